This is an optimization exercise on Yosys and OpenROAD, whose aim is small area, a short achievable clock period and few clock cycles per item, not a production implementation.
Only simulation tests tie the RTL to the original design; equivalence was not proved.
Runs are listed by start time; runs that overlapped did not see each other's results, and the first one shown may already differ from the original design.
Some runs may be left out. An edit can pass the tests and still lose a function that they never use.

==> design/flow/design.v <==
module mc10_fsk_runs (
    input  wire        clk,
    input  wire        rst,
    input  wire        in_valid,
    input  wire [15:0] in_sample,
    input  wire        in_last,
    output wire        in_ready,
    output reg         run_valid,
    output reg  [19:0] run_len,
    output reg         done_valid,
    output reg         done_trunc,
    output reg  [19:0] done_trunc_idx,
    output reg  [19:0] done_count,
    output reg         done_nosig
);
    localparam integer W         = 60;    
    localparam integer DEPTH     = 128;   
    localparam integer TRIG_DIV  = 6;
    localparam [2:0] S_TURN = 3'd0,
                     S_WIN  = 3'd1,
                     S_HIGH = 3'd2,
                     S_LOW  = 3'd3,
                     S_DONE = 3'd4;
    reg [2:0]  state;
    reg [15:0] mem [0:DEPTH-1];
    reg [19:0] wr_cnt;       
    reg        n_known;      
    reg [19:0] n_total;      
    reg [19:0] idx;          
    reg [19:0] anchor;       
    reg [19:0] turn_start;   
    reg [19:0] win_ptr;      
    reg [19:0] win_end;      
    reg [6:0]  wn;           
    reg signed [23:0] wsum;  
    reg signed [15:0] wmin;
    reg signed [15:0] wmax;
    reg [19:0] run;          
    reg [19:0] skip;         
    reg [19:0] count;        
    wire [19:0] idx_back = (idx >= W) ? (idx - W) : 20'd0;
    wire [19:0] ws       = (idx_back > anchor) ? idx_back : anchor;
    wire [20:0] wr_limit = {1'b0, ws} + DEPTH;
    assign in_ready = (state != S_DONE) && !n_known && ({1'b0, wr_cnt} < wr_limit);
    wire accept = in_valid && in_ready;
    wire signed [31:0] wn_s    = {25'd0, wn};
    wire signed [31:0] wsum_s  = {{8{wsum[23]}}, wsum};
    wire signed [31:0] wspan_s = {{16{wmax[15]}}, wmax} - {{16{wmin[15]}}, wmin};
    wire signed [31:0] trig_rhs = TRIG_DIV * wsum_s + wn_s * wspan_s;
    function above_mean;
        input [15:0] s;
        begin
            above_mean = ($signed({{16{s[15]}}, s}) * wn_s) > wsum_s;
        end
    endfunction
    function below_trigger;
        input [15:0] s;
        begin
            below_trigger = (TRIG_DIV * wn_s * $signed({{16{s[15]}}, s})) < trig_rhs;
        end
    endfunction
    wire [15:0] la0 = mem[idx[6:0]];
    wire [15:0] la1 = mem[idx[6:0] + 7'd1];
    wire [15:0] la2 = mem[idx[6:0] + 7'd2];
    wire [15:0] la3 = mem[idx[6:0] + 7'd3];
    wire ex1 = !n_known || ({1'b0, idx} + 21'd1 < {1'b0, n_total});
    wire ex2 = !n_known || ({1'b0, idx} + 21'd2 < {1'b0, n_total});
    wire ex3 = !n_known || ({1'b0, idx} + 21'd3 < {1'b0, n_total});
    wire any_above = above_mean(la0) ||
                     (ex1 && above_mean(la1)) ||
                     (ex2 && above_mean(la2)) ||
                     (ex3 && above_mean(la3));
    wire at_end    = n_known && (idx == n_total);         
    wire have_la   = n_known || ({1'b0, wr_cnt} >= {1'b0, idx} + 21'd4);
    wire have_cur  = wr_cnt > idx;
    wire [15:0] win_s = mem[win_ptr[6:0]];
    wire [19:0] idx_next = idx + 20'd1;
    always @(posedge clk) begin
        if (accept)
            mem[wr_cnt[6:0]] <= in_sample;
    end
    always @(posedge clk) begin
        if (rst) begin
            state          <= S_TURN;
            wr_cnt         <= 20'd0;
            n_known        <= 1'b0;
            n_total        <= 20'd0;
            idx            <= 20'd0;
            anchor         <= 20'd0;
            turn_start     <= 20'd0;
            win_ptr        <= 20'd0;
            win_end        <= 20'd0;
            wn             <= 7'd0;
            wsum           <= 24'sd0;
            wmin           <= 16'sd0;
            wmax           <= 16'sd0;
            run            <= 20'd0;
            skip           <= 20'd0;
            count          <= 20'd0;
            run_valid      <= 1'b0;
            run_len        <= 20'd0;
            done_valid     <= 1'b0;
            done_trunc     <= 1'b0;
            done_trunc_idx <= 20'd0;
            done_count     <= 20'd0;
            done_nosig     <= 1'b0;
        end else begin
            run_valid  <= 1'b0;
            done_valid <= 1'b0;
            if (accept) begin
                wr_cnt <= wr_cnt + 20'd1;
                if (in_last) begin
                    n_known <= 1'b1;
                    n_total <= wr_cnt + 20'd1;
                end
            end
            case (state)
                S_TURN: begin
                    if (n_known || ({1'b0, wr_cnt} >= {1'b0, ws} + W)) begin
                        turn_start <= idx;
                        win_ptr    <= ws;
                        if (n_known && ({1'b0, n_total} < {1'b0, ws} + W)) begin
                            win_end <= n_total;
                            wn      <= n_total - ws;
                        end else begin
                            win_end <= ws + W;
                            wn      <= W;
                        end
                        wsum  <= 24'sd0;
                        wmin  <= 16'sh7fff;
                        wmax  <= 16'sh8000;
                        state <= S_WIN;
                    end
                end
                S_WIN: begin
                    wsum <= wsum + {{8{win_s[15]}}, win_s};
                    if ($signed(win_s) < wmin) wmin <= win_s;
                    if ($signed(win_s) > wmax) wmax <= win_s;
                    win_ptr <= win_ptr + 20'd1;
                    if (win_ptr + 20'd1 == win_end) begin
                        run   <= 20'd0;
                        state <= S_HIGH;
                    end
                end
                S_HIGH: begin
                    if (have_la) begin
                        if (any_above) begin
                            idx <= idx_next;
                            run <= run + 20'd1;
                            if (n_known && idx_next == n_total) begin
                                done_valid     <= 1'b1;
                                done_trunc     <= 1'b1;
                                done_trunc_idx <= turn_start;
                                done_count     <= count;
                                done_nosig     <= 1'b0;
                                state          <= S_DONE;
                            end
                        end else begin
                            if (run != 20'd0) begin
                                run_valid <= 1'b1;
                                run_len   <= run;
                                count     <= count + 20'd1;
                            end
                            skip  <= 20'd0;
                            state <= S_LOW;
                        end
                    end
                end
                S_LOW: begin
                    if (!at_end && have_cur && below_trigger(la0)) begin
                        idx  <= idx_next;
                        skip <= skip + 20'd1;
                    end else if (at_end || have_cur) begin
                        if (skip > W)
                            anchor <= idx;
                        if (idx == turn_start) begin
                            idx <= idx_next;
                            if (n_known && idx_next == n_total)
                                state <= S_DONE;
                            else
                                state <= S_TURN;
                        end else if (at_end) begin
                            state <= S_DONE;
                        end else begin
                            state <= S_TURN;
                        end
                        if ((idx == turn_start) ? (n_known && idx_next == n_total) : at_end) begin
                            done_valid     <= 1'b1;
                            done_trunc     <= 1'b0;
                            done_trunc_idx <= 20'd0;
                            done_count     <= count;
                            done_nosig     <= (count == 20'd0);
                        end
                    end
                end
                default: begin
                    wr_cnt  <= 20'd0;
                    n_known <= 1'b0;
                    n_total <= 20'd0;
                    idx     <= 20'd0;
                    anchor  <= 20'd0;
                    count   <= 20'd0;
                    state   <= S_TURN;
                end
            endcase
        end
    end
endmodule
==> design/flow/run.sh <==
#!/bin/bash
# synth_recipe.tcl (not shown) runs the flow's synth.tcl, then flattens the netlist and writes it again
# the make line also repeats each setting of config.mk as NAME=value (left out here)
make -C /OpenROAD-flow-scripts/flow DESIGN_CONFIG=/design/flow/config.mk WORK_HOME=/design/flow/orfs CLKGATE_MAP_FILE= SYNTH_SCRIPT=/design/flow/synth_recipe.tcl finish
==> design/flow/config.mk <==
export PLATFORM = sky130hd
export DESIGN_NAME = mc10_fsk_runs
export DESIGN_NICKNAME = mc10_fsk_runs
export VERILOG_FILES = /design/flow/design.v
export SDC_FILE = /design/flow/constraint.sdc
export NUM_CORES = 4
export LEC_CHECK = 0
export CAP_MARGIN = 20
export CORE_MARGIN = 2
export CORE_UTILIZATION = 40
export SLEW_MARGIN = 20
==> design/flow/constraint.sdc <==
create_clock -name core_clock -period 12.0 [get_ports {clk}]
set_input_delay 2.4000 -clock core_clock [delete_from_list [all_inputs] [get_ports {clk}]]
set_output_delay 2.4000 -clock core_clock [all_outputs]
set_load 0.01 [all_outputs]
==> flow_summary.toml, run 1 <==
[sta]
hold_viol = 0
grt_setup_unrepaired = "no"
fin_crit_ps = 11620
worst_pin_slew_ps = 1190
slew_headroom = 0.203
fin_worst_skew_ps = 108
post-route-period-util = 0.968
setup_viol = 0
slew_viol_final = 0
hold_slack_ps = 456
fmax_ghz = 0.0861

[worst_setup_path]
slowest_delay_ps = 650
crit_path_frequent_cell = "buf_4"
setup.worst_path.start_class = "register"
worstSetupPathType = "reg2reg"
slowest_stage = "mux4_2"
crit_buf_inv = 12
arrival_ps = 12460
end_kind = "register"
ff2ff_path_depth = 43
required_ps = 12840
crit_family = "adder cells"
r2r-start = "idx[0]"
reg2reg_setup_slack_ps = 380
crit_fanout = 23

[synth]
mappedNetlistNets = 14800
synth_edf_count = 2048
async_flop_share = 0
yosysSeqAreaShare = 0.344
netlist.area_leader.share = 0.380
ys_ff_latch = 2393
synth_area_leaders = "mux4_2 (38%), edfxtp_1 (31%), fa_1 (6.1%)"
synthCells = 13500
synth_flop_cell = "edfxtp_1"
synth_warnings = 1
yosysUniqueCellTypes = 90
syn-cell-area_mm2 = 0.199
yosys.area.top_type = "mux4_2"
syn_area_per_cell_um2 = 14.8

[layout]
multi_input_area_mm2 = 0.124
fin_area_mm2 = 0.222
area_delta_synth_final_pct = 11.7
nFillCells = 43600
final_cells = 20400
fin_nets = 14900
drive_gt1_frac = 0.353
regArea_mm2 = 0.0685

[drt]
drt_iter0_markers = 22800
antenna_left = 0
avgViaCountPerCell = 6.93
dr.pass1.iters = 7
wl_per_cell_um = 37.2
drc_errors = 0
wl_um = 760000
num_vias = 142000

[min_path]
hold_path_class = "reg2reg"
min_path_cells = 2
holdPathEnd = "done_count[15]"
min_from = "done_count[15]"

[status]
status = "complete, no violations"

[cts]
htreeDepth = 5
holdBufCountCts = 0
cts_buffers = 282
worstSkewPairLatency_ps = 1040
cts_root_buffer = "clkbuf_16"
cts_tree = "done"
clock-sinks = 2393
cts_buffer_depth = 4
clkTransAtPathRegs_ps = 70

[placed_design]
dp_cells = 19900
post-dp-hpwl_um = 524000
place_congestion = 0.995
dpl-instance-area_mm2 = 0.212
portBuffers = 84

[global_routing]
grt_pass1_vias = 135000
antenna_found_initial = 59
grt_max_degree = 115
grt_pass1_wl_um = 1060000
grt_overflow = 0
grt_use_total = 0.298

[job]
drv_cap = 0

[floorplanning]
die_area_mm2 = 0.503
rows = 259
core_mm2 = 0.496
die_h_um = 709
num_io_pins = 85
initial_core_util = 0.401
die_x_um = 709
synthesized netlist by cell type (22+ instances only):
master / number
a211oi_1: 75
a21o_1: 97
a21oi_1: 377
a221oi_1: 22
a31oi_1: 41
and2_1: 87
and3_1: 74
buf_1: 295
buf_2: 37
clkbuf_1: 706
dfxtp_1: 345
edfxtp_1: 2048
fa_1: 603
ha_1: 750
inv_1: 1120
mux2_2: 22
mux2i_1: 201
mux4_2: 3354
nand2_1: 496
nand2b_1: 251
nand3_1: 207
nand4_1: 85
nor2_1: 596
nor2b_1: 283
nor3_1: 100
nor4_1: 41
o2111ai_1: 22
o211ai_1: 37
o21a_1: 60
o21ai_0: 215
o21bai_1: 27
o31ai_1: 28
or2_2: 29
or3_1: 55
or4_1: 24
xnor2_1: 254
xor2_1: 116
per-stage QoR:
step / worst slack, ps / utilization / TNS, ps
floorplan: 6.91 / - / 0
global placement: -395 / 0.427 / -24560
detailed placement: -297 / 0.427 / -14550
CTS: 13.2 / 0.446 / 0
global route: 23.3 / 0.448 / 0
finish: 379 / 0.448 / 0
cells in the final DEF (no fill, tap or decap), drive strengths merged, types with 283 or more instances in the layout:
cell and instances:
fa 603, inv 1146, nor2b 283, nand2 496, mux4 3354, clkbuf 343
dfxtp 345, edfxtp 2048, nor2 596, a21oi 378, buf 730, ha 750
final cells by class:
cell class	count	area share
inverter	1133	0.0192
tap	6655	0.0375
multi-input combinational	8895	0.557
clock inverter	163	0.00883
antenna	40	0.000450
sequential	2393	0.308
timing repair buffer	802	0.0356
clock buffer	338	0.0335
kinds of logic (layout without fill, tap and decap cells):
logic type / count (synthesis) / count (layout) / synth area share
compound gates: 1217 / 1217 / 0.0398
xor+xnor: 370 / 370 / 0.0163
simple gates: 2377 / 2377 / 0.0598
other cells: 0 / 40 / 0
fa+ha+maj: 1353 / 1353 / 0.108
flops: 2393 / 2393 / 0.344
mux: 3578 / 3578 / 0.391
buf+inv: 2177 / 2436 / 0.0414
metal layers:
metal  global-route usage  part of all wire  up-vias
met5              0.00260           0.00032        -
met4                0.193             0.081       38
met3                0.126              0.16     2175
met2                0.418              0.42    11400
met1                0.378              0.34    73300
li1                     -                 -    54600
repair_timing:
action / 4_1_cts / 5_1_grt
pin swaps: 0 / 1
cloned: 0 / 5
setup buffers: 0 / 5
endpoints found under the setup margin: 153 / 153
gates resized for setup: 8 / 59
worst min-delay path, stage by stage, from the launching register on:
cell and delay, ps:
dfxtp_1 310, nand2_1 50, mux2i_1 50
how the worst max path moves through the flow:
stage	startpoint	endpoint	slack, ps	depth (start not counted)
after floorplan	idx[0]	skip[13]	7	47
after global placement	idx[0]	count[5]	-400	43
after detailed placement	idx[0]	count[7]	-300	41
after CTS	idx[0]	register	10	42
after global routing	idx[0]	count[8]	20	43
final	idx[0]	register	380	43
state kept, by name (all words and copies together), names as in the netlist, 16 cells and up, named ones only:
signal,flops
anchor,20
count,20
done_count,20
done_trunc_idx,20
idx,20
mem,2048
n_total,20
run,20
run_len,20
skip,20
turn_start,20
win_end,20
win_ptr,20
wmax,16
wmin,16
wr_cnt,20
wsum,24
Testbench counts, summed over its fixed seeds: cycles 686,867, samples 234,355.
Power of run 1 is not shown: the default activity estimate is doubtful for this run.
==> run 2, diff against run 1 <==
==> design/flow/design.v (replaced) <==
module mc10_fsk_runs (
    input  wire        clk,
    input  wire        rst,
    input  wire        in_valid,
    input  wire [15:0] in_sample,
    input  wire        in_last,
    output wire        in_ready,
    output reg         run_valid,
    output wire [19:0] run_len,
    output reg         done_valid,
    output reg         done_trunc,
    output wire [19:0] done_trunc_idx,
    output wire [19:0] done_count,
    output wire        done_nosig
);
    localparam integer FD  = 64;      
    localparam integer FAW = 6;
    localparam [3:0] S_SCAN  = 4'd0,
                     S_HIGH  = 4'd1,
                     S_LOW   = 4'd2,
                     S_TSTART= 4'd3,
                     S_ROT   = 4'd4,
                     S_BCALC = 4'd5,
                     S_TRUNC = 4'd6,
                     S_DONE  = 4'd7,
                     S_D0    = 4'd8,
                     S_D1    = 4'd9,
                     S_D2    = 4'd10,
                     S_D3    = 4'd11,
                     S_D4    = 4'd12,
                     S_D5    = 4'd13;
    reg [16:0]    fmem [0:FD-1];
    reg [FAW-1:0] fhead, ftail;
    reg [FAW:0]   fcnt;
    reg           in_ready_r;
    assign in_ready = in_ready_r;
    wire push = in_valid & in_ready_r;
    always @(posedge clk) begin
        if (push)
            fmem[ftail] <= {in_last, in_sample};
    end
    reg [3:0]  state;
    reg        ret_low;           
    reg [3:0]  lv;                
    reg [15:0] ls0, ls1, ls2, ls3;    
    reg [19:0] lx0, lx1, lx2, lx3;    
    reg        ll0, ll1, ll2, ll3;    
    reg [60*16-1:0] tv;           
    reg signed [22:0] A;
    reg signed [22:0] B;
    reg signed [21:0] R;
    reg        bvalid;
    reg        exact;
    reg [19:0] idx;
    reg [19:0] run;
    reg [19:0] count;
    reg [5:0]  skip;              
    reg [5:0]  age;               
    reg [5:0]  since;             
    reg [5:0]  nvt;               
    reg [5:0]  scnt;
    reg [5:0]  wn;
    reg [5:0]  rem;
    reg signed [15:0] fmax, fmin, gmax, gmin;
    reg        nosig_r;
    assign run_len        = run;
    assign done_trunc_idx = run;
    assign done_count     = count;
    assign done_nosig     = nosig_r;
    wire [15:0] t59 = tv[59*16 +: 16];
    wire signed [22:0] m0 = {lx0[19], lx0, 2'b00};
    wire signed [22:0] m1 = {lx1[19], lx1, 2'b00};
    wire signed [22:0] m2 = {lx2[19], lx2, 2'b00};
    wire signed [22:0] m3 = {lx3[19], lx3, 2'b00};
    wire signed [22:0] Rx = {R[21], R};
    wire ex1 = ~ll0;
    wire ex2 = ex1 & ~ll1;
    wire ex3 = ex2 & ~ll2;
    wire anyA = (m0 > A) | (ex1 & (m1 > A)) | (ex2 & (m2 > A)) | (ex3 & (m3 > A));
    wire anyR = (m0 > Rx) | (ex1 & (m1 > Rx)) | (ex2 & (m2 > Rx)) | (ex3 & (m3 > Rx));
    wire have_la = lv[0] & (ll0 | (lv[1] & (ll1 | (lv[2] & (ll2 | lv[3])))));
    wire ltA   = m0 < A;
    wire ltB   = m0 < B;
    wire bsure = ltA | (exact & ltB);
    wire nbel  = bvalid & ~ltB;
    wire since_full = (since == 6'd60);
    wire anyN  = since_full ? anyR : anyA;
    reg [3:0] nstate;
    reg adv_h, adv_l, adv_f, tnew, rot, rot_inc, report, fin_norm, anchor_ev;
    reg scan_acc;
    wire [5:0] scnt_m4 = scnt - 6'd4;
    wire scan_fifo = (state == S_SCAN) & (scnt >= 6'd4);
    wire [FAW-1:0] rd_addr = fhead + (scan_fifo ? scnt_m4[FAW-1:0] : {FAW{1'b0}});
    wire [16:0] rd = fmem[rd_addr];
    reg [15:0] sc_s;
    reg        sc_l;
    reg        sc_av;
    always @(*) begin
        case (scnt[1:0])
            2'd0: begin sc_s = ls0; sc_l = ll0; end
            2'd1: begin sc_s = ls1; sc_l = ll1; end
            2'd2: begin sc_s = ls2; sc_l = ll2; end
            default: begin sc_s = ls3; sc_l = ll3; end
        endcase
        sc_av = lv[scnt[1:0]];
        if (scnt >= 6'd4) begin
            sc_s  = rd[15:0];
            sc_l  = rd[16];
            sc_av = lv[3] & ({1'b0, fcnt} > {1'b0, scnt_m4});
        end
    end
    always @(*) begin
        nstate    = state;
        adv_h     = 1'b0;
        adv_l     = 1'b0;
        adv_f     = 1'b0;
        tnew      = 1'b0;
        rot       = 1'b0;
        rot_inc   = 1'b0;
        report    = 1'b0;
        fin_norm  = 1'b0;
        anchor_ev = 1'b0;
        scan_acc  = 1'b0;
        case (state)
            S_HIGH: begin
                if (have_la) begin
                    if (anyA) begin
                        adv_h = 1'b1;
                        if (ll0) nstate = S_TRUNC;
                    end else begin
                        report = (run != 20'd0);
                        if (ll0 && run != 20'd0) begin
                            nstate = S_LOW;
                        end else if (bsure) begin
                            adv_l = 1'b1;
                            if (ll0) begin fin_norm = 1'b1; nstate = S_DONE; end
                            else nstate = S_LOW;
                        end else if (nbel) begin
                            if (run == 20'd0) begin
                                adv_f = 1'b1;
                                if (ll0) begin fin_norm = 1'b1; nstate = S_DONE; end
                                else nstate = S_TSTART;
                            end else begin
                                nstate = S_TSTART;
                            end
                        end else begin
                            nstate = S_LOW;
                        end
                    end
                end
            end
            S_LOW: begin
                if (lv[0]) begin
                    if (bsure) begin
                        adv_l = 1'b1;
                        if (ll0) begin fin_norm = 1'b1; nstate = S_DONE; end
                    end else if (nbel) begin
                        if (skip == 6'd0 && run == 20'd0) begin
                            adv_f = 1'b1;
                            if (ll0) begin fin_norm = 1'b1; nstate = S_DONE; end
                            else nstate = S_TSTART;
                        end else if (skip == 6'd61) begin
                            anchor_ev = 1'b1;
                            nstate = S_SCAN;
                        end else begin
                            tnew = 1'b1;
                            nstate = S_HIGH;
                            if (have_la && anyN) begin
                                adv_h = 1'b1;
                                if (ll0) nstate = S_TRUNC;
                            end
                        end
                    end else if (bvalid) begin
                        nstate = (age == 6'd60) ? S_BCALC : S_ROT;
                    end
                end
            end
            S_TSTART: begin
                tnew = 1'b1;
                nstate = S_HIGH;
                if (have_la && anyN) begin
                    adv_h = 1'b1;
                    if (ll0) nstate = S_TRUNC;
                end
            end
            S_ROT: begin
                rot = 1'b1;
                rot_inc = ({1'b0, scnt} + {1'b0, age}) <= 7'd59;
                if (scnt == 6'd59) nstate = S_BCALC;
            end
            S_BCALC: begin
                nstate = ret_low ? S_LOW : S_HIGH;
            end
            S_TRUNC: begin
                nstate = S_DONE;
            end
            S_DONE: begin
                nstate = S_SCAN;
            end
            S_SCAN: begin
                if (sc_av) begin
                    scan_acc = 1'b1;
                    if (sc_l || scnt == 6'd59)
                        nstate = (scnt == 6'd59) ? S_BCALC : S_D0;
                end
            end
            S_D0: nstate = S_D1;
            S_D1: if (scnt == 6'd22) nstate = S_D2;
            S_D2: nstate = S_D3;
            S_D3: if (scnt == 6'd22) nstate = S_D4;
            S_D4: if (scnt == 6'd59) nstate = S_D5;
            S_D5: nstate = S_BCALC;
            default: nstate = S_DONE;
        endcase
    end
    wire adv = adv_h | adv_l | adv_f;
    wire        f_reset = tnew | anchor_ev | (state == S_DONE);
    wire signed [15:0] fmax_b = f_reset ? 16'sh8000 : fmax;
    wire signed [15:0] fmin_b = f_reset ? 16'sh7fff : fmin;
    wire signed [15:0] f_in   = (state == S_SCAN) ? sc_s : t59;
    wire        f_inc  = scan_acc | rot_inc | (adv & (tnew | (age != 6'd60)));
    wire signed [15:0] s0 = ls0;
    wire signed [16:0] fspan = {fmax[15], fmax} - {fmin[15], fmin};
    wire signed [16:0] gspan = {gmax[15], gmax} - {gmin[15], gmin};
    wire [16:0] span_sel = (state == S_BCALC) ? fspan : gspan;
    wire signed [22:0] span10 = {2'b00, span_sel, 3'b000} + {4'b0000, span_sel, 1'b0};
    wire signed [22:0] b_new  = A + span10 + {22'd0, (state == S_BCALC) & (rem != 6'd0)};
    wire [6:0] rem_sh = {rem, A[22]};
    wire       dge    = rem_sh >= {1'b0, wn};
    wire [6:0] rem_d  = dge ? (rem_sh - {1'b0, wn}) : rem_sh;
    wire [11:0] rem60 = {rem, 6'd0} - {4'd0, rem, 2'd0};
    wire        t_en = adv | rot;
    wire [15:0] t_in = rot ? t59 : ls0;
    wire [3:0] lv_s = adv ? {1'b0, lv[3:1]} : lv;
    wire       fne  = (fcnt != 0);
    wire [3:0] fsel;
    assign fsel[0] = fne & ~lv_s[0];
    assign fsel[1] = fne & ~lv_s[1] & lv_s[0];
    assign fsel[2] = fne & ~lv_s[2] & lv_s[1];
    assign fsel[3] = fne & ~lv_s[3] & lv_s[2];
    wire       pop  = |fsel;
    wire [15:0] rs  = rd[15:0];
    wire [19:0] rx  = {rs, 4'd0} - {{4{rs[15]}}, rs};
    always @(posedge clk) begin
        if (rst) begin
            state      <= S_DONE;
            fhead      <= {FAW{1'b0}};
            ftail      <= {FAW{1'b0}};
            fcnt       <= {(FAW+1){1'b0}};
            in_ready_r <= 1'b0;
            lv         <= 4'd0;
            run_valid  <= 1'b0;
            done_valid <= 1'b0;
            done_trunc <= 1'b0;
            nosig_r    <= 1'b0;
            bvalid     <= 1'b0;
            exact      <= 1'b0;
            ret_low    <= 1'b0;
        end else begin
            state <= nstate;
            if (push) ftail <= ftail + 1'b1;
            if (pop)  fhead <= fhead + 1'b1;
            fcnt <= fcnt + {{FAW{1'b0}}, push} - {{FAW{1'b0}}, pop};
            in_ready_r <= ({1'b0, fcnt} + {{(FAW+1){1'b0}}, push}) < FD;
            lv <= lv_s | fsel;
            run_valid  <= report;
            done_valid <= fin_norm | (state == S_TRUNC);
            done_trunc <= (state == S_TRUNC);
            if (fin_norm | (state == S_TRUNC))
                nosig_r <= fin_norm & (count == 20'd0);
            if (tnew & since_full) begin
                bvalid <= 1'b0;
                exact  <= 1'b0;
            end else if (state == S_BCALC) begin
                bvalid <= 1'b1;
                exact  <= 1'b1;
            end else if (!bvalid) begin
                bvalid <= 1'b1;
            end
            if (state == S_ROT && scnt == 6'd59)
                ret_low <= 1'b1;
            else if (state == S_LOW && nstate == S_BCALC)
                ret_low <= 1'b1;
            else if (state == S_SCAN || state == S_D5)
                ret_low <= 1'b0;
        end
        if (fsel[0]) begin ls0 <= rs; lx0 <= rx; ll0 <= rd[16]; end
        else if (adv) begin ls0 <= ls1; lx0 <= lx1; ll0 <= ll1; end
        if (fsel[1]) begin ls1 <= rs; lx1 <= rx; ll1 <= rd[16]; end
        else if (adv) begin ls1 <= ls2; lx1 <= lx2; ll1 <= ll2; end
        if (fsel[2]) begin ls2 <= rs; lx2 <= rx; ll2 <= rd[16]; end
        else if (adv) begin ls2 <= ls3; lx2 <= lx3; ll2 <= ll3; end
        if (fsel[3]) begin ls3 <= rs; lx3 <= rx; ll3 <= rd[16]; end
        if (t_en) tv <= {tv[58*16+15:0], t_in};
        if (rst || state == S_DONE)
            R <= 22'sd0;
        else if (adv)
            R <= R + {{6{s0[15]}}, s0} - ((nvt == 6'd60) ? {{6{t59[15]}}, t59} : 22'sd0);
        if (rst || state == S_DONE) nvt <= 6'd0;
        else if (adv && nvt != 6'd60) nvt <= nvt + 6'd1;
        if (rst || state == S_DONE || anchor_ev) since <= 6'd0;
        else if (adv && !since_full) since <= since + 6'd1;
        if (rst || state == S_DONE) idx <= 20'd0;
        else if (adv) idx <= idx + 20'd1;
        if (rst || state == S_DONE) count <= 20'd0;
        else if (report) count <= count + 20'd1;
        if (rst || state == S_DONE || anchor_ev) begin
            gmax <= 16'sh8000;
            gmin <= 16'sh7fff;
        end else if (adv) begin
            if (s0 > gmax) gmax <= s0;
            if (s0 < gmin) gmin <= s0;
        end
        if (f_inc) begin
            fmax <= (f_in > fmax_b) ? f_in : fmax_b;
            fmin <= (f_in < fmin_b) ? f_in : fmin_b;
        end else begin
            fmax <= fmax_b;
            fmin <= fmin_b;
        end
        if (state == S_TRUNC)
            run <= idx - run;
        else if (tnew || anchor_ev || state == S_DONE)
            run <= adv_h ? 20'd1 : 20'd0;
        else if (adv_h)
            run <= run + 20'd1;
        if (tnew || anchor_ev || state == S_DONE)
            skip <= 6'd0;
        else if (adv_l && skip != 6'd61)
            skip <= skip + 6'd1;
        if (tnew)
            age <= adv ? 6'd1 : 6'd0;
        else if (adv && age != 6'd60)
            age <= age + 6'd1;
        if (state == S_DONE || anchor_ev || (state == S_LOW && nstate == S_ROT) ||
            state == S_D0 || state == S_D2 || (state == S_D3 && nstate == S_D4))
            scnt <= 6'd0;
        else if ((state == S_SCAN && scan_acc) || state == S_ROT ||
                 state == S_D1 || state == S_D3 || state == S_D4)
            scnt <= scnt + 6'd1;
        if (state == S_SCAN && scan_acc)
            wn <= scnt + 6'd1;
        case (state)
            S_SCAN:  if (scan_acc) A <= A + {{7{sc_s[15]}}, sc_s};
            S_D0:    A <= A + {2'b00, wn, 15'd0};
            S_D1:    A <= {A[21:0], dge};
            S_D2:    A <= {11'd0, rem60};
            S_D3:    A <= {A[21:0], dge};
            S_D4:    A <= A + B;
            S_D5:    A <= A - 23'sd1966080;
            S_DONE:  A <= 23'sd0;
            default: if (tnew && since_full) A <= Rx;
                     else if (anchor_ev) A <= 23'sd0;
        endcase
        if (state == S_D2)
            B <= A;
        else if (state == S_BCALC || (!bvalid && !(state == S_D3 || state == S_D4 || state == S_D5)))
            B <= b_new;
        if (state == S_DONE || anchor_ev || state == S_D0 || state == S_D2)
            rem <= 6'd0;
        else if (state == S_D1 || state == S_D3)
            rem <= rem_d[5:0];
    end
endmodule
==> flow_summary.toml, run 2 <==
[sta]
post-route-period-util = 0.789
hold_slack_ps = 395
setup_viol = 0
fmax_ghz = 0.106
setup_tns_ps = 0
slew_headroom = 0.248
slew_viol_final = 0
hold_viol = 0
fin_worst_skew_ps = 48.8
grt_setup_unrepaired = "no"
fin_crit_ps = 9470
worst_pin_slew_ps = 1130

[status]
status = "complete, no violations"

[synth]
yosys.area_share.simple = 0.0589
synth_compound_area_frac = 0.0568
synthXorXnorAreaFrac = 0.0198
synth_warnings = 1
netlist.area_leader.share = 0.645
synth_fa_ha_area_frac = 0.0653
synth_flop_cell = "edfxtp_1"
synth_comb_area_leader = "multiplexers"
syn_area_per_cell_um2 = 16.1
synth_area_leaders = "edfxtp_1 (64%), mux4_2 (7.2%), ha_1 (5.6%)"
synthMuxAreaShare = 0.0940
yosys.cell_count.top_type = "edfxtp_1"
ys_ff_latch = 2461
syn-cell-area_mm2 = 0.106
yosysUniqueCellTypes = 103
mappedNetlistNets = 7104
synth_common_cells = "edfxtp_1 (2270), ha_1 (476), nor2_1 (451)"
yosysSeqAreaShare = 0.681
async_flop_share = 0
synth_edf_count = 2270
synthCells = 6561
yosys.area.top_type = "edfxtp_1"

[floorplanning]
num_io_pins = 85
initial_core_util = 0.402
rows = 188
die_x_um = 518
die_area_mm2 = 0.268
die_h_um = 518
core_mm2 = 0.263

[min_path]
min_path_cells = 0
holdPathEnd = "tv[921]"
min_from = "tv[905]"
hold_path_class = "reg2reg"

[worst_setup_path]
crit_fanout = 36
crit_buf_inv = 5
required_ps = 12520
slowest_stage = "fa_4"
crit_family = "compound AO/OA/AOI/OAI gates"
arrival_ps = 9990
worstSetupPathType = "reg2reg"
setup.worst_path.start_class = "register"
r2r-end = "A[21]"
slowest_delay_ps = 1290
end_kind = "register"
r2r-start = "scnt[2]"
ff2ff_path_depth = 30
reg2reg_setup_slack_ps = 2530

[cts]
ctsResizeCount = 0
cts_root_buffer = "clkbuf_16"
htreeDepth = 5
cts_buffer_depth = 4
holdBufCountCts = 0
post_cts_buffers = 0
clock-sinks = 2461
clkTransAtPathRegs_ps = 60
cts_buffers = 270
worstSkewPairLatency_ps = 840
cts_tree = "done"

[layout]
largest_register_ffs = 1088
final_cell_mix = "edfxtp_1 (2270), ha_1 (475), nor2_1 (445), inv_1 (354), mux4_2 (337)"
multi_input_area_mm2 = 0.0313
nFillCells = 22400
regArea_mm2 = 0.0720
fin_nets = 7364
area_delta_synth_final_pct = 13.2
drive_gt1_frac = 0.148
final_common_cell = "edfxtp_1"
final_util = 0.455

[drt]
dr.pass1.iters = 6
wl_per_cell_um = 23.5
antenna_left = 0
drc_errors = 0
avgViaCountPerCell = 5.45
drt_iter0_markers = 6043
num_vias = 57500
wl_um = 248000

[placed_design]
place_congestion = 0.894
portBuffers = 84
post-dp-hpwl_um = 158000

[global_routing]
grt_pass1_wl_um = 369000
grt_use_total = 0.181
grt_pass1_vias = 57500
grt_overflow = 0
grt_max_degree = 205
antenna_found_initial = 6

[job]
drv_cap = 0
-- run 2: layout make-up --
cell class,instances,share of cell area
inverter,356,0.0112
timing repair buffer,223,0.0165
clock inverter,130,0.0107
clock buffer,351,0.0615
tap,3515,0.0367
sequential,2461,0.602
multi-input combinational,3509,0.262
antenna,7,0.000146
-- run 2: through the flow --
step                      cells  worst slack (ps)  area, um2
after floorplan            6561               962     106000
after global placement    10100              2740     111000
after detailed placement  10100              2580     111000
after CTS                 10500              2530     120000
after global routing      10500              2000     120000
final                     10600              2530     120000
-- run 2: logic make-up (layout without fill, tap and decap cells) --
logic type	Yosys count	after routing
multiplexers	536	536
adder cells (fa/ha/maj)	524	524
flip-flops	2461	2461
AO/OA/AOI/OAI	913	913
XOR/XNOR	233	233
other	0	7
AND/OR/NAND/NOR	1303	1303
buffers and inverters	591	1060
-- run 2: how the worst max path moves through the flow --
| stage | to | cells past startpoint | from |
|---|---|---|---|
| after detailed placement | A[21] | 27 | scnt[2] |
| after global placement | A[21] | 28 | scnt[1] |
| after global routing | A[21] | 29 | scnt[2] |
| after CTS | A[21] | 27 | scnt[2] |
| final | A[21] | 30 | scnt[2] |
| after floorplan | tv[0] | 16 | A[22] |
-- run 2: per-layer routing --
layer	track usage	vias to the layer above	part of all wire
met1	0.253	29400	0.44
met2	0.293	1719	0.47
met5	0	-	0.00011
met4	0.0539	4	0.030
li1	-	25900	-
met3	0.0256	408	0.057
-- run 2: worst reg2reg max path, delay by kind of cell, from the launching register on --
kind,cells,cell delay [ps]
fa+ha+maj,4,1960
buf+inv,5,1260
flops,1,440
simple gates,7,1520
mux,4,1350
compound gates,10,2650
Testbench counts for the RTL of run 2, summed over its fixed seeds: cycles 239,215, samples 234,355.
Power of run 2 is not shown: the default activity estimate is doubtful for this run.
==> run 3, diff against run 2 <==
==> design/flow/design.v (replaced) <==
module mc10_fsk_runs (
    input  wire        clk,
    input  wire        rst,
    input  wire        in_valid,
    input  wire [15:0] in_sample,
    input  wire        in_last,
    output wire        in_ready,
    output reg         run_valid,
    output wire [19:0] run_len,
    output reg         done_valid,
    output reg         done_trunc,
    output wire [19:0] done_trunc_idx,
    output wire [19:0] done_count,
    output wire        done_nosig
);
    localparam integer FD  = 55;      
    localparam integer FAW = 6;
    localparam [3:0] S_SCAN  = 4'd0,
                     S_HIGH  = 4'd1,
                     S_LOW   = 4'd2,
                     S_TSTART= 4'd3,
                     S_ROT   = 4'd4,
                     S_BC1   = 4'd5,
                     S_TRUNC = 4'd6,
                     S_DONE  = 4'd7,
                     S_D0    = 4'd8,
                     S_D1    = 4'd9,
                     S_D2    = 4'd10,
                     S_D3    = 4'd11,
                     S_D4    = 4'd12,
                     S_D5    = 4'd13,
                     S_SCEND = 4'd14,
                     S_BC2   = 4'd15;
    reg [15:0]    fmem [0:FD-1];
    reg [FAW-1:0] lpos0, lpos1;       
    reg           lpv0, lpv1;
    reg [FAW-1:0] fhead, ftail, raddr;
    reg [FAW:0]   fcnt;
    reg           in_ready_r;
    assign in_ready = in_ready_r;
    wire push = in_valid & in_ready_r;
    always @(posedge clk) begin
        if (push)
            fmem[ftail] <= in_sample;
    end
    wire [15:0] rd_s = fmem[raddr];
    wire        rd_l = (lpv0 & (lpos0 == raddr)) | (lpv1 & (lpos1 == raddr));
    wire [16:0] rd = {rd_l, rd_s};
    reg [3:0]  state;
    reg        ret_low;           
    reg        hv;                
    reg [15:0] hs;
    reg        hl;
    reg [3:0]  lv;                
    reg [15:0] ls0, ls1, ls2, ls3;    
    reg [19:0] lx0, lx1, lx2, lx3;    
    reg        ll0, ll1, ll2, ll3;    
    reg [60*16-1:0] tv;           
    reg [5:0]  rofs;              
    reg        rot_st;            
    reg signed [22:0] A;
    reg signed [22:0] B;
    reg signed [21:0] R;
    reg        bvalid;
    reg        exact;
    reg [19:0] idx;
    reg [19:0] run;
    reg        run_nz;
    reg [19:0] count;
    reg [5:0]  skip;              
    reg [5:0]  age;               
    reg [5:0]  since;             
    reg [5:0]  nvt;               
    reg [5:0]  scnt;
    reg [5:0]  wn;
    reg [5:0]  rem;
    reg signed [15:0] fmax, fmin, gmax, gmin;
    reg [16:0] span_r;
    reg        nosig_r;
    reg        scv;               
    reg [15:0] scs;
    reg        scl;
    reg        scan_on;           
    assign run_len        = run;
    assign done_trunc_idx = run;
    assign done_count     = count;
    assign done_nosig     = nosig_r;
    wire [15:0] t59   = tv[59*16 +: 16];
    wire [15:0] old_s = t59;
    wire        adv_ok = (rofs == 6'd0) | (since == 6'd0);
    wire signed [22:0] m0 = {lx0[19], lx0, 2'b00};
    wire signed [22:0] m1 = {lx1[19], lx1, 2'b00};
    wire signed [22:0] m2 = {lx2[19], lx2, 2'b00};
    wire signed [22:0] m3 = {lx3[19], lx3, 2'b00};
    wire signed [22:0] Rx = {R[21], R};
    wire ex1 = ~ll0;
    wire ex2 = ex1 & ~ll1;
    wire ex3 = ex2 & ~ll2;
    wire anyA = (m0 > A) | (ex1 & (m1 > A)) | (ex2 & (m2 > A)) | (ex3 & (m3 > A));
    wire anyR = (m0 > Rx) | (ex1 & (m1 > Rx)) | (ex2 & (m2 > Rx)) | (ex3 & (m3 > Rx));
    wire have_la = lv[0] & (ll0 | (lv[1] & (ll1 | (lv[2] & (ll2 | lv[3])))));
    wire ltA   = m0 < A;
    wire ltB   = m0 < B;
    wire bsure = ltA | (exact & ltB);
    wire nbel  = bvalid & ~ltB;
    wire since_full = (since == 6'd60);
    wire anyN  = since_full ? anyR : anyA;
    reg [3:0] nstate;
    reg adv_h, adv_l, adv_f, tnew, rot_inc, report, fin_norm, anchor_ev;
    reg [15:0] sc_s;
    reg        sc_l;
    reg        sc_av;
    always @(*) begin
        case (scnt[1:0])
            2'd0: begin sc_s = ls0; sc_l = ll0; end
            2'd1: begin sc_s = ls1; sc_l = ll1; end
            2'd2: begin sc_s = ls2; sc_l = ll2; end
            default: begin sc_s = ls3; sc_l = ll3; end
        endcase
        sc_av = lv[scnt[1:0]];
        if (scnt == 6'd4) begin
            sc_s  = hs;
            sc_l  = hl;
            sc_av = lv[3] & hv;
        end else if (scnt > 6'd4) begin
            sc_s  = rd[15:0];
            sc_l  = rd[16];
            sc_av = lv[3] & hv & ({1'b0, fcnt} > {1'b0, scnt} - 7'd5);
        end
    end
    wire sc_issue = (state == S_SCAN) & scan_on & sc_av;
    wire [6:0] rofs_age = {1'b0, rofs} + {1'b0, age};
    wire       rot_go   = (rofs == 6'd0) | rot_st;
    wire       rot_in   = rofs_age <= 7'd59;
    wire       rot_last = rofs_age == 7'd59;
    always @(*) begin
        nstate    = state;
        adv_h     = 1'b0;
        adv_l     = 1'b0;
        adv_f     = 1'b0;
        tnew      = 1'b0;
        rot_inc   = 1'b0;
        report    = 1'b0;
        fin_norm  = 1'b0;
        anchor_ev = 1'b0;
        case (state)
            S_HIGH: begin
                if (have_la) begin
                    if (anyA) begin
                        if (adv_ok) begin
                            adv_h = 1'b1;
                            if (ll0) nstate = S_TRUNC;
                        end
                    end else begin
                        report = run_nz;
                        if ((ll0 && run_nz) || !adv_ok) begin
                            nstate = S_LOW;
                        end else if (bsure) begin
                            adv_l = 1'b1;
                            if (ll0) begin fin_norm = 1'b1; nstate = S_DONE; end
                            else nstate = S_LOW;
                        end else if (nbel) begin
                            if (!run_nz) begin
                                adv_f = 1'b1;
                                if (ll0) begin fin_norm = 1'b1; nstate = S_DONE; end
                                else nstate = S_TSTART;
                            end else begin
                                nstate = S_TSTART;
                            end
                        end else begin
                            nstate = S_LOW;
                        end
                    end
                end
            end
            S_LOW: begin
                if (lv[0]) begin
                    if (bsure) begin
                        if (adv_ok) begin
                            adv_l = 1'b1;
                            if (ll0) begin fin_norm = 1'b1; nstate = S_DONE; end
                        end
                    end else if (nbel) begin
                        if (skip == 6'd0 && !run_nz) begin
                            if (adv_ok) begin
                                adv_f = 1'b1;
                                if (ll0) begin fin_norm = 1'b1; nstate = S_DONE; end
                                else nstate = S_TSTART;
                            end
                        end else if (skip == 6'd61) begin
                            anchor_ev = 1'b1;
                            nstate = S_SCAN;
                        end else begin
                            tnew = 1'b1;
                            nstate = S_HIGH;
                            if (have_la && anyN && adv_ok) begin
                                adv_h = 1'b1;
                                if (ll0) nstate = S_TRUNC;
                            end
                        end
                    end else if (bvalid) begin
                        if (age == 6'd60) begin
                            nstate = S_BC1;
                        end else begin
                            rot_inc = rot_go & rot_in;
                            nstate = (rot_inc & rot_last) ? S_BC1 : S_ROT;
                        end
                    end
                end
            end
            S_TSTART: begin
                tnew = 1'b1;
                nstate = S_HIGH;
                if (have_la && anyN && adv_ok) begin
                    adv_h = 1'b1;
                    if (ll0) nstate = S_TRUNC;
                end
            end
            S_ROT: begin
                rot_inc = rot_go & rot_in;
                if (rot_inc & rot_last) nstate = S_BC1;
            end
            S_BC1:   nstate = S_BC2;
            S_BC2:   nstate = ret_low ? S_LOW : S_HIGH;
            S_TRUNC: nstate = S_DONE;
            S_DONE:  nstate = S_SCAN;
            S_SCAN: begin
                if (sc_issue && (sc_l || scnt == 6'd59))
                    nstate = S_SCEND;
            end
            S_SCEND: nstate = (wn == 6'd60) ? S_BC1 : S_D0;
            S_D0: nstate = S_D1;
            S_D1: if (scnt == 6'd22) nstate = S_D2;
            S_D2: nstate = S_D3;
            S_D3: if (scnt == 6'd22) nstate = S_D4;
            S_D4: if (scnt == 6'd59) nstate = S_D5;
            S_D5: nstate = S_BC1;
            default: nstate = S_DONE;
        endcase
    end
    wire adv = adv_h | adv_l | adv_f;
    wire        f_reset = tnew | anchor_ev | (state == S_DONE);
    wire signed [15:0] fmax_b = f_reset ? 16'sh8000 : fmax;
    wire signed [15:0] fmin_b = f_reset ? 16'sh7fff : fmin;
    wire        scan_acc = scv & ((state == S_SCAN) | (state == S_SCEND));
    wire signed [15:0] f_in   = scan_acc ? scs : t59;
    wire        f_inc  = scan_acc | rot_inc | (adv & (tnew | (age != 6'd60)));
    wire signed [15:0] s0 = ls0;
    wire [16:0] fspan = {fmax[15], fmax} - {fmin[15], fmin};
    wire [16:0] gspan = {gmax[15], gmax} - {gmin[15], gmin};
    wire signed [22:0] span10 = {2'b00, span_r, 3'b000} + {4'b0000, span_r, 1'b0};
    wire signed [22:0] b_new  = A + span10 + {22'd0, (state == S_BC2) & (rem != 6'd0)};
    wire [6:0] rem_sh = {rem, A[22]};
    wire       dge    = rem_sh >= {1'b0, wn};
    wire [6:0] rem_d  = dge ? (rem_sh - {1'b0, wn}) : rem_sh;
    wire [11:0] rem60 = {rem, 6'd0} - {4'd0, rem, 2'd0};
    wire [15:0] t_in = adv ? ls0 : t59;
    wire [3:0] lv_s = adv ? {1'b0, lv[3:1]} : lv;
    wire [3:0] fsel;
    assign fsel[0] = hv & ~lv_s[0];
    assign fsel[1] = hv & ~lv_s[1] & lv_s[0];
    assign fsel[2] = hv & ~lv_s[2] & lv_s[1];
    assign fsel[3] = hv & ~lv_s[3] & lv_s[2];
    wire       take_h = |fsel;
    wire       fne    = (fcnt != 0);
    wire       hload  = fne & (~hv | take_h);
    wire [19:0] hx    = {hs, 4'd0} - {{4{hs[15]}}, hs};
    wire [FAW:0]   fcnt_p  = fcnt + {{FAW{1'b0}}, push};
    wire [FAW:0]   fcnt_pm = fcnt_p - 1'b1;
    wire           nl_two  = (lpv0 & lpv1) | ((lpv0 | lpv1) & push & in_last);
    wire [FAW-1:0] fhead_inc = (fhead == FD-1) ? {FAW{1'b0}} : fhead + 1'b1;
    wire [FAW-1:0] ftail_inc = (ftail == FD-1) ? {FAW{1'b0}} : ftail + 1'b1;
    wire [FAW-1:0] raddr_inc = (raddr == FD-1) ? {FAW{1'b0}} : raddr + 1'b1;
    always @(posedge clk) begin
        if (rst) begin
            state      <= S_DONE;
            fhead      <= {FAW{1'b0}};
            ftail      <= {FAW{1'b0}};
            raddr      <= {FAW{1'b0}};
            fcnt       <= {(FAW+1){1'b0}};
            lpv0       <= 1'b0;
            lpv1       <= 1'b0;
            rofs       <= 6'd0;
            rot_st     <= 1'b0;
            in_ready_r <= 1'b0;
            lv         <= 4'd0;
            hv         <= 1'b0;
            run_valid  <= 1'b0;
            done_valid <= 1'b0;
            done_trunc <= 1'b0;
            nosig_r    <= 1'b0;
            bvalid     <= 1'b0;
            exact      <= 1'b0;
            ret_low    <= 1'b0;
            scv        <= 1'b0;
            scan_on    <= 1'b0;
        end else begin
            state <= nstate;
            if (adv) rofs <= 6'd0;
            else     rofs <= (rofs == 6'd59) ? 6'd0 : rofs + 6'd1;
            if (rot_inc & rot_last) rot_st <= 1'b0;
            else if (rot_inc)       rot_st <= 1'b1;
            if (push) ftail <= ftail_inc;
            if (hload) fhead <= fhead_inc;
            fcnt <= hload ? fcnt_pm : fcnt_p;
            in_ready_r <= (fcnt_p < FD) & !nl_two;
            if (push && in_last && !lpv0) begin
                lpv0  <= 1'b1;
                lpos0 <= ftail;
            end else if (hload && lpv0 && lpos0 == raddr)
                lpv0  <= 1'b0;
            if (push && in_last && lpv0) begin
                lpv1  <= 1'b1;
                lpos1 <= ftail;
            end else if (hload && lpv1 && lpos1 == raddr)
                lpv1  <= 1'b0;
            if (sc_issue && scnt > 6'd4)
                raddr <= raddr_inc;
            else if (!(state == S_SCAN && scnt > 6'd4))
                raddr <= hload ? fhead_inc : fhead;
            hv <= hload | (hv & ~take_h);
            lv <= lv_s | fsel;
            scv <= sc_issue;
            if (state == S_DONE || anchor_ev)
                scan_on <= 1'b1;
            else if (sc_issue && (sc_l || scnt == 6'd59))
                scan_on <= 1'b0;
            run_valid  <= report;
            done_valid <= fin_norm | (state == S_TRUNC);
            done_trunc <= (state == S_TRUNC);
            if (fin_norm | (state == S_TRUNC))
                nosig_r <= fin_norm & (count == 20'd0);
            if (tnew & since_full) begin
                bvalid <= 1'b0;
                exact  <= 1'b0;
            end else if (state == S_BC2) begin
                bvalid <= 1'b1;
                exact  <= 1'b1;
            end else if (!bvalid) begin
                bvalid <= 1'b1;
            end
            if (state == S_LOW && (nstate == S_ROT || nstate == S_BC1))
                ret_low <= 1'b1;
            else if (state == S_SCEND)
                ret_low <= 1'b0;
        end
        if (hload) begin hs <= rd[15:0]; hl <= rd[16]; end
        if (fsel[0]) begin ls0 <= hs; lx0 <= hx; ll0 <= hl; end
        else if (adv) begin ls0 <= ls1; lx0 <= lx1; ll0 <= ll1; end
        if (fsel[1]) begin ls1 <= hs; lx1 <= hx; ll1 <= hl; end
        else if (adv) begin ls1 <= ls2; lx1 <= lx2; ll1 <= ll2; end
        if (fsel[2]) begin ls2 <= hs; lx2 <= hx; ll2 <= hl; end
        else if (adv) begin ls2 <= ls3; lx2 <= lx3; ll2 <= ll3; end
        if (fsel[3]) begin ls3 <= hs; lx3 <= hx; ll3 <= hl; end
        tv <= {tv[58*16+15:0], t_in};
        if (sc_issue) begin scs <= sc_s; scl <= sc_l; end
        if (rst || state == S_DONE)
            R <= 22'sd0;
        else if (adv)
            R <= R + {{6{s0[15]}}, s0} - ((nvt == 6'd60) ? {{6{old_s[15]}}, old_s} : 22'sd0);
        if (rst || state == S_DONE) nvt <= 6'd0;
        else if (adv && nvt != 6'd60) nvt <= nvt + 6'd1;
        if (rst || state == S_DONE || anchor_ev) since <= 6'd0;
        else if (adv && !since_full) since <= since + 6'd1;
        if (rst || state == S_DONE) idx <= 20'd0;
        else if (adv) idx <= idx + 20'd1;
        if (rst || state == S_DONE) count <= 20'd0;
        else if (report) count <= count + 20'd1;
        if (rst || state == S_DONE || anchor_ev) begin
            gmax <= 16'sh8000;
            gmin <= 16'sh7fff;
        end else if (adv) begin
            if (s0 > gmax) gmax <= s0;
            if (s0 < gmin) gmin <= s0;
        end
        span_r <= (state == S_BC1) ? fspan : gspan;
        if (f_inc) begin
            fmax <= (f_in > fmax_b) ? f_in : fmax_b;
            fmin <= (f_in < fmin_b) ? f_in : fmin_b;
        end else begin
            fmax <= fmax_b;
            fmin <= fmin_b;
        end
        if (state == S_TRUNC) begin
            run <= idx - run;
        end else if (tnew || anchor_ev || state == S_DONE) begin
            run    <= adv_h ? 20'd1 : 20'd0;
            run_nz <= adv_h;
        end else if (adv_h) begin
            run    <= run + 20'd1;
            run_nz <= 1'b1;
        end
        if (tnew || anchor_ev || state == S_DONE)
            skip <= 6'd0;
        else if (adv_l && skip != 6'd61)
            skip <= skip + 6'd1;
        if (tnew)
            age <= adv ? 6'd1 : 6'd0;
        else if (adv && age != 6'd60)
            age <= age + 6'd1;
        if (state == S_DONE || anchor_ev ||
            state == S_D0 || state == S_D2 || (state == S_D3 && nstate == S_D4))
            scnt <= 6'd0;
        else if (sc_issue ||
                 state == S_D1 || state == S_D3 || state == S_D4)
            scnt <= scnt + 6'd1;
        if (sc_issue)
            wn <= scnt + 6'd1;
        case (state)
            S_SCAN, S_SCEND: if (scv) A <= A + {{7{scs[15]}}, scs};
            S_D0:    A <= A + {2'b00, wn, 15'd0};
            S_D1:    A <= {A[21:0], dge};
            S_D2:    A <= {11'd0, rem60};
            S_D3:    A <= {A[21:0], dge};
            S_D4:    A <= A + B;
            S_D5:    A <= A - 23'sd1966080;
            S_DONE:  A <= 23'sd0;
            default: if (tnew && since_full) A <= Rx;
                     else if (anchor_ev) A <= 23'sd0;
        endcase
        if (state == S_D2)
            B <= A;
        else if (state == S_BC2 || (!bvalid && (state == S_HIGH || state == S_LOW || state == S_TSTART)))
            B <= b_new;
        if (state == S_DONE || anchor_ev || state == S_D0 || state == S_D2)
            rem <= 6'd0;
        else if (state == S_D1 || state == S_D3)
            rem <= rem_d[5:0];
    end
endmodule
==> design/flow/config.mk (replaced) <==
export PLATFORM = sky130hd
export DESIGN_NAME = mc10_fsk_runs
export DESIGN_NICKNAME = mc10_fsk_runs
export VERILOG_FILES = /design/flow/design.v
export SDC_FILE = /design/flow/constraint.sdc
export NUM_CORES = 4
export LEC_CHECK = 0
export CAP_MARGIN = 60
export CORE_MARGIN = 2
export CORE_UTILIZATION = 50
export SETUP_SLACK_MARGIN = 5
export SLEW_MARGIN = 60
==> flow_summary.toml, run 3 <==
[status]
status = "complete, no violations"

[worst_setup_path]
worstSetupPathType = "reg2reg"
crit_fanout = 32
required_ps = 12690
path_cells = "inv_1 -> ha_1 -> nand4_1 -> nor4_1 -> o31ai_1 -> and2_1 -> mux2i_1 -> or2_1 -> o32a_1 -> buf_4 -> nand2_1 -> ha_1 -> nor2b_1 -> o21a_1 -> o21a_1 -> o21a_1 -> o21a_1 -> o21a_1 -> o21a_1 -> o21ai_0 -> nand3_1 -> and3_2 -> mux2i_1"
r2r-start = "A[19]"
timing.critical_path.depth = 23
slowest_delay_ps = 680
arrival_ps = 6840
crit_path_frequent_cell = "o21a_1"
crit_buf_inv = 2
slowest_stage = "edfxtp_1"
crit_family = "simple AND/OR/NAND/NOR gates"
reg2reg_setup_slack_ps = 5840
end_kind = "register"
crit_path_start = "A[19]"
endpoint = "fmax[15]"
r2r-end = "fmax[15]"
ff2ff_path_depth = 23
setup.worst_path.start_class = "register"

[sta]
fin_crit_ps = 6160
setup_viol = 0
post-route-period-util = 0.513
hold_viol = 0
grt_setup_unrepaired = "no"
slew_headroom = 0.543
worst_pin_slew_ps = 678
setup_tns_ps = 0
fin_worst_skew_ps = 120
fmax_ghz = 0.162
slew_viol_final = 0

[synth]
yosysSeqAreaShare = 0.640
synthCells = 6464
syn-cell-area_mm2 = 0.0911
synth_warnings = 1
yosys.area.top_type = "edfxtp_1"
synth_common_cells = "dfxtp_1 (1192), edfxtp_1 (1148), ha_1 (462)"
synth_area_leaders = "edfxtp_1 (38%), dfxtp_1 (26%), mux4_2 (6.7%)"
mappedNetlistNets = 6991
ys_ff_latch = 2340
syn_area_per_cell_um2 = 14.1
yosys.cell_count.top_type = "dfxtp_1"
yosysUniqueCellTypes = 100
netlist.area_leader.share = 0.378
async_flop_share = 0
synth_flop_cell = "dfxtp_1"
synth_edf_count = 1148

[cts]
worstSkewPairLatency_ps = 890
clock-sinks = 2340
cts_tree = "done"
holdBufCountCts = 0
ctsResizeCount = 0
htreeDepth = 4
cts_buffers = 226
cts_buffer_depth = 3
cts_root_buffer = "clkbuf_16"
clkTransAtPathRegs_ps = 70
post_cts_buffers = 0

[layout]
largest_register_ffs = 960
fin_nets = 7209
final_cell_mix = "dfxtp_1 (1176), edfxtp_1 (1148), ha_1 (458), nor2_1 (376), inv_1 (324)"
final_common_cell = "dfxtp_1"
multi_input_area_mm2 = 0.0312
regArea_mm2 = 0.0584
area_delta_synth_final_pct = 14.3
drive_gt1_frac = 0.161
nFillCells = 14200

[placed_design]
place_congestion = 0.916
portBuffers = 84
post-dp-hpwl_um = 162000

[drt]
dr.pass1.iters = 8
wl_per_cell_um = 24.9
wl_um = 231000
drc_errors = 0
drt_iter0_markers = 4453
avgViaCountPerCell = 5.70
antenna_left = 0
num_vias = 52700

[floorplanning]
die_h_um = 431
num_io_pins = 85
rows = 156
initial_core_util = 0.504
die_x_um = 431
die_area_mm2 = 0.186
core_mm2 = 0.181

[global_routing]
grt_pass1_wl_um = 342000
grt_overflow = 0
grt_max_degree = 68
antenna_found_initial = 15
grt_use_total = 0.248
grt_pass1_vias = 52200

[min_path]
min_from = "tv[6]"
hold_path_class = "reg2reg"

[job]
drv_cap = 0
[run 3: routing by layer]
| metal | share of wire | GRT usage |
|---|---|---|
| met5 | 0.000052 | 0 |
| met4 | 0.032 | 0.0803 |
| met3 | 0.055 | 0.0351 |
| met2 | 0.48 | 0.404 |
| met1 | 0.44 | 0.344 |
[run 3: layout make-up]
class / instances / share of cell area
sequential: 2340 / 0.560
multi-input combinational: 3565 / 0.300
timing repair buffer: 219 / 0.0221
clock inverter: 125 / 0.0156
clock buffer: 299 / 0.0618
tap: 2370 / 0.0285
antenna: 6 / 0.000144
inverter: 330 / 0.0119
[run 3: worst min-delay path by stage]
| stage | to | slack, ps | cells past startpoint |
|---|---|---|---|
| 2_1_floorplan | tv[100] | 310 | 0 |
| 4_1_cts | tv[952] | 250 | 0 |
| 3_3_place_gp | tv[390] | 310 | 0 |
| 6_report | tv[22] | 260 | 0 |
| 3_5_place_dp | tv[277] | 310 | 0 |
| 5_1_grt | tv[952] | 250 | 0 |
[run 3: cells by family (layout without fill, tap and decap cells)]
logic type	count (synthesis)	count (layout)	share of synthesized area
xor gates and xnor gates	228	228	0.0219
buffers and inverters	559	973	0.0253
adders and majority gates	507	507	0.0733
other	0	6	0
muxes	518	518	0.0997
DFF	2340	2340	0.640
AOI/OAI and AO/OA	961	961	0.0684
and+or+nand+nor	1351	1351	0.0713
[run 3: stage by stage]
stage,instance area [um2],instances,utilization,hold slack [ps],setup WS [ps]
after floorplan,91100,6464,-,310,6730
after global placement,94600,8773,0.523,309,5670
after detailed placement,95900,8818,0.530,312,5850
after CTS,104000,9242,0.574,254,5810
after global routing,104000,9249,0.576,255,5350
final,104000,9254,0.576,259,5840
Testbench counts for the RTL of run 3, summed over its fixed seeds: cycles 239,303, samples 234,355.
Power of run 3 is not shown: the default activity estimate is doubtful for this run.
==> run 4, diff against run 3 <==
--- a/design/flow/design.v
+++ b/design/flow/design.v
@@ -31,6 +31,9 @@
                      S_D5    = 4'd13,
                      S_SCEND = 4'd14,
                      S_BC2   = 4'd15;
+    reg rst_r;
+    always @(posedge clk) rst_r <= rst;
+    wire rst_o = rst | rst_r;
     reg [15:0]    fmem [0:FD-1];
     reg [FAW-1:0] lpos0, lpos1;       
     reg           lpv0, lpv1;
@@ -38,10 +41,16 @@
     reg [FAW:0]   fcnt;
     reg           in_ready_r;
     assign in_ready = in_ready_r;
-    wire push = in_valid & in_ready_r;
+    wire        acc = in_valid & in_ready_r;
+    reg         iv_r;
+    reg  [15:0] is_r;
+    reg         il_r;
+    wire        push = iv_r;
     always @(posedge clk) begin
+        is_r <= in_sample;
+        il_r <= in_last;
         if (push)
-            fmem[ftail] <= in_sample;
+            fmem[ftail] <= is_r;
     end
     wire [15:0] rd_s = fmem[raddr];
     wire        rd_l = (lpv0 & (lpos0 == raddr)) | (lpv1 & (lpos1 == raddr));
@@ -61,6 +70,7 @@
     reg signed [22:0] A;
     reg signed [22:0] B;
     reg signed [21:0] R;
+    reg signed [21:0] Rn;         
     reg        bvalid;
     reg        exact;
     reg [19:0] idx;
@@ -88,6 +98,10 @@
     wire [15:0] t59   = tv[59*16 +: 16];
     wire [15:0] old_s = t59;
     wire        adv_ok = (rofs == 6'd0) | (since == 6'd0);
+    reg  [3:0] fa;                
+    reg  [3:0] fr;                
+    reg        la, la_v;          
+    reg        lb, lb_v;          
     wire signed [22:0] m0 = {lx0[19], lx0, 2'b00};
     wire signed [22:0] m1 = {lx1[19], lx1, 2'b00};
     wire signed [22:0] m2 = {lx2[19], lx2, 2'b00};
@@ -96,13 +110,12 @@
     wire ex1 = ~ll0;
     wire ex2 = ex1 & ~ll1;
     wire ex3 = ex2 & ~ll2;
-    wire anyA = (m0 > A) | (ex1 & (m1 > A)) | (ex2 & (m2 > A)) | (ex3 & (m3 > A));
-    wire anyR = (m0 > Rx) | (ex1 & (m1 > Rx)) | (ex2 & (m2 > Rx)) | (ex3 & (m3 > Rx));
+    wire anyA = fa[0] | (ex1 & fa[1]) | (ex2 & fa[2]) | (ex3 & fa[3]);
+    wire anyR = fr[0] | (ex1 & fr[1]) | (ex2 & fr[2]) | (ex3 & fr[3]);
     wire have_la = lv[0] & (ll0 | (lv[1] & (ll1 | (lv[2] & (ll2 | lv[3])))));
-    wire ltA   = m0 < A;
-    wire ltB   = m0 < B;
-    wire bsure = ltA | (exact & ltB);
-    wire nbel  = bvalid & ~ltB;
+    wire bsure = (la_v & la) | (exact & lb_v & lb);
+    wire nbel  = bvalid & lb_v & ~lb;
+    wire amb   = bvalid & lb_v & la_v & ~exact & ~la & lb;
     wire since_full = (since == 6'd60);
     wire anyN  = since_full ? anyR : anyA;
     reg [3:0] nstate;
@@ -198,7 +211,7 @@
                                 if (ll0) nstate = S_TRUNC;
                             end
                         end
-                    end else if (bvalid) begin
+                    end else if (amb) begin
                         if (age == 6'd60) begin
                             nstate = S_BC1;
                         end else begin
@@ -242,7 +255,7 @@
     wire        f_reset = tnew | anchor_ev | (state == S_DONE);
     wire signed [15:0] fmax_b = f_reset ? 16'sh8000 : fmax;
     wire signed [15:0] fmin_b = f_reset ? 16'sh7fff : fmin;
-    wire        scan_acc = scv & ((state == S_SCAN) | (state == S_SCEND));
+    wire        scan_acc = scv;           
     wire signed [15:0] f_in   = scan_acc ? scs : t59;
     wire        f_inc  = scan_acc | rot_inc | (adv & (tnew | (age != 6'd60)));
     wire signed [15:0] s0 = ls0;
@@ -256,6 +269,11 @@
     wire [11:0] rem60 = {rem, 6'd0} - {4'd0, rem, 2'd0};
     wire [15:0] t_in = adv ? ls0 : t59;
     wire [3:0] lv_s = adv ? {1'b0, lv[3:1]} : lv;
+    wire [3:0] fill;
+    assign fill[0] = hv & ~lv[0];
+    assign fill[1] = hv & ~lv[1] & lv[0];
+    assign fill[2] = hv & ~lv[2] & lv[1];
+    assign fill[3] = hv & ~lv[3] & lv[2];
     wire [3:0] fsel;
     assign fsel[0] = hv & ~lv_s[0];
     assign fsel[1] = hv & ~lv_s[1] & lv_s[0];
@@ -265,14 +283,87 @@
     wire       fne    = (fcnt != 0);
     wire       hload  = fne & (~hv | take_h);
     wire [19:0] hx    = {hs, 4'd0} - {{4{hs[15]}}, hs};
+    wire signed [15:0] hsv = hs;
+    wire signed [22:0] mh  = {hx[19], hx, 2'b00};
+    wire [15:0] t58   = tv[58*16 +: 16];
+    wire        nvt_a = (nvt >= 6'd59);
+    wire        nvt_h = (nvt == 6'd60);
+    wire signed [15:0] src_a = lv[1] ? ls1 : hs;
+    wire signed [15:0] src_h = lv[0] ? ls0 : hs;
+    wire signed [16:0] t58e  = {t58[15], t58};
+    wire signed [21:0] t58x  = nvt_a ? {{6{t58[15]}}, t58} : 22'sd0;
+    wire signed [21:0] t58y  = nvt_h ? {{6{t58[15]}}, t58} : 22'sd0;
+    wire signed [21:0] rn_a  = Rn + {{6{src_a[15]}}, src_a} - t58x;
+    wire signed [21:0] rn_h  = R  + {{6{src_h[15]}}, src_h} - t58y;
+    wire signed [22:0] Rnx   = {Rn[21], Rn};
+    wire gtA0 = A < m0;
+    wire gtA1 = A < m1;
+    wire gtA2 = A < m2;
+    wire gtA3 = A < m3;
+    wire ltA0 = m0 < A;
+    wire ltA1 = m1 < A;
+    wire signed [24:0] h64 = {{3{hsv[15]}}, hsv, 6'd0};
+    wire signed [24:0] h4  = {{7{hsv[15]}}, hsv, 2'd0};
+    wire signed [24:0] qha = {{2{A[22]}}, A} - h64 + h4;
+    wire signed [24:0] qhr = {{3{R[21]}}, R} - h64 + h4;
+    wire gtHA = qha[24];
+    wire gtHR = qhr[24];
+    wire ltB0 = m0 < B;
+    wire ltB1 = m1 < B;
+    wire gtRn0 = Rnx < m1;
+    wire gtRn1 = Rnx < m2;
+    wire gtRn2 = Rnx < m3;
+    wire signed [24:0] q3 = {{3{Rn[21]}}, Rn} - h64 + h4;
+    wire gtRn3 = q3[24];
+    wire a_to_r = tnew & since_full;
+    wire b_chg  = (state == S_D2) | (state == S_BC2) |
+                  (!bvalid && (state == S_HIGH || state == S_LOW || state == S_TSTART));
+    wire [3:0] srcH = adv ? {1'b1, ~lv[3:1]} : ~lv;
+    wire [3:0] gtA_sh = {1'b0, gtA3, gtA2, gtA1};
+    wire [3:0] gtA_ho = {gtA3, gtA2, gtA1, gtA0};
+    wire [3:0] fr_sh  = {1'b0, fr[3:1]};
+    wire [3:0] gtRn   = {1'b0, gtRn2, gtRn1, gtRn0};
+    wire [3:0] srcH_a = {1'b1, ~lv[3:1]};      
+    wire [3:0] srcH_h = ~lv;                   
+    wire [3:0] faR_a  = (srcH_a & {4{gtHR}}) | (~srcH_a & fr_sh);
+    wire [3:0] faR_h  = (srcH_h & {4{gtHR}}) | (~srcH_h & fr);
+    wire [3:0] faA_a  = (srcH_a & {4{gtHA}}) | (~srcH_a & gtA_sh);
+    wire [3:0] faA_h  = (srcH_h & {4{gtHA}}) | (~srcH_h & gtA_ho);
+    wire [3:0] fa_nx  = adv ? (a_to_r ? faR_a : faA_a) : (a_to_r ? faR_h : faA_h);
+    wire [3:0] fr_a   = (srcH_a & {4{gtRn3}}) | (~srcH_a & gtRn);
+    wire [3:0] fr_h   = (srcH_h & {4{gtHR}})  | (~srcH_h & fr);
+    wire [3:0] fr_nx  = adv ? fr_a : fr_h;
+    wire       la_nx  = adv ? ltA1 : ltA0;
+    wire       la_vnx = ~a_to_r & (adv ? lv[1] : lv[0]);
+    wire       lb_nx  = adv ? ltB1 : ltB0;
+    wire       lb_vnx = ~b_chg & (adv ? lv[1] : lv[0]);
     wire [FAW:0]   fcnt_p  = fcnt + {{FAW{1'b0}}, push};
     wire [FAW:0]   fcnt_pm = fcnt_p - 1'b1;
-    wire           nl_two  = (lpv0 & lpv1) | ((lpv0 | lpv1) & push & in_last);
+    wire           fcnt_ok0 = fcnt_p < FD;         
+    wire           fcnt_ok1 = fcnt_p < FD - 1;     
+    wire [1:0]     nlast0  = {1'b0, lpv0} + {1'b0, lpv1} + {1'b0, push & il_r};
+    wire           nl_two  = (nlast0 >= 2'd2) | ((nlast0 != 2'd0) & acc & in_last);
     wire [FAW-1:0] fhead_inc = (fhead == FD-1) ? {FAW{1'b0}} : fhead + 1'b1;
     wire [FAW-1:0] ftail_inc = (ftail == FD-1) ? {FAW{1'b0}} : ftail + 1'b1;
     wire [FAW-1:0] raddr_inc = (raddr == FD-1) ? {FAW{1'b0}} : raddr + 1'b1;
     always @(posedge clk) begin
-        if (rst) begin
+        if (rst_o) begin
+            in_ready_r <= 1'b0;
+            iv_r       <= 1'b0;
+            run_valid  <= 1'b0;
+            done_valid <= 1'b0;
+            done_trunc <= 1'b0;
+            nosig_r    <= 1'b0;
+        end else begin
+            iv_r       <= acc;
+            in_ready_r <= (acc ? fcnt_ok1 : fcnt_ok0) & !nl_two;
+            run_valid  <= report;
+            done_valid <= fin_norm | (state == S_TRUNC);
+            done_trunc <= (state == S_TRUNC);
+            if (fin_norm | (state == S_TRUNC))
+                nosig_r <= fin_norm & (count == 20'd0);
+        end
+        if (rst_r) begin
             state      <= S_DONE;
             fhead      <= {FAW{1'b0}};
             ftail      <= {FAW{1'b0}};
@@ -282,13 +373,8 @@
             lpv1       <= 1'b0;
             rofs       <= 6'd0;
             rot_st     <= 1'b0;
-            in_ready_r <= 1'b0;
             lv         <= 4'd0;
             hv         <= 1'b0;
-            run_valid  <= 1'b0;
-            done_valid <= 1'b0;
-            done_trunc <= 1'b0;
-            nosig_r    <= 1'b0;
             bvalid     <= 1'b0;
             exact      <= 1'b0;
             ret_low    <= 1'b0;
@@ -303,13 +389,12 @@
             if (push) ftail <= ftail_inc;
             if (hload) fhead <= fhead_inc;
             fcnt <= hload ? fcnt_pm : fcnt_p;
-            in_ready_r <= (fcnt_p < FD) & !nl_two;
-            if (push && in_last && !lpv0) begin
+            if (push && il_r && !lpv0) begin
                 lpv0  <= 1'b1;
                 lpos0 <= ftail;
             end else if (hload && lpv0 && lpos0 == raddr)
                 lpv0  <= 1'b0;
-            if (push && in_last && lpv0) begin
+            if (push && il_r && lpv0) begin
                 lpv1  <= 1'b1;
                 lpos1 <= ftail;
             end else if (hload && lpv1 && lpos1 == raddr)
@@ -325,11 +410,6 @@
                 scan_on <= 1'b1;
             else if (sc_issue && (sc_l || scnt == 6'd59))
                 scan_on <= 1'b0;
-            run_valid  <= report;
-            done_valid <= fin_norm | (state == S_TRUNC);
-            done_trunc <= (state == S_TRUNC);
-            if (fin_norm | (state == S_TRUNC))
-                nosig_r <= fin_norm & (count == 20'd0);
             if (tnew & since_full) begin
                 bvalid <= 1'b0;
                 exact  <= 1'b0;
@@ -345,28 +425,44 @@
                 ret_low <= 1'b0;
         end
         if (hload) begin hs <= rd[15:0]; hl <= rd[16]; end
-        if (fsel[0]) begin ls0 <= hs; lx0 <= hx; ll0 <= hl; end
-        else if (adv) begin ls0 <= ls1; lx0 <= lx1; ll0 <= ll1; end
-        if (fsel[1]) begin ls1 <= hs; lx1 <= hx; ll1 <= hl; end
-        else if (adv) begin ls1 <= ls2; lx1 <= lx2; ll1 <= ll2; end
-        if (fsel[2]) begin ls2 <= hs; lx2 <= hx; ll2 <= hl; end
-        else if (adv) begin ls2 <= ls3; lx2 <= lx3; ll2 <= ll3; end
-        if (fsel[3]) begin ls3 <= hs; lx3 <= hx; ll3 <= hl; end
+        if (adv | fill[0]) begin
+            if (lv[1]) begin ls0 <= ls1; lx0 <= lx1; ll0 <= ll1; end
+            else       begin ls0 <= hs;  lx0 <= hx;  ll0 <= hl;  end
+        end
+        if (adv | fill[1]) begin
+            if (lv[2]) begin ls1 <= ls2; lx1 <= lx2; ll1 <= ll2; end
+            else       begin ls1 <= hs;  lx1 <= hx;  ll1 <= hl;  end
+        end
+        if (adv | fill[2]) begin
+            if (lv[3]) begin ls2 <= ls3; lx2 <= lx3; ll2 <= ll3; end
+            else       begin ls2 <= hs;  lx2 <= hx;  ll2 <= hl;  end
+        end
+        if (adv | fill[3]) begin ls3 <= hs; lx3 <= hx; ll3 <= hl; end
+        fa   <= fa_nx;
+        fr   <= fr_nx;
+        la   <= la_nx;
+        la_v <= la_vnx;
+        lb   <= lb_nx;
+        lb_v <= lb_vnx;
         tv <= {tv[58*16+15:0], t_in};
         if (sc_issue) begin scs <= sc_s; scl <= sc_l; end
-        if (rst || state == S_DONE)
+        if (rst_r || state == S_DONE)
             R <= 22'sd0;
         else if (adv)
-            R <= R + {{6{s0[15]}}, s0} - ((nvt == 6'd60) ? {{6{old_s[15]}}, old_s} : 22'sd0);
-        if (rst || state == S_DONE) nvt <= 6'd0;
+            R <= Rn;
+        if (rst_r || state == S_DONE)
+            Rn <= {{6{src_h[15]}}, src_h};
+        else
+            Rn <= adv ? rn_a : rn_h;
+        if (rst_r || state == S_DONE) nvt <= 6'd0;
         else if (adv && nvt != 6'd60) nvt <= nvt + 6'd1;
-        if (rst || state == S_DONE || anchor_ev) since <= 6'd0;
+        if (rst_r || state == S_DONE || anchor_ev) since <= 6'd0;
         else if (adv && !since_full) since <= since + 6'd1;
-        if (rst || state == S_DONE) idx <= 20'd0;
+        if (rst_r || state == S_DONE) idx <= 20'd0;
         else if (adv) idx <= idx + 20'd1;
-        if (rst || state == S_DONE) count <= 20'd0;
+        if (rst_r || state == S_DONE) count <= 20'd0;
         else if (report) count <= count + 20'd1;
-        if (rst || state == S_DONE || anchor_ev) begin
+        if (rst_r || state == S_DONE || anchor_ev) begin
             gmax <= 16'sh8000;
             gmin <= 16'sh7fff;
         end else if (adv) begin
@@ -374,12 +470,12 @@
             if (s0 < gmin) gmin <= s0;
         end
         span_r <= (state == S_BC1) ? fspan : gspan;
-        if (f_inc) begin
-            fmax <= (f_in > fmax_b) ? f_in : fmax_b;
-            fmin <= (f_in < fmin_b) ? f_in : fmin_b;
-        end else begin
-            fmax <= fmax_b;
-            fmin <= fmin_b;
+        if (f_reset) begin
+            fmax <= f_inc ? f_in : 16'sh8000;
+            fmin <= f_inc ? f_in : 16'sh7fff;
+        end else if (f_inc) begin
+            if (f_in > fmax) fmax <= f_in;
+            if (f_in < fmin) fmin <= f_in;
         end
         if (state == S_TRUNC) begin
             run <= idx - run;
==> flow_summary.toml, run 4 <==
[synth]
yosysUniqueCellTypes = 100
netlist.area_leader.share = 0.365
yosys.cell_count.top_type = "dfxtp_1"
yosysSeqAreaShare = 0.614
mappedNetlistNets = 8032
async_flop_share = 0
synth_common_cells = "dfxtp_1 (1213), edfxtp_1 (1180), inv_1 (585)"
synth_warnings = 1
synth_area_leaders = "edfxtp_1 (36%), dfxtp_1 (25%), ha_1 (7.4%)"
syn_area_per_cell_um2 = 13.3
ys_ff_latch = 2393
syn-cell-area_mm2 = 0.0972
synthCells = 7324
synth_flop_cell = "dfxtp_1"
synth_edf_count = 1180
yosys.area.top_type = "edfxtp_1"

[worst_setup_path]
crit_fanout = 54
end_kind = "register"
crit_buf_inv = 2
required_ps = 12770
arrival_ps = 5900
setup.worst_path.start_class = "register"
slowest_delay_ps = 650
path_cells = "buf_6 -> nand2_1 -> o21a_1 -> fa_1 -> inv_1 -> ha_1 -> a211oi_1 -> o21ai_0 -> a2111oi_2 -> o31ai_2 -> a41o_1 -> a211oi_1 -> a21oi_1 -> xnor2_1 -> nand2_1 -> a31oi_1"
slowest_stage = "dfxtp_2"
r2r-start = "lv[1]"
worstSetupPathType = "reg2reg"
crit_family = "compound AO/OA/AOI/OAI gates"
crit_path_start = "lv[1]"

[sta]
setup_tns_ps = 0
fin_ws_ps = 6870
slew_viol_final = 0
post-route-period-util = 0.427
slew_headroom = 0.572
fin_crit_ps = 5130
fin_worst_skew_ps = 78.1
grt_setup_unrepaired = "no"
setup_viol = 0
worst_pin_slew_ps = 639
fmax_ghz = 0.195
hold_viol = 0

[cts]
holdBufCountCts = 0
ctsResizeCount = 0
cts_buffer_depth = 3
cts_root_buffer = "clkbuf_16"
htreeDepth = 4
worstSkewPairLatency_ps = 890
post_cts_buffers = 0
clkTransAtPathRegs_ps = 70
cts_buffers = 234
clock-sinks = 2393
cts_tree = "done"

[placed_design]
portBuffers = 84
post-place-ws_ps = 6840
post-dp-hpwl_um = 169000
place_congestion = 0.953

[layout]
drive_gt1_frac = 0.133
area_delta_synth_final_pct = 14.1
largest_register_ffs = 960
nFillCells = 15400
final_cell_mix = "edfxtp_1 (1180), dfxtp_1 (1177), inv_1 (584), ha_1 (576), nand2_1 (484)"
final_common_cell = "edfxtp_1"
fin_nets = 8294

[floorplanning]
die_x_um = 445
die_area_mm2 = 0.198
rows = 161
die_h_um = 445
initial_core_util = 0.504
core_mm2 = 0.193
num_io_pins = 85

[drt]
avgViaCountPerCell = 5.65
wl_um = 244000
drc_errors = 0
drt_iter0_markers = 5230
dr.pass1.iters = 8
num_vias = 58400
antenna_left = 0
wl_per_cell_um = 23.6

[global_routing]
antenna_found_initial = 7
grt_overflow = 0
grt_use_total = 0.245
grt_pass1_wl_um = 364000
grt_max_degree = 84
grt_pass1_vias = 57200

[min_path]
min_from = "tv[925]"
hold_path_class = "reg2reg"

[job]
drv_cap = 0

[status]
status = "complete, no violations"
## run 4: cell count changes in the layout (fill, tap and decap cells not counted), sizes merged, moves of 52 or more
cell,change
mux2,-97
fa,+67
o21ai,+125
ha,+114
nand3,-52
nand2,+165
inv,+256
## run 4: final timing paths
| check | to | slack [ps] | cells after the start |
|---|---|---|---|
| max | Rn[21] | 6870 | 16 |
| min | tv[941] | 300 | 0 |
| max reg2reg | Rn[21] | 6870 | 16 |
| min reg2reg | tv[941] | 300 | 0 |
## run 4: layout make-up
class	count	area (um2)	share of cell area
Timing Repair Buffer	278	2990	0.0270
Clock buffer	312	6530	0.0589
Inverter	586	2200	0.0199
Sequential cell	2393	59800	0.539
Tap cell	2526	3160	0.0285
Antenna cell	2	5.00	0.0000451
Multi-Input combinational cell	4093	34600	0.312
Clock inverter	134	1580	0.0143
## run 4: cells by family (layout without fill, tap and decap cells)
logic type	after synthesis	in the layout	synth area share
other	0	2	0
buffers and inverters	838	1310	0.0339
AOI/OAI and AO/OA	1219	1219	0.0797
muxes	410	410	0.0777
and+or+nand+nor	1507	1507	0.0727
xor gates and xnor gates	269	269	0.0242
adders and majority gates	688	688	0.0972
DFF	2393	2393	0.614
## run 4: metal layers
metal,global-route usage,up-vias,wire (um)
met4,0.0941,6,9490
met1,0.339,29200,106000
met3,0.0352,415,14800
li1,-,27000,-
met5,0,-,34
met2,0.393,1731,113000
## run 4: metrics by stage
| step | hold WS [ps] | instances | util | area [um2] |
|---|---|---|---|---|
| floorplan | 310 | 7324 | - | 97200 |
| CTS | 299 | 10300 | 0.574 | 111000 |
| finish | 296 | 10300 | 0.575 | 111000 |
| global route | 306 | 10300 | 0.575 | 111000 |
| global placement | 310 | 9807 | 0.525 | 101000 |
| detailed placement | 312 | 9861 | 0.532 | 102000 |
Testbench counts for the RTL of run 4, summed over its fixed seeds: cycles 239,319, samples 234,355.
Power of run 4 is not shown: the default activity estimate is doubtful for this run.
==> run 5, diff against run 4 <==
--- a/design/flow/design.v
+++ b/design/flow/design.v
@@ -15,22 +15,23 @@
 );
     localparam integer FD  = 55;      
     localparam integer FAW = 6;
-    localparam [3:0] S_SCAN  = 4'd0,
-                     S_HIGH  = 4'd1,
-                     S_LOW   = 4'd2,
-                     S_TSTART= 4'd3,
-                     S_ROT   = 4'd4,
-                     S_BC1   = 4'd5,
-                     S_TRUNC = 4'd6,
-                     S_DONE  = 4'd7,
-                     S_D0    = 4'd8,
-                     S_D1    = 4'd9,
-                     S_D2    = 4'd10,
-                     S_D3    = 4'd11,
-                     S_D4    = 4'd12,
-                     S_D5    = 4'd13,
-                     S_SCEND = 4'd14,
-                     S_BC2   = 4'd15;
+    localparam [4:0] S_SCAN  = 5'd0,
+                     S_HIGH  = 5'd1,
+                     S_LOW   = 5'd2,
+                     S_TSTART= 5'd3,
+                     S_ROT   = 5'd4,
+                     S_BC1   = 5'd5,
+                     S_TRUNC = 5'd6,
+                     S_DONE  = 5'd7,
+                     S_D0    = 5'd8,
+                     S_D1    = 5'd9,
+                     S_D2    = 5'd10,
+                     S_D3    = 5'd11,
+                     S_D4    = 5'd12,
+                     S_D5    = 5'd13,
+                     S_SCEND = 5'd14,
+                     S_BC2   = 5'd15,
+                     S_BC1B  = 5'd16;
     reg rst_r;
     always @(posedge clk) rst_r <= rst;
     wire rst_o = rst | rst_r;
@@ -55,7 +56,7 @@
     wire [15:0] rd_s = fmem[raddr];
     wire        rd_l = (lpv0 & (lpos0 == raddr)) | (lpv1 & (lpos1 == raddr));
     wire [16:0] rd = {rd_l, rd_s};
-    reg [3:0]  state;
+    reg [4:0]  state;
     reg        ret_low;           
     reg        hv;                
     reg [15:0] hs;
@@ -81,11 +82,15 @@
     reg [5:0]  age;               
     reg [5:0]  since;             
     reg [5:0]  nvt;               
+    reg        nvt59;             
+    reg        nvt60;             
     reg [5:0]  scnt;
     reg [5:0]  wn;
     reg [5:0]  rem;
     reg signed [15:0] fmax, fmin, gmax, gmin;
-    reg [16:0] span_r;
+    reg [16:0] span_r;            
+    reg [19:0] span10_r;          
+    reg        bdly;              
     reg        nosig_r;
     reg        scv;               
     reg [15:0] scs;
@@ -97,7 +102,8 @@
     assign done_nosig     = nosig_r;
     wire [15:0] t59   = tv[59*16 +: 16];
     wire [15:0] old_s = t59;
-    wire        adv_ok = (rofs == 6'd0) | (since == 6'd0);
+    reg         rn_ok;            
+    wire        adv_ok = ((rofs == 6'd0) | (since == 6'd0)) & rn_ok;
     reg  [3:0] fa;                
     reg  [3:0] fr;                
     reg        la, la_v;          
@@ -112,13 +118,13 @@
     wire ex3 = ex2 & ~ll2;
     wire anyA = fa[0] | (ex1 & fa[1]) | (ex2 & fa[2]) | (ex3 & fa[3]);
     wire anyR = fr[0] | (ex1 & fr[1]) | (ex2 & fr[2]) | (ex3 & fr[3]);
-    wire have_la = lv[0] & (ll0 | (lv[1] & (ll1 | (lv[2] & (ll2 | lv[3])))));
+    reg  have_la;                 
     wire bsure = (la_v & la) | (exact & lb_v & lb);
     wire nbel  = bvalid & lb_v & ~lb;
     wire amb   = bvalid & lb_v & la_v & ~exact & ~la & lb;
     wire since_full = (since == 6'd60);
     wire anyN  = since_full ? anyR : anyA;
-    reg [3:0] nstate;
+    reg [4:0] nstate;
     reg adv_h, adv_l, adv_f, tnew, rot_inc, report, fin_norm, anchor_ev;
     reg [15:0] sc_s;
     reg        sc_l;
@@ -233,7 +239,8 @@
                 rot_inc = rot_go & rot_in;
                 if (rot_inc & rot_last) nstate = S_BC1;
             end
-            S_BC1:   nstate = S_BC2;
+            S_BC1:   nstate = S_BC1B;
+            S_BC1B:  nstate = S_BC2;
             S_BC2:   nstate = ret_low ? S_LOW : S_HIGH;
             S_TRUNC: nstate = S_DONE;
             S_DONE:  nstate = S_SCAN;
@@ -261,8 +268,8 @@
     wire signed [15:0] s0 = ls0;
     wire [16:0] fspan = {fmax[15], fmax} - {fmin[15], fmin};
     wire [16:0] gspan = {gmax[15], gmax} - {gmin[15], gmin};
-    wire signed [22:0] span10 = {2'b00, span_r, 3'b000} + {4'b0000, span_r, 1'b0};
-    wire signed [22:0] b_new  = A + span10 + {22'd0, (state == S_BC2) & (rem != 6'd0)};
+    reg        bcin_r;            
+    wire signed [22:0] b_new  = A + {3'b000, span10_r} + {22'd0, bcin_r};
     wire [6:0] rem_sh = {rem, A[22]};
     wire       dge    = rem_sh >= {1'b0, wn};
     wire [6:0] rem_d  = dge ? (rem_sh - {1'b0, wn}) : rem_sh;
@@ -286,15 +293,17 @@
     wire signed [15:0] hsv = hs;
     wire signed [22:0] mh  = {hx[19], hx, 2'b00};
     wire [15:0] t58   = tv[58*16 +: 16];
-    wire        nvt_a = (nvt >= 6'd59);
-    wire        nvt_h = (nvt == 6'd60);
+    wire        nvt_a = nvt59;
+    wire        nvt_h = nvt60;
     wire signed [15:0] src_a = lv[1] ? ls1 : hs;
     wire signed [15:0] src_h = lv[0] ? ls0 : hs;
     wire signed [16:0] t58e  = {t58[15], t58};
     wire signed [21:0] t58x  = nvt_a ? {{6{t58[15]}}, t58} : 22'sd0;
     wire signed [21:0] t58y  = nvt_h ? {{6{t58[15]}}, t58} : 22'sd0;
-    wire signed [21:0] rn_a  = Rn + {{6{src_a[15]}}, src_a} - t58x;
-    wire signed [21:0] rn_h  = R  + {{6{src_h[15]}}, src_h} - t58y;
+    wire signed [15:0] ls1v  = ls1;
+    wire signed [15:0] ls0v  = ls0;
+    wire signed [21:0] rn_a  = Rn + {{6{ls1v[15]}}, ls1v} - t58x;
+    wire signed [21:0] rn_h  = R  + {{6{ls0v[15]}}, ls0v} - t58y;
     wire signed [22:0] Rnx   = {Rn[21], Rn};
     wire gtA0 = A < m0;
     wire gtA1 = A < m1;
@@ -316,8 +325,8 @@
     wire signed [24:0] q3 = {{3{Rn[21]}}, Rn} - h64 + h4;
     wire gtRn3 = q3[24];
     wire a_to_r = tnew & since_full;
-    wire b_chg  = (state == S_D2) | (state == S_BC2) |
-                  (!bvalid && (state == S_HIGH || state == S_LOW || state == S_TSTART));
+    wire b_ld   = !bvalid && !bdly && (state == S_HIGH || state == S_LOW || state == S_TSTART);
+    wire b_chg  = (state == S_D2) | (state == S_BC2) | b_ld;
     wire [3:0] srcH = adv ? {1'b1, ~lv[3:1]} : ~lv;
     wire [3:0] gtA_sh = {1'b0, gtA3, gtA2, gtA1};
     wire [3:0] gtA_ho = {gtA3, gtA2, gtA1, gtA0};
@@ -337,6 +346,17 @@
     wire       la_vnx = ~a_to_r & (adv ? lv[1] : lv[0]);
     wire       lb_nx  = adv ? ltB1 : ltB0;
     wire       lb_vnx = ~b_chg & (adv ? lv[1] : lv[0]);
+    wire [3:0] lv_nx = lv_s | fsel;
+    wire       nl0_a = lv[1] ? ll1 : hl;
+    wire       nl1_a = lv[2] ? ll2 : hl;
+    wire       nl2_a = lv[3] ? ll3 : hl;
+    wire       nl0_h = lv[0] ? ll0 : hl;
+    wire       nl1_h = lv[1] ? ll1 : hl;
+    wire       nl2_h = lv[2] ? ll2 : hl;
+    wire       nl0   = adv ? nl0_a : nl0_h;
+    wire       nl1   = adv ? nl1_a : nl1_h;
+    wire       nl2   = adv ? nl2_a : nl2_h;
+    wire       hla_nx = lv_nx[0] & (nl0 | (lv_nx[1] & (nl1 | (lv_nx[2] & (nl2 | lv_nx[3])))));
     wire [FAW:0]   fcnt_p  = fcnt + {{FAW{1'b0}}, push};
     wire [FAW:0]   fcnt_pm = fcnt_p - 1'b1;
     wire           fcnt_ok0 = fcnt_p < FD;         
@@ -377,6 +397,7 @@
             hv         <= 1'b0;
             bvalid     <= 1'b0;
             exact      <= 1'b0;
+            bdly       <= 1'b0;
             ret_low    <= 1'b0;
             scv        <= 1'b0;
             scan_on    <= 1'b0;
@@ -413,9 +434,12 @@
             if (tnew & since_full) begin
                 bvalid <= 1'b0;
                 exact  <= 1'b0;
+                bdly   <= 1'b1;
             end else if (state == S_BC2) begin
                 bvalid <= 1'b1;
                 exact  <= 1'b1;
+            end else if (bdly) begin
+                bdly   <= 1'b0;
             end else if (!bvalid) begin
                 bvalid <= 1'b1;
             end
@@ -438,6 +462,7 @@
             else       begin ls2 <= hs;  lx2 <= hx;  ll2 <= hl;  end
         end
         if (adv | fill[3]) begin ls3 <= hs; lx3 <= hx; ll3 <= hl; end
+        have_la <= hla_nx;
         fa   <= fa_nx;
         fr   <= fr_nx;
         la   <= la_nx;
@@ -450,12 +475,22 @@
             R <= 22'sd0;
         else if (adv)
             R <= Rn;
-        if (rst_r || state == S_DONE)
-            Rn <= {{6{src_h[15]}}, src_h};
-        else
-            Rn <= adv ? rn_a : rn_h;
-        if (rst_r || state == S_DONE) nvt <= 6'd0;
-        else if (adv && nvt != 6'd60) nvt <= nvt + 6'd1;
+        if (rst_r || state == S_DONE) begin
+            Rn    <= {{6{ls0v[15]}}, ls0v};
+            rn_ok <= lv[0];
+        end else begin
+            Rn    <= adv ? rn_a : rn_h;
+            rn_ok <= adv ? lv[1] : lv[0];
+        end
+        if (rst_r || state == S_DONE) begin
+            nvt   <= 6'd0;
+            nvt59 <= 1'b0;
+            nvt60 <= 1'b0;
+        end else if (adv && !nvt60) begin
+            nvt   <= nvt + 6'd1;
+            nvt59 <= (nvt >= 6'd58);
+            nvt60 <= (nvt == 6'd59);
+        end
         if (rst_r || state == S_DONE || anchor_ev) since <= 6'd0;
         else if (adv && !since_full) since <= since + 6'd1;
         if (rst_r || state == S_DONE) idx <= 20'd0;
@@ -469,7 +504,9 @@
             if (s0 > gmax) gmax <= s0;
             if (s0 < gmin) gmin <= s0;
         end
-        span_r <= (state == S_BC1) ? fspan : gspan;
+        span_r   <= (state == S_BC1) ? fspan : gspan;
+        span10_r <= {span_r, 3'b000} + {2'b00, span_r, 1'b0};
+        bcin_r   <= (state == S_BC1B) & (rem != 6'd0);
         if (f_reset) begin
             fmax <= f_inc ? f_in : 16'sh8000;
             fmin <= f_inc ? f_in : 16'sh7fff;
@@ -516,7 +553,7 @@
         endcase
         if (state == S_D2)
             B <= A;
-        else if (state == S_BC2 || (!bvalid && (state == S_HIGH || state == S_LOW || state == S_TSTART)))
+        else if (state == S_BC2 || b_ld)
             B <= b_new;
         if (state == S_DONE || anchor_ev || state == S_D0 || state == S_D2)
             rem <= 6'd0;
--- a/design/flow/config.mk
+++ b/design/flow/config.mk
@@ -5,6 +5,7 @@
 export SDC_FILE = /design/flow/constraint.sdc
 export NUM_CORES = 4
 export LEC_CHECK = 0
+export ABC_AREA = 1
 export CAP_MARGIN = 60
 export CORE_MARGIN = 2
 export CORE_UTILIZATION = 50
==> flow_summary.toml, run 5 <==
[cts]
cts_buffers = 238
clkTransAtPathRegs_ps = 70
worstSkewPairLatency_ps = 910
post_cts_buffers = 0
ctsResizeCount = 0
holdBufCountCts = 0
cts_tree = "done"
htreeDepth = 4
cts_buffer_depth = 3
cts_root_buffer = "clkbuf_16"
clock-sinks = 2419

[worst_setup_path]
arrival_ps = 2110
path_cells = "clkdlybuf4s50_1"
crit_family = "buffers and inverters"
crit_path_start = "run[16]"
crit_fanout = 7
r2r-start = "hs[5]"
crit_buf_inv = 1
end_kind = "output pin"
required_ps = 9600
slowest_stage = "clkdlybuf4s50_1"
worstSetupPathType = "reg2out"
slowest_delay_ps = 620
setup.worst_path.start_class = "register"

[drt]
num_vias = 70500
antenna_left = 0
drc_errors = 0
drt_iter0_markers = 6659
avgViaCountPerCell = 5.66
dr.pass1.iters = 6
wl_um = 307000
wl_per_cell_um = 24.6

[global_routing]
grt_overflow = 0
grt_pass1_wl_um = 448000
grt_use_total = 0.299
grt_max_degree = 168
grt_pass1_vias = 67400
antenna_found_initial = 24

[job]
drv_cap = 0

[synth]
netlist.area_leader.share = 0.356
yosysSeqAreaShare = 0.605
syn-cell-area_mm2 = 0.0996
async_flop_share = 0
synth_flop_cell = "dfxtp_1"
synth_warnings = 1
synth_edf_count = 1180
synth_common_cells = "dfxtp_1 (1239), edfxtp_1 (1180), nand2_1 (1099)"
synth_area_leaders = "edfxtp_1 (36%), dfxtp_1 (25%), ha_1 (7.3%)"
yosys.area.top_type = "edfxtp_1"
synthCells = 9402
yosys.cell_count.top_type = "dfxtp_1"
mappedNetlistNets = 10100
syn_area_per_cell_um2 = 10.6
yosysUniqueCellTypes = 82
ys_ff_latch = 2419

[floorplanning]
die_h_um = 450
die_x_um = 450
rows = 163
initial_core_util = 0.504
num_io_pins = 85
core_mm2 = 0.198
die_area_mm2 = 0.203

[layout]
nFillCells = 16700
regArea_mm2 = 0.0603
largest_register_ffs = 960
drive_gt1_frac = 0.0910
final_cell_mix = "dfxtp_1 (1193), edfxtp_1 (1180), nand2_1 (1090), o21ai_0 (1002), inv_1 (938)"
final_common_cell = "dfxtp_1"
fin_nets = 10300
area_delta_synth_final_pct = 13.8
multi_input_area_mm2 = 0.0349

[placed_design]
place_congestion = 1.00
portBuffers = 84
post-dp-hpwl_um = 218000

[sta]
fin_crit_ps = 4510
post-route-period-util = 0.376
slew_viol_final = 0
worst_pin_slew_ps = 667
fmax_ghz = 0.222
grt_setup_unrepaired = "no"
fin_worst_skew_ps = 73.2
setup_viol = 0
setup_tns_ps = 0
hold_viol = 0
slew_headroom = 0.555

[min_path]
min_from = "tv[168]"
hold_path_class = "reg2reg"

[status]
status = "complete, no violations"
run 5: logic make-up after synthesis:
| logic type | after synthesis | synth area share |
|---|---|---|
| adder cells (fa/ha/maj) | 682 | 0.0931 |
| AND/OR/NAND/NOR | 2608 | 0.111 |
| XOR/XNOR | 175 | 0.0154 |
| buffers and inverters | 1309 | 0.0510 |
| flip-flops | 2419 | 0.605 |
| multiplexers | 3 | 0.000302 |
| AO/OA/AOI/OAI | 2206 | 0.124 |
run 5: routing by layer:
layer,global-route usage,share of wire,vias to the layer above
li1,-,-,32900
met5,0,0.000023,-
met4,0.166,0.063,2
met3,0.0420,0.067,656
met1,0.389,0.40,34300
met2,0.482,0.46,2654
run 5: final timing paths:
path / cells past startpoint / slack [ps] / end
max: 1 / 7490 / run_len[16]
min: 0 / 270 / tv[184]
max reg2reg: 11 / 7760 / lx2[16]
min reg2reg: 0 / 270 / tv[184]
run 5: area by class of cell:
class                           count  area share
Inverter                          974      0.0327
Sequential cell                  2419       0.532
Multi-Input combinational cell   5674       0.308
Clock buffer                      304      0.0590
Timing Repair Buffer              278      0.0251
Antenna cell                       23    0.000508
Clock inverter                    148      0.0130
Tap cell                         2640      0.0291
run 5: stage by stage:
step | setup WS (ps) | hold slack, ps | instance area [um2] | instances | utilization
2_1_floorplan | 7970 | 310 | 99600 | 9402 | -
3_3_place_gp | 7210 | 310 | 104000 | 11900 | 0.524
3_5_place_dp | 7880 | 312 | 105000 | 12000 | 0.530
4_1_cts | 7460 | 267 | 113000 | 12400 | 0.572
5_1_grt | 7290 | 261 | 113000 | 12500 | 0.573
6_report | 7490 | 270 | 113000 | 12500 | 0.573
Testbench counts for the RTL of run 5, summed over its fixed seeds: cycles 239,378, samples 234,355.
Power of run 5 is not shown: the default activity estimate is doubtful for this run.
==> run 6, diff against run 5 <==
--- a/design/flow/design.v
+++ b/design/flow/design.v
@@ -103,7 +103,7 @@
     wire [15:0] t59   = tv[59*16 +: 16];
     wire [15:0] old_s = t59;
     reg         rn_ok;            
-    wire        adv_ok = ((rofs == 6'd0) | (since == 6'd0)) & rn_ok;
+    reg         adv_ok;           
     reg  [3:0] fa;                
     reg  [3:0] fr;                
     reg        la, la_v;          
@@ -477,11 +477,18 @@
             R <= Rn;
         if (rst_r || state == S_DONE) begin
             Rn    <= {{6{ls0v[15]}}, ls0v};
-            rn_ok <= lv[0];
+            rn_ok <= lv[0] & !rst_r;
         end else begin
             Rn    <= adv ? rn_a : rn_h;
             rn_ok <= adv ? lv[1] : lv[0];
         end
+        if (rst_r)
+            adv_ok <= 1'b0;
+        else if (state == S_DONE)
+            adv_ok <= lv[0];
+        else
+            adv_ok <= (adv | (rofs == 6'd59) | anchor_ev | ((since == 6'd0) & !adv)) &
+                      (adv ? lv[1] : lv[0]);
         if (rst_r || state == S_DONE) begin
             nvt   <= 6'd0;
             nvt59 <= 1'b0;
==> flow_summary.toml, run 6 <==
[worst_setup_path]
slowest_stage = "clkdlybuf4s50_1"
crit_family = "buffers and inverters"
arrival_ps = 2050
end_kind = "output pin"
crit_path_start = "run[16]"
r2r-start = "hs[4]"
timing.critical_path.depth = 1
worstSetupPathType = "reg2out"
crit_fanout = 7
path_cells = "clkdlybuf4s50_1"
setup.worst_path.start_class = "register"
ff2ff_path_depth = 16
required_ps = 9600
slowest_delay_ps = 610
crit_buf_inv = 1

[synth]
netlist.area_leader.share = 0.357
synthCells = 9404
yosys.cell_count.top_type = "dfxtp_1"
synth_area_leaders = "edfxtp_1 (36%), dfxtp_1 (25%), ha_1 (7.4%)"
mappedNetlistNets = 10100
async_flop_share = 0
synth_edf_count = 1180
synth_warnings = 1
syn-cell-area_mm2 = 0.0993
ys_ff_latch = 2419
syn_area_per_cell_um2 = 10.6
yosys.area.top_type = "edfxtp_1"
yosysSeqAreaShare = 0.607
synth_common_cells = "dfxtp_1 (1239), edfxtp_1 (1180), nand2_1 (1108)"
yosysUniqueCellTypes = 74
synth_flop_cell = "dfxtp_1"

[min_path]
min_path_cells = 0
hold_path_class = "reg2reg"
min_from = "tv[643]"

[sta]
slew_headroom = 0.542
fmax_ghz = 0.225
fin_worst_skew_ps = 94.4
fin_ws_ps = 7550
setup_viol = 0
slew_viol_final = 0
post-route-period-util = 0.371
fin_crit_ps = 4450
hold_viol = 0
worst_pin_slew_ps = 680
setup_tns_ps = 0
grt_setup_unrepaired = "no"

[global_routing]
grt_overflow = 0
grt_pass1_wl_um = 440000
antenna_found_initial = 15
grt_pass1_vias = 67200
grt_max_degree = 149
grt_use_total = 0.292

[drt]
drc_errors = 0
wl_um = 300000
drt_iter0_markers = 6577
num_vias = 70200
antenna_left = 0
avgViaCountPerCell = 5.62
dr.pass1.iters = 8
wl_per_cell_um = 24.0

[layout]
final_cells = 12500
largest_register_ffs = 960
final_cell_mix = "dfxtp_1 (1205), edfxtp_1 (1180), nand2_1 (1102), o21ai_0 (1032), inv_1 (946)"
nFillCells = 16600
fin_nets = 10300
drive_gt1_frac = 0.0863
final_common_cell = "dfxtp_1"
area_delta_synth_final_pct = 14.1

[job]
drv_cap = 0

[cts]
htreeDepth = 4
clkTransAtPathRegs_ps = 60
holdBufCountCts = 0
ctsResizeCount = 0
cts_buffers = 238
cts_buffer_depth = 3
post_cts_buffers = 0
worstSkewPairLatency_ps = 910
cts_root_buffer = "clkbuf_16"
cts_tree = "done"
clock-sinks = 2419

[floorplanning]
initial_core_util = 0.503
core_mm2 = 0.197
die_area_mm2 = 0.202
num_io_pins = 85
die_x_um = 450
die_h_um = 450
rows = 163

[placed_design]
dp_cells = 12000
post-dp-hpwl_um = 215000
portBuffers = 84
place_congestion = 0.989
post-place-ws_ps = 7900

[status]
status = "complete, no violations"
==> run 6: cell count changes in the layout (fill, tap and decap cells not counted), sizes merged, moves of 17 or more <==
cell    change
clkbuf     +31
clkinv     -25
nand3      -23
o21ai      +39
xor2       -17
==> run 6: metrics by stage <==
stage          area, um2   util  hold WS, ps
2_1_floorplan      99300      -          310
3_3_place_gp      103000  0.523          310
3_5_place_dp      105000  0.530          312
4_1_cts           113000  0.573          287
5_1_grt           113000  0.574          284
6_report          113000  0.574          292
==> run 6: final timing paths <==
| path | endpoint | slack [ps] |
|---|---|---|
| setup / recovery | run_len[16] | 7550 |
| hold / removal | tv[659] | 290 |
| setup reg to reg | fa[1] | 7630 |
| hold reg to reg | tv[659] | 290 |
==> run 6: kinds of logic (layout without fill, tap and decap cells) <==
family	Yosys count	in the layout	share of synthesized area
AO/OA/AOI/OAI	2243	2243	0.126
AND/OR/NAND/NOR	2579	2579	0.108
other	0	27	0
adder cells (fa/ha/maj)	685	685	0.0938
XOR/XNOR	154	154	0.0136
buffers and inverters	1321	1731	0.0513
multiplexers	3	3	0.000303
flip-flops	2419	2419	0.607
==> run 6: worst reg2reg max path: cells and delay by family, from the launching register on <==
kind	cells	cell delay, ps
DFF	1	690
adders and majority gates	2	1030
AOI/OAI and AO/OA	3	900
and+or+nand+nor	8	860
buffers and inverters	3	810
==> run 6: layout make-up <==
cell class                 count  area (um2)  share of cell area
clock buffer                 333        6850              0.0604
antenna                       27        67.6            0.000596
inverter                     986        3740              0.0330
sequential                  2419       60300               0.532
timing repair buffer         292        2940              0.0259
tap                         2640        3300              0.0292
multi-input combinational   5664       34500               0.304
clock inverter               120        1590              0.0140
==> run 6: layer usage <==
layer	up-vias	wire [um]	global-route usage
li1	33000	-	-
met1	33900	121000	0.373
met2	2625	139000	0.471
met3	710	20000	0.0476
met4	8	19800	0.170
met5	-	48	0
Testbench counts for the RTL of run 6, summed over its fixed seeds: cycles 239,378, samples 234,355.
Power of run 6 is not shown: the default activity estimate is doubtful for this run.
==> run 7, diff against run 6 <==
--- a/design/flow/config.mk
+++ b/design/flow/config.mk
@@ -9,5 +9,7 @@
 export CAP_MARGIN = 60
 export CORE_MARGIN = 2
 export CORE_UTILIZATION = 50
+export CTS_CLUSTER_DIAMETER = 100
+export CTS_CLUSTER_SIZE = 22
 export SETUP_SLACK_MARGIN = 5
 export SLEW_MARGIN = 60
==> flow_summary.toml, run 7 <==
[synth]
synth_common_cells = "dfxtp_1 (1239), edfxtp_1 (1180), nand2_1 (1108)"
mappedNetlistNets = 10100
async_flop_share = 0
synth_flop_cell = "dfxtp_1"
syn-cell-area_mm2 = 0.0993
synthCells = 9404
yosys.area.top_type = "edfxtp_1"
netlist.area_leader.share = 0.357
yosysUniqueCellTypes = 74
yosys.cell_count.top_type = "dfxtp_1"
ys_ff_latch = 2419
synth_warnings = 1
syn_area_per_cell_um2 = 10.6
yosysSeqAreaShare = 0.607
synth_edf_count = 1180
synth_area_leaders = "edfxtp_1 (36%), dfxtp_1 (25%), ha_1 (7.4%)"

[cts]
clkTransAtPathRegs_ps = 90
cts_buffer_depth = 3
cts_buffers = 133
cts_tree = "done"
worstSkewPairLatency_ps = 880
htreeDepth = 4
ctsResizeCount = 0
post_cts_buffers = 0
holdBufCountCts = 0
clock-sinks = 2419
cts_root_buffer = "clkbuf_16"

[floorplanning]
die_h_um = 450
rows = 163
core_mm2 = 0.197
die_x_um = 450
die_area_mm2 = 0.202
initial_core_util = 0.503
num_io_pins = 85

[sta]
setup_tns_ps = 0
worst_pin_slew_ps = 679
slew_headroom = 0.547
grt_setup_unrepaired = "no"
setup_viol = 0
hold_viol = 0
post-route-period-util = 0.368
fmax_ghz = 0.227
fin_worst_skew_ps = 68.1
fin_crit_ps = 4410
slew_viol_final = 0

[layout]
final_common_cell = "dfxtp_1"
final_cell_mix = "dfxtp_1 (1205), edfxtp_1 (1180), nand2_1 (1102), o21ai_0 (1033), inv_1 (947)"
fin_nets = 10200
area_delta_synth_final_pct = 9.81
nFillCells = 17000
drive_gt1_frac = 0.0645
final_util = 0.553
largest_register_ffs = 960

[global_routing]
antenna_found_initial = 12
grt_use_total = 0.289
grt_overflow = 0
grt_pass1_wl_um = 435000
grt_pass1_vias = 65900
grt_max_degree = 149

[drt]
wl_um = 296000
drt_iter0_markers = 6488
num_vias = 69100
avgViaCountPerCell = 5.65
wl_per_cell_um = 24.2
antenna_left = 0
drc_errors = 0
dr.pass1.iters = 6

[status]
status = "complete, no violations"

[worst_setup_path]
crit_family = "buffers and inverters"
path_cells = "clkdlybuf4s50_1"
end_kind = "output pin"
setup.worst_path.start_class = "register"
slowest_delay_ps = 610
reg2reg_setup_slack_ps = 7710
slowest_stage = "clkdlybuf4s50_1"
crit_buf_inv = 1
required_ps = 9600
arrival_ps = 2010
worstSetupPathType = "reg2out"
crit_fanout = 7

[placed_design]
post-dp-hpwl_um = 215000
place_congestion = 0.989
portBuffers = 84

[min_path]
hold_path_class = "reg2reg"

[job]
drv_cap = 0
==> run 7: cell types whose count changed in the layout (fill, tap and decap cells not counted), sizes merged <==
cell      previous run  this run
clkinv              86        30
inv                992       983
clkbuf             335       192
buf                206       204
bufinv              23         1
diode               27        22
clkinvlp             5         1
==> run 7: kinds of logic (layout without fill, tap and decap cells) <==
| logic type | count (synthesis) | after routing | share of synthesized area |
|---|---|---|---|
| and+or+nand+nor | 2579 | 2579 | 0.108 |
| DFF | 2419 | 2419 | 0.607 |
| AOI/OAI and AO/OA | 2243 | 2243 | 0.126 |
| buffers and inverters | 1321 | 1495 | 0.0513 |
| adders and majority gates | 685 | 685 | 0.0938 |
| xor gates and xnor gates | 154 | 154 | 0.0136 |
| muxes | 3 | 3 | 0.000303 |
| other | 0 | 22 | 0 |
==> run 7: worst paths after layout <==
check,start,endpoint,cells past startpoint
min reg2reg,tv[690],tv[706],0
max reg2reg,hs[4],fa[1],16
min,tv[690],tv[706],0
max,run[16],run_len[16],1
==> run 7: cell type report <==
class	instances	area (um2)	area share
sequential	2419	60300	0.553
multi-input combinational	5664	34500	0.316
inverter	986	3740	0.0343
clock buffer	188	3590	0.0329
tap	2640	3300	0.0303
timing repair buffer	292	2910	0.0267
clock inverter	29	602	0.00552
antenna	22	55.1	0.000505
==> run 7: layer usage <==
metal,wire length [um],track usage,vias up
li1,-,-,32600
met1,119000,0.369,33300
met2,137000,0.467,2555
met3,20200,0.0466,631
met4,20200,0.170,8
met5,59,0,-
==> run 7: per-stage QoR <==
step | cell area (um2) | setup slack (ps) | hold slack (ps) | cells
after floorplan | 99300 | 8000 | 310 | 9404
after global placement | 103000 | 7070 | 310 | 11900
after detailed placement | 105000 | 7900 | 312 | 12000
after CTS | 109000 | 7520 | 307 | 12200
after global routing | 109000 | 7500 | 314 | 12200
final | 109000 | 7590 | 304 | 12200
Power of run 7 is not shown: the default activity estimate is doubtful for this run.
==> run 8, diff against run 7 <==
--- a/design/flow/design.v
+++ b/design/flow/design.v
@@ -305,8 +305,8 @@
     wire signed [21:0] rn_a  = Rn + {{6{ls1v[15]}}, ls1v} - t58x;
     wire signed [21:0] rn_h  = R  + {{6{ls0v[15]}}, ls0v} - t58y;
     wire signed [22:0] Rnx   = {Rn[21], Rn};
-    wire gtA0 = A < m0;
-    wire gtA1 = A < m1;
+    wire gtA0 = ~ltA0 & (m0 != A);
+    wire gtA1 = ~ltA1 & (m1 != A);
     wire gtA2 = A < m2;
     wire gtA3 = A < m3;
     wire ltA0 = m0 < A;
==> flow_summary.toml, run 8 <==
[job]
drv_cap = 0

[sta]
setup_viol = 0
worst_pin_slew_ps = 655
setup_tns_ps = 0
hold_viol = 0
fmax_ghz = 0.229
fin_crit_ps = 4370
post-route-period-util = 0.365
slew_viol_final = 0
slew_headroom = 0.563
grt_setup_unrepaired = "no"
fin_worst_skew_ps = 61.0

[synth]
syn-cell-area_mm2 = 0.0989
yosysUniqueCellTypes = 70
async_flop_share = 0
mappedNetlistNets = 10000
synth_flop_cell = "dfxtp_1"
yosysSeqAreaShare = 0.609
yosys.cell_count.top_type = "dfxtp_1"
synthCells = 9300
synth_edf_count = 1180
synth_common_cells = "dfxtp_1 (1239), edfxtp_1 (1180), o21ai_0 (1085)"
ys_ff_latch = 2419
synth_area_leaders = "edfxtp_1 (36%), dfxtp_1 (25%), ha_1 (7.4%)"
netlist.area_leader.share = 0.358
syn_area_per_cell_um2 = 10.6
yosys.area.top_type = "edfxtp_1"
synth_warnings = 1

[worst_setup_path]
crit_path_start = "run[1]"
timing.critical_path.depth = 1
slowest_stage = "clkdlybuf4s50_1"
ff2ff_path_depth = 25
crit_family = "buffers and inverters"
slowest_delay_ps = 600
path_cells = "clkdlybuf4s50_1"
r2r-end = "fcnt[6]"
setup.worst_path.start_class = "register"
reg2reg_setup_slack_ps = 7630
end_kind = "output pin"
worstSetupPathType = "reg2out"
r2r-start = "skip[0]"
required_ps = 9600
arrival_ps = 1970
crit_fanout = 6
crit_buf_inv = 1

[floorplanning]
die_area_mm2 = 0.201
core_mm2 = 0.197
initial_core_util = 0.502
rows = 163
die_h_um = 449
die_x_um = 449
num_io_pins = 85

[layout]
final_cell_mix = "dfxtp_1 (1214), edfxtp_1 (1180), o21ai_0 (1055), nand2_1 (1047), inv_1 (932)"
final_common_cell = "dfxtp_1"
drive_gt1_frac = 0.0643
largest_register_ffs = 960
nFillCells = 17200
multi_input_area_mm2 = 0.0342
area_delta_synth_final_pct = 9.92
regArea_mm2 = 0.0603
fin_nets = 10100

[cts]
holdBufCountCts = 0
clock-sinks = 2419
ctsResizeCount = 0
post_cts_buffers = 0
htreeDepth = 4
cts_tree = "done"
cts_buffers = 133
clkTransAtPathRegs_ps = 100
cts_buffer_depth = 3
worstSkewPairLatency_ps = 880
cts_root_buffer = "clkbuf_16"

[min_path]
min_path_cells = 0
holdPathEnd = "tv[886]"
min_from = "tv[870]"
hold_path_class = "reg2reg"

[drt]
num_vias = 69200
drc_errors = 0
wl_per_cell_um = 24.5
wl_um = 297000
dr.pass1.iters = 8
avgViaCountPerCell = 5.69
antenna_left = 0
drt_iter0_markers = 7247

[placed_design]
place_congestion = 0.984
post-dp-hpwl_um = 212000
portBuffers = 84

[global_routing]
antenna_found_initial = 15
grt_max_degree = 103
grt_pass1_wl_um = 434000
grt_pass1_vias = 65200
grt_overflow = 0
grt_use_total = 0.290

[status]
status = "complete, no violations"
run 8: cell count changes in the layout (fill, tap and decap cells not counted), sizes merged, moves of 9 or more:
cell / previous run / this run
nor2: 948 / 905
clkbuf: 192 / 208
nor3: 99 / 82
a21oi: 606 / 626
o221ai: 64 / 54
diode: 22 / 31
o21ai: 1065 / 1091
nand3: 233 / 223
inv: 983 / 974
nand2: 1128 / 1062
run 8: how the worst max path moves through the flow:
stage | to | slack, ps
global route | fcnt[6] | 7280
CTS | done_trunc_idx[1] | 7550
detailed placement | fa[0] | 7620
global placement | fa[0] | 6950
floorplan | ll2 | 7970
finish | done_trunc_idx[1] | 7630
run 8: through the flow:
step	hold slack, ps	cell area (um2)	std cells	util	setup slack (ps)
floorplan	310	98900	9300	-	7970
global placement	309	103000	11800	0.522	6950
detailed placement	312	104000	11900	0.529	7620
CTS	311	108000	12100	0.550	7550
global route	327	109000	12200	0.552	7280
finish	304	109000	12200	0.552	7630
run 8: cell type report:
| cell class | count | area share |
|---|---|---|
| repair buffers | 291 | 0.0273 |
| well taps | 2640 | 0.0304 |
| clock inverters | 28 | 0.00456 |
| clock buffers | 205 | 0.0335 |
| diodes | 31 | 0.000714 |
| inverters | 970 | 0.0338 |
| flip-flops and latches | 2419 | 0.555 |
| multi-input cells | 5581 | 0.315 |
run 8: layer usage:
metal,part of all wire,wire (um),up-vias,global-route usage
li1,-,-,32400,-
met1,0.42,124000,33500,0.394
met2,0.45,135000,2776,0.457
met3,0.073,21800,592,0.0414
met4,0.054,16100,10,0.143
met5,0.00026,76,-,0
run 8: cell families after synthesis:
kind of cell             count (synthesis)  share of synthesized area
AO/OA/AOI/OAI                         2284                      0.128
AND/OR/NAND/NOR                       2460                      0.104
adder cells (fa/ha/maj)                685                     0.0941
XOR/XNOR                               150                     0.0133
multiplexers                             2                   0.000202
flip-flops                            2419                      0.609
buffers and inverters                 1300                     0.0505
Testbench counts for the RTL of run 8, summed over its fixed seeds: cycles 239,378, samples 234,355.
Power of run 8 is not shown: the default activity estimate is doubtful for this run.
==> run 9, diff against run 8 <==
--- a/design/flow/config.mk
+++ b/design/flow/config.mk
@@ -8,7 +8,7 @@
 export ABC_AREA = 1
 export CAP_MARGIN = 60
 export CORE_MARGIN = 2
-export CORE_UTILIZATION = 50
+export CORE_UTILIZATION = 60
 export CTS_CLUSTER_DIAMETER = 100
 export CTS_CLUSTER_SIZE = 22
 export SETUP_SLACK_MARGIN = 5
==> flow_summary.toml, run 9 <==
[worst_setup_path]
setup.worst_path.start_class = "register"
end_kind = "output pin"
path_cells = "clkdlybuf4s50_1"
crit_fanout = 7
crit_family = "buffers and inverters"
worstSetupPathType = "reg2out"
slowest_stage = "clkdlybuf4s50_1"
arrival_ps = 1920
crit_buf_inv = 1
required_ps = 9600
slowest_delay_ps = 600

[cts]
clkTransAtPathRegs_ps = 90
htreeDepth = 3
cts_tree = "done"
worstSkewPairLatency_ps = 820
cts_root_buffer = "clkbuf_16"
cts_buffer_depth = 3
post_cts_buffers = 0
clock-sinks = 2419
holdBufCountCts = 0
cts_buffers = 121
ctsResizeCount = 0

[synth]
mappedNetlistNets = 10000
synth_common_cells = "dfxtp_1 (1239), edfxtp_1 (1180), o21ai_0 (1085)"
synth_edf_count = 1180
async_flop_share = 0
yosysSeqAreaShare = 0.609
netlist.area_leader.share = 0.358
syn_area_per_cell_um2 = 10.6
synthCells = 9300
ys_ff_latch = 2419
yosysUniqueCellTypes = 70
yosys.cell_count.top_type = "dfxtp_1"
synth_area_leaders = "edfxtp_1 (36%), dfxtp_1 (25%), ha_1 (7.4%)"
synth_flop_cell = "dfxtp_1"
yosys.area.top_type = "edfxtp_1"
syn-cell-area_mm2 = 0.0989
synth_warnings = 1

[layout]
nFillCells = 12800
final_common_cell = "dfxtp_1"
final_cell_mix = "dfxtp_1 (1211), edfxtp_1 (1180), o21ai_0 (1058), nand2_1 (1045), inv_1 (932)"
regArea_mm2 = 0.0603
area_delta_synth_final_pct = 8.42
multi_input_area_mm2 = 0.0342
fin_nets = 10000
drive_gt1_frac = 0.0578
largest_register_ffs = 960

[floorplanning]
rows = 148
num_io_pins = 85
die_area_mm2 = 0.168
core_mm2 = 0.163
die_x_um = 410
initial_core_util = 0.606
die_h_um = 410

[sta]
setup_viol = 0
hold_viol = 0
worst_pin_slew_ps = 632
slew_headroom = 0.578
setup_tns_ps = 0
slew_viol_final = 0
fin_crit_ps = 4320
fmax_ghz = 0.232
fin_worst_skew_ps = 66.8
post-route-period-util = 0.360
grt_setup_unrepaired = "no"

[drt]
wl_per_cell_um = 23.8
wl_um = 277000
avgViaCountPerCell = 5.95
drc_errors = 0
drt_iter0_markers = 7618
antenna_left = 0
num_vias = 69200
dr.pass1.iters = 6

[placed_design]
portBuffers = 84
place_congestion = 0.993
post-dp-hpwl_um = 197000

[min_path]
hold_path_class = "reg2reg"

[global_routing]
grt_pass1_vias = 65900
grt_use_total = 0.325
antenna_found_initial = 14
grt_overflow = 0
grt_max_degree = 173
grt_pass1_wl_um = 411000

[status]
status = "complete, no violations"

[job]
drv_cap = 0
-- run 9: cell types whose count changed in the layout (fill, tap and decap cells not counted), sizes merged --
| cell | delta |
|---|---|
| clkinv | -8 |
| diode | +3 |
| buf | -44 |
| bufinv | -1 |
| clkbuf | -4 |
| inv | -8 |
-- run 9: kinds of logic (layout without fill, tap and decap cells) --
family                   after synthesis  in the layout  synth area share
AND/OR/NAND/NOR                     2460           2460             0.104
buffers and inverters               1300           1429            0.0505
adder cells (fa/ha/maj)              685            685            0.0941
multiplexers                           2              2          0.000202
AO/OA/AOI/OAI                       2284           2284             0.128
other                                  0             34                 0
flip-flops                          2419           2419             0.609
XOR/XNOR                             150            150            0.0133
-- run 9: area by class of cell --
class / instances / area share
antenna: 34 / 0.000794
timing repair buffer: 246 / 0.0243
tap: 2175 / 0.0254
sequential: 2419 / 0.562
clock inverter: 11 / 0.00169
multi-input combinational: 5581 / 0.319
clock buffer: 202 / 0.0316
inverter: 970 / 0.0344
-- run 9: worst paths after layout --
| path | from | slack (ps) | end | depth (start not counted) |
|---|---|---|---|---|
| max | run[18] | 7680 | run_len[18] | 1 |
| min | tv[902] | 320 | tv[918] | 0 |
| max reg2reg | hs[7] | 7950 | fa[0] | 18 |
| min reg2reg | tv[902] | 320 | tv[918] | 0 |
-- run 9: per-stage QoR --
| step | hold slack, ps | area [um2] | std cells | utilization | setup slack [ps] |
|---|---|---|---|---|---|
| after floorplan | 310 | 98900 | 9300 | - | 7970 |
| after global placement | 310 | 102000 | 11300 | 0.626 | 7760 |
| after detailed placement | 312 | 103000 | 11400 | 0.633 | 8050 |
| after CTS | 310 | 107000 | 11600 | 0.655 | 7620 |
| after global routing | 304 | 107000 | 11600 | 0.657 | 7620 |
| final | 316 | 107000 | 11600 | 0.657 | 7680 |
-- run 9: per-layer routing --
metal,track usage,vias to the layer above,routed length (um)
li1,-,32300,-
met1,0.433,33300,112000
met2,0.512,2990,125000
met3,0.0485,643,21500
met4,0.187,10,18200
met5,0,-,63
Power of run 9 is not shown: the default activity estimate is doubtful for this run.
==> run 10, diff against run 9 <==
--- a/design/flow/design.v
+++ b/design/flow/design.v
@@ -96,8 +96,9 @@
     reg [15:0] scs;
     reg        scl;
     reg        scan_on;           
-    assign run_len        = run;
-    assign done_trunc_idx = run;
+    reg [19:0] outr;
+    assign run_len        = outr;
+    assign done_trunc_idx = outr;
     assign done_count     = count;
     assign done_nosig     = nosig_r;
     wire [15:0] t59   = tv[59*16 +: 16];
@@ -521,9 +522,11 @@
             if (f_in > fmax) fmax <= f_in;
             if (f_in < fmin) fmin <= f_in;
         end
-        if (state == S_TRUNC) begin
-            run <= idx - run;
-        end else if (tnew || anchor_ev || state == S_DONE) begin
+        if (report)
+            outr <= run;
+        else if (state == S_TRUNC)
+            outr <= idx - run;
+        if (tnew || anchor_ev || state == S_DONE) begin
             run    <= adv_h ? 20'd1 : 20'd0;
             run_nz <= adv_h;
         end else if (adv_h) begin
--- a/design/flow/config.mk
+++ b/design/flow/config.mk
@@ -8,7 +8,7 @@
 export ABC_AREA = 1
 export CAP_MARGIN = 60
 export CORE_MARGIN = 2
-export CORE_UTILIZATION = 60
+export CORE_UTILIZATION = 50
 export CTS_CLUSTER_DIAMETER = 100
 export CTS_CLUSTER_SIZE = 22
 export SETUP_SLACK_MARGIN = 5
==> flow_summary.toml, run 10 <==
[layout]
multi_input_area_mm2 = 0.0350
drive_gt1_frac = 0.0581
largest_register_ffs = 960
final_cell_mix = "nand2_1 (1231), dfxtp_1 (1216), edfxtp_1 (1200), o21ai_0 (1038), inv_1 (962)"
final_common_cell = "nand2_1"
area_delta_synth_final_pct = 9.13
fin_nets = 10400
regArea_mm2 = 0.0609
nFillCells = 17400

[cts]
worstSkewPairLatency_ps = 850
post_cts_buffers = 0
cts_root_buffer = "clkbuf_16"
cts_buffers = 134
cts_buffer_depth = 3
holdBufCountCts = 0
ctsResizeCount = 0
htreeDepth = 4
cts_tree = "done"
clkTransAtPathRegs_ps = 90
clock-sinks = 2439

[synth]
ys_ff_latch = 2439
synth_fa_ha_area_frac = 0.0925
syn_area_per_cell_um2 = 10.5
synth_comb_area_leader = "compound AO/OA/AOI/OAI gates"
yosys.area_share.simple = 0.115
synth_edf_count = 1200
yosys.cell_count.top_type = "dfxtp_1"
netlist.area_leader.share = 0.358
mappedNetlistNets = 10300
synth_flop_cell = "dfxtp_1"
yosysUniqueCellTypes = 71
async_flop_share = 0
synth_compound_area_frac = 0.122
synth_warnings = 1
synth_area_leaders = "edfxtp_1 (36%), dfxtp_1 (25%), ha_1 (7.3%)"
synthCells = 9585
synth_common_cells = "dfxtp_1 (1239), nand2_1 (1237), edfxtp_1 (1200)"
yosysSeqAreaShare = 0.605
syn-cell-area_mm2 = 0.101
yosys.area.top_type = "edfxtp_1"
synthMuxAreaShare = 0.000199
synthXorXnorAreaFrac = 0.0145

[min_path]
hold_path_class = "reg2reg"

[placed_design]
post-place-ws_ps = 8010
place_congestion = 0.960
post-dp-hpwl_um = 198000
portBuffers = 84

[floorplanning]
rows = 164
core_mm2 = 0.200
die_x_um = 453
initial_core_util = 0.503
die_h_um = 453
num_io_pins = 85
die_area_mm2 = 0.205

[drt]
drc_errors = 0
wl_per_cell_um = 22.6
wl_um = 279000
drt_iter0_markers = 6926
avgViaCountPerCell = 5.61
dr.pass1.iters = 8
num_vias = 69600
antenna_left = 0

[sta]
slew_headroom = 0.568
fin_crit_ps = 4420
hold_viol = 0
hold_slack_ps = 311
fin_worst_skew_ps = 37.2
fmax_ghz = 0.226
slew_viol_final = 0
setup_tns_ps = 0
fin_ws_ps = 7580
post-route-period-util = 0.369
setup_viol = 0
worst_pin_slew_ps = 646
grt_setup_unrepaired = "no"

[worst_setup_path]
end_kind = "output pin"
crit_fanout = 2
worstSetupPathType = "reg2out"
setup.worst_path.start_class = "register"
required_ps = 9600
path_cells = "clkdlybuf4s50_1"
crit_buf_inv = 1
slowest_stage = "clkdlybuf4s50_1"
arrival_ps = 2020
crit_family = "buffers and inverters"
slowest_delay_ps = 610

[global_routing]
grt_use_total = 0.270
grt_pass1_wl_um = 419000
grt_max_degree = 118
grt_pass1_vias = 66500
antenna_found_initial = 19
grt_overflow = 0

[status]
status = "complete, no violations"

[job]
drv_cap = 0
run 10: cell types whose count changed after synthesis, sizes merged, moves of 18 or more:
cell,previous run,this run
nor3,82,106
nor2,905,923
o211ai,66,94
buf,55,79
inv,962,992
nand3,223,276
a21oi,626,583
nand2,1062,1244
edfxtp,1180,1200
run 10: path summary, 6_finish.rpt:
path	start	cells past startpoint	slack, ps	endpoint
max	outr[6]	1	7580	done_trunc_idx[6]
min reg2reg	tv[888]	0	310	tv[904]
min	tv[888]	0	310	tv[904]
max reg2reg	hs[6]	18	7850	fa[2]
run 10: layout make-up:
class                           count  share of cell area
Sequential cell                  2439               0.555
Multi-Input combinational cell   5811               0.319
Inverter                          998              0.0345
Clock buffer                      179              0.0321
Tap cell                         2656              0.0303
Timing Repair Buffer              265              0.0246
Clock inverter                     30             0.00496
Antenna cell                       14            0.000319
run 10: kinds of logic after synthesis:
family,Yosys count
flip-flops,2439
XOR/XNOR,166
buffers and inverters,1335
multiplexers,2
adder cells (fa/ha/maj),685
AND/OR/NAND/NOR,2749
AO/OA/AOI/OAI,2209
run 10: metal layers:
metal / routed length, um / track usage
met1: 120000 / 0.372
met4: 11300 / 0.102
met5: 45 / 0
met2: 129000 / 0.432
met3: 19000 / 0.0417
run 10: through the flow:
step / cells / utilization / instance area [um2]
finish: 12400 / 0.549 / 110000
floorplan: 9585 / - / 101000
CTS: 12400 / 0.548 / 110000
global placement: 12100 / 0.522 / 104000
global route: 12400 / 0.549 / 110000
detailed placement: 12200 / 0.528 / 105000
Testbench counts for the RTL of run 10, summed over its fixed seeds: cycles 239,378, samples 234,355.
Power of run 10 is not shown: the default activity estimate is doubtful for this run.
==> run 11, diff against run 10 <==
--- a/design/flow/config.mk
+++ b/design/flow/config.mk
@@ -8,7 +8,7 @@
 export ABC_AREA = 1
 export CAP_MARGIN = 60
 export CORE_MARGIN = 2
-export CORE_UTILIZATION = 50
+export CORE_UTILIZATION = 60
 export CTS_CLUSTER_DIAMETER = 100
 export CTS_CLUSTER_SIZE = 22
 export SETUP_SLACK_MARGIN = 5
==> flow_summary.toml, run 11 <==
[status]
status = "complete, no violations"

[global_routing]
grt_max_degree = 145
grt_use_total = 0.332
antenna_found_initial = 14
grt_pass1_wl_um = 424000
grt_pass1_vias = 67500
grt_overflow = 0

[layout]
final_util = 0.657
largest_register_ffs = 960
area_delta_synth_final_pct = 8.96
fin_nets = 10400
drive_gt1_frac = 0.0617
final_cell_mix = "nand2_1 (1229), dfxtp_1 (1215), edfxtp_1 (1200), o21ai_0 (1044), inv_1 (957)"
final_common_cell = "nand2_1"

[drt]
wl_um = 286000
dr.pass1.iters = 9
drt_iter0_markers = 7740
antenna_left = 0
drc_errors = 0
wl_per_cell_um = 23.9
avgViaCountPerCell = 5.95
num_vias = 71100

[job]
drv_cap = 0

[synth]
netlist.area_leader.share = 0.358
yosysSeqAreaShare = 0.605
synth_warnings = 1
ys_ff_latch = 2439
synth_common_cells = "dfxtp_1 (1239), nand2_1 (1237), edfxtp_1 (1200)"
yosys.area.top_type = "edfxtp_1"
syn_area_per_cell_um2 = 10.5
mappedNetlistNets = 10300
yosys.cell_count.top_type = "dfxtp_1"
async_flop_share = 0
yosysUniqueCellTypes = 71
synthCells = 9585
synth_flop_cell = "dfxtp_1"
synth_area_leaders = "edfxtp_1 (36%), dfxtp_1 (25%), ha_1 (7.3%)"
syn-cell-area_mm2 = 0.101
synth_edf_count = 1200

[sta]
hold_slack_ps = 292
setup_viol = 0
fin_crit_ps = 4280
worst_pin_slew_ps = 645
slew_viol_final = 0
grt_setup_unrepaired = "no"
fmax_ghz = 0.234
setup_tns_ps = 0
post-route-period-util = 0.357
slew_headroom = 0.565
fin_worst_skew_ps = 67.4
hold_viol = 0

[cts]
clkTransAtPathRegs_ps = 100
post_cts_buffers = 0
cts_tree = "done"
cts_buffers = 131
htreeDepth = 4
clock-sinks = 2439
cts_root_buffer = "clkbuf_16"
ctsResizeCount = 0
worstSkewPairLatency_ps = 850
cts_buffer_depth = 3
holdBufCountCts = 0

[worst_setup_path]
reg2reg_setup_slack_ps = 8120
setup.worst_path.start_class = "register"
crit_path_start = "count[3]"
required_ps = 9600
path_cells = "clkdlybuf4s50_1"
endpoint = "done_count[3]"
arrival_ps = 1880
worstSetupPathType = "reg2out"
crit_family = "buffers and inverters"
slowest_delay_ps = 600
r2r-end = "Rn[18]"
ff2ff_path_depth = 19
timing.critical_path.depth = 1
slowest_stage = "clkdlybuf4s50_1"
crit_fanout = 6
end_kind = "output pin"
crit_buf_inv = 1
r2r-start = "lx0[0]"

[floorplanning]
core_mm2 = 0.167
die_x_um = 413
initial_core_util = 0.603
die_h_um = 413
rows = 150
num_io_pins = 85
die_area_mm2 = 0.171

[placed_design]
portBuffers = 84
place_congestion = 1.02
post-dp-hpwl_um = 204000

[min_path]
min_path_cells = 0
hold_path_class = "reg2reg"
-- run 11: cell counts after synthesis --
Identical to the previous run, type by type.
-- run 11: layout make-up --
type,count,area [um2]
inverters,998,3790
diodes,9,22.5
multi-input cells,5811,35000
well taps,2204,2760
clock buffers,186,3540
repair buffers,290,3090
clock inverters,23,472
flip-flops and latches,2439,60900
fillers,13100,57300
-- run 11: cell families (layout without fill, tap and decap cells) --
logic type,after synthesis,count (layout),share of synthesized area
adders and majority gates,685,685,0.0925
xor gates and xnor gates,166,166,0.0145
DFF,2439,2439,0.605
buffers and inverters,1335,1497,0.0515
AOI/OAI and AO/OA,2209,2209,0.122
other,0,9,0
muxes,2,2,0.000199
and+or+nand+nor,2749,2749,0.115
-- run 11: through the flow --
stage          area, um2  cells  setup WS, ps
2_1_floorplan     101000   9585          7920
4_1_cts           109000  11900          7660
3_5_place_dp      105000  11700          8200
5_1_grt           110000  12000          7630
6_report          110000  12000          7720
3_3_place_gp      104000  11600          7610
-- run 11: routing by layer --
| metal | track usage | vias to the layer above | wire length (um) |
|---|---|---|---|
| met5 | 0 | - | 52 |
| met4 | 0.178 | 8 | 17400 |
| met3 | 0.0562 | 684 | 23300 |
| met2 | 0.533 | 3159 | 133000 |
| met1 | 0.433 | 34200 | 113000 |
| li1 | - | 33100 | - |
-- run 11: how the worst min path moves through the flow --
stage,startpoint,to,slack (ps)
floorplan,tv[84],tv[100],310
global route,tv[211],tv[227],310
global placement,tv[696],tv[712],310
finish,tv[211],tv[227],290
CTS,tv[211],tv[227],300
detailed placement,tv[108],tv[124],310
Power of run 11 is not shown: the default activity estimate is doubtful for this run.
==> run 12, diff against run 11 <==
--- a/design/flow/design.v
+++ b/design/flow/design.v
@@ -60,6 +60,7 @@
     reg        ret_low;           
     reg        hv;                
     reg [15:0] hs;
+    reg [19:0] hx;                
     reg        hl;
     reg [3:0]  lv;                
     reg [15:0] ls0, ls1, ls2, ls3;    
@@ -290,7 +291,7 @@
     wire       take_h = |fsel;
     wire       fne    = (fcnt != 0);
     wire       hload  = fne & (~hv | take_h);
-    wire [19:0] hx    = {hs, 4'd0} - {{4{hs[15]}}, hs};
+    wire [19:0] rdx   = {rd_s, 4'd0} - {{4{rd_s[15]}}, rd_s};
     wire signed [15:0] hsv = hs;
     wire signed [22:0] mh  = {hx[19], hx, 2'b00};
     wire [15:0] t58   = tv[58*16 +: 16];
@@ -312,19 +313,14 @@
     wire gtA3 = A < m3;
     wire ltA0 = m0 < A;
     wire ltA1 = m1 < A;
-    wire signed [24:0] h64 = {{3{hsv[15]}}, hsv, 6'd0};
-    wire signed [24:0] h4  = {{7{hsv[15]}}, hsv, 2'd0};
-    wire signed [24:0] qha = {{2{A[22]}}, A} - h64 + h4;
-    wire signed [24:0] qhr = {{3{R[21]}}, R} - h64 + h4;
-    wire gtHA = qha[24];
-    wire gtHR = qhr[24];
+    wire gtHA = A < mh;
+    wire gtHR = Rx < mh;
     wire ltB0 = m0 < B;
     wire ltB1 = m1 < B;
     wire gtRn0 = Rnx < m1;
     wire gtRn1 = Rnx < m2;
     wire gtRn2 = Rnx < m3;
-    wire signed [24:0] q3 = {{3{Rn[21]}}, Rn} - h64 + h4;
-    wire gtRn3 = q3[24];
+    wire gtRn3 = Rnx < mh;
     wire a_to_r = tnew & since_full;
     wire b_ld   = !bvalid && !bdly && (state == S_HIGH || state == S_LOW || state == S_TSTART);
     wire b_chg  = (state == S_D2) | (state == S_BC2) | b_ld;
@@ -449,7 +445,7 @@
             else if (state == S_SCEND)
                 ret_low <= 1'b0;
         end
-        if (hload) begin hs <= rd[15:0]; hl <= rd[16]; end
+        if (hload) begin hs <= rd[15:0]; hx <= rdx; hl <= rd[16]; end
         if (adv | fill[0]) begin
             if (lv[1]) begin ls0 <= ls1; lx0 <= lx1; ll0 <= ll1; end
             else       begin ls0 <= hs;  lx0 <= hx;  ll0 <= hl;  end
==> flow_summary.toml, run 12 <==
[status]
status = "complete, no violations"

[synth]
synth_flop_cell = "dfxtp_1"
synthXorXnorAreaFrac = 0.0138
yosysSeqAreaShare = 0.617
synth_area_leaders = "edfxtp_1 (37%), dfxtp_1 (25%), ha_1 (6.9%)"
syn_area_per_cell_um2 = 10.5
yosysUniqueCellTypes = 72
synthCells = 9435
yosys.area_share.simple = 0.116
syn-cell-area_mm2 = 0.0995
async_flop_share = 0
mappedNetlistNets = 10100
synth_fa_ha_area_frac = 0.0799
yosys.cell_count.top_type = "nand2_1"
netlist.area_leader.share = 0.368
synthMuxAreaShare = 0.000201
synth_compound_area_frac = 0.123
synth_edf_count = 1219
ys_ff_latch = 2458
yosys.area.top_type = "edfxtp_1"
synth_common_cells = "nand2_1 (1249), dfxtp_1 (1239), edfxtp_1 (1219)"
synth_comb_area_leader = "compound AO/OA/AOI/OAI gates"
synth_warnings = 1

[worst_setup_path]
slowest_delay_ps = 450
end_kind = "register"
arrival_ps = 5960
crit_fanout = 72
required_ps = 12590
crit_family = "compound AO/OA/AOI/OAI gates"
path_cells = "buf_12 -> inv_4 -> buf_12 -> buf_16 -> buf_16 -> o21ai_0 -> o22ai_1 -> o21ai_0 -> o22ai_1 -> o211ai_1 -> nand2_1 -> inv_1 -> ha_1 -> a21oi_1 -> o21bai_1 -> a21oi_1 -> o21ai_0 -> a21oi_1 -> nand2_1 -> nand2_1 -> nand2_1"
slowest_stage = "dfxtp_4"
crit_buf_inv = 6
worstSetupPathType = "reg2reg"
crit_path_frequent_cell = "nand2_1"
setup.worst_path.start_class = "register"

[floorplanning]
num_io_pins = 85
die_x_um = 411
die_h_um = 411
initial_core_util = 0.604
core_mm2 = 0.165
die_area_mm2 = 0.169
rows = 149

[placed_design]
portBuffers = 84
place_congestion = 0.994
post-dp-hpwl_um = 194000
dpl-instance-area_mm2 = 0.104

[drt]
top_layer = "met5"
met1_length_um = 112000
wl_met2_um = 127000
num_vias = 69400
antenna_left = 0
avgViaCountPerCell = 5.91
drt_iter0_markers = 7829
wl_um = 275000
drc_errors = 0
wl_per_cell_um = 23.4
dr.pass1.iters = 6
wl_met3_um = 21600

[global_routing]
antenna_found_initial = 10
grt_use_total = 0.321
grt_pass1_vias = 65300
grt_pass1_wl_um = 405000
grt_max_degree = 138
grt_overflow = 0

[job]
drv_cap = 0

[cts]
worstSkewPairLatency_ps = 870
holdBufCountCts = 0
ctsResizeCount = 0
cts_root_buffer = "clkbuf_16"
post_cts_buffers = 0
cts_buffers = 132
htreeDepth = 4
cts_buffer_depth = 3
clkTransAtPathRegs_ps = 90
cts_tree = "done"
clock-sinks = 2458

[sta]
fmax_ghz = 0.186
hold_slack_ps = 312
fin_worst_skew_ps = 73.4
hold_viol = 0
setup_viol = 0
post-route-period-util = 0.448
grt_setup_unrepaired = "no"
worst_pin_slew_ps = 648
setup_tns_ps = 0
fin_crit_ps = 5370
slew_headroom = 0.565
slew_viol_final = 0

[layout]
drive_gt1_frac = 0.0587
multi_input_area_mm2 = 0.0336
final_cell_mix = "nand2_1 (1245), edfxtp_1 (1219), dfxtp_1 (1213), o21ai_0 (1008), inv_1 (889)"
area_delta_synth_final_pct = 8.47
largest_register_ffs = 960
fin_nets = 10100
final_common_cell = "nand2_1"
nFillCells = 12800
fin_area_mm2 = 0.108
regArea_mm2 = 0.0615

[min_path]
hold_path_class = "reg2reg"
[run 12: cell count changes after synthesis, sizes merged, moves of 16 or more]
cell / before / now
inv: 992 / 909
fa: 98 / 53
clkbuf: 258 / 216
buf: 79 / 117
ha: 587 / 551
o21ai: 1075 / 1044
a21oi: 583 / 608
nand2: 1244 / 1266
o22ai: 253 / 233
edfxtp: 1200 / 1219
a31oi: 27 / 43
[run 12: layout make-up]
class | count | area share
Antenna cell | 10 | 0.000232
Clock buffer | 185 | 0.0329
Clock inverter | 21 | 0.00443
Inverter | 922 | 0.0324
Multi-Input combinational cell | 5722 | 0.311
Sequential cell | 2458 | 0.569
Tap cell | 2189 | 0.0254
Timing Repair Buffer | 244 | 0.0243
[run 12: worst register-to-register path: stages (launching register included)]
cell and delay, ps:
dfxtp_4 450, buf_12 230, inv_4 330, buf_12 350
buf_16 300, buf_16 320, o21ai_0 210, o22ai_1 200
o21ai_0 130, o22ai_1 410, o211ai_1 290, nand2_1 290
inv_1 180, ha_1 390, a21oi_1 240, o21bai_1 90
a21oi_1 170, o21ai_0 130, a21oi_1 190, nand2_1 80
nand2_1 60, nand2_1 50
[run 12: path summary, 6_finish.rpt]
kind                   to  startpoint  slack, ps  cells after the start
setup reg to reg   hx[18]    register       6630                     21
hold / removal    tv[346]     tv[330]        310                      0
hold reg to reg   tv[346]     tv[330]        310                      0
setup / recovery   hx[18]    register       6630                     21
[run 12: kinds of logic (layout without fill, tap and decap cells)]
group | after synthesis | in the layout
compound gates | 2208 | 2208
xor+xnor | 157 | 157
fa+ha+maj | 604 | 604
buf+inv | 1255 | 1372
flops | 2458 | 2458
mux | 2 | 2
other cells | 0 | 10
simple gates | 2751 | 2751
[run 12: through the flow]
step           setup slack [ps]  utilization  instances
2_1_floorplan              7970            -       9435
3_3_place_gp               6700        0.622      11500
3_5_place_dp               6800        0.629      11500
4_1_cts                    6740        0.654      11700
5_1_grt                    6470        0.655      11700
6_report                   6630        0.655      11800
[run 12: per-layer routing]
layer / up-vias / track usage
li1: 32600 / -
met1: 33200 / 0.432
met2: 2990 / 0.510
met3: 602 / 0.0425
met4: 4 / 0.167
met5: - / 0
Testbench counts for the RTL of run 12, summed over its fixed seeds: cycles 239,378, samples 234,355.
Power of run 12 is not shown: the default activity estimate is doubtful for this run.
==> run 13, diff against run 12 <==
==> design/flow/design.v: back to that of run 8 <==
--- a/design/flow/config.mk
+++ b/design/flow/config.mk
@@ -8,7 +8,7 @@
 export ABC_AREA = 1
 export CAP_MARGIN = 60
 export CORE_MARGIN = 2
-export CORE_UTILIZATION = 60
+export CORE_UTILIZATION = 65
 export CTS_CLUSTER_DIAMETER = 100
 export CTS_CLUSTER_SIZE = 22
 export SETUP_SLACK_MARGIN = 5
==> flow_summary.toml, run 13 <==
[drt]
wl_per_cell_um = 23.8
wl_um = 273000
drt_iter0_markers = 8403
avgViaCountPerCell = 6.11
num_vias = 70000
dr.pass1.iters = 10
antenna_left = 0
drc_errors = 0

[sta]
fin_ws_ps = 7680
slew_viol_final = 0
fmax_ghz = 0.232
grt_setup_unrepaired = "no"
setup_viol = 0
worst_pin_slew_ps = 725
post-route-period-util = 0.360
setup_tns_ps = 0
fin_crit_ps = 4320
hold_viol = 0
fin_worst_skew_ps = 62.4
slew_headroom = 0.512

[cts]
holdBufCountCts = 0
cts_tree = "done"
cts_buffers = 130
ctsResizeCount = 0
post_cts_buffers = 0
cts_buffer_depth = 3
worstSkewPairLatency_ps = 820
htreeDepth = 4
clock-sinks = 2419
clkTransAtPathRegs_ps = 90
cts_root_buffer = "clkbuf_16"

[floorplanning]
num_io_pins = 85
core_mm2 = 0.152
die_h_um = 394
initial_core_util = 0.652
die_area_mm2 = 0.155
rows = 143
die_x_um = 394

[layout]
nFillCells = 10900
final_common_cell = "dfxtp_1"
final_cell_mix = "dfxtp_1 (1209), edfxtp_1 (1180), o21ai_0 (1071), nand2_1 (1047), inv_1 (939)"
area_delta_synth_final_pct = 8.71
largest_register_ffs = 960
fin_nets = 10100
multi_input_area_mm2 = 0.0342
final_cells = 11500
regArea_mm2 = 0.0603
drive_gt1_frac = 0.0581

[synth]
synth_warnings = 1
synth_fa_ha_area_frac = 0.0941
syn_area_per_cell_um2 = 10.6
yosysSeqAreaShare = 0.609
async_flop_share = 0
mappedNetlistNets = 10000
synth_flop_cell = "dfxtp_1"
ys_ff_latch = 2419
yosys.area_share.simple = 0.104
synthXorXnorAreaFrac = 0.0133
synthMuxAreaShare = 0.000202
synth_comb_area_leader = "compound AO/OA/AOI/OAI gates"
yosysUniqueCellTypes = 70
synth_common_cells = "dfxtp_1 (1239), edfxtp_1 (1180), o21ai_0 (1085)"
yosys.cell_count.top_type = "dfxtp_1"
synth_edf_count = 1180
yosys.area.top_type = "edfxtp_1"
synthCells = 9300
synth_compound_area_frac = 0.128
netlist.area_leader.share = 0.358
synth_area_leaders = "edfxtp_1 (36%), dfxtp_1 (25%), ha_1 (7.4%)"
syn-cell-area_mm2 = 0.0989

[worst_setup_path]
slowest_delay_ps = 590
crit_family = "buffers and inverters"
slowest_stage = "clkdlybuf4s50_1"
timing.critical_path.depth = 1
end_kind = "output pin"
required_ps = 9600
arrival_ps = 1920
path_cells = "clkdlybuf4s50_1"
crit_fanout = 6
crit_buf_inv = 1
setup.worst_path.start_class = "register"
ff2ff_path_depth = 20
worstSetupPathType = "reg2out"

[placed_design]
place_congestion = 0.988
portBuffers = 84
post-dp-hpwl_um = 190000
post-place-ws_ps = 7750
dp_cells = 11200

[job]
drv_cap = 0

[global_routing]
grt_max_degree = 110
grt_pass1_vias = 67400
grt_use_total = 0.347
grt_pass1_wl_um = 409000
grt_overflow = 0
antenna_found_initial = 10

[status]
status = "complete, no violations"

[min_path]
hold_path_class = "reg2reg"
min_path_cells = 0
run 13: area by class of cell:
| type | instances | area share |
|---|---|---|
| inverters | 970 | 0.0342 |
| multi-input cells | 5581 | 0.318 |
| well taps | 2030 | 0.0236 |
| repair buffers | 253 | 0.0259 |
| clock inverters | 24 | 0.00482 |
| clock buffers | 178 | 0.0321 |
| flip-flops and latches | 2419 | 0.561 |
| diodes | 11 | 0.000256 |
run 13: path summary, 6_finish.rpt:
path	from	to	slack, ps
max	run[1]	done_trunc_idx[1]	7680
min	tv[649]	tv[665]	300
max reg2reg	hs[15]	fa[0]	7810
min reg2reg	tv[649]	tv[665]	300
run 13: kinds of logic (layout without fill, tap and decap cells):
logic type,count (synthesis),after routing
XOR/XNOR,150,150
multiplexers,2,2
flip-flops,2419,2419
AO/OA/AOI/OAI,2284,2284
other,0,11
adder cells (fa/ha/maj),685,685
AND/OR/NAND/NOR,2460,2460
buffers and inverters,1300,1425
run 13: worst reg2reg max path, delay by kind of cell (launching register included):
kind / cells / cell delay [ps]
DFF: 1 / 530
adders and majority gates: 2 / 660
xor gates and xnor gates: 1 / 170
AOI/OAI and AO/OA: 2 / 350
buffers and inverters: 5 / 970
and+or+nand+nor: 10 / 1520
run 13: per-stage QoR:
| step | util | cell area (um2) | hold slack (ps) |
|---|---|---|---|
| final | 0.709 | 107000 | 303 |
| after global routing | 0.709 | 107000 | 320 |
| after CTS | 0.707 | 107000 | 303 |
| after detailed placement | 0.681 | 103000 | 312 |
| after global placement | 0.672 | 102000 | 310 |
| after floorplan | - | 98900 | 310 |
run 13: per-layer routing:
metal  part of all wire  vias up  GRT usage
met3              0.087      753     0.0511
met2               0.46     3576      0.558
li1                   -    32200          -
met1               0.39    33400      0.458
met4              0.061        2      0.188
met5           0.000048        -          0
Testbench counts for the RTL of run 13, summed over its fixed seeds: cycles 239,378, samples 234,355.
Power of run 13 is not shown: the default activity estimate is doubtful for this run.

-- re-timing with driven ports --
Ports are ideal in the flow. The routed layouts listed here were re-timed in OpenROAD. Step 1 (the two cells are an assumption about what drives the block):
set clk [get_ports {clk}]
set_driving_cell -lib_cell sky130_fd_sc_hd__clkbuf_16 $clk
set_driving_cell -lib_cell sky130_fd_sc_hd__buf_2 [delete_from_list [all_inputs] $clk]
Step 2 moves the port delays by t, midway between the first and last clock arrival at a register: inputs arrive t later, outputs are due t later. That takes back most of the time a late clock gives input paths. Three values: ideal ports, drivers, drivers and shift; two values: the first two.
| run | shift t [ns] | setup slack, ns | worst hold slack (ns) |
|---|---|---|---|
| run 1 | 1.110 | 0.379 / 0.371 / 0.379 | 0.456 / 0.456 / 0.456 |
| run 2 | 0.911 | 2.527 / 2.527 / 2.527 | 0.395 / 0.395 / 0.395 |
| run 3 | 0.915 | 5.844 / 5.844 / 5.844 | 0.259 / 0.259 / 0.259 |
| run 4 | 0.933 | 6.874 / 6.874 / 6.874 | 0.296 / 0.296 / 0.296 |
| run 5 | 0.969 | 7.489 / 7.393 / 7.760 | 0.270 / 0.270 / 0.270 |
| run 6 | 0.949 | 7.550 / 7.459 / 7.632 | 0.292 / 0.292 / 0.292 |
| run 7 | 0.927 | 7.589 / 7.503 / 7.713 | 0.304 / 0.304 / 0.304 |
| run 8 | 0.929 | 7.626 / 7.537 / 7.633 | 0.304 / 0.304 / 0.304 |
| run 9 | 0.881 | 7.684 / 7.592 / 7.950 | 0.316 / 0.316 / 0.316 |
| run 10 | 0.911 | 7.576 / 7.489 / 7.848 | 0.311 / 0.311 / 0.311 |
| run 11 | 0.897 | 7.720 / 7.636 / 8.119 | 0.292 / 0.292 / 0.292 |
| run 12 | 0.919 | 6.627 / 6.627 / 6.627 | 0.312 / 0.312 / 0.312 |
| run 13 | 0.881 | 7.683 / 7.595 / 7.810 | 0.303 / 0.303 / 0.303 |
After both steps setup and hold are still met in every run listed.
